This is an optimization exercise on Yosys and OpenROAD, whose aim is small area, a short achievable clock period and few clock cycles, not a production implementation. RTL that was checked went through simulation tests only; none was proved equivalent to the original. The runs stand in the order in which they began. Some may have run side by side, so a run need not build on the results above it, and the first need not be the original design. The series may have gaps, and a smaller design here may also do less where the tests do not look. For runs 7, 8 and 13, only the layout was checked, not whether the RTL still works.

`design/flow/run.sh`:
```
#!/bin/bash
# synth_recipe.tcl (not shown) runs the flow's synth.tcl, then flattens the netlist and writes it again
# the make line also repeats each setting of config.mk as NAME=value (left out here)
make -C /OpenROAD-flow-scripts/flow DESIGN_CONFIG=/design/flow/config.mk WORK_HOME=/design/flow/orfs CLKGATE_MAP_FILE= SYNTH_SCRIPT=/design/flow/synth_recipe.tcl finish
```
`design/flow/config.mk`:
```
export PLATFORM = sky130hd
export DESIGN_NAME = gmc4_core
export DESIGN_NICKNAME = gmc4_core
export VERILOG_FILES = /design/flow/design.v
export SDC_FILE = /design/flow/constraint.sdc
export NUM_CORES = 4
export LEC_CHECK = 0
export CAP_MARGIN = 20
export CORE_MARGIN = 2
export CORE_UTILIZATION = 40
export SLEW_MARGIN = 20
```
`design/flow/constraint.sdc`:
```
create_clock -name core_clock -period 12.0 [get_ports {clk}]
set_input_delay 2.4000 -clock core_clock [delete_from_list [all_inputs] [get_ports {clk}]]
set_output_delay 2.4000 -clock core_clock [all_outputs]
set_load 0.01 [all_outputs]
```
`design/flow/design.v`:
```
module gmc4_core (
    input  wire       clk,
    input  wire       rst,
    input  wire       cmd_valid,
    output wire       cmd_ready,
    input  wire [2:0] cmd_op,
    input  wire [7:0] cmd_addr,
    input  wire [3:0] cmd_data,
    output reg  [3:0] rdata,
    output reg  [4:0] step_delay,
    output reg  [3:0] reg_a,
    output reg  [3:0] reg_b,
    output reg  [3:0] reg_y,
    output reg  [3:0] reg_z,
    output reg  [6:0] pc,
    output reg        flag,
    output reg  [3:0] display,
    output reg  [6:0] leds,
    output reg  [4:0] sound,
    output wire       halted,
    output wire       waiting
);
    localparam [2:0] CMD_STEP  = 3'd0,
                     CMD_SET   = 3'd1,
                     CMD_GET   = 3'd2,
                     CMD_KEY   = 3'd3,
                     CMD_HALT  = 3'd4,
                     CMD_SOFT  = 3'd5,
                     CMD_HARD  = 3'd6,
                     CMD_START = 3'd7;
    localparam [1:0] ST_RUNNING = 2'd0,
                     ST_HALTED  = 2'd1,
                     ST_WAITING = 2'd2;
    localparam [2:0] S_IDLE = 3'd0,
                     S_OPC  = 3'd1,
                     S_OP1  = 3'd2,
                     S_OP2  = 3'd3,
                     S_EXEC = 3'd4;
    localparam [4:0] SND_NONE  = 5'd0,
                     SND_END   = 5'd1,
                     SND_ERROR = 5'd2,
                     SND_SHORT = 5'd3,
                     SND_LONG  = 5'd4;
    reg  [511:0] mem;           
    reg  [3:0]   sh_a, sh_b, sh_y, sh_z;
    reg  [1:0]   status;
    reg          key_valid;
    reg  [3:0]   key_val;
    reg          runlatch;
    reg  [2:0]   state;
    reg  [6:0]   start_pc;
    reg  [3:0]   ir_op, ir_n1, ir_n2;
    assign cmd_ready = (state == S_IDLE);
    assign halted    = (status == ST_HALTED);
    assign waiting   = (status == ST_WAITING);
    wire accept    = cmd_valid && cmd_ready;
    wire hard_rst  = rst || (accept && cmd_op == CMD_HARD);
    wire [6:0] data_addr = {3'b101, reg_y};    
    reg  [6:0] rd_addr;
    always @(*) begin
        case (state)
            S_IDLE:  rd_addr = cmd_addr[6:0];
            S_EXEC:  rd_addr = data_addr;
            default: rd_addr = pc;
        endcase
    end
    wire [3:0] rd_data  = mem[{rd_addr, 2'b00} +: 4];
    wire [3:0] mem_5e   = mem[4*8'h5E +: 4];
    wire [2:0] mem_5f   = mem[4*8'h5F +: 3];
    wire [3:0] m      = rd_data;                   
    wire [3:0] imm    = ir_n1;
    wire [4:0] sum_am = {1'b0, reg_a} + {1'b0, m};
    wire [4:0] dif_am = {1'b0, reg_a} - {1'b0, m};
    wire [4:0] sum_ai = {1'b0, reg_a} + {1'b0, imm};
    wire [4:0] sum_yi = {1'b0, reg_y} + {1'b0, imm};
    wire [5:0] dem_m    = (m > 4'd9) ? ({2'b00, m} - 6'd6) : {2'b00, m};
    wire [5:0] dem_d    = dem_m - {2'b00, reg_a};
    wire [5:0] dem_sub  = dem_d[5] ? (dem_d + 6'd10) : dem_d;
    wire [5:0] dep_s    = {2'b00, m} + {2'b00, reg_a};
    wire [5:0] dep_add  = (dep_s > 6'd9) ? (dep_s + 6'd6) : dep_s;
    reg        mem_we;
    reg  [6:0] mem_waddr;
    reg  [3:0] mem_wdata;
    always @(*) begin
        mem_we    = 1'b0;
        mem_waddr = data_addr;
        mem_wdata = reg_a;
        if (state == S_IDLE) begin
            if (accept && cmd_op == CMD_SET && !cmd_addr[7]) begin
                mem_we    = 1'b1;
                mem_waddr = cmd_addr[6:0];
                mem_wdata = cmd_data;
            end
        end else if (state == S_EXEC) begin
            if (ir_op == 4'h4) begin
                mem_we    = 1'b1;
                mem_wdata = reg_a;
            end else if (ir_op == 4'hE && ir_n1 == 4'hE) begin
                mem_we    = 1'b1;
                mem_wdata = dem_sub[3:0];
            end else if (ir_op == 4'hE && ir_n1 == 4'hF) begin
                mem_we    = 1'b1;
                mem_wdata = dep_add[3:0];
            end
        end
    end
    genvar gi;
    generate
        for (gi = 0; gi < 128; gi = gi + 1) begin : g_cell
            always @(posedge clk) begin
                if (hard_rst)
                    mem[4*gi +: 4] <= 4'hF;
                else if (mem_we && mem_waddr == gi)
                    mem[4*gi +: 4] <= mem_wdata;
            end
        end
    endgenerate
    always @(posedge clk) begin
        if (hard_rst) begin
            state      <= S_IDLE;
            reg_a      <= 4'd0;
            reg_b      <= 4'd0;
            reg_y      <= 4'd0;
            reg_z      <= 4'd0;
            sh_a       <= 4'd0;
            sh_b       <= 4'd0;
            sh_y       <= 4'd0;
            sh_z       <= 4'd0;
            pc         <= 7'd0;
            flag       <= 1'b1;
            display    <= 4'd0;
            leds       <= 7'd0;
            sound      <= SND_NONE;
            status     <= ST_RUNNING;
            key_valid  <= 1'b0;
            key_val    <= 4'd0;
            runlatch   <= 1'b0;
            start_pc   <= 7'd0;
            ir_op      <= 4'd0;
            ir_n1      <= 4'd0;
            ir_n2      <= 4'd0;
            rdata      <= 4'd0;
            step_delay <= 5'd0;
        end else begin
            case (state)
                S_IDLE: begin
                    if (accept) begin
                        case (cmd_op)
                            CMD_STEP: begin
                                step_delay <= 5'd0;
                                if (status == ST_HALTED) begin
                                end else if (status == ST_WAITING && !key_valid) begin
                                end else begin
                                    state <= S_OPC;
                                end
                            end
                            CMD_GET: rdata <= cmd_addr[7] ? 4'd0 : rd_data;
                            CMD_KEY: begin
                                key_valid <= 1'b1;
                                key_val   <= cmd_data;
                                if (status == ST_WAITING)
                                    status <= ST_RUNNING;
                            end
                            CMD_HALT: status <= ST_HALTED;
                            CMD_SOFT: begin
                                pc     <= 7'd0;
                                status <= ST_RUNNING;
                            end
                            CMD_START: runlatch <= cmd_data[0];
                            default: ;   
                        endcase
                    end
                end
                S_OPC: begin
                    start_pc <= pc;
                    ir_op    <= rd_data;
                    pc       <= pc + 7'd1;
                    state    <= rd_data[3] ? S_OP1 : S_EXEC;
                end
                S_OP1: begin
                    ir_n1 <= rd_data;
                    pc    <= pc + 7'd1;
                    state <= (ir_op == 4'hF) ? S_OP2 : S_EXEC;
                end
                S_OP2: begin
                    ir_n2 <= rd_data;
                    pc    <= pc + 7'd1;
                    state <= S_EXEC;
                end
                S_EXEC: begin
                    state    <= S_IDLE;
                    runlatch <= 1'b0;
                    flag     <= 1'b1;
                    case (ir_op)
                        4'h0: begin   
                            if (key_valid || runlatch) begin
                                reg_a     <= key_valid ? key_val : 4'd0;
                                key_valid <= 1'b0;
                                flag      <= 1'b0;
                                status    <= ST_RUNNING;
                            end else begin
                                status <= ST_WAITING;
                                pc     <= start_pc;
                            end
                        end
                        4'h1: display <= reg_a;                        
                        4'h2: begin                                      
                            reg_a <= reg_b;
                            reg_b <= reg_a;
                            reg_y <= reg_z;
                            reg_z <= reg_y;
                        end
                        4'h3: begin                                      
                            reg_a <= reg_y;
                            reg_y <= reg_a;
                        end
                        4'h4: ;                                          
                        4'h5: reg_a <= m;                                
                        4'h6: begin                                      
                            reg_a <= sum_am[3:0];
                            flag  <= sum_am[4];
                        end
                        4'h7: begin                                      
                            reg_a <= dif_am[3:0];
                            flag  <= dif_am[4];
                        end
                        4'h8: reg_a <= imm;                              
                        4'h9: begin                                      
                            reg_a <= sum_ai[3:0];
                            flag  <= sum_ai[4];
                        end
                        4'hA: reg_y <= imm;                              
                        4'hB: begin                                      
                            reg_y <= sum_yi[3:0];
                            flag  <= sum_yi[4];
                        end
                        4'hC: flag <= (reg_a != imm);                    
                        4'hD: flag <= (reg_y != imm);                    
                        4'hE: begin                                      
                            case (ir_n1)
                                4'h0: display <= 4'd0;                   
                                4'h1: if (reg_y[2:0] != 3'd7)            
                                          leds[reg_y[2:0]] <= 1'b1;
                                4'h2: if (reg_y[2:0] != 3'd7)            
                                          leds[reg_y[2:0]] <= 1'b0;
                                4'h3: ;                                  
                                4'h4: reg_a <= ~reg_a;                   
                                4'h5: begin                              
                                    reg_a <= sh_a;  sh_a <= reg_a;
                                    reg_b <= sh_b;  sh_b <= reg_b;
                                    reg_y <= sh_y;  sh_y <= reg_y;
                                    reg_z <= sh_z;  sh_z <= reg_z;
                                end
                                4'h6: begin                              
                                    reg_a <= {1'b0, reg_a[3:1]};
                                    flag  <= ~reg_a[0];
                                end
                                4'h7: sound <= SND_END;                  
                                4'h8: sound <= SND_ERROR;                
                                4'h9: sound <= SND_SHORT;                
                                4'hA: sound <= SND_LONG;                 
                                4'hB: sound <= (reg_a >= 4'd1 && reg_a <= 4'd14)
                                               ? {1'b1, reg_a} : SND_NONE;   
                                4'hC: step_delay <= {1'b0, reg_a} + 5'd1;    
                                4'hD: leds <= {mem_5f, mem_5e};     
                                4'hE: reg_y <= reg_y - 4'd1;             
                                4'hF: reg_y <= reg_y - 4'd1;             
                            endcase
                        end
                        4'hF: begin                                      
                            if (flag)
                                pc <= {ir_n1[2:0], ir_n2};
                        end
                    endcase
                end
                default: state <= S_IDLE;
            endcase
        end
    end
endmodule
```
==> flow_summary.toml, run 1 <==
[sta]
tightest_slew_ns = 1.22
setup_tns_ns = 0
setup_violations = 0
maxSlewViolCount = 0
fmax_mhz = 103
worst_slack_ns = 2.27
fin_crit_sh = 0.811
whs_ns = 0.452
max_slew_margin = 0.186
fin_worst_skew_ns = 0.0296
finalHoldViolCount = 0
period_needed_ns = 9.73
rsz0062_at_grt = "no"

[detailed_routing]
dr_total_vias = 25528
dr.pass1.iters = 6
drt_wl_total_microns = 93600
vias_per_cell = 5.85
drc = 0
drt_iter0_markers = 2479
ant_nets = 0
wl_per_cell_microns = 21.4

[floorplanning]
dieArea_sq_mm = 0.0739
core_sq_mm = 0.0712
die-width_microns = 272
start_util = 0.403
fp-row-count = 98
ios = 70
die_height_microns = 272

[clocking]
cts_hold_buf = 0
cts_tree = "built"
clock_path_buffers = 3
cts_buffers = 68
cts.repair.resized = 0
insertion_delay_ns = 0.62
post_cts_buffers = 0
root_buffer = "clkbuf_16"
numClockSinks = 607
clkSlewWorstSetupHoldPaths_ns = 0.06
htreeDepth = 3

[yosys]
ys_ff_latch = 607
synth.most_common_cell = "nand2_1"
syn_inst = 3419
syn-cell-area_sq_mm = 0.0287
synth-compound-area-share = 0.205
muxShareOfSynthArea = 0.110
syn_area_per_cell_sq_um = 8.39
synthTopCellsByArea = "dfxtp_1, nand2_1, o211ai_1"
syn-num-nets = 3475
synth_top_cell_by_area = "dfxtp_1"
synthFlopType = "dfxtp_1"
yosysWarningCount = 1
synthTopCellsByCount = "nand2_1, dfxtp_1, o211ai_1"
synthAdderAreaFrac = 0.0179
ys_seq_area_frac = 0.424
synth_xor_area_frac = 0.00580
synth_simple_gate_area_frac = 0.195
synth-edff-count = 0
synth_cell_type_count = 81
synth_comb_area_leader = "compound AO/OA/AOI/OAI gates"
ys_async_sr_fraction = 0
synth_top_area_share = 0.424

[cells_and_area]
register_area_sq_mm = 0.0122
fill_cells = 7019
diodes = 0
multi_input_area_sq_mm = 0.0155
area_growth_pct = 13.0
drive_above_1_share = 0.0884
nets = 3432

[global_routing]
grt_use_total = 0.247
grt_max_degree = 238
grt_pass1_vias = 23563
antenna_found_initial = 0
grt_pass1_wl_microns = 144000
grt_overflow = 0

[place]
hpwl_microns = 60200
dp_slack_ns = 1.88
globalplace.congestion = 0.928
port_buffers = 69

[setup_path]
crit_type = "in -> reg"
worst_ep_required_time_ns = 12.55
cp_max_fo = 44
start_kind = "input pin"
arrival_ns = 10.28
cp-end-kind = "register"

[worst_hold_path]
hold_class = "reg -> reg"

[flow_run]
cap_violations = 0

[status]
status = "no timing/DRC/antenna violations"
## worst paths after layout
| kind | slack [ns] | depth (start not counted) | to | start |
|---|---|---|---|---|
| worst max-delay path | 2.27 | 22 | mem[174]$_SDFFE_PP1P_ | cmd_addr[0] |
| worst min-delay path | 0.45 | 2 | rdata[3]$_SDFFE_PP0P_ | rdata[3]$_SDFFE_PP0P_ |
| worst max register to register | 3.65 | 22 | mem[174]$_SDFFE_PP1P_ | state[1]$_SDFFE_PP0P_ |
| worst min register to register | 0.45 | 2 | rdata[3]$_SDFFE_PP0P_ | rdata[3]$_SDFFE_PP0P_ |
## worst max-delay path, stage by stage
cell	delay, ns
clkdlybuf4s50_1	0.61
mux2_2	0.25
mux2_4	0.64
mux4_2	0.58
a22oi_1	0.35
nand2_1	0.22
o32ai_1	0.37
o32a_1	0.62
inv_1	0.18
ha_1	0.26
fa_1	0.43
xnor2_1	0.21
ha_1	0.21
inv_1	0.09
a21oi_1	0.07
o21ai_0	0.40
mux2_2	0.39
a211oi_1	0.49
a221o_2	0.67
buf_4	0.47
nor2_1	0.09
o21ai_0	0.18
## area by class of cell
| type | instances | area share |
|---|---|---|
| tap | 950 | 0.0367 |
| sequential | 607 | 0.375 |
| multi-input combinational | 2535 | 0.477 |
| clock buffer | 96 | 0.0614 |
| inverter | 21 | 0.00243 |
| clock inverter | 15 | 0.00563 |
| timing repair buffer | 143 | 0.0418 |
## placed cells by master, fill, tap and decap left out, types with 33 or more instances in the layout
| cell | count |
|---|---|
| nand2_1 | 892 |
| dfxtp_1 | 607 |
| o211ai_1 | 384 |
| mux2i_1 | 213 |
| a21oi_1 | 160 |
| nor2_1 | 159 |
| nand3_1 | 121 |
| o21ai_0 | 96 |
| clkbuf_16 | 71 |
| clkdlybuf4s50_1 | 69 |
| buf_4 | 66 |
| mux2_2 | 50 |
| o22ai_1 | 42 |
| a211oi_1 | 33 |
| ha_1 | 33 |
## kinds of logic (layout without fill, tap and decap cells)
logic type / Yosys count / in the layout
mux: 286 / 286
simple gates: 1332 / 1332
compound gates: 860 / 860
flops: 607 / 607
buf+inv: 277 / 275
xor+xnor: 19 / 19
fa+ha+maj: 38 / 38
## layer usage
| metal | track usage | part of all wire |
|---|---|---|
| met3 | 0.0430 | 0.074 |
| met5 | 0 | 0 |
| met4 | 0.0883 | 0.035 |
| met1 | 0.340 | 0.44 |
| met2 | 0.389 | 0.45 |
## stage by stage
step                 util  instances  instance area, sq um
global placement    0.424       4255                 30200
global route        0.455       4367                 32400
detailed placement  0.424       4255                 30200
floorplan               -       3419                 28700
CTS                 0.455       4366                 32400
finish              0.455       4367                 32400
## flip-flops by register name, summed over array words and instances (netlist names), 5 cells and up, named ones only
| signal | count |
|---|---|
| start_pc | 7 |
| mem | 512 |
| pc | 7 |
| step_delay | 5 |
| sound | 5 |
Testbench counts, summed over its fixed seeds: cycles 140,950.
Power of run 1 is not shown: the default activity estimate is doubtful for this run.
==> inputs of run 2 (changes only) <==
==> design/flow/design.v (replaced) <==
module gmc4_core (
    input  wire       clk,
    input  wire       rst,
    input  wire       cmd_valid,
    output wire       cmd_ready,
    input  wire [2:0] cmd_op,
    input  wire [7:0] cmd_addr,
    input  wire [3:0] cmd_data,
    output reg  [3:0] rdata,
    output reg  [4:0] step_delay,
    output reg  [3:0] reg_a,
    output reg  [3:0] reg_b,
    output reg  [3:0] reg_y,
    output reg  [3:0] reg_z,
    output reg  [6:0] pc,
    output reg        flag,
    output reg  [3:0] display,
    output reg  [6:0] leds,
    output reg  [4:0] sound,
    output reg        halted,
    output reg        waiting
);
    localparam [2:0] CMD_STEP  = 3'd0,
                     CMD_SET   = 3'd1,
                     CMD_GET   = 3'd2,
                     CMD_KEY   = 3'd3,
                     CMD_HALT  = 3'd4,
                     CMD_SOFT  = 3'd5,
                     CMD_HARD  = 3'd6,
                     CMD_START = 3'd7;
    localparam [4:0] SND_NONE  = 5'd0,
                     SND_END   = 5'd1,
                     SND_ERROR = 5'd2,
                     SND_SHORT = 5'd3,
                     SND_LONG  = 5'd4;
    reg  [511:0] mem;           
    reg  [3:0]   sh_a, sh_b, sh_y, sh_z;
    reg          key_valid;
    reg  [3:0]   key_val;
    reg          runlatch;
    reg          rdy;           
    reg  [6:0]   ra;            
    reg          get_oor;       
    assign cmd_ready = rdy;
    wire accept   = cmd_valid && rdy;
    wire hard_rst = rst || (accept && cmd_op == CMD_HARD);
    wire [4:0] row0 = ra[6:2];
    wire [4:0] row1 = ra[6:2] + 5'd1;
    wire [127:0] bank0, bank1, bank2, bank3;
    genvar gi;
    generate
        for (gi = 0; gi < 32; gi = gi + 1) begin : g_bank
            assign bank0[4*gi +: 4] = mem[4*(4*gi+0) +: 4];
            assign bank1[4*gi +: 4] = mem[4*(4*gi+1) +: 4];
            assign bank2[4*gi +: 4] = mem[4*(4*gi+2) +: 4];
            assign bank3[4*gi +: 4] = mem[4*(4*gi+3) +: 4];
        end
    endgenerate
    wire [4:0] rsel0 = (ra[1:0] > 2'd0) ? row1 : row0;
    wire [4:0] rsel1 = (ra[1:0] > 2'd1) ? row1 : row0;
    wire [4:0] rsel2 = (ra[1:0] > 2'd2) ? row1 : row0;
    wire [4:0] rsel3 = row0;
    wire [3:0] q0 = bank0[{rsel0, 2'b00} +: 4];
    wire [3:0] q1 = bank1[{rsel1, 2'b00} +: 4];
    wire [3:0] q2 = bank2[{rsel2, 2'b00} +: 4];
    wire [3:0] q3 = bank3[{rsel3, 2'b00} +: 4];
    reg  [3:0] op, n1, n2;
    always @(*) begin
        case (ra[1:0])
            2'd0: begin op = q0; n1 = q1; n2 = q2; end
            2'd1: begin op = q1; n1 = q2; n2 = q3; end
            2'd2: begin op = q2; n1 = q3; n2 = q0; end
            default: begin op = q3; n1 = q0; n2 = q1; end
        endcase
    end
    wire [63:0] win = mem[4*8'h50 +: 64];
    wire [3:0]  m   = win[{reg_y, 2'b00} +: 4];
    wire [3:0]  mem_5e = mem[4*8'h5E +: 4];
    wire [2:0]  mem_5f = mem[4*8'h5F +: 3];
    wire [4:0] sum_am = {1'b0, reg_a} + {1'b0, m};
    wire [4:0] dif_am = {1'b0, reg_a} - {1'b0, m};
    wire [4:0] sum_ai = {1'b0, reg_a} + {1'b0, n1};
    wire [4:0] sum_yi = {1'b0, reg_y} + {1'b0, n1};
    wire [5:0] dem_m    = (m > 4'd9) ? ({2'b00, m} - 6'd6) : {2'b00, m};
    wire [5:0] dem_d    = dem_m - {2'b00, reg_a};
    wire [5:0] dem_sub  = dem_d[5] ? (dem_d + 6'd10) : dem_d;
    wire [5:0] dep_s    = {2'b00, m} + {2'b00, reg_a};
    wire [5:0] dep_add  = (dep_s > 6'd9) ? (dep_s + 6'd6) : dep_s;
    wire is_step = accept && cmd_op == CMD_STEP;
    wire exec    = is_step && !halted && !(waiting && !key_valid);
    wire       is_set  = accept && cmd_op == CMD_SET && !cmd_addr[7];
    wire       win_we  = exec && (op == 4'h4 || (op == 4'hE && n1[3:1] == 3'b111));
    wire [3:0] win_wd  = (op == 4'h4) ? reg_a : (n1[0] ? dep_add[3:0] : dem_sub[3:0]);
    wire [3:0] set_wd  = hard_rst ? 4'hF : cmd_data;
    wire [3:0] wwin_wd = hard_rst ? 4'hF : ((cmd_op == CMD_SET) ? cmd_data : win_wd);
    generate
        for (gi = 0; gi < 128; gi = gi + 1) begin : g_cell
            if (gi >= 8'h50 && gi < 8'h60) begin : g_w
                wire we = hard_rst || (is_set && cmd_addr[6:0] == gi)
                          || (win_we && reg_y == (gi - 8'h50));
                always @(posedge clk)
                    if (we) mem[4*gi +: 4] <= wwin_wd;
            end else begin : g_n
                wire we = hard_rst || (is_set && cmd_addr[6:0] == gi);
                always @(posedge clk)
                    if (we) mem[4*gi +: 4] <= set_wd;
            end
        end
    endgenerate
    wire ka_take = key_valid || runlatch;
    reg  [6:0] npc;
    always @(*) begin
        if (op == 4'hF)
            npc = flag ? {n1[2:0], n2} : ra + 7'd3;
        else if (op[3])
            npc = ra + 7'd2;
        else if (op == 4'h0 && !ka_take)
            npc = ra;
        else
            npc = ra + 7'd1;
    end
    always @(posedge clk) begin
        if (hard_rst) begin
            rdy        <= 1'b1;
            ra         <= 7'd0;
            get_oor    <= 1'b0;
            reg_a      <= 4'd0;
            reg_b      <= 4'd0;
            reg_y      <= 4'd0;
            reg_z      <= 4'd0;
            sh_a       <= 4'd0;
            sh_b       <= 4'd0;
            sh_y       <= 4'd0;
            sh_z       <= 4'd0;
            pc         <= 7'd0;
            flag       <= 1'b1;
            display    <= 4'd0;
            leds       <= 7'd0;
            sound      <= SND_NONE;
            halted     <= 1'b0;
            waiting    <= 1'b0;
            key_valid  <= 1'b0;
            key_val    <= 4'd0;
            runlatch   <= 1'b0;
            rdata      <= 4'd0;
            step_delay <= 5'd0;
        end else if (!rdy) begin
            rdata <= get_oor ? 4'd0 : op;
            ra    <= pc;
            rdy   <= 1'b1;
        end else if (accept) begin
            case (cmd_op)
                CMD_STEP: begin
                    step_delay <= 5'd0;
                    if (exec) begin
                        pc       <= npc;
                        ra       <= npc;
                        runlatch <= 1'b0;
                        flag     <= 1'b1;
                        case (op)
                            4'h0: begin   
                                if (ka_take) begin
                                    reg_a     <= key_valid ? key_val : 4'd0;
                                    key_valid <= 1'b0;
                                    flag      <= 1'b0;
                                    waiting   <= 1'b0;
                                end else begin
                                    waiting   <= 1'b1;
                                end
                            end
                            4'h1: display <= reg_a;                        
                            4'h2: begin                                      
                                reg_a <= reg_b;
                                reg_b <= reg_a;
                                reg_y <= reg_z;
                                reg_z <= reg_y;
                            end
                            4'h3: begin                                      
                                reg_a <= reg_y;
                                reg_y <= reg_a;
                            end
                            4'h4: ;                                          
                            4'h5: reg_a <= m;                                
                            4'h6: begin                                      
                                reg_a <= sum_am[3:0];
                                flag  <= sum_am[4];
                            end
                            4'h7: begin                                      
                                reg_a <= dif_am[3:0];
                                flag  <= dif_am[4];
                            end
                            4'h8: reg_a <= n1;                               
                            4'h9: begin                                      
                                reg_a <= sum_ai[3:0];
                                flag  <= sum_ai[4];
                            end
                            4'hA: reg_y <= n1;                               
                            4'hB: begin                                      
                                reg_y <= sum_yi[3:0];
                                flag  <= sum_yi[4];
                            end
                            4'hC: flag <= (reg_a != n1);                     
                            4'hD: flag <= (reg_y != n1);                     
                            4'hE: begin                                      
                                case (n1)
                                    4'h0: display <= 4'd0;                   
                                    4'h1: if (reg_y[2:0] != 3'd7)            
                                              leds[reg_y[2:0]] <= 1'b1;
                                    4'h2: if (reg_y[2:0] != 3'd7)            
                                              leds[reg_y[2:0]] <= 1'b0;
                                    4'h3: ;                                  
                                    4'h4: reg_a <= ~reg_a;                   
                                    4'h5: begin                              
                                        reg_a <= sh_a;  sh_a <= reg_a;
                                        reg_b <= sh_b;  sh_b <= reg_b;
                                        reg_y <= sh_y;  sh_y <= reg_y;
                                        reg_z <= sh_z;  sh_z <= reg_z;
                                    end
                                    4'h6: begin                              
                                        reg_a <= {1'b0, reg_a[3:1]};
                                        flag  <= ~reg_a[0];
                                    end
                                    4'h7: sound <= SND_END;                  
                                    4'h8: sound <= SND_ERROR;                
                                    4'h9: sound <= SND_SHORT;                
                                    4'hA: sound <= SND_LONG;                 
                                    4'hB: sound <= (reg_a >= 4'd1 && reg_a <= 4'd14)
                                                   ? {1'b1, reg_a} : SND_NONE;   
                                    4'hC: step_delay <= {1'b0, reg_a} + 5'd1;    
                                    4'hD: leds <= {mem_5f, mem_5e};          
                                    4'hE: reg_y <= reg_y - 4'd1;             
                                    4'hF: reg_y <= reg_y - 4'd1;             
                                endcase
                            end
                            default: ;                                       
                        endcase
                    end
                end
                CMD_GET: begin
                    ra      <= cmd_addr[6:0];
                    get_oor <= cmd_addr[7];
                    rdy     <= 1'b0;
                end
                CMD_KEY: begin
                    key_valid <= 1'b1;
                    key_val   <= cmd_data;
                    waiting   <= 1'b0;
                end
                CMD_HALT: begin
                    halted  <= 1'b1;
                    waiting <= 1'b0;
                end
                CMD_SOFT: begin
                    pc      <= 7'd0;
                    ra      <= 7'd0;
                    halted  <= 1'b0;
                    waiting <= 1'b0;
                end
                CMD_START: runlatch <= cmd_data[0];
                default: ;   
            endcase
        end
    end
endmodule
==> flow_summary.toml, run 2 <==
[cells_and_area]
layout_common_cells = "edfxtp_1, nand2_1, mux2i_1"
largestRegisters = "mem (512), pc (7), ra (7)"
diodes = 0
max_flop_register = "mem"
drive_above_1_share = 0.131
largest_reg_flops = 512
nets = 2473
fill_cells = 6730
area_growth_pct = 12.1
mostFrequentLayoutCell = "edfxtp_1"

[global_routing]
antenna_found_initial = 2
grt_pass1_vias = 21309
grt_max_degree = 99
grt_overflow = 0
grt_pass1_wl_microns = 144000
grt_use_total = 0.246

[detailed_routing]
dr_total_vias = 21958
vias_per_cell = 6.39
dr.pass1.iters = 6
drt_iter0_markers = 2923
ant_nets = 0
wl_per_cell_microns = 28.3
drc = 0
drt_wl_total_microns = 97300

[place]
globalplace.congestion = 0.981
hpwl_microns = 66200
port_buffers = 69

[clocking]
insertion_delay_ns = 0.66
cts_tree = "built"
cts_buffers = 61
clock_path_buffers = 3
root_buffer = "clkbuf_16"
cts.repair.resized = 0
cts_hold_buf = 0
post_cts_buffers = 0
clkSlewWorstSetupHoldPaths_ns = 0.06
numClockSinks = 594
htreeDepth = 2

[sta]
fin_worst_skew_ns = 0.0336
rsz0062_at_grt = "no"
maxSlewViolCount = 0
setup_violations = 0
fin_crit_sh = 0.672
fmax_mhz = 124
setup_tns_ns = 0
max_slew_margin = 0.232
period_needed_ns = 8.06
finalHoldViolCount = 0
tightest_slew_ns = 1.15

[worst_hold_path]
hold_class = "reg -> reg"
worstHoldStart = "rdata[2]$_SDFFE_PP0N_"
holdPathStages = 2
holdPathEnd = "rdata[2]$_SDFFE_PP0N_"

[status]
status = "no timing/DRC/antenna violations"

[yosys]
ys_seq_area_frac = 0.560
synth_top_area_share = 0.506
ys_ff_latch = 594
syn-num-nets = 2465
syn_area_per_cell_sq_um = 12.6
syn-cell-area_sq_mm = 0.0304
synth_cell_type_count = 101
synthFlopType = "edfxtp_1"
synthTopCellsByCount = "edfxtp_1, nand2_1, mux2i_1"
synth.most_common_cell = "edfxtp_1"
synth_top_cell_by_area = "edfxtp_1"
synth-edff-count = 512
syn_inst = 2402
yosysWarningCount = 1
synthTopCellsByArea = "edfxtp_1, mux4_2, mux2i_1"
ys_async_sr_fraction = 0

[setup_path]
start_kind = "register"
crit_slowest_cell = "nor2b_1"
regToRegStartpoint = "ra[1]$_SDFFE_PP0P_"
worst_ep_required_time_ns = 12.55
max_stage_delay_ns = 0.98
critPathBufInv = 3
cp_top_family = "compound AO/OA/AOI/OAI gates"
cp_cell_sequence = "inv_1 -> ha_1 -> nor2b_1 -> o21ai_2 -> buf_4 -> mux4_2 -> a2111oi_1 -> nor3_1 -> o31a_1 -> o31a_1 -> inv_2 -> nand4_1 -> a21boi_1 -> a21oi_1 -> a211oi_1"
crit_type = "reg -> reg"
arrival_ns = 8.62
r2r.worst_path.cells = 15
crit_path_frequent_cell = "o31a_1"
cp_max_fo = 21
cp-end-kind = "register"
r2r_setup_slack_ns = 3.94

[floorplanning]
ios = 70
core_sq_mm = 0.0756
die_height_microns = 280
dieArea_sq_mm = 0.0781
fp-row-count = 101
die-width_microns = 280
start_util = 0.402

[flow_run]
cap_violations = 0
[run 2: kinds of logic after synthesis]
logic type | Yosys count | synth area share
compound gates | 615 | 0.137
fa+ha+maj | 45 | 0.0198
mux | 294 | 0.140
flops | 594 | 0.560
simple gates | 596 | 0.0975
buf+inv | 220 | 0.0330
xor+xnor | 38 | 0.0123
[run 2: area by class of cell]
class	count	area, sq um	share of cell area
Clock buffer	68	1610	0.0472
Clock inverter	42	498	0.0146
Inverter	45	169	0.00496
Multi-Input combinational cell	1588	12400	0.365
Sequential cell	594	17000	0.500
Tap cell	978	1220	0.0360
Timing Repair Buffer	120	1070	0.0315
[run 2: per-layer routing]
| metal | track usage | routed length [microns] | vias to the layer above |
|---|---|---|---|
| li1 | - | - | 9471 |
| met1 | 0.345 | 40600 | 11067 |
| met2 | 0.375 | 43600 | 1192 |
| met3 | 0.0465 | 8760 | 226 |
| met4 | 0.101 | 4350 | 2 |
| met5 | 0 | 10 | - |
[run 2: stage by stage]
step | hold WS (ns) | cells | util | instance area, sq um | setup slack, ns
3_5_place_dp | 0.457 | 3325 | 0.423 | 31900 | 4.28
6_report | 0.469 | 3435 | 0.450 | 34000 | 3.94
4_1_cts | 0.471 | 3435 | 0.450 | 34000 | 4.27
3_3_place_gp | 0.443 | 3324 | 0.422 | 31900 | 4.47
5_1_grt | 0.495 | 3435 | 0.450 | 34000 | 3.52
2_1_floorplan | 0.450 | 2402 | - | 30400 | 6.68
[run 2: how the worst max path moves through the flow]
stage,startpoint,end,depth (start not counted)
5_1_grt,ra[1]$_SDFFE_PP0P_,register,15
3_5_place_dp,ra[1]$_SDFFE_PP0P_,register,15
2_1_floorplan,cmd_op[2],mem[0]$_DFFE_PP_,6
4_1_cts,ra[1]$_SDFFE_PP0P_,register,15
3_3_place_gp,ra[1]$_SDFFE_PP0P_,mem[333]$_DFFE_PP_,12
6_report,ra[1]$_SDFFE_PP0P_,register,15
[run 2: worst reg2reg max path, cell delays in order, from the launching register on]
cell and delay [ns]:
dfxtp_1 0.81, inv_1 0.20, ha_1 0.52, nor2b_1 0.99, o21ai_2 0.42, buf_4 0.35, mux4_2 0.37, a2111oi_1 0.86
nor3_1 0.28, o31a_1 0.33, o31a_1 0.55, inv_2 0.36, nand4_1 0.53, a21boi_1 0.98, a21oi_1 0.14, a211oi_1 0.28
Testbench counts for the RTL of run 2, summed over its fixed seeds: cycles 42,055.
Power of run 2 is not shown: the default activity estimate is doubtful for this run.
==> inputs of run 3 (changes only) <==
--- a/design/flow/config.mk
+++ b/design/flow/config.mk
@@ -5,7 +5,9 @@
 export SDC_FILE = /design/flow/constraint.sdc
 export NUM_CORES = 4
 export LEC_CHECK = 0
+export ABC_CLOCK_PERIOD_IN_PS = 3000
 export CAP_MARGIN = 20
 export CORE_MARGIN = 2
-export CORE_UTILIZATION = 40
+export CORE_UTILIZATION = 60
+export SETUP_SLACK_MARGIN = 5
 export SLEW_MARGIN = 20
==> flow_summary.toml, run 3 <==
[worst_hold_path]
hold_class = "reg -> reg"

[setup_path]
crit_slowest_cell = "a2111oi_1"
cp_cell_sequence = "ha_1 -> mux2i_4 -> nand2_1 -> a32o_1 -> a2111oi_1 -> o31a_1 -> o21a_1 -> o21ai_1 -> or3_1 -> a21oi_1 -> nand2_1 -> o221ai_1"
arrival_ns = 7.01
crit_type = "reg -> reg"
crit_path_frequent_cell = "nand2_1"
worst_ep_required_time_ns = 12.29
max_stage_delay_ns = 0.96
cp_max_fo = 19
start_kind = "register"
cp-end-kind = "register"

[sta]
finalHoldViolCount = 0
whs_ns = 0.454
fin_worst_skew_ns = 0.0506
fmax_mhz = 149
setup_tns_ns = 0
rsz0062_at_grt = "no"
tightest_slew_ns = 1.08
setup_violations = 0
fin_crit_sh = 0.560
period_needed_ns = 6.72
max_slew_margin = 0.277
maxSlewViolCount = 0

[cells_and_area]
register_area_sq_mm = 0.0170
fill_cells = 3728
largest_reg_flops = 512
stdcell_count = 3127
diodes = 0
max_flop_register = "mem"
area_growth_pct = 10.5
mostFrequentLayoutCell = "edfxtp_1"
nets = 2469
drive_above_1_share = 0.129
layout_common_cells = "edfxtp_1, nand2_1, mux2i_1"
multi_input_area_sq_mm = 0.0124
largestRegisters = "mem (512), pc (7), ra (7)"

[yosys]
synth_top_cell_by_area = "edfxtp_1"
syn-cell-area_sq_mm = 0.0304
ys_seq_area_frac = 0.560
syn-num-nets = 2465
syn_inst = 2402
syn_area_per_cell_sq_um = 12.6
synth.most_common_cell = "edfxtp_1"
yosysWarningCount = 1
synthTopCellsByArea = "edfxtp_1, mux4_2, mux2i_1"
synth-edff-count = 512
synthFlopType = "edfxtp_1"
synth_top_area_share = 0.506
synth_cell_type_count = 101
synthTopCellsByCount = "edfxtp_1, nand2_1, mux2i_1"
ys_async_sr_fraction = 0
ys_ff_latch = 594

[detailed_routing]
drt_wl_total_microns = 92100
dr.pass1.iters = 5
drc = 0
ant_nets = 0
wl_per_cell_microns = 29.4
wl_met2_microns = 41200
dr_total_vias = 21972
wl_met3_microns = 9560
top_layer_used = "met4"
wl_met1_microns = 37400
drt_iter0_markers = 2924
vias_per_cell = 7.03

[clocking]
post_cts_buffers = 0
root_buffer = "clkbuf_16"
clock_path_buffers = 3
cts_buffers = 60
cts_tree = "built"
numClockSinks = 594
insertion_delay_ns = 0.67
htreeDepth = 2
clkSlewWorstSetupHoldPaths_ns = 0.06

[place]
dp.cells = 3016
port_buffers = 69
globalplace.congestion = 1.03
hpwl_microns = 61900

[global_routing]
grt_max_degree = 84
grt_use_total = 0.350
grt_pass1_vias = 21120
antenna_found_initial = 0
grt_pass1_wl_microns = 137000
grt_overflow = 0

[flow_run]
cap_violations = 0

[floorplanning]
dieArea_sq_mm = 0.0524
core_sq_mm = 0.0501
ios = 70
start_util = 0.606
die_height_microns = 229
fp-row-count = 82
die-width_microns = 229

[status]
status = "no timing/DRC/antenna violations"
run 3: cell counts after synthesis:
No cell type changed its count.
run 3: per-stage QoR:
step / cell area (sq um) / util / setup WS (ns)
after floorplan: 30400 / - / 6.68
after global placement: 31500 / 0.630 / 5.11
after detailed placement: 31500 / 0.630 / 4.99
after CTS: 33500 / 0.670 / 5.19
after global routing: 33500 / 0.670 / 5.05
final: 33500 / 0.670 / 5.28
run 3: cell families after synthesis:
group           synth area share
compound gates             0.137
xor+xnor                  0.0123
mux                        0.140
flops                      0.560
fa+ha+maj                 0.0198
simple gates              0.0975
buf+inv                   0.0330
run 3: final cells by class:
cell class	count	share of cell area
flip-flops and latches	594	0.508
multi-input cells	1588	0.371
clock buffers	72	0.0467
repair buffers	117	0.0313
well taps	672	0.0251
clock inverters	39	0.0134
inverters	45	0.00503
run 3: timing repair:
item                                    4_1_cts  5_1_grt
resized for setup                             1        3
pin swaps                                     0        0
endpoints found under the setup margin       14       73
hold buffers                                  0        0
run 3: worst paths after layout:
kind / to / startpoint / slack [ns] / depth (start not counted)
setup / recovery: mem[323]$_DFFE_PP_ / ra[1]$_SDFFE_PP0P_ / 5.28 / 12
hold / removal: step_delay[4]$_SDFFE_PP0P_ / step_delay[4]$_SDFFE_PP0P_ / 0.45 / 2
setup reg to reg: mem[323]$_DFFE_PP_ / ra[1]$_SDFFE_PP0P_ / 5.28 / 12
hold reg to reg: step_delay[4]$_SDFFE_PP0P_ / step_delay[4]$_SDFFE_PP0P_ / 0.45 / 2
run 3: worst max-delay path: cells and delay by family (launching register included):
kind                     cells  cell delay [ns]
AND/OR/NAND/NOR              3             0.88
adder cells (fa/ha/maj)      1             0.71
multiplexers                 1             0.78
flip-flops                   1             0.61
AO/OA/AOI/OAI                7             3.39
run 3: per-layer routing:
metal  up-vias  track usage
met1     11009        0.503
met5         -            0
li1       9452            -
met3       214       0.0715
met2      1297        0.526
met4         0        0.138
Power of run 3 is not shown: the default activity estimate is doubtful for this run.
==> inputs of run 4 (changes only) <==
--- a/design/flow/design.v
+++ b/design/flow/design.v
@@ -39,13 +39,12 @@
     reg  [3:0]   key_val;
     reg          runlatch;
     reg          rdy;           
-    reg  [6:0]   ra;            
+    reg  [4:0]   rs0, rs1, rs2, rs3;
+    reg  [1:0]   rot;
     reg          get_oor;       
     assign cmd_ready = rdy;
     wire accept   = cmd_valid && rdy;
     wire hard_rst = rst || (accept && cmd_op == CMD_HARD);
-    wire [4:0] row0 = ra[6:2];
-    wire [4:0] row1 = ra[6:2] + 5'd1;
     wire [127:0] bank0, bank1, bank2, bank3;
     genvar gi;
     generate
@@ -56,17 +55,13 @@
             assign bank3[4*gi +: 4] = mem[4*(4*gi+3) +: 4];
         end
     endgenerate
-    wire [4:0] rsel0 = (ra[1:0] > 2'd0) ? row1 : row0;
-    wire [4:0] rsel1 = (ra[1:0] > 2'd1) ? row1 : row0;
-    wire [4:0] rsel2 = (ra[1:0] > 2'd2) ? row1 : row0;
-    wire [4:0] rsel3 = row0;
-    wire [3:0] q0 = bank0[{rsel0, 2'b00} +: 4];
-    wire [3:0] q1 = bank1[{rsel1, 2'b00} +: 4];
-    wire [3:0] q2 = bank2[{rsel2, 2'b00} +: 4];
-    wire [3:0] q3 = bank3[{rsel3, 2'b00} +: 4];
+    wire [3:0] q0 = bank0[{rs0, 2'b00} +: 4];
+    wire [3:0] q1 = bank1[{rs1, 2'b00} +: 4];
+    wire [3:0] q2 = bank2[{rs2, 2'b00} +: 4];
+    wire [3:0] q3 = bank3[{rs3, 2'b00} +: 4];
     reg  [3:0] op, n1, n2;
     always @(*) begin
-        case (ra[1:0])
+        case (rot)
             2'd0: begin op = q0; n1 = q1; n2 = q2; end
             2'd1: begin op = q1; n1 = q2; n2 = q3; end
             2'd2: begin op = q2; n1 = q3; n2 = q0; end
@@ -108,21 +103,55 @@
         end
     endgenerate
     wire ka_take = key_valid || runlatch;
+    wire [6:0] pc1 = pc + 7'd1;
+    wire [6:0] pc2 = pc + 7'd2;
+    wire [6:0] pc3 = pc + 7'd3;
+    wire [6:0] tgt = {n1[2:0], n2};
     reg  [6:0] npc;
     always @(*) begin
         if (op == 4'hF)
-            npc = flag ? {n1[2:0], n2} : ra + 7'd3;
+            npc = flag ? tgt : pc3;
         else if (op[3])
-            npc = ra + 7'd2;
+            npc = pc2;
         else if (op == 4'h0 && !ka_take)
-            npc = ra;
+            npc = pc;
         else
-            npc = ra + 7'd1;
+            npc = pc1;
+    end
+    function [19:0] rows;
+        input [6:0] x;
+        reg   [4:0] r0, r1;
+        begin
+            r0 = x[6:2];
+            r1 = x[6:2] + 5'd1;
+            rows = {r0,
+                    (x[1:0] > 2'd2) ? r1 : r0,
+                    (x[1:0] > 2'd1) ? r1 : r0,
+                    (x[1:0] > 2'd0) ? r1 : r0};
+        end
+    endfunction
+    wire [19:0] rows_pc  = rows(pc);
+    wire [19:0] rows_pc1 = rows(pc1);
+    wire [19:0] rows_pc2 = rows(pc2);
+    wire [19:0] rows_pc3 = rows(pc3);
+    wire [19:0] rows_tgt = rows(tgt);
+    wire [19:0] rows_get = rows(cmd_addr[6:0]);
+    reg  [19:0] nrows;
+    always @(*) begin
+        if (op == 4'hF)
+            nrows = flag ? rows_tgt : rows_pc3;
+        else if (op[3])
+            nrows = rows_pc2;
+        else if (op == 4'h0 && !ka_take)
+            nrows = rows_pc;
+        else
+            nrows = rows_pc1;
     end
     always @(posedge clk) begin
         if (hard_rst) begin
             rdy        <= 1'b1;
-            ra         <= 7'd0;
+            {rs3, rs2, rs1, rs0} <= 20'd0;
+            rot        <= 2'd0;
             get_oor    <= 1'b0;
             reg_a      <= 4'd0;
             reg_b      <= 4'd0;
@@ -146,7 +175,8 @@
             step_delay <= 5'd0;
         end else if (!rdy) begin
             rdata <= get_oor ? 4'd0 : op;
-            ra    <= pc;
+            {rs3, rs2, rs1, rs0} <= rows_pc;
+            rot   <= pc[1:0];
             rdy   <= 1'b1;
         end else if (accept) begin
             case (cmd_op)
@@ -154,7 +184,8 @@
                     step_delay <= 5'd0;
                     if (exec) begin
                         pc       <= npc;
-                        ra       <= npc;
+                        {rs3, rs2, rs1, rs0} <= nrows;
+                        rot      <= npc[1:0];
                         runlatch <= 1'b0;
                         flag     <= 1'b1;
                         case (op)
@@ -237,7 +268,8 @@
                     end
                 end
                 CMD_GET: begin
-                    ra      <= cmd_addr[6:0];
+                    {rs3, rs2, rs1, rs0} <= rows_get;
+                    rot     <= cmd_addr[1:0];
                     get_oor <= cmd_addr[7];
                     rdy     <= 1'b0;
                 end
@@ -252,7 +284,8 @@
                 end
                 CMD_SOFT: begin
                     pc      <= 7'd0;
-                    ra      <= 7'd0;
+                    {rs3, rs2, rs1, rs0} <= 20'd0;
+                    rot     <= 2'd0;
                     halted  <= 1'b0;
                     waiting <= 1'b0;
                 end
--- a/design/flow/config.mk
+++ b/design/flow/config.mk
@@ -5,7 +5,6 @@
 export SDC_FILE = /design/flow/constraint.sdc
 export NUM_CORES = 4
 export LEC_CHECK = 0
-export ABC_CLOCK_PERIOD_IN_PS = 3000
 export CAP_MARGIN = 20
 export CORE_MARGIN = 2
 export CORE_UTILIZATION = 60
==> flow_summary.toml, run 4 <==
[global_routing]
grt_pass1_vias = 19800
antenna_found_initial = 0
grt_max_degree = 89
grt_use_total = 0.330
grt_pass1_wl_microns = 129000
grt_overflow = 0

[sta]
fin_crit_sh = 0.494
maxSlewViolCount = 0
tightest_slew_ns = 1.14
period_needed_ns = 5.93
max_slew_margin = 0.237
finalHoldViolCount = 0
fmax_mhz = 169
fin_worst_skew_ns = 0.0439
rsz0062_at_grt = "no"
setup_violations = 0
setup_tns_ns = 0

[status]
status = "no timing/DRC/antenna violations"

[clocking]
htreeDepth = 2
cts_hold_buf = 0
cts_buffers = 60
cts_tree = "built"
insertion_delay_ns = 0.66
post_cts_buffers = 0
clock_path_buffers = 3
clkSlewWorstSetupHoldPaths_ns = 0.06
cts.repair.resized = 0
numClockSinks = 609
root_buffer = "clkbuf_16"

[cells_and_area]
largest_reg_flops = 512
drive_above_1_share = 0.176
layout_common_cells = "edfxtp_1, mux4_2, o21ai_0"
largestRegisters = "mem (512), pc (7)"
diodes = 0
max_flop_register = "mem"
mostFrequentLayoutCell = "edfxtp_1"
nets = 2281
area_growth_pct = 10.6

[yosys]
syn_inst = 2210
syn-num-nets = 2280
ys_ff_latch = 609
syn_area_per_cell_sq_um = 13.7
synthTopCellsByArea = "edfxtp_1, mux4_2, dfxtp_1"
yosysWarningCount = 1
ys_seq_area_frac = 0.573
syn-cell-area_sq_mm = 0.0302
synth_top_area_share = 0.508
synthTopCellsByCount = "edfxtp_1, mux4_2, o21ai_0"
synth.most_common_cell = "edfxtp_1"
synth_cell_type_count = 84
synthFlopType = "edfxtp_1"
synth-edff-count = 512
ys_async_sr_fraction = 0
synth_top_cell_by_area = "edfxtp_1"

[detailed_routing]
wl_per_cell_microns = 29.2
ant_nets = 0
drt_iter0_markers = 2720
drc = 0
dr_total_vias = 20125
vias_per_cell = 6.86
dr.pass1.iters = 6
drt_wl_total_microns = 85800

[setup_path]
crit_type = "in -> reg"
cp-end-kind = "register"
cp_max_fo = 11
start_kind = "input pin"
r2r_setup_slack_ns = 6.32
arrival_ns = 6.21
worst_ep_required_time_ns = 12.28

[floorplanning]
dieArea_sq_mm = 0.0522
start_util = 0.605
die_height_microns = 229
core_sq_mm = 0.0500
fp-row-count = 82
ios = 70
die-width_microns = 229

[flow_run]
cap_violations = 0

[place]
port_buffers = 69
hpwl_microns = 57600
globalplace.congestion = 0.965

[worst_hold_path]
hold_class = "reg -> reg"
==> run 4: cell count changes after synthesis, sizes merged, moves of 21 or more <==
cell    change
mux2i     -126
mux4       +89
nand2      -46
xor2       +34
buf        -31
clkbuf     +30
nand2b     -25
xnor2      +21
==> run 4: area by class of cell <==
class | instances | area, sq um
Sequential cell | 609 | 17300
Fill cell | 3588 | 16500
Multi-Input combinational cell | 1386 | 12100
Clock buffer | 67 | 1530
Timing Repair Buffer | 113 | 1030
Tap cell | 672 | 841
Clock inverter | 46 | 529
Inverter | 41 | 154
==> run 4: path summary, 6_finish.rpt <==
check,from,to,cells past startpoint
worst max-delay path,cmd_op[2],mem[133]$_DFFE_PP_,6
worst min-delay path,step_delay[4]$_SDFFE_PP0P_,step_delay[4]$_SDFFE_PP0P_,2
worst max register to register,rs1[0]$_SDFFE_PP0P_,reg_y[3]$_SDFFE_PP0P_,15
worst min register to register,step_delay[4]$_SDFFE_PP0P_,step_delay[4]$_SDFFE_PP0P_,2
==> run 4: kinds of logic after synthesis <==
family | after synthesis | share of synthesized area
AOI/OAI and AO/OA | 509 | 0.108
xor gates and xnor gates | 93 | 0.0269
adders and majority gates | 52 | 0.0228
buffers and inverters | 215 | 0.0310
DFF | 609 | 0.573
muxes | 260 | 0.166
and+or+nand+nor | 472 | 0.0732
==> run 4: metal layers <==
metal | track usage | part of all wire | vias up
met1 | 0.467 | 0.40 | 10097
met4 | 0.107 | 0.033 | 0
li1 | - | - | 8699
met5 | 0 | 0 | -
met3 | 0.0692 | 0.10 | 159
met2 | 0.519 | 0.46 | 1170
==> run 4: metrics by stage <==
stage	worst slack, ns	cell area, sq um	instances	utilization	hold slack [ns]
after CTS	6.22	33500	2934	0.670	0.457
after floorplan	6.63	30200	2210	-	0.431
after global routing	5.81	33500	2934	0.670	0.474
after detailed placement	5.54	31400	2821	0.629	0.448
final	6.07	33500	2934	0.670	0.454
after global placement	5.61	31400	2819	0.628	0.442
==> run 4: critical path, stage by stage <==
cell	delay [ns]
clkdlybuf4s50_1	0.62
nor3b_1	0.92
nand2_1	0.56
nor3b_1	0.63
nand2_1	0.45
o21ai_0	0.61
Testbench counts for the RTL of run 4, summed over its fixed seeds: cycles 42,055.
Power of run 4 is not shown: the default activity estimate is doubtful for this run.
==> inputs of run 5 (changes only) <==
==> design/flow/flow/run.sh (new file) <==
#!/bin/bash
# Standard layout (standard.sh: unchanged synthesis, floorplan, place,
# CTS, route), with the resizer's setup target tightened: repair_timing works
# until the setup slack is at least SETUP_SLACK_MARGIN. The clock period and
# the constraints stay the design's. CTS adds no dummy loads. Each tool's
# output is in orfs/logs/.
set -euo pipefail
bash standard.sh SETUP_SLACK_MARGIN=7.5 \
  "CTS_ARGS=-sink_clustering_enable -repair_clock_nets -dont_use_dummy_load -buf_list {sky130_fd_sc_hd__clkbuf_4 sky130_fd_sc_hd__clkbuf_8}" \
  finish > standard.log 2>&1
==> design/flow/standard.sh (new file) <==
#!/bin/bash
# synth_recipe.tcl (not shown) runs the flow's synth.tcl, then flattens the netlist and writes it again
# the make line also repeats each setting of config.mk as NAME=value (left out here)
make -C /OpenROAD-flow-scripts/flow DESIGN_CONFIG=/design/flow/config.mk WORK_HOME=/design/flow/orfs CLKGATE_MAP_FILE= SYNTH_SCRIPT=/design/flow/synth_recipe.tcl "${@:-finish}"
--- a/design/flow/config.mk
+++ b/design/flow/config.mk
@@ -7,6 +7,6 @@
 export LEC_CHECK = 0
 export CAP_MARGIN = 20
 export CORE_MARGIN = 2
-export CORE_UTILIZATION = 60
-export SETUP_SLACK_MARGIN = 5
+export CORE_UTILIZATION = 70
+export CTS_BUF_LIST = sky130_fd_sc_hd__clkbuf_4 sky130_fd_sc_hd__clkbuf_8
 export SLEW_MARGIN = 20
removed: design/flow/run.sh
==> flow_summary.toml, run 5 <==
[setup_path]
cp_cell_sequence = "clkdlybuf4s50_1 -> ha_2 -> nand4_1 -> o21ai_0"
r2r.worst_path.cells = 10
crit_start = "cmd_addr[3]"
r2r_setup_slack_ns = 7.29
arrival_ns = 5.16
cp-end-kind = "register"
max_stage_delay_ns = 0.86
worst_ep_required_time_ns = 12.31
regToRegStartpoint = "rs2[1]$_SDFFE_PP0P_"
r2r-end = "mem[348]$_DFFE_PP_"
cp_max_fo = 10
crit_type = "in -> reg"
crit_slowest_cell = "o21ai_0"
start_kind = "input pin"

[yosys]
synth-edff-count = 512
synth_cell_type_count = 84
syn_area_per_cell_sq_um = 13.7
ys_async_sr_fraction = 0
synth.most_common_cell = "edfxtp_1"
ys_ff_latch = 609
syn-cell-area_sq_mm = 0.0302
synth_top_cell_by_area = "edfxtp_1"
synthTopCellsByCount = "edfxtp_1, mux4_2, o21ai_0"
synthFlopType = "edfxtp_1"
yosysWarningCount = 1
ys_seq_area_frac = 0.573
synth_top_area_share = 0.508
syn_inst = 2210
synthTopCellsByArea = "edfxtp_1, mux4_2, dfxtp_1"
syn-num-nets = 2280

[detailed_routing]
ant_nets = 0
dr.pass1.iters = 12
drt_wl_total_microns = 106000
vias_per_cell = 7.83
drc = 0
drt_iter0_markers = 4073
wl_per_cell_microns = 35.9
dr_total_vias = 23064

[status]
status = "no timing/DRC/antenna violations"

[clocking]
clock_path_buffers = 3
cts_buffers = 94
cts_tree = "built"
root_buffer = "clkbuf_8"
insertion_delay_ns = 0.74
numClockSinks = 609
clkSlewWorstSetupHoldPaths_ns = 0.06
htreeDepth = 3

[sta]
max_slew_margin = 0.209
finalHoldViolCount = 0
fmax_mhz = 206
fin_crit_sh = 0.404
setup_violations = 0
rsz0062_at_grt = "yes"
tightest_slew_ns = 1.18
maxSlewViolCount = 0
fin_worst_skew_ns = 0.0788
setup_tns_ns = 0
period_needed_ns = 4.84

[floorplanning]
dieArea_sq_mm = 0.0449
die_height_microns = 212
die-width_microns = 212
ios = 70
core_sq_mm = 0.0429
start_util = 0.705
fp-row-count = 76

[worst_hold_path]
holdPathStages = 2
holdPathEnd = "sh_b[3]$_SDFFE_PP0P_"
hold_class = "reg -> reg"
worstHoldStart = "sh_b[3]$_SDFFE_PP0P_"

[cells_and_area]
nets = 2428
largestRegisters = "mem (512), pc (7)"
layout_common_cells = "edfxtp_1, mux4_2, nand2_1"
largest_reg_flops = 512
mostFrequentLayoutCell = "edfxtp_1"
area_growth_pct = 15.4
max_flop_register = "mem"
fill_cells = 2127
fin_util = 0.813
drive_above_1_share = 0.292

[place]
port_buffers = 69
hpwl_microns = 56900
globalplace.congestion = 1.00

[global_routing]
antenna_found_initial = 10
grt_use_total = 0.421
grt_busiest_layer = "met2"
grt_overflow = 0
grt_max_degree = 113
grt_pass1_wl_microns = 136000
met2_usage = 0.660
grt_use_met1 = 0.544
grt_pass1_vias = 21294
met3_usage = 0.112

[flow_run]
cap_violations = 0
## run 5: changes by cell type in the layout (fill, tap and decap cells not counted), sizes merged, moves of 4 or more
cell	change
bufinv	-9
diode	+5
clkdlybuf4s50	-4
buf	+101
clkinvlp	-5
clkbuf	+34
clkinv	-29
## run 5: metal layers
layer	share of wire	vias up
met5	0.00088	-
met4	0.083	10
met3	0.15	613
met2	0.45	2454
met1	0.31	10984
li1	-	9003
## run 5: what timing repair did
action	CTS	global route
setup buffers	50	54
gates resized for setup	207	100
pin swaps	15	33
setup endpoints to repair	1076	632
hold buffers	0	0
gates cloned	7	10
## run 5: worst max-delay path by stage
stage / slack [ns] / to / cells after the start
floorplan: 7.33 / mem[101]$_DFFE_PP_ / 6
global placement: 6.08 / reg_a[2]$_SDFFE_PP0P_ / 9
detailed placement: 5.95 / reg_a[2]$_SDFFE_PP0P_ / 9
CTS: 7.37 / reg_y[3]$_SDFFE_PP0P_ / 15
global route: 7.23 / mem[497]$_DFFE_PP_ / 4
finish: 7.16 / mem[497]$_DFFE_PP_ / 4
## run 5: cell type report
cell class | count | area (sq um) | share of cell area
clock buffer | 94 | 1290 | 0.0371
timing repair buffer | 222 | 2380 | 0.0681
antenna | 5 | 12.5 | 0.000359
multi-input combinational | 1390 | 13000 | 0.372
sequential | 609 | 17400 | 0.497
tap | 585 | 732 | 0.0210
inverter | 41 | 156 | 0.00448
## run 5: cells by family after synthesis
| group | share of synthesized area |
|---|---|
| multiplexers | 0.166 |
| buffers and inverters | 0.0310 |
| flip-flops | 0.573 |
| adder cells (fa/ha/maj) | 0.0228 |
| AND/OR/NAND/NOR | 0.0732 |
| AO/OA/AOI/OAI | 0.108 |
| XOR/XNOR | 0.0269 |
## run 5: through the flow
| stage | hold WS [ns] | area, sq um | cells | worst slack [ns] |
|---|---|---|---|---|
| 2_1_floorplan | 0.431 | 30300 | 2210 | 7.33 |
| 3_3_place_gp | 0.442 | 31300 | 2724 | 6.08 |
| 3_5_place_dp | 0.447 | 31300 | 2725 | 5.95 |
| 4_1_cts | 0.456 | 33800 | 2876 | 7.37 |
| 5_1_grt | 0.478 | 34900 | 2943 | 7.23 |
| 6_report | 0.455 | 34900 | 2946 | 7.16 |
## run 5: worst max-delay path: cells and delay by family
family	cells	cell delay, ns
adders and majority gates	1	0.51
buffers and inverters	1	0.79
and+or+nand+nor	1	0.58
AOI/OAI and AO/OA	1	0.86
Power of run 5 is not shown: the default activity estimate is doubtful for this run.
==> inputs of run 6 (changes only) <==
==> design/flow/flow/run.sh (replaced) <==
#!/bin/bash
# Standard layout (standard.sh: unchanged synthesis, floorplan, place,
# CTS, route), with the resizer's setup target tightened: repair_timing works
# until the setup slack is at least SETUP_SLACK_MARGIN. The clock period and
# the constraints stay the design's. Each tool's output is in orfs/logs/.
set -euo pipefail
bash standard.sh SETUP_SLACK_MARGIN=7.5 finish > standard.log 2>&1
--- a/design/flow/config.mk
+++ b/design/flow/config.mk
@@ -7,6 +7,5 @@
 export LEC_CHECK = 0
 export CAP_MARGIN = 20
 export CORE_MARGIN = 2
-export CORE_UTILIZATION = 70
-export CTS_BUF_LIST = sky130_fd_sc_hd__clkbuf_4 sky130_fd_sc_hd__clkbuf_8
+export CORE_UTILIZATION = 60
 export SLEW_MARGIN = 20
==> flow_summary.toml, run 6 <==
[sta]
finalHoldViolCount = 0
setup_violations = 0
rsz0062_at_grt = "yes"
period_needed_ns = 4.51
max_slew_margin = 0.306
fin_crit_sh = 0.376
fmax_mhz = 222
fin_worst_skew_ns = 0.0165
setup_tns_ns = 0
maxSlewViolCount = 0
tightest_slew_ns = 1.03

[yosys]
ys_seq_area_frac = 0.573
synth_top_cell_by_area = "edfxtp_1"
synth-edff-count = 512
synthTopCellsByCount = "edfxtp_1, mux4_2, o21ai_0"
ys_async_sr_fraction = 0
syn_inst = 2210
synth_top_area_share = 0.508
syn_area_per_cell_sq_um = 13.7
synth.most_common_cell = "edfxtp_1"
ys_ff_latch = 609
synthTopCellsByArea = "edfxtp_1, mux4_2, dfxtp_1"
syn-num-nets = 2280
syn-cell-area_sq_mm = 0.0302
synthFlopType = "edfxtp_1"
yosysWarningCount = 1
synth_cell_type_count = 84

[global_routing]
grt_pass1_vias = 20397
antenna_found_initial = 1
grt_max_degree = 85
grt_pass1_wl_microns = 134000
grt_use_total = 0.341
grt_overflow = 0

[status]
status = "no timing/DRC/antenna violations"

[setup_path]
crit_type = "reg -> out"
arrival_ns = 2.11
cp_max_fo = 10
cp-end-kind = "output port"
r2r.worst_path.cells = 15
regToRegStartpoint = "rs3[1]$_SDFFE_PP0P_"
r2r_setup_slack_ns = 7.49
start_kind = "register"
worst_ep_required_time_ns = 9.60
r2r-end = "reg_a[3]$_SDFFE_PP0P_"

[cells_and_area]
mostFrequentLayoutCell = "edfxtp_1"
nets = 2392
register_area_sq_mm = 0.0173
fill_cells = 3351
largestRegisters = "mem (512), pc (7)"
diodes = 0
largest_reg_flops = 512
layout_common_cells = "edfxtp_1, mux4_2, nand2_1"
area_growth_pct = 18.6
max_flop_register = "mem"
drive_above_1_share = 0.304
multi_input_area_sq_mm = 0.0132

[clocking]
insertion_delay_ns = 0.64
cts_tree = "built"
numClockSinks = 609
htreeDepth = 2
clkSlewWorstSetupHoldPaths_ns = 0.06
clock_path_buffers = 3
cts_buffers = 61
root_buffer = "clkbuf_16"

[place]
globalplace.congestion = 0.939
hpwl_microns = 58000
port_buffers = 69

[floorplanning]
fp-row-count = 82
ios = 70
core_sq_mm = 0.0500
die-width_microns = 229
die_height_microns = 229
start_util = 0.605
dieArea_sq_mm = 0.0522

[detailed_routing]
drc = 0
ant_nets = 0
dr.pass1.iters = 6
vias_per_cell = 6.93
drt_iter0_markers = 2880
wl_per_cell_microns = 30.3
dr_total_vias = 21118
drt_wl_total_microns = 92300

[worst_hold_path]
holdPathStages = 2
worstHoldStart = "sh_b[3]$_SDFFE_PP0P_"
holdPathEnd = "sh_b[3]$_SDFFE_PP0P_"
hold_class = "reg -> reg"

[flow_run]
cap_violations = 0
## run 6: layout make-up
type / instances / share of cell area
flip-flops and latches: 609 / 0.484
multi-input cells: 1390 / 0.369
repair buffers: 219 / 0.0625
clock buffers: 72 / 0.0451
well taps: 672 / 0.0234
clock inverters: 43 / 0.0125
inverters: 41 / 0.00429
## run 6: worst max-delay path, cell delays in order, from the launching register on
cell and delay, ns:
dfxtp_1 0.64, buf_4 0.29, clkdlybuf4s50_1 0.56
## run 6: worst max-delay path by stage
stage / to / from / slack (ns) / depth (start not counted)
final: reg_y[3] / reg_y[3]$_SDFFE_PP0P_ / 7.49 / 2
after global routing: reg_y[3]$_SDFFE_PP0P_ / rs1[0]$_SDFFE_PP0P_ / 7.36 / 17
after CTS: mem[509]$_DFFE_PP_ / cmd_addr[3] / 7.41 / 4
after detailed placement: reg_a[2]$_SDFFE_PP0P_ / cmd_op[2] / 5.87 / 9
after global placement: reg_a[2]$_SDFFE_PP0P_ / cmd_op[2] / 5.99 / 9
after floorplan: mem[101]$_DFFE_PP_ / cmd_op[1] / 7.33 / 6
## run 6: timing repair
| action | CTS | global route |
|---|---|---|
| gates resized for setup | 228 | 108 |
| pin swaps | 14 | 35 |
| endpoints found under the setup margin | 970 | 885 |
| gates cloned | 6 | 10 |
| hold buffers | 0 | 0 |
| setup buffers | 38 | 54 |
## run 6: logic make-up (layout without fill, tap and decap cells)
group	after synthesis	after routing	share of synthesized area
flip-flops	609	609	0.573
AO/OA/AOI/OAI	509	509	0.108
AND/OR/NAND/NOR	472	475	0.0732
multiplexers	260	261	0.166
buffers and inverters	215	375	0.0310
XOR/XNOR	93	93	0.0269
adder cells (fa/ha/maj)	52	52	0.0228
## run 6: per-stage QoR
step | cell area (sq um) | hold WS (ns) | setup WS [ns] | std cells | util
floorplan | 30300 | 0.431 | 7.33 | 2210 | -
global placement | 31500 | 0.446 | 5.99 | 2823 | 0.630
detailed placement | 31500 | 0.448 | 5.87 | 2823 | 0.630
CTS | 34800 | 0.456 | 7.41 | 2982 | 0.696
global route | 35900 | 0.483 | 7.36 | 3046 | 0.718
finish | 35900 | 0.455 | 7.49 | 3046 | 0.718
## run 6: layer usage
metal	GRT usage	part of all wire
met5	0	0.00014
met4	0.116	0.039
met3	0.0599	0.10
met2	0.542	0.47
met1	0.482	0.38
Power of run 6 is not shown: the default activity estimate is doubtful for this run.
==> inputs of run 7 (changes only) <==
--- a/design/flow/design.v
+++ b/design/flow/design.v
@@ -84,15 +84,16 @@
     wire is_step = accept && cmd_op == CMD_STEP;
     wire exec    = is_step && !halted && !(waiting && !key_valid);
     wire       is_set  = accept && cmd_op == CMD_SET && !cmd_addr[7];
-    wire       win_we  = exec && (op == 4'h4 || (op == 4'hE && n1[3:1] == 3'b111));
-    wire [3:0] win_wd  = (op == 4'h4) ? reg_a : (n1[0] ? dep_add[3:0] : dem_sub[3:0]);
+    wire       win_op  = (op == 4'h4) || (op == 4'hE && n1[3:1] == 3'b111);
+    wire [3:0] win_wd  = !win_op ? m :
+                         (op == 4'h4) ? reg_a : (n1[0] ? dep_add[3:0] : dem_sub[3:0]);
     wire [3:0] set_wd  = hard_rst ? 4'hF : cmd_data;
     wire [3:0] wwin_wd = hard_rst ? 4'hF : ((cmd_op == CMD_SET) ? cmd_data : win_wd);
     generate
         for (gi = 0; gi < 128; gi = gi + 1) begin : g_cell
             if (gi >= 8'h50 && gi < 8'h60) begin : g_w
                 wire we = hard_rst || (is_set && cmd_addr[6:0] == gi)
-                          || (win_we && reg_y == (gi - 8'h50));
+                          || (exec && reg_y == (gi - 8'h50));
                 always @(posedge clk)
                     if (we) mem[4*gi +: 4] <= wwin_wd;
             end else begin : g_n
@@ -103,9 +104,15 @@
         end
     endgenerate
     wire ka_take = key_valid || runlatch;
-    wire [6:0] pc1 = pc + 7'd1;
-    wire [6:0] pc2 = pc + 7'd2;
-    wire [6:0] pc3 = pc + 7'd3;
+    wire [4:0] p0 = pc[6:2];
+    wire [4:0] p1 = p0 + 5'd1;
+    wire [4:0] p2 = p0 + 5'd2;
+    wire [2:0] l1 = {1'b0, pc[1:0]} + 3'd1;
+    wire [2:0] l2 = {1'b0, pc[1:0]} + 3'd2;
+    wire [2:0] l3 = {1'b0, pc[1:0]} + 3'd3;
+    wire [6:0] pc1 = {l1[2] ? p1 : p0, l1[1:0]};
+    wire [6:0] pc2 = {l2[2] ? p1 : p0, l2[1:0]};
+    wire [6:0] pc3 = {l3[2] ? p1 : p0, l3[1:0]};
     wire [6:0] tgt = {n1[2:0], n2};
     reg  [6:0] npc;
     always @(*) begin
@@ -118,24 +125,27 @@
         else
             npc = pc1;
     end
-    function [19:0] rows;
-        input [6:0] x;
-        reg   [4:0] r0, r1;
+    function [19:0] rows_of;
+        input [1:0] lo;
+        input [1:0] k;
+        input [4:0] r0, r1, r2;
+        integer b;
+        reg [3:0] t;
         begin
-            r0 = x[6:2];
-            r1 = x[6:2] + 5'd1;
-            rows = {r0,
-                    (x[1:0] > 2'd2) ? r1 : r0,
-                    (x[1:0] > 2'd1) ? r1 : r0,
-                    (x[1:0] > 2'd0) ? r1 : r0};
+            for (b = 0; b < 4; b = b + 1) begin
+                t = {2'b00, lo} + {2'b00, k} + 4'd3 - b;
+                rows_of[5*b +: 5] = t[3] ? r2 : (t[2] ? r1 : r0);
+            end
         end
     endfunction
-    wire [19:0] rows_pc  = rows(pc);
-    wire [19:0] rows_pc1 = rows(pc1);
-    wire [19:0] rows_pc2 = rows(pc2);
-    wire [19:0] rows_pc3 = rows(pc3);
-    wire [19:0] rows_tgt = rows(tgt);
-    wire [19:0] rows_get = rows(cmd_addr[6:0]);
+    wire [4:0]  t1  = tgt[6:2] + 5'd1;
+    wire [4:0]  g1  = cmd_addr[6:2] + 5'd1;
+    wire [19:0] rows_pc  = rows_of(pc[1:0], 2'd0, p0, p1, p2);
+    wire [19:0] rows_pc1 = rows_of(pc[1:0], 2'd1, p0, p1, p2);
+    wire [19:0] rows_pc2 = rows_of(pc[1:0], 2'd2, p0, p1, p2);
+    wire [19:0] rows_pc3 = rows_of(pc[1:0], 2'd3, p0, p1, p2);
+    wire [19:0] rows_tgt = rows_of(tgt[1:0], 2'd0, tgt[6:2], t1, t1);
+    wire [19:0] rows_get = rows_of(cmd_addr[1:0], 2'd0, cmd_addr[6:2], g1, g1);
     reg  [19:0] nrows;
     always @(*) begin
         if (op == 4'hF)
==> flow_summary.toml, run 7 <==
[yosys]
yosysWarningCount = 1
syn_inst = 2255
syn_area_per_cell_sq_um = 13.6
synth_top_area_share = 0.500
ys_ff_latch = 609
synthTopCellsByCount = "edfxtp_1, mux4_2, o21ai_0"
synth_top_cell_by_area = "edfxtp_1"
syn-cell-area_sq_mm = 0.0307
syn-num-nets = 2335
ys_async_sr_fraction = 0
synthFlopType = "edfxtp_1"
synth-edff-count = 512
synth_cell_type_count = 86
synth.most_common_cell = "edfxtp_1"
synthTopCellsByArea = "edfxtp_1, mux4_2, dfxtp_1"
ys_seq_area_frac = 0.564

[cells_and_area]
layout_common_cells = "edfxtp_1, mux4_2, nand2_1"
fill_cells = 3396
mostFrequentLayoutCell = "edfxtp_1"
largest_reg_flops = 512
final_cell_area_sq_mm = 0.0358
drive_above_1_share = 0.245
max_flop_register = "mem"
nets = 2424
stdcell_count = 3071
area_growth_pct = 16.4
fin_util = 0.710
largestRegisters = "mem (512), pc (7)"

[sta]
max_slew_margin = 0.343
maxSlewViolCount = 0
fmax_mhz = 220
tightest_slew_ns = 0.979
setup_tns_ns = 0
finalHoldViolCount = 0
period_needed_ns = 4.54
setup_violations = 0
fin_worst_skew_ns = 0.0439
fin_crit_sh = 0.378
rsz0062_at_grt = "yes"

[global_routing]
met2_usage = 0.554
grt_max_degree = 85
antenna_found_initial = 5
grt_use_total = 0.353
grt_use_met1 = 0.481
met3_usage = 0.0764
grt_busiest_layer = "met2"
grt_pass1_wl_microns = 137000
grt_overflow = 0
grt_pass1_vias = 20783

[setup_path]
r2r_setup_slack_ns = 7.53
crit_type = "in -> reg"
regToRegStartpoint = "rs0[1]$_SDFFE_PP0P_"
r2r.worst_path.cells = 14
arrival_ns = 4.87
cp_max_fo = 8
r2r-end = "rs2[4]$_SDFFE_PP0P_"
start_kind = "input pin"
worst_ep_required_time_ns = 12.33
cp-end-kind = "register"

[place]
dp.cells = 2856
dpl_cell_area_sq_mm = 0.0318
hpwl_microns = 59200
port_buffers = 69
globalplace.congestion = 0.936

[detailed_routing]
drt_wl_total_microns = 95200
ant_nets = 0
vias_per_cell = 7.09
drc = 0
wl_per_cell_microns = 31.0
dr_total_vias = 21762
drt_iter0_markers = 3222
dr.pass1.iters = 8

[floorplanning]
ios = 70
die_height_microns = 230
fp-row-count = 82
start_util = 0.610
core_sq_mm = 0.0504
die-width_microns = 230
dieArea_sq_mm = 0.0530

[clocking]
numClockSinks = 609
cts_buffers = 61
root_buffer = "clkbuf_16"
clkSlewWorstSetupHoldPaths_ns = 0.06
cts_tree = "built"
htreeDepth = 2
insertion_delay_ns = 0.68
clock_path_buffers = 3

[worst_hold_path]
holdPathEnd = "step_delay[4]$_SDFFE_PP0P_"
worstHoldStart = "step_delay[4]$_SDFFE_PP0P_"
holdPathStages = 2
hold_class = "reg -> reg"

[status]
status = "no timing/DRC/antenna violations"

[flow_run]
cap_violations = 0
-- run 7: cell types whose count changed after synthesis, sizes merged, moves of 14 or more --
cell,change
o211ai,+16
clkbuf,-14
xor2,-16
nand3,-15
xnor2,+15
mux2i,+18
buf,+16
-- run 7: area by class of cell --
type                       count  area, sq um  share of cell area
clock inverter                44          455              0.0127
inverter                      55          208             0.00581
antenna                        2         5.00            0.000140
tap                          672          841              0.0235
clock buffer                  72         1580              0.0443
timing repair buffer         194         2110              0.0591
multi-input combinational   1423        13200               0.369
sequential                   609        17300               0.485
-- run 7: logic make-up after synthesis --
kind of cell,after synthesis,synth area share
flip-flops,609,0.564
AO/OA/AOI/OAI,539,0.115
AND/OR/NAND/NOR,455,0.0686
multiplexers,267,0.165
buffers and inverters,231,0.0349
XOR/XNOR,92,0.0262
adder cells (fa/ha/maj),62,0.0265
-- run 7: timing repair --
action	4_1_cts	5_1_grt
pin swaps	19	15
endpoints found under the setup margin	931	819
cloned	14	4
gates resized for setup	178	119
setup buffers	41	38
hold buffers	0	0
-- run 7: worst max path at each step --
stage	to	from
finish	mem[356]$_DFFE_PP_	cmd_op[0]
floorplan	mem[0]$_DFFE_PP_	cmd_valid
global route	mem[375]$_DFFE_PP_	cmd_op[0]
CTS	mem[278]$_DFFE_PP_	cmd_op[2]
detailed placement	mem[411]$_DFFE_PP_	cmd_op[2]
global placement	rs2[2]$_SDFFE_PP0P_	cmd_op[2]
-- run 7: per-stage QoR --
| step | setup WS, ns | hold slack [ns] |
|---|---|---|
| 2_1_floorplan | 7.38 | 0.454 |
| 3_3_place_gp | 6.02 | 0.455 |
| 3_5_place_dp | 5.97 | 0.467 |
| 4_1_cts | 7.51 | 0.477 |
| 5_1_grt | 7.37 | 0.499 |
| 6_report | 7.46 | 0.470 |
-- run 7: metal layers --
layer / share of wire / wire length [microns]
met1: 0.37 / 35000
met2: 0.47 / 44600
met3: 0.12 / 11200
met4: 0.046 / 4380
met5: 0.00034 / 32
-- run 7: critical path, cell delays in order --
cell           delay (ns)
dlygate4sd2_1        0.35
or3b_2               0.58
nor3_4               0.33
and2_1               0.30
nand2_1              0.38
o211ai_1             0.52
Power of run 7 is not shown: the default activity estimate is doubtful for this run.
==> inputs of run 8 (changes only) <==
--- a/design/flow/flow/run.sh
+++ b/design/flow/flow/run.sh
@@ -4,4 +4,4 @@
 # until the setup slack is at least SETUP_SLACK_MARGIN. The clock period and
 # the constraints stay the design's. Each tool's output is in orfs/logs/.
 set -euo pipefail
-bash standard.sh SETUP_SLACK_MARGIN=7.5 finish > standard.log 2>&1
+bash standard.sh SETUP_SLACK_MARGIN=8 finish > standard.log 2>&1
==> flow_summary.toml, run 8 <==
[flow_run]
cap_violations = 0

[cells_and_area]
area_growth_pct = 29.1
register_area_sq_mm = 0.0174
nets = 2550
fill_cells = 2793
drive_above_1_share = 0.390
largest_reg_flops = 512
mostFrequentLayoutCell = "edfxtp_1"
largestRegisters = "mem (512), pc (7)"
max_flop_register = "mem"
multi_input_area_sq_mm = 0.0156
layout_common_cells = "edfxtp_1, mux4_2, buf_4"
diodes = 0
final_cell_area_sq_mm = 0.0397

[setup_path]
r2r-end = "reg_y[3]$_SDFFE_PP0P_"
arrival_ns = 4.86
cp-endpoint = "reg_y[3]$_SDFFE_PP0P_"
max_stage_delay_ns = 0.61
r2r_setup_slack_ns = 7.63
crit_path_frequent_cell = "mux4_2"
cp_top_family = "multiplexers"
crit_type = "reg -> reg"
crit_start = "rs2[1]$_SDFFE_PP0P_"
critPathBufInv = 3
cp_num_cells = 16
r2r.worst_path.cells = 16
crit_slowest_cell = "mux4_2"
cp_cell_sequence = "buf_6 -> buf_16 -> mux4_2 -> mux4_2 -> mux2_4 -> mux4_2 -> buf_6 -> ha_4 -> a21o_1 -> a21oi_2 -> xnor2_1 -> nand2_1 -> o21ai_2 -> a32o_2 -> a21oi_2 -> a31oi_1"
cp-end-kind = "register"
cp_max_fo = 8
regToRegStartpoint = "rs2[1]$_SDFFE_PP0P_"
start_kind = "register"
worst_ep_required_time_ns = 12.49

[yosys]
synth_cell_type_count = 86
ys_seq_area_frac = 0.564
synth_top_cell_by_area = "edfxtp_1"
syn_inst = 2255
synthFlopType = "edfxtp_1"
yosysWarningCount = 1
synthTopCellsByCount = "edfxtp_1, mux4_2, o21ai_0"
synth-edff-count = 512
synth.most_common_cell = "edfxtp_1"
ys_async_sr_fraction = 0
syn_area_per_cell_sq_um = 13.6
synthTopCellsByArea = "edfxtp_1, mux4_2, dfxtp_1"
synth_top_area_share = 0.500
ys_ff_latch = 609
syn-cell-area_sq_mm = 0.0307
syn-num-nets = 2335

[detailed_routing]
drt_iter0_markers = 3155
drc = 0
vias_per_cell = 7.18
wl_per_cell_microns = 31.8
dr_total_vias = 22896
ant_nets = 0
dr.pass1.iters = 9
drt_wl_total_microns = 101000

[global_routing]
grt_use_total = 0.368
grt_overflow = 0
grt_pass1_wl_microns = 144000
grt_max_degree = 112
grt_pass1_vias = 21774
antenna_found_initial = 2

[clocking]
clock_path_buffers = 3
clkSlewWorstSetupHoldPaths_ns = 0.07
insertion_delay_ns = 0.65
htreeDepth = 2
cts_hold_buf = 0
numClockSinks = 609
cts_tree = "built"
root_buffer = "clkbuf_16"
cts_buffers = 60

[place]
dpl_cell_area_sq_mm = 0.0334
port_buffers = 69
hpwl_microns = 60100
globalplace.congestion = 1.02

[sta]
fin_crit_sh = 0.364
tightest_slew_ns = 1.06
whs_ns = 0.475
setup_violations = 0
fmax_mhz = 229
setup_tns_ns = 0
maxSlewViolCount = 0
finalHoldViolCount = 0
max_slew_margin = 0.285
fin_worst_skew_ns = 0.0273
period_needed_ns = 4.37
rsz0062_at_grt = "yes"

[floorplanning]
die_height_microns = 230
core_sq_mm = 0.0504
start_util = 0.610
ios = 70
die-width_microns = 230
dieArea_sq_mm = 0.0530
fp-row-count = 82

[worst_hold_path]
hold_class = "reg -> reg"
worstHoldStart = "step_delay[4]$_SDFFE_PP0P_"

[status]
status = "no timing/DRC/antenna violations"
run 8: cell counts after synthesis:
Identical to the previous run, type by type.
run 8: per-stage QoR:
stage	std cells	worst slack, ns	utilization
finish	3188	7.63	0.787
global placement	2861	5.96	0.664
floorplan	2255	7.47	-
detailed placement	2862	5.90	0.664
CTS	3095	7.73	0.750
global route	3188	7.57	0.787
run 8: per-layer routing:
metal	GRT usage	wire, microns	part of all wire
met3	0.0805	11000	0.11
met1	0.501	37200	0.37
met5	0	11	0.00011
met2	0.583	47300	0.47
met4	0.147	5780	0.057
run 8: area by class of cell:
cell class / instances / area share
sequential: 609 / 0.439
multi-input combinational: 1419 / 0.393
timing repair buffer: 325 / 0.0920
clock buffer: 73 / 0.0404
tap: 672 / 0.0212
clock inverter: 35 / 0.00962
inverter: 55 / 0.00555
run 8: how the worst min path moves through the flow:
| stage | to | slack, ns | cells after the start |
|---|---|---|---|
| floorplan | reg_z[1]$_SDFFE_PP0P_ | 0.45 | 2 |
| global placement | step_delay[4]$_SDFFE_PP0P_ | 0.46 | 2 |
| detailed placement | step_delay[4]$_SDFFE_PP0P_ | 0.46 | 2 |
| CTS | step_delay[4]$_SDFFE_PP0P_ | 0.47 | 2 |
| global route | step_delay[4]$_SDFFE_PP0P_ | 0.50 | 2 |
| finish | step_delay[4]$_SDFFE_PP0P_ | 0.47 | 2 |
run 8: cell families after synthesis:
| kind of cell | Yosys count | share of synthesized area |
|---|---|---|
| DFF | 609 | 0.564 |
| AOI/OAI and AO/OA | 539 | 0.115 |
| and+or+nand+nor | 455 | 0.0686 |
| muxes | 267 | 0.165 |
| buffers and inverters | 231 | 0.0349 |
| xor gates and xnor gates | 92 | 0.0262 |
| adders and majority gates | 62 | 0.0265 |
run 8: repair_timing:
action                      CTS  global route
resized for setup           278           229
setup endpoints to repair  1085           528
gates cloned                 14             9
pin swaps                    58           113
setup buffers               111            84
run 8: worst reg2reg max path: stages, from the launching register on:
cell and delay, ns:
dfxtp_4 0.46, buf_6 0.14, buf_16 0.14, mux4_2 0.54, mux4_2 0.51, mux2_4 0.30
mux4_2 0.61, buf_6 0.19, ha_4 0.20, a21o_1 0.16, a21oi_2 0.17, xnor2_1 0.08
nand2_1 0.08, o21ai_2 0.07, a32o_2 0.29, a21oi_2 0.16, a31oi_1 0.12
Power of run 8 is not shown: the default activity estimate is doubtful for this run.
==> inputs of run 9 (changes only) <==
==> design/flow/design.v: back to that of run 4 <==
==> design/flow/flow/run.sh (replaced) <==
#!/bin/bash
# Standard layout (standard.sh: unchanged synthesis, floorplan, place,
# CTS, route), with the resizer's setup target tightened: repair_timing works
# until the setup slack is at least SETUP_SLACK_MARGIN. The clock period and
# the constraints stay the design's. CTS adds no dummy loads. Each tool's
# output is in orfs/logs/.
set -euo pipefail
bash standard.sh SETUP_SLACK_MARGIN=7.5 \
  "CTS_ARGS=-sink_clustering_enable -repair_clock_nets -dont_use_dummy_load" \
  finish > standard.log 2>&1
==> flow_summary.toml, run 9 <==
[floorplanning]
die-width_microns = 229
start_util = 0.605
ios = 70
core_sq_mm = 0.0500
fp-row-count = 82
dieArea_sq_mm = 0.0522
die_height_microns = 229

[setup_path]
arrival_ns = 4.98
r2r_setup_slack_ns = 7.45
worst_ep_required_time_ns = 12.44
crit_path_frequent_cell = "mux4_2"
crit_type = "reg -> reg"
cp-end-kind = "register"
cp_max_fo = 8
crit_start = "reg_y[0]$_SDFFE_PP0P_"
cp_cell_sequence = "buf_12 -> mux4_2 -> mux4_2 -> buf_6 -> fa_2 -> xor2_4 -> ha_2 -> nand2b_1 -> a22o_1 -> o21ai_2 -> mux2_4 -> mux2i_4 -> a21oi_2 -> o211ai_1 -> buf_4 -> buf_8"
max_stage_delay_ns = 0.62
r2r.worst_path.cells = 16
crit_slowest_cell = "mux4_2"
r2r-end = "mem[322]$_DFFE_PP_"
cp-endpoint = "mem[322]$_DFFE_PP_"
start_kind = "register"
regToRegStartpoint = "reg_y[0]$_SDFFE_PP0P_"

[sta]
setup_tns_ns = 0
fin_worst_skew_ns = 0.0637
tightest_slew_ns = 1.02
rsz0062_at_grt = "yes"
finalHoldViolCount = 0
setup_violations = 0
maxSlewViolCount = 0
fin_crit_sh = 0.379
period_needed_ns = 4.55
fmax_mhz = 220
max_slew_margin = 0.313
worst_slack_ns = 7.45

[cells_and_area]
largest_reg_flops = 512
mostFrequentLayoutCell = "edfxtp_1"
nets = 2367
fill_cells = 3440
register_area_sq_mm = 0.0173
drive_above_1_share = 0.261
layout_common_cells = "edfxtp_1, mux4_2, nand2_1"
area_growth_pct = 15.2
largestRegisters = "mem (512), pc (7)"
max_flop_register = "mem"
multi_input_area_sq_mm = 0.0130

[clocking]
clock_path_buffers = 3
cts_hold_buf = 0
htreeDepth = 2
numClockSinks = 609
insertion_delay_ns = 0.64
cts_buffers = 61
root_buffer = "clkbuf_16"
cts_tree = "built"
clkSlewWorstSetupHoldPaths_ns = 0.06

[yosys]
synth.most_common_cell = "edfxtp_1"
ys_ff_latch = 609
synthFlopType = "edfxtp_1"
syn-num-nets = 2280
synth_cell_type_count = 84
yosysWarningCount = 1
ys_seq_area_frac = 0.573
synthTopCellsByArea = "edfxtp_1, mux4_2, dfxtp_1"
synth_top_cell_by_area = "edfxtp_1"
syn_inst = 2210
synth-edff-count = 512
synthTopCellsByCount = "edfxtp_1, mux4_2, o21ai_0"
synth_top_area_share = 0.508
syn-cell-area_sq_mm = 0.0302
syn_area_per_cell_sq_um = 13.7
ys_async_sr_fraction = 0

[global_routing]
grt_use_total = 0.338
grt_pass1_vias = 20336
grt_overflow = 0
grt_max_degree = 85
antenna_found_initial = 2
grt_pass1_wl_microns = 133000

[flow_run]
cap_violations = 0

[place]
port_buffers = 69
hpwl_microns = 58000
dp_slack_ns = 5.87
globalplace.congestion = 0.939

[detailed_routing]
drc = 0
dr.pass1.iters = 5
vias_per_cell = 7.02
ant_nets = 0
wl_per_cell_microns = 30.3
drt_wl_total_microns = 90000
drt_iter0_markers = 2926
dr_total_vias = 20827

[worst_hold_path]
hold_class = "reg -> reg"

[status]
status = "no timing/DRC/antenna violations"
run 9: cell type report:
cell class                 instances  area share
inverter                          41     0.00442
antenna                            1   0.0000718
sequential                       609       0.498
clock buffer                      61      0.0438
tap                              672      0.0241
timing repair buffer             196      0.0582
multi-input combinational       1388       0.372
run 9: worst min path at each step:
stage / from / to / slack [ns] / cells past startpoint
floorplan: sh_y[2]$_SDFFE_PP0P_ / sh_y[2]$_SDFFE_PP0P_ / 0.43 / 2
global placement: sh_y[2]$_SDFFE_PP0P_ / sh_y[2]$_SDFFE_PP0P_ / 0.45 / 2
detailed placement: sh_b[3]$_SDFFE_PP0P_ / sh_b[3]$_SDFFE_PP0P_ / 0.45 / 2
CTS: sh_b[3]$_SDFFE_PP0P_ / sh_b[3]$_SDFFE_PP0P_ / 0.46 / 2
global route: sound[1]$_SDFFE_PP0P_ / sound[1]$_SDFFE_PP0P_ / 0.48 / 2
finish: sh_b[3]$_SDFFE_PP0P_ / sh_b[3]$_SDFFE_PP0P_ / 0.45 / 2
run 9: repair_timing:
item	4_1_cts	5_1_grt
setup buffers	35	34
pin swaps	11	27
gates cloned	6	8
setup endpoints to repair	969	571
gates resized for setup	197	69
run 9: cell families after synthesis:
logic type                 synth area share
DFF                                   0.573
AOI/OAI and AO/OA                     0.108
and+or+nand+nor                      0.0732
muxes                                 0.166
buffers and inverters                0.0310
xor gates and xnor gates             0.0269
adders and majority gates            0.0228
run 9: layer usage:
layer / part of all wire / vias to the layer above / GRT usage
li1: - / 8861 / -
met1: 0.38 / 10417 / 0.470
met2: 0.47 / 1312 / 0.534
met3: 0.11 / 235 / 0.0697
met4: 0.040 / 2 / 0.121
met5: 0.00010 / - / 0
run 9: worst max-delay path, delay by kind of cell, from the launching register on:
family | cells | cell delay, ns
multiplexers | 4 | 1.60
AO/OA/AOI/OAI | 4 | 0.73
buffers and inverters | 4 | 0.69
adder cells (fa/ha/maj) | 2 | 0.65
flip-flops | 1 | 0.41
XOR/XNOR | 1 | 0.21
AND/OR/NAND/NOR | 1 | 0.06
run 9: per-stage QoR:
| stage | utilization | cells | cell area [sq um] | hold WS (ns) |
|---|---|---|---|---|
| global route | 0.697 | 2967 | 34800 | 0.482 |
| floorplan | - | 2210 | 30300 | 0.431 |
| detailed placement | 0.630 | 2823 | 31500 | 0.448 |
| global placement | 0.630 | 2823 | 31500 | 0.446 |
| finish | 0.697 | 2968 | 34800 | 0.455 |
| CTS | 0.682 | 2925 | 34100 | 0.456 |
Testbench counts for the RTL of run 9, summed over its fixed seeds: cycles 42,055.
Power of run 9 is not shown: the default activity estimate is doubtful for this run.
==> inputs of run 10 (changes only) <==
==> design/flow/flow/run.sh (replaced) <==
#!/bin/bash
# Standard layout (standard.sh: unchanged synthesis, floorplan, place,
# CTS, route), with the resizer's setup target tightened: repair_timing works
# until the setup slack is at least SETUP_SLACK_MARGIN. The clock period and
# the constraints stay the design's. CTS adds no dummy loads and clusters up
# to 30 sinks per leaf buffer. Each tool's output is in orfs/logs/.
set -euo pipefail
bash standard.sh SETUP_SLACK_MARGIN=7.5 \
  "CTS_ARGS=-sink_clustering_enable -repair_clock_nets -dont_use_dummy_load -sink_clustering_size 30 -sink_clustering_max_diameter 100" \
  finish > standard.log 2>&1
==> flow_summary.toml, run 10 <==
[status]
status = "no timing/DRC/antenna violations"

[cells_and_area]
largestRegisters = "mem (512), pc (7)"
nets = 2335
max_flop_register = "mem"
layout_common_cells = "edfxtp_1, mux4_2, nand2_1"
drive_above_1_share = 0.257
diodes = 0
area_growth_pct = 12.5
largest_reg_flops = 512
mostFrequentLayoutCell = "edfxtp_1"

[detailed_routing]
wl_per_cell_microns = 30.7
drt_wl_total_microns = 90000
drc = 0
drt_iter0_markers = 2738
dr.pass1.iters = 6
dr_total_vias = 20822
vias_per_cell = 7.09
ant_nets = 0

[setup_path]
crit_type = "reg -> reg"
regToRegStartpoint = "reg_y[0]$_SDFFE_PP0P_"
worst_ep_required_time_ns = 12.43
r2r_setup_slack_ns = 7.40
critPathBufInv = 5
cp_cell_sequence = "buf_6 -> buf_12 -> mux4_2 -> mux4_2 -> buf_6 -> fa_2 -> xor2_4 -> ha_2 -> nand2b_1 -> a22o_1 -> o21ai_2 -> mux2_4 -> mux2i_4 -> a21oi_4 -> o211ai_1 -> buf_4 -> buf_8"
arrival_ns = 5.03
cp_max_fo = 8
cp_top_family = "multiplexers"
cp-endpoint = "mem[374]$_DFFE_PP_"
cp_num_cells = 17
crit_slowest_cell = "mux4_2"
max_stage_delay_ns = 0.63
cp-end-kind = "register"
r2r.worst_path.cells = 17
start_kind = "register"
crit_start = "reg_y[0]$_SDFFE_PP0P_"
r2r-end = "mem[374]$_DFFE_PP_"

[sta]
fmax_mhz = 217
setup_tns_ns = 0
rsz0062_at_grt = "yes"
max_slew_margin = 0.249
maxSlewViolCount = 0
fin_worst_skew_ns = 0.0467
fin_crit_sh = 0.383
finalHoldViolCount = 0
worst_slack_ns = 7.40
setup_violations = 0
period_needed_ns = 4.60
tightest_slew_ns = 1.12

[floorplanning]
ios = 70
dieArea_sq_mm = 0.0522
start_util = 0.605
fp-row-count = 82
die-width_microns = 229
die_height_microns = 229
core_sq_mm = 0.0500

[clocking]
htreeDepth = 1
cts_hold_buf = 0
clock_path_buffers = 3
clkSlewWorstSetupHoldPaths_ns = 0.09
cts_buffers = 26
insertion_delay_ns = 0.60
numClockSinks = 609
root_buffer = "clkbuf_16"
cts_tree = "built"

[yosys]
muxShareOfSynthArea = 0.166
synthTopCellsByCount = "edfxtp_1, mux4_2, o21ai_0"
ys_ff_latch = 609
synth_top_area_share = 0.508
synth_top_cell_by_area = "edfxtp_1"
synth_comb_area_leader = "multiplexers"
synth_xor_area_frac = 0.0269
synth.most_common_cell = "edfxtp_1"
ys_seq_area_frac = 0.573
ys_async_sr_fraction = 0
synth_simple_gate_area_frac = 0.0732
synth-compound-area-share = 0.108
synthAdderAreaFrac = 0.0228
syn-cell-area_sq_mm = 0.0302
synthFlopType = "edfxtp_1"
synth_cell_type_count = 84
synth-edff-count = 512
syn-num-nets = 2280
synthTopCellsByArea = "edfxtp_1, mux4_2, dfxtp_1"
yosysWarningCount = 1
syn_area_per_cell_sq_um = 13.7
syn_inst = 2210

[global_routing]
grt_overflow = 0
antenna_found_initial = 0
grt_use_total = 0.332
grt_pass1_vias = 19949
grt_max_degree = 85
grt_pass1_wl_microns = 131000

[place]
globalplace.congestion = 0.939
dp_slack_ns = 5.87
hpwl_microns = 58000
port_buffers = 69

[flow_run]
cap_violations = 0

[worst_hold_path]
hold_class = "reg -> reg"
run 10: cell counts after synthesis:
Identical to the previous run, type by type.
run 10: kinds of logic after synthesis:
family          after synthesis
fa+ha+maj                    52
simple gates                472
xor+xnor                     93
buf+inv                     215
mux                         260
flops                       609
compound gates              509
run 10: routing by layer:
layer  global-route usage  vias to the layer above  share of wire
met4                0.115                        0          0.039
met2                0.530                     1342           0.47
met3               0.0488                      211           0.10
met5                    0                        -              0
li1                     -                     8787              -
met1                0.472                    10482           0.39
run 10: worst min-delay path by stage:
stage	end	cells after the start	startpoint	slack (ns)
2_1_floorplan	sh_y[2]$_SDFFE_PP0P_	2	sh_y[2]$_SDFFE_PP0P_	0.43
3_3_place_gp	sh_y[2]$_SDFFE_PP0P_	2	sh_y[2]$_SDFFE_PP0P_	0.45
3_5_place_dp	sh_b[3]$_SDFFE_PP0P_	2	sh_b[3]$_SDFFE_PP0P_	0.45
4_1_cts	step_delay[4]$_SDFFE_PP0P_	2	step_delay[4]$_SDFFE_PP0P_	0.46
5_1_grt	sound[1]$_SDFFE_PP0P_	2	sound[1]$_SDFFE_PP0P_	0.49
6_report	step_delay[4]$_SDFFE_PP0P_	2	step_delay[4]$_SDFFE_PP0P_	0.46
run 10: area by class of cell:
type | instances | area (sq um)
Tap cell | 672 | 841
Inverter | 41 | 154
Sequential cell | 609 | 17300
Timing Repair Buffer | 197 | 2020
Clock buffer | 26 | 651
Fill cell | 3547 | 16000
Multi-Input combinational cell | 1390 | 13000
run 10: through the flow:
step                      utilization  cell area (sq um)  cells  hold slack (ns)
after floorplan                     -              30300   2210            0.431
after global placement          0.630              31500   2823            0.446
after detailed placement        0.630              31500   2823            0.448
after CTS                       0.664              33200   2891            0.464
after global routing            0.681              34000   2935            0.488
final                           0.681              34000   2935            0.464
run 10: worst reg2reg max path, stage by stage (launching register included):
cell and delay, ns:
dfxtp_4 0.40, buf_6 0.11, buf_12 0.12, mux4_2 0.52, mux4_2 0.63, buf_6 0.19, fa_2 0.41, xor2_4 0.22
ha_2 0.20, nand2b_1 0.05, a22o_1 0.22, o21ai_2 0.20, mux2_4 0.34, mux2i_4 0.17, a21oi_4 0.09, o211ai_1 0.21
buf_4 0.21, buf_8 0.16
run 10: what timing repair did:
item                       in CTS  in global routing
setup endpoints to repair     976                285
gates resized for setup       200                 83
gates cloned                    6                  8
pin swaps                      11                 29
setup buffers                  36                 36
Power of run 10 is not shown: the default activity estimate is doubtful for this run.
==> inputs of run 11 (changes only) <==
==> design/flow/flow/run.sh (replaced) <==
#!/bin/bash
# Standard layout (standard.sh: unchanged synthesis, floorplan, place,
# CTS, route), with the resizer's setup target tightened: repair_timing works
# until the setup slack is at least SETUP_SLACK_MARGIN. The clock period and
# the constraints stay the design's. CTS adds no dummy loads. Each tool's
# output is in orfs/logs/.
set -euo pipefail
bash standard.sh SETUP_SLACK_MARGIN=7.75 \
  "CTS_ARGS=-sink_clustering_enable -repair_clock_nets -dont_use_dummy_load" \
  finish > standard.log 2>&1
==> flow_summary.toml, run 11 <==
[detailed_routing]
dr.pass1.iters = 9
top_layer_used = "met4"
drt_wl_total_microns = 93700
ant_nets = 0
drt_iter0_markers = 2964
dr_total_vias = 21329
drc = 0
wl_per_cell_microns = 30.9
wl_met1_microns = 36000
vias_per_cell = 7.03
wl_met3_microns = 9850
wl_met2_microns = 43700

[clocking]
numClockSinks = 609
insertion_delay_ns = 0.63
clkSlewWorstSetupHoldPaths_ns = 0.06
root_buffer = "clkbuf_16"
cts_hold_buf = 0
cts_tree = "built"
cts_buffers = 60
htreeDepth = 2
clock_path_buffers = 3

[yosys]
synthTopCellsByArea = "edfxtp_1, mux4_2, dfxtp_1"
synthFlopType = "edfxtp_1"
synthTopCellsByCount = "edfxtp_1, mux4_2, o21ai_0"
synth_cell_type_count = 84
ys_ff_latch = 609
synth.most_common_cell = "edfxtp_1"
ys_seq_area_frac = 0.573
yosysWarningCount = 1
syn-num-nets = 2280
syn_inst = 2210
syn-cell-area_sq_mm = 0.0302
ys_async_sr_fraction = 0
synth_top_area_share = 0.508
synth-edff-count = 512
syn_area_per_cell_sq_um = 13.7
synth_top_cell_by_area = "edfxtp_1"

[setup_path]
arrival_ns = 5.08
cp_max_fo = 8
cp_num_cells = 15
start_kind = "register"
crit_slowest_cell = "mux4_2"
worst_ep_required_time_ns = 12.53
cp_top_family = "multiplexers"
crit_path_frequent_cell = "mux4_2"
cp_cell_sequence = "buf_12 -> buf_16 -> mux4_2 -> mux4_2 -> mux2_4 -> mux4_2 -> ha_4 -> a21o_1 -> a21oi_2 -> xnor2_1 -> o21ai_1 -> a32o_2 -> o211ai_1 -> or3b_4 -> a21oi_2"
crit_type = "reg -> reg"
critPathBufInv = 2
r2r.worst_path.cells = 15
cp-end-kind = "register"
max_stage_delay_ns = 0.58

[cells_and_area]
area_growth_pct = 19.7
mostFrequentLayoutCell = "edfxtp_1"
drive_above_1_share = 0.321
largest_reg_flops = 512
largestRegisters = "mem (512), pc (7)"
nets = 2435
register_area_sq_mm = 0.0174
multi_input_area_sq_mm = 0.0136
fill_cells = 3308
max_flop_register = "mem"
layout_common_cells = "edfxtp_1, mux4_2, buf_4"

[floorplanning]
die-width_microns = 229
core_sq_mm = 0.0500
die_height_microns = 229
fp-row-count = 82
dieArea_sq_mm = 0.0522
ios = 70
start_util = 0.605

[place]
hpwl_microns = 58600
port_buffers = 69
globalplace.congestion = 0.977

[sta]
fmax_mhz = 220
setup_violations = 0
tightest_slew_ns = 1.03
fin_crit_sh = 0.379
max_slew_margin = 0.310
maxSlewViolCount = 0
period_needed_ns = 4.55
fin_worst_skew_ns = 0.0236
finalHoldViolCount = 0
whs_ns = 0.458
setup_tns_ns = 0
rsz0062_at_grt = "yes"

[global_routing]
grt_use_total = 0.356
antenna_found_initial = 0
grt_overflow = 0
grt_max_degree = 79
grt_pass1_vias = 20581
grt_pass1_wl_microns = 138000

[worst_hold_path]
holdPathStages = 2
hold_class = "reg -> reg"

[status]
status = "no timing/DRC/antenna violations"

[flow_run]
cap_violations = 0
[run 11: cell counts after synthesis]
Identical to the previous run, type by type.
[run 11: path summary, 6_finish.rpt]
| check | endpoint | slack, ns | startpoint |
|---|---|---|---|
| min | step_delay[4]$_SDFFE_PP0P_ | 0.46 | step_delay[4]$_SDFFE_PP0P_ |
| max reg2reg | reg_y[3]$_SDFFE_PP0P_ | 7.45 | rs2[1]$_SDFFE_PP0P_ |
| max | reg_y[3]$_SDFFE_PP0P_ | 7.45 | rs2[1]$_SDFFE_PP0P_ |
| min reg2reg | step_delay[4]$_SDFFE_PP0P_ | 0.46 | step_delay[4]$_SDFFE_PP0P_ |
[run 11: per-stage QoR]
| step | worst slack, ns | cells | utilization | cell area [sq um] |
|---|---|---|---|---|
| global placement | 6.11 | 2817 | 0.635 | 31700 |
| CTS | 7.49 | 2971 | 0.704 | 35200 |
| global route | 7.40 | 3035 | 0.725 | 36200 |
| finish | 7.45 | 3036 | 0.725 | 36200 |
| floorplan | 7.67 | 2210 | - | 30700 |
| detailed placement | 6.04 | 2818 | 0.635 | 31700 |
[run 11: timing repair]
| action | CTS | global route |
|---|---|---|
| cloned | 14 | 1 |
| endpoints found under the setup margin | 1122 | 883 |
| resized for setup | 247 | 111 |
| pin swaps | 45 | 43 |
| setup buffers | 79 | 63 |
| hold endpoints to repair | 0 | 0 |
[run 11: tightest hold or removal path: cells and delay by family, from the launching register on]
| kind | cells | cell delay (ns) |
|---|---|---|
| compound gates | 1 | 0.05 |
| flops | 1 | 0.31 |
| simple gates | 1 | 0.05 |
[run 11: logic make-up (layout without fill, tap and decap cells)]
logic type               Yosys count  after routing  synth area share
flip-flops                       609            609             0.573
AO/OA/AOI/OAI                    509            509             0.108
other                              0              1                 0
XOR/XNOR                          93             93            0.0269
adder cells (fa/ha/maj)           52             52            0.0228
buffers and inverters            215            362            0.0310
AND/OR/NAND/NOR                  472            477            0.0732
multiplexers                     260            261             0.166
[run 11: per-layer routing]
layer	vias to the layer above	global-route usage
met5	-	0
met1	10723	0.502
met3	235	0.0671
met4	0	0.146
met2	1359	0.553
li1	9012	-
[run 11: cell type report]
class | instances | share of cell area
Sequential cell | 609 | 0.479
Antenna cell | 1 | 0.0000691
Tap cell | 672 | 0.0232
Clock buffer | 60 | 0.0415
Timing Repair Buffer | 261 | 0.0759
Inverter | 41 | 0.00435
Multi-Input combinational cell | 1392 | 0.376
Power of run 11 is not shown: the default activity estimate is doubtful for this run.
==> inputs of run 12 (changes only) <==
==> design/flow/flow/run.sh (replaced) <==
#!/bin/bash
# Standard layout (standard.sh: unchanged synthesis, floorplan, place,
# CTS, route), with the resizer's setup target tightened: repair_timing works
# until the setup slack is at least SETUP_SLACK_MARGIN. The clock period and
# the constraints stay the design's. Every port still gets a buffer (buf_2).
# CTS adds no dummy loads and clusters up to 25 sinks per leaf buffer.
# Each tool's output is in orfs/logs/.
set -euo pipefail
bash standard.sh SETUP_SLACK_MARGIN=7.5 \
  "BUFFER_PORTS_ARGS=-buffer_cell sky130_fd_sc_hd__buf_2" \
  "CTS_ARGS=-sink_clustering_enable -repair_clock_nets -dont_use_dummy_load -sink_clustering_size 25 -sink_clustering_max_diameter 80" \
  finish > standard.log 2>&1
==> flow_summary.toml, run 12 <==
[place]
port_buffers = 69
hpwl_microns = 57300
globalplace.congestion = 0.965

[detailed_routing]
dr_total_vias = 20530
dr.pass1.iters = 5
vias_per_cell = 7.00
top_layer_used = "met4"
ant_nets = 0
wl_per_cell_microns = 30.0
wl_met2_microns = 41300
wl_met3_microns = 7620
drt_iter0_markers = 2802
wl_met1_microns = 35900
drc = 0
drt_wl_total_microns = 88000

[sta]
finalHoldViolCount = 0
fin_worst_skew_ns = 0.0917
max_slew_margin = 0.164
setup_violations = 0
tightest_slew_ns = 1.25
setup_tns_ns = 0
fmax_mhz = 217
period_needed_ns = 4.62
rsz0062_at_grt = "yes"
maxSlewViolCount = 0
fin_crit_sh = 0.385

[cells_and_area]
layout_common_cells = "edfxtp_1, mux4_2, nand2_1"
drive_above_1_share = 0.256
nets = 2332
mostFrequentLayoutCell = "edfxtp_1"
largest_reg_flops = 512
diodes = 0
max_flop_register = "mem"
area_growth_pct = 10.6
largestRegisters = "mem (512), pc (7)"

[global_routing]
grt_max_degree = 113
antenna_found_initial = 0
grt_overflow = 0
grt_use_total = 0.336
grt_pass1_vias = 19516
grt_pass1_wl_microns = 131000

[yosys]
synthAdderAreaFrac = 0.0228
synth_simple_gate_area_frac = 0.0732
syn_inst = 2210
syn_area_per_cell_sq_um = 13.7
ys_async_sr_fraction = 0
syn-cell-area_sq_mm = 0.0302
synthTopCellsByCount = "edfxtp_1, mux4_2, o21ai_0"
synth_comb_area_leader = "multiplexers"
synth_xor_area_frac = 0.0269
synth.most_common_cell = "edfxtp_1"
synthTopCellsByArea = "edfxtp_1, mux4_2, dfxtp_1"
synth-compound-area-share = 0.108
ys_seq_area_frac = 0.573
muxShareOfSynthArea = 0.166
synthFlopType = "edfxtp_1"
synth_cell_type_count = 84
synth_top_area_share = 0.508
syn-num-nets = 2280
ys_ff_latch = 609
synth_top_cell_by_area = "edfxtp_1"
synth-edff-count = 512
yosysWarningCount = 1

[setup_path]
r2r_setup_slack_ns = 7.55
start_kind = "input pin"
cp-end-kind = "register"
cp_cell_sequence = "buf_2 -> nor3b_4 -> nand2_1 -> nor3b_2 -> nand2_1 -> o21ai_1"
r2r.worst_path.cells = 15
max_stage_delay_ns = 0.52
cp_max_fo = 11
crit_slowest_cell = "nor3b_2"
crit_path_frequent_cell = "nand2_1"
r2r-end = "mem[358]$_DFFE_PP_"
crit_type = "in -> reg"
arrival_ns = 4.88
worst_ep_required_time_ns = 12.26
regToRegStartpoint = "reg_y[0]$_SDFFE_PP0P_"

[floorplanning]
ios = 70
dieArea_sq_mm = 0.0522
fp-row-count = 82
die_height_microns = 229
core_sq_mm = 0.0500
start_util = 0.605
die-width_microns = 229

[clocking]
cts_hold_buf = 0
clkSlewWorstSetupHoldPaths_ns = 0.09
clock_path_buffers = 3
htreeDepth = 2
root_buffer = "clkbuf_16"
cts_buffers = 35
cts_tree = "built"
insertion_delay_ns = 0.61
numClockSinks = 609

[flow_run]
cap_violations = 0

[worst_hold_path]
holdPathStages = 2
holdPathEnd = "step_delay[4]$_SDFFE_PP0P_"
worstHoldStart = "step_delay[4]$_SDFFE_PP0P_"
hold_class = "reg -> reg"

[status]
status = "no timing/DRC/antenna violations"
-- run 12: cell counts after synthesis --
No cell type changed its count.
-- run 12: area by class of cell --
class | count | area, sq um
Timing Repair Buffer | 188 | 1580
Multi-Input combinational cell | 1387 | 12700
Sequential cell | 609 | 17300
Clock buffer | 35 | 876
Tap cell | 672 | 841
Inverter | 41 | 156
Fill cell | 3599 | 16500
-- run 12: worst max path at each step --
stage                                   start                    end  slack (ns)  depth (start not counted)
after floorplan                     cmd_op[1]     mem[101]$_DFFE_PP_        7.33                          6
after global placement              cmd_op[2]  reg_a[2]$_SDFFE_PP0P_        6.44                          9
after detailed placement            cmd_op[2]  reg_a[2]$_SDFFE_PP0P_        6.35                          9
after CTS                 rs1[0]$_SDFFE_PP0P_     mem[378]$_DFFE_PP_        7.42                         11
after global routing                cmd_op[2]     mem[106]$_DFFE_PP_        7.28                          6
final                               cmd_op[2]     mem[265]$_DFFE_PP_        7.38                          6
-- run 12: cells by family after synthesis --
logic type	count (synthesis)
simple gates	472
xor+xnor	93
fa+ha+maj	52
buf+inv	215
mux	260
flops	609
compound gates	509
-- run 12: timing repair --
| item | CTS | global route |
|---|---|---|
| pin swaps | 5 | 25 |
| cloned | 7 | 2 |
| resized for setup | 73 | 107 |
| endpoints found under the setup margin | 630 | 509 |
| setup buffers | 34 | 39 |
-- run 12: stage by stage --
step	instances	setup slack (ns)	cell area [sq um]	hold WS [ns]	util
6_report	2932	7.38	33500	0.455	0.670
5_1_grt	2932	7.28	33500	0.475	0.670
4_1_cts	2890	7.42	32800	0.460	0.656
3_5_place_dp	2814	6.35	31100	0.450	0.622
3_3_place_gp	2813	6.44	31000	0.439	0.621
2_1_floorplan	2210	7.33	30300	0.431	-
-- run 12: critical path, delay by kind of cell --
family | cells | cell delay [ns]
compound gates | 1 | 0.47
buf+inv | 1 | 0.18
simple gates | 4 | 1.81
-- run 12: routing by layer --
metal | GRT usage | vias up
li1 | - | 8765
met1 | 0.492 | 10342
met2 | 0.528 | 1242
met3 | 0.0454 | 181
met4 | 0.112 | 0
met5 | 0 | -
Power of run 12 is not shown: the default activity estimate is doubtful for this run.
==> inputs of run 13 (changes only) <==
--- a/design/flow/design.v
+++ b/design/flow/design.v
@@ -76,16 +76,532 @@
     wire [4:0] dif_am = {1'b0, reg_a} - {1'b0, m};
     wire [4:0] sum_ai = {1'b0, reg_a} + {1'b0, n1};
     wire [4:0] sum_yi = {1'b0, reg_y} + {1'b0, n1};
-    wire [5:0] dem_m    = (m > 4'd9) ? ({2'b00, m} - 6'd6) : {2'b00, m};
-    wire [5:0] dem_d    = dem_m - {2'b00, reg_a};
-    wire [5:0] dem_sub  = dem_d[5] ? (dem_d + 6'd10) : dem_d;
-    wire [5:0] dep_s    = {2'b00, m} + {2'b00, reg_a};
-    wire [5:0] dep_add  = (dep_s > 6'd9) ? (dep_s + 6'd6) : dep_s;
+    reg  [3:0] dem_sub, dem_add;
+    always @(*) begin
+        case ({m, reg_a})
+            8'h00: dem_sub = 4'h0;
+            8'h01: dem_sub = 4'h9;
+            8'h02: dem_sub = 4'h8;
+            8'h03: dem_sub = 4'h7;
+            8'h04: dem_sub = 4'h6;
+            8'h05: dem_sub = 4'h5;
+            8'h06: dem_sub = 4'h4;
+            8'h07: dem_sub = 4'h3;
+            8'h08: dem_sub = 4'h2;
+            8'h09: dem_sub = 4'h1;
+            8'h0a: dem_sub = 4'h0;
+            8'h0b: dem_sub = 4'hf;
+            8'h0c: dem_sub = 4'he;
+            8'h0d: dem_sub = 4'hd;
+            8'h0e: dem_sub = 4'hc;
+            8'h0f: dem_sub = 4'hb;
+            8'h10: dem_sub = 4'h1;
+            8'h11: dem_sub = 4'h0;
+            8'h12: dem_sub = 4'h9;
+            8'h13: dem_sub = 4'h8;
+            8'h14: dem_sub = 4'h7;
+            8'h15: dem_sub = 4'h6;
+            8'h16: dem_sub = 4'h5;
+            8'h17: dem_sub = 4'h4;
+            8'h18: dem_sub = 4'h3;
+            8'h19: dem_sub = 4'h2;
+            8'h1a: dem_sub = 4'h1;
+            8'h1b: dem_sub = 4'h0;
+            8'h1c: dem_sub = 4'hf;
+            8'h1d: dem_sub = 4'he;
+            8'h1e: dem_sub = 4'hd;
+            8'h1f: dem_sub = 4'hc;
+            8'h20: dem_sub = 4'h2;
+            8'h21: dem_sub = 4'h1;
+            8'h22: dem_sub = 4'h0;
+            8'h23: dem_sub = 4'h9;
+            8'h24: dem_sub = 4'h8;
+            8'h25: dem_sub = 4'h7;
+            8'h26: dem_sub = 4'h6;
+            8'h27: dem_sub = 4'h5;
+            8'h28: dem_sub = 4'h4;
+            8'h29: dem_sub = 4'h3;
+            8'h2a: dem_sub = 4'h2;
+            8'h2b: dem_sub = 4'h1;
+            8'h2c: dem_sub = 4'h0;
+            8'h2d: dem_sub = 4'hf;
+            8'h2e: dem_sub = 4'he;
+            8'h2f: dem_sub = 4'hd;
+            8'h30: dem_sub = 4'h3;
+            8'h31: dem_sub = 4'h2;
+            8'h32: dem_sub = 4'h1;
+            8'h33: dem_sub = 4'h0;
+            8'h34: dem_sub = 4'h9;
+            8'h35: dem_sub = 4'h8;
+            8'h36: dem_sub = 4'h7;
+            8'h37: dem_sub = 4'h6;
+            8'h38: dem_sub = 4'h5;
+            8'h39: dem_sub = 4'h4;
+            8'h3a: dem_sub = 4'h3;
+            8'h3b: dem_sub = 4'h2;
+            8'h3c: dem_sub = 4'h1;
+            8'h3d: dem_sub = 4'h0;
+            8'h3e: dem_sub = 4'hf;
+            8'h3f: dem_sub = 4'he;
+            8'h40: dem_sub = 4'h4;
+            8'h41: dem_sub = 4'h3;
+            8'h42: dem_sub = 4'h2;
+            8'h43: dem_sub = 4'h1;
+            8'h44: dem_sub = 4'h0;
+            8'h45: dem_sub = 4'h9;
+            8'h46: dem_sub = 4'h8;
+            8'h47: dem_sub = 4'h7;
+            8'h48: dem_sub = 4'h6;
+            8'h49: dem_sub = 4'h5;
+            8'h4a: dem_sub = 4'h4;
+            8'h4b: dem_sub = 4'h3;
+            8'h4c: dem_sub = 4'h2;
+            8'h4d: dem_sub = 4'h1;
+            8'h4e: dem_sub = 4'h0;
+            8'h4f: dem_sub = 4'hf;
+            8'h50: dem_sub = 4'h5;
+            8'h51: dem_sub = 4'h4;
+            8'h52: dem_sub = 4'h3;
+            8'h53: dem_sub = 4'h2;
+            8'h54: dem_sub = 4'h1;
+            8'h55: dem_sub = 4'h0;
+            8'h56: dem_sub = 4'h9;
+            8'h57: dem_sub = 4'h8;
+            8'h58: dem_sub = 4'h7;
+            8'h59: dem_sub = 4'h6;
+            8'h5a: dem_sub = 4'h5;
+            8'h5b: dem_sub = 4'h4;
+            8'h5c: dem_sub = 4'h3;
+            8'h5d: dem_sub = 4'h2;
+            8'h5e: dem_sub = 4'h1;
+            8'h5f: dem_sub = 4'h0;
+            8'h60: dem_sub = 4'h6;
+            8'h61: dem_sub = 4'h5;
+            8'h62: dem_sub = 4'h4;
+            8'h63: dem_sub = 4'h3;
+            8'h64: dem_sub = 4'h2;
+            8'h65: dem_sub = 4'h1;
+            8'h66: dem_sub = 4'h0;
+            8'h67: dem_sub = 4'h9;
+            8'h68: dem_sub = 4'h8;
+            8'h69: dem_sub = 4'h7;
+            8'h6a: dem_sub = 4'h6;
+            8'h6b: dem_sub = 4'h5;
+            8'h6c: dem_sub = 4'h4;
+            8'h6d: dem_sub = 4'h3;
+            8'h6e: dem_sub = 4'h2;
+            8'h6f: dem_sub = 4'h1;
+            8'h70: dem_sub = 4'h7;
+            8'h71: dem_sub = 4'h6;
+            8'h72: dem_sub = 4'h5;
+            8'h73: dem_sub = 4'h4;
+            8'h74: dem_sub = 4'h3;
+            8'h75: dem_sub = 4'h2;
+            8'h76: dem_sub = 4'h1;
+            8'h77: dem_sub = 4'h0;
+            8'h78: dem_sub = 4'h9;
+            8'h79: dem_sub = 4'h8;
+            8'h7a: dem_sub = 4'h7;
+            8'h7b: dem_sub = 4'h6;
+            8'h7c: dem_sub = 4'h5;
+            8'h7d: dem_sub = 4'h4;
+            8'h7e: dem_sub = 4'h3;
+            8'h7f: dem_sub = 4'h2;
+            8'h80: dem_sub = 4'h8;
+            8'h81: dem_sub = 4'h7;
+            8'h82: dem_sub = 4'h6;
+            8'h83: dem_sub = 4'h5;
+            8'h84: dem_sub = 4'h4;
+            8'h85: dem_sub = 4'h3;
+            8'h86: dem_sub = 4'h2;
+            8'h87: dem_sub = 4'h1;
+            8'h88: dem_sub = 4'h0;
+            8'h89: dem_sub = 4'h9;
+            8'h8a: dem_sub = 4'h8;
+            8'h8b: dem_sub = 4'h7;
+            8'h8c: dem_sub = 4'h6;
+            8'h8d: dem_sub = 4'h5;
+            8'h8e: dem_sub = 4'h4;
+            8'h8f: dem_sub = 4'h3;
+            8'h90: dem_sub = 4'h9;
+            8'h91: dem_sub = 4'h8;
+            8'h92: dem_sub = 4'h7;
+            8'h93: dem_sub = 4'h6;
+            8'h94: dem_sub = 4'h5;
+            8'h95: dem_sub = 4'h4;
+            8'h96: dem_sub = 4'h3;
+            8'h97: dem_sub = 4'h2;
+            8'h98: dem_sub = 4'h1;
+            8'h99: dem_sub = 4'h0;
+            8'h9a: dem_sub = 4'h9;
+            8'h9b: dem_sub = 4'h8;
+            8'h9c: dem_sub = 4'h7;
+            8'h9d: dem_sub = 4'h6;
+            8'h9e: dem_sub = 4'h5;
+            8'h9f: dem_sub = 4'h4;
+            8'ha0: dem_sub = 4'h4;
+            8'ha1: dem_sub = 4'h3;
+            8'ha2: dem_sub = 4'h2;
+            8'ha3: dem_sub = 4'h1;
+            8'ha4: dem_sub = 4'h0;
+            8'ha5: dem_sub = 4'h9;
+            8'ha6: dem_sub = 4'h8;
+            8'ha7: dem_sub = 4'h7;
+            8'ha8: dem_sub = 4'h6;
+            8'ha9: dem_sub = 4'h5;
+            8'haa: dem_sub = 4'h4;
+            8'hab: dem_sub = 4'h3;
+            8'hac: dem_sub = 4'h2;
+            8'had: dem_sub = 4'h1;
+            8'hae: dem_sub = 4'h0;
+            8'haf: dem_sub = 4'hf;
+            8'hb0: dem_sub = 4'h5;
+            8'hb1: dem_sub = 4'h4;
+            8'hb2: dem_sub = 4'h3;
+            8'hb3: dem_sub = 4'h2;
+            8'hb4: dem_sub = 4'h1;
+            8'hb5: dem_sub = 4'h0;
+            8'hb6: dem_sub = 4'h9;
+            8'hb7: dem_sub = 4'h8;
+            8'hb8: dem_sub = 4'h7;
+            8'hb9: dem_sub = 4'h6;
+            8'hba: dem_sub = 4'h5;
+            8'hbb: dem_sub = 4'h4;
+            8'hbc: dem_sub = 4'h3;
+            8'hbd: dem_sub = 4'h2;
+            8'hbe: dem_sub = 4'h1;
+            8'hbf: dem_sub = 4'h0;
+            8'hc0: dem_sub = 4'h6;
+            8'hc1: dem_sub = 4'h5;
+            8'hc2: dem_sub = 4'h4;
+            8'hc3: dem_sub = 4'h3;
+            8'hc4: dem_sub = 4'h2;
+            8'hc5: dem_sub = 4'h1;
+            8'hc6: dem_sub = 4'h0;
+            8'hc7: dem_sub = 4'h9;
+            8'hc8: dem_sub = 4'h8;
+            8'hc9: dem_sub = 4'h7;
+            8'hca: dem_sub = 4'h6;
+            8'hcb: dem_sub = 4'h5;
+            8'hcc: dem_sub = 4'h4;
+            8'hcd: dem_sub = 4'h3;
+            8'hce: dem_sub = 4'h2;
+            8'hcf: dem_sub = 4'h1;
+            8'hd0: dem_sub = 4'h7;
+            8'hd1: dem_sub = 4'h6;
+            8'hd2: dem_sub = 4'h5;
+            8'hd3: dem_sub = 4'h4;
+            8'hd4: dem_sub = 4'h3;
+            8'hd5: dem_sub = 4'h2;
+            8'hd6: dem_sub = 4'h1;
+            8'hd7: dem_sub = 4'h0;
+            8'hd8: dem_sub = 4'h9;
+            8'hd9: dem_sub = 4'h8;
+            8'hda: dem_sub = 4'h7;
+            8'hdb: dem_sub = 4'h6;
+            8'hdc: dem_sub = 4'h5;
+            8'hdd: dem_sub = 4'h4;
+            8'hde: dem_sub = 4'h3;
+            8'hdf: dem_sub = 4'h2;
+            8'he0: dem_sub = 4'h8;
+            8'he1: dem_sub = 4'h7;
+            8'he2: dem_sub = 4'h6;
+            8'he3: dem_sub = 4'h5;
+            8'he4: dem_sub = 4'h4;
+            8'he5: dem_sub = 4'h3;
+            8'he6: dem_sub = 4'h2;
+            8'he7: dem_sub = 4'h1;
+            8'he8: dem_sub = 4'h0;
+            8'he9: dem_sub = 4'h9;
+            8'hea: dem_sub = 4'h8;
+            8'heb: dem_sub = 4'h7;
+            8'hec: dem_sub = 4'h6;
+            8'hed: dem_sub = 4'h5;
+            8'hee: dem_sub = 4'h4;
+            8'hef: dem_sub = 4'h3;
+            8'hf0: dem_sub = 4'h9;
+            8'hf1: dem_sub = 4'h8;
+            8'hf2: dem_sub = 4'h7;
+            8'hf3: dem_sub = 4'h6;
+            8'hf4: dem_sub = 4'h5;
+            8'hf5: dem_sub = 4'h4;
+            8'hf6: dem_sub = 4'h3;
+            8'hf7: dem_sub = 4'h2;
+            8'hf8: dem_sub = 4'h1;
+            8'hf9: dem_sub = 4'h0;
+            8'hfa: dem_sub = 4'h9;
+            8'hfb: dem_sub = 4'h8;
+            8'hfc: dem_sub = 4'h7;
+            8'hfd: dem_sub = 4'h6;
+            8'hfe: dem_sub = 4'h5;
+            8'hff: dem_sub = 4'h4;
+        endcase
+    end
+    always @(*) begin
+        case ({m, reg_a})
+            8'h00: dem_add = 4'h0;
+            8'h01: dem_add = 4'h1;
+            8'h02: dem_add = 4'h2;
+            8'h03: dem_add = 4'h3;
+            8'h04: dem_add = 4'h4;
+            8'h05: dem_add = 4'h5;
+            8'h06: dem_add = 4'h6;
+            8'h07: dem_add = 4'h7;
+            8'h08: dem_add = 4'h8;
+            8'h09: dem_add = 4'h9;
+            8'h0a: dem_add = 4'h0;
+            8'h0b: dem_add = 4'h1;
+            8'h0c: dem_add = 4'h2;
+            8'h0d: dem_add = 4'h3;
+            8'h0e: dem_add = 4'h4;
+            8'h0f: dem_add = 4'h5;
+            8'h10: dem_add = 4'h1;
+            8'h11: dem_add = 4'h2;
+            8'h12: dem_add = 4'h3;
+            8'h13: dem_add = 4'h4;
+            8'h14: dem_add = 4'h5;
+            8'h15: dem_add = 4'h6;
+            8'h16: dem_add = 4'h7;
+            8'h17: dem_add = 4'h8;
+            8'h18: dem_add = 4'h9;
+            8'h19: dem_add = 4'h0;
+            8'h1a: dem_add = 4'h1;
+            8'h1b: dem_add = 4'h2;
+            8'h1c: dem_add = 4'h3;
+            8'h1d: dem_add = 4'h4;
+            8'h1e: dem_add = 4'h5;
+            8'h1f: dem_add = 4'h6;
+            8'h20: dem_add = 4'h2;
+            8'h21: dem_add = 4'h3;
+            8'h22: dem_add = 4'h4;
+            8'h23: dem_add = 4'h5;
+            8'h24: dem_add = 4'h6;
+            8'h25: dem_add = 4'h7;
+            8'h26: dem_add = 4'h8;
+            8'h27: dem_add = 4'h9;
+            8'h28: dem_add = 4'h0;
+            8'h29: dem_add = 4'h1;
+            8'h2a: dem_add = 4'h2;
+            8'h2b: dem_add = 4'h3;
+            8'h2c: dem_add = 4'h4;
+            8'h2d: dem_add = 4'h5;
+            8'h2e: dem_add = 4'h6;
+            8'h2f: dem_add = 4'h7;
+            8'h30: dem_add = 4'h3;
+            8'h31: dem_add = 4'h4;
+            8'h32: dem_add = 4'h5;
+            8'h33: dem_add = 4'h6;
+            8'h34: dem_add = 4'h7;
+            8'h35: dem_add = 4'h8;
+            8'h36: dem_add = 4'h9;
+            8'h37: dem_add = 4'h0;
+            8'h38: dem_add = 4'h1;
+            8'h39: dem_add = 4'h2;
+            8'h3a: dem_add = 4'h3;
+            8'h3b: dem_add = 4'h4;
+            8'h3c: dem_add = 4'h5;
+            8'h3d: dem_add = 4'h6;
+            8'h3e: dem_add = 4'h7;
+            8'h3f: dem_add = 4'h8;
+            8'h40: dem_add = 4'h4;
+            8'h41: dem_add = 4'h5;
+            8'h42: dem_add = 4'h6;
+            8'h43: dem_add = 4'h7;
+            8'h44: dem_add = 4'h8;
+            8'h45: dem_add = 4'h9;
+            8'h46: dem_add = 4'h0;
+            8'h47: dem_add = 4'h1;
+            8'h48: dem_add = 4'h2;
+            8'h49: dem_add = 4'h3;
+            8'h4a: dem_add = 4'h4;
+            8'h4b: dem_add = 4'h5;
+            8'h4c: dem_add = 4'h6;
+            8'h4d: dem_add = 4'h7;
+            8'h4e: dem_add = 4'h8;
+            8'h4f: dem_add = 4'h9;
+            8'h50: dem_add = 4'h5;
+            8'h51: dem_add = 4'h6;
+            8'h52: dem_add = 4'h7;
+            8'h53: dem_add = 4'h8;
+            8'h54: dem_add = 4'h9;
+            8'h55: dem_add = 4'h0;
+            8'h56: dem_add = 4'h1;
+            8'h57: dem_add = 4'h2;
+            8'h58: dem_add = 4'h3;
+            8'h59: dem_add = 4'h4;
+            8'h5a: dem_add = 4'h5;
+            8'h5b: dem_add = 4'h6;
+            8'h5c: dem_add = 4'h7;
+            8'h5d: dem_add = 4'h8;
+            8'h5e: dem_add = 4'h9;
+            8'h5f: dem_add = 4'ha;
+            8'h60: dem_add = 4'h6;
+            8'h61: dem_add = 4'h7;
+            8'h62: dem_add = 4'h8;
+            8'h63: dem_add = 4'h9;
+            8'h64: dem_add = 4'h0;
+            8'h65: dem_add = 4'h1;
+            8'h66: dem_add = 4'h2;
+            8'h67: dem_add = 4'h3;
+            8'h68: dem_add = 4'h4;
+            8'h69: dem_add = 4'h5;
+            8'h6a: dem_add = 4'h6;
+            8'h6b: dem_add = 4'h7;
+            8'h6c: dem_add = 4'h8;
+            8'h6d: dem_add = 4'h9;
+            8'h6e: dem_add = 4'ha;
+            8'h6f: dem_add = 4'hb;
+            8'h70: dem_add = 4'h7;
+            8'h71: dem_add = 4'h8;
+            8'h72: dem_add = 4'h9;
+            8'h73: dem_add = 4'h0;
+            8'h74: dem_add = 4'h1;
+            8'h75: dem_add = 4'h2;
+            8'h76: dem_add = 4'h3;
+            8'h77: dem_add = 4'h4;
+            8'h78: dem_add = 4'h5;
+            8'h79: dem_add = 4'h6;
+            8'h7a: dem_add = 4'h7;
+            8'h7b: dem_add = 4'h8;
+            8'h7c: dem_add = 4'h9;
+            8'h7d: dem_add = 4'ha;
+            8'h7e: dem_add = 4'hb;
+            8'h7f: dem_add = 4'hc;
+            8'h80: dem_add = 4'h8;
+            8'h81: dem_add = 4'h9;
+            8'h82: dem_add = 4'h0;
+            8'h83: dem_add = 4'h1;
+            8'h84: dem_add = 4'h2;
+            8'h85: dem_add = 4'h3;
+            8'h86: dem_add = 4'h4;
+            8'h87: dem_add = 4'h5;
+            8'h88: dem_add = 4'h6;
+            8'h89: dem_add = 4'h7;
+            8'h8a: dem_add = 4'h8;
+            8'h8b: dem_add = 4'h9;
+            8'h8c: dem_add = 4'ha;
+            8'h8d: dem_add = 4'hb;
+            8'h8e: dem_add = 4'hc;
+            8'h8f: dem_add = 4'hd;
+            8'h90: dem_add = 4'h9;
+            8'h91: dem_add = 4'h0;
+            8'h92: dem_add = 4'h1;
+            8'h93: dem_add = 4'h2;
+            8'h94: dem_add = 4'h3;
+            8'h95: dem_add = 4'h4;
+            8'h96: dem_add = 4'h5;
+            8'h97: dem_add = 4'h6;
+            8'h98: dem_add = 4'h7;
+            8'h99: dem_add = 4'h8;
+            8'h9a: dem_add = 4'h9;
+            8'h9b: dem_add = 4'ha;
+            8'h9c: dem_add = 4'hb;
+            8'h9d: dem_add = 4'hc;
+            8'h9e: dem_add = 4'hd;
+            8'h9f: dem_add = 4'he;
+            8'ha0: dem_add = 4'h0;
+            8'ha1: dem_add = 4'h1;
+            8'ha2: dem_add = 4'h2;
+            8'ha3: dem_add = 4'h3;
+            8'ha4: dem_add = 4'h4;
+            8'ha5: dem_add = 4'h5;
+            8'ha6: dem_add = 4'h6;
+            8'ha7: dem_add = 4'h7;
+            8'ha8: dem_add = 4'h8;
+            8'ha9: dem_add = 4'h9;
+            8'haa: dem_add = 4'ha;
+            8'hab: dem_add = 4'hb;
+            8'hac: dem_add = 4'hc;
+            8'had: dem_add = 4'hd;
+            8'hae: dem_add = 4'he;
+            8'haf: dem_add = 4'hf;
+            8'hb0: dem_add = 4'h1;
+            8'hb1: dem_add = 4'h2;
+            8'hb2: dem_add = 4'h3;
+            8'hb3: dem_add = 4'h4;
+            8'hb4: dem_add = 4'h5;
+            8'hb5: dem_add = 4'h6;
+            8'hb6: dem_add = 4'h7;
+            8'hb7: dem_add = 4'h8;
+            8'hb8: dem_add = 4'h9;
+            8'hb9: dem_add = 4'ha;
+            8'hba: dem_add = 4'hb;
+            8'hbb: dem_add = 4'hc;
+            8'hbc: dem_add = 4'hd;
+            8'hbd: dem_add = 4'he;
+            8'hbe: dem_add = 4'hf;
+            8'hbf: dem_add = 4'h0;
+            8'hc0: dem_add = 4'h2;
+            8'hc1: dem_add = 4'h3;
+            8'hc2: dem_add = 4'h4;
+            8'hc3: dem_add = 4'h5;
+            8'hc4: dem_add = 4'h6;
+            8'hc5: dem_add = 4'h7;
+            8'hc6: dem_add = 4'h8;
+            8'hc7: dem_add = 4'h9;
+            8'hc8: dem_add = 4'ha;
+            8'hc9: dem_add = 4'hb;
+            8'hca: dem_add = 4'hc;
+            8'hcb: dem_add = 4'hd;
+            8'hcc: dem_add = 4'he;
+            8'hcd: dem_add = 4'hf;
+            8'hce: dem_add = 4'h0;
+            8'hcf: dem_add = 4'h1;
+            8'hd0: dem_add = 4'h3;
+            8'hd1: dem_add = 4'h4;
+            8'hd2: dem_add = 4'h5;
+            8'hd3: dem_add = 4'h6;
+            8'hd4: dem_add = 4'h7;
+            8'hd5: dem_add = 4'h8;
+            8'hd6: dem_add = 4'h9;
+            8'hd7: dem_add = 4'ha;
+            8'hd8: dem_add = 4'hb;
+            8'hd9: dem_add = 4'hc;
+            8'hda: dem_add = 4'hd;
+            8'hdb: dem_add = 4'he;
+            8'hdc: dem_add = 4'hf;
+            8'hdd: dem_add = 4'h0;
+            8'hde: dem_add = 4'h1;
+            8'hdf: dem_add = 4'h2;
+            8'he0: dem_add = 4'h4;
+            8'he1: dem_add = 4'h5;
+            8'he2: dem_add = 4'h6;
+            8'he3: dem_add = 4'h7;
+            8'he4: dem_add = 4'h8;
+            8'he5: dem_add = 4'h9;
+            8'he6: dem_add = 4'ha;
+            8'he7: dem_add = 4'hb;
+            8'he8: dem_add = 4'hc;
+            8'he9: dem_add = 4'hd;
+            8'hea: dem_add = 4'he;
+            8'heb: dem_add = 4'hf;
+            8'hec: dem_add = 4'h0;
+            8'hed: dem_add = 4'h1;
+            8'hee: dem_add = 4'h2;
+            8'hef: dem_add = 4'h3;
+            8'hf0: dem_add = 4'h5;
+            8'hf1: dem_add = 4'h6;
+            8'hf2: dem_add = 4'h7;
+            8'hf3: dem_add = 4'h8;
+            8'hf4: dem_add = 4'h9;
+            8'hf5: dem_add = 4'ha;
+            8'hf6: dem_add = 4'hb;
+            8'hf7: dem_add = 4'hc;
+            8'hf8: dem_add = 4'hd;
+            8'hf9: dem_add = 4'he;
+            8'hfa: dem_add = 4'hf;
+            8'hfb: dem_add = 4'h0;
+            8'hfc: dem_add = 4'h1;
+            8'hfd: dem_add = 4'h2;
+            8'hfe: dem_add = 4'h3;
+            8'hff: dem_add = 4'h4;
+        endcase
+    end
     wire is_step = accept && cmd_op == CMD_STEP;
     wire exec    = is_step && !halted && !(waiting && !key_valid);
     wire       is_set  = accept && cmd_op == CMD_SET && !cmd_addr[7];
     wire       win_we  = exec && (op == 4'h4 || (op == 4'hE && n1[3:1] == 3'b111));
-    wire [3:0] win_wd  = (op == 4'h4) ? reg_a : (n1[0] ? dep_add[3:0] : dem_sub[3:0]);
+    wire [3:0] win_wd  = (op == 4'h4) ? reg_a : (n1[0] ? dem_add : dem_sub);
     wire [3:0] set_wd  = hard_rst ? 4'hF : cmd_data;
     wire [3:0] wwin_wd = hard_rst ? 4'hF : ((cmd_op == CMD_SET) ? cmd_data : win_wd);
     generate
==> flow_summary.toml, run 13 <==
[status]
status = "no timing/DRC/antenna violations"

[yosys]
synthFlopType = "edfxtp_1"
syn-num-nets = 2407
synth_xor_area_frac = 0.0251
syn-cell-area_sq_mm = 0.0311
synth-compound-area-share = 0.116
syn_inst = 2327
ys_ff_latch = 609
ys_seq_area_frac = 0.558
synth_simple_gate_area_frac = 0.0720
ys_async_sr_fraction = 0
muxShareOfSynthArea = 0.171
synth.most_common_cell = "edfxtp_1"
synth_top_cell_by_area = "edfxtp_1"
synthTopCellsByArea = "edfxtp_1, mux4_2, dfxtp_1"
synth-edff-count = 512
yosysWarningCount = 1
synth_top_area_share = 0.495
syn_area_per_cell_sq_um = 13.3
synth_comb_area_leader = "multiplexers"
synthAdderAreaFrac = 0.0259
synth_cell_type_count = 85
synthTopCellsByCount = "edfxtp_1, mux4_2, o21ai_0"

[setup_path]
start_kind = "input pin"
max_stage_delay_ns = 0.57
crit_slowest_cell = "or3_1"
cp-endpoint = "mem[478]$_DFFE_PP_"
r2r.worst_path.cells = 12
crit_start = "cmd_op[2]"
crit_type = "in -> reg"
arrival_ns = 4.76
cp-end-kind = "register"
regToRegStartpoint = "rs1[0]$_SDFFE_PP0P_"
r2r-end = "mem[381]$_DFFE_PP_"
cp_max_fo = 11
worst_ep_required_time_ns = 12.18
r2r_setup_slack_ns = 7.49
cp_cell_sequence = "buf_2 -> nor2_1 -> nand2_1 -> or3_1 -> nor2_1 -> nand2_1 -> o21ai_1"

[floorplanning]
start_util = 0.607
ios = 70
die-width_microns = 231
core_sq_mm = 0.0512
die_height_microns = 231
fp-row-count = 83
dieArea_sq_mm = 0.0536

[global_routing]
grt_max_degree = 114
grt_busiest_layer = "met2"
antenna_found_initial = 3
grt_use_total = 0.331
grt_pass1_wl_microns = 131000
grt_overflow = 0
grt_pass1_vias = 20209
grt_use_met1 = 0.481
met2_usage = 0.519
met3_usage = 0.0468

[detailed_routing]
dr.pass1.iters = 6
dr_total_vias = 21334
vias_per_cell = 7.11
ant_nets = 0
drt_iter0_markers = 2843
wl_per_cell_microns = 30.2
drc = 0
drt_wl_total_microns = 90700

[cells_and_area]
drive_above_1_share = 0.226
final_cell_area_sq_mm = 0.0339
max_flop_register = "mem"
layout_common_cells = "edfxtp_1, mux4_2, nor2_1"
nets = 2404
fin_util = 0.662
largest_reg_flops = 512
area_growth_pct = 9.07
register_area_sq_mm = 0.0173
fill_cells = 3752
multi_input_area_sq_mm = 0.0134
diodes = 0
largestRegisters = "mem (512), pc (7)"
mostFrequentLayoutCell = "edfxtp_1"

[place]
port_buffers = 69
globalplace.congestion = 0.964
dpl_cell_area_sq_mm = 0.0318
hpwl_microns = 58500

[clocking]
insertion_delay_ns = 0.62
cts_buffers = 35
numClockSinks = 609
cts_tree = "built"
root_buffer = "clkbuf_16"
htreeDepth = 2
clkSlewWorstSetupHoldPaths_ns = 0.10
clock_path_buffers = 3

[sta]
tightest_slew_ns = 1.24
finalHoldViolCount = 0
whs_ns = 0.463
setup_violations = 0
fmax_mhz = 218
setup_tns_ns = 0
fin_crit_sh = 0.382
fin_worst_skew_ns = 0.110
period_needed_ns = 4.58
max_slew_margin = 0.172
rsz0062_at_grt = "yes"
maxSlewViolCount = 0

[flow_run]
cap_violations = 0

[worst_hold_path]
hold_class = "reg -> reg"
==> run 13: changes by cell type after synthesis, moves of 7 or more <==
cell and change:
xor2_1 -10, o21ai_0 +22, a31oi_1 +7, mux2_2 -10
mux2i_1 +32, ha_1 +11, o31ai_1 +9, buf_2 +13
nor2_1 +24
==> run 13: critical path, delay by kind of cell <==
kind,cells,cell delay [ns]
compound gates,1,0.52
buf+inv,1,0.16
simple gates,5,1.66
==> run 13: logic make-up after synthesis <==
kind of cell / after synthesis
muxes: 286
xor gates and xnor gates: 89
DFF: 609
buffers and inverters: 242
and+or+nand+nor: 481
AOI/OAI and AO/OA: 558
adders and majority gates: 62
==> run 13: layer usage <==
metal,vias up,wire length (microns)
li1,9132,-
met1,10716,36200
met2,1265,42600
met3,217,8530
met4,4,3330
met5,-,27
==> run 13: worst min path at each step <==
| stage | startpoint | endpoint | slack [ns] | cells past startpoint |
|---|---|---|---|---|
| 2_1_floorplan | sh_a[2]$_SDFFE_PP0P_ | sh_a[2]$_SDFFE_PP0P_ | 0.45 | 2 |
| 3_3_place_gp | step_delay[0]$_SDFFE_PP0P_ | step_delay[0]$_SDFFE_PP0P_ | 0.44 | 2 |
| 3_5_place_dp | step_delay[0]$_SDFFE_PP0P_ | step_delay[0]$_SDFFE_PP0P_ | 0.46 | 2 |
| 4_1_cts | step_delay[0]$_SDFFE_PP0P_ | step_delay[0]$_SDFFE_PP0P_ | 0.47 | 2 |
| 5_1_grt | sound[3]$_SDFFE_PP0P_ | sound[3]$_SDFFE_PP0P_ | 0.49 | 2 |
| 6_report | step_delay[0]$_SDFFE_PP0P_ | step_delay[0]$_SDFFE_PP0P_ | 0.46 | 2 |
==> run 13: what timing repair did <==
action	in CTS	in global routing
gates cloned	3	9
endpoints found under the setup margin	710	622
setup buffers	10	23
resized for setup	106	98
hold buffers	0	0
pin swaps	1	2
==> run 13: area by class of cell <==
class	count	share of cell area
clock buffers	35	0.0259
inverters	49	0.00584
flip-flops and latches	609	0.512
multi-input cells	1481	0.396
repair buffers	148	0.0358
well taps	680	0.0251
==> run 13: metrics by stage <==
step / std cells / setup slack [ns]
after CTS: 2969 / 7.41
after global placement: 2920 / 6.40
final: 3002 / 7.42
after detailed placement: 2921 / 6.34
after floorplan: 2327 / 7.38
after global routing: 3002 / 7.28
Power of run 13 is not shown: the default activity estimate is doubtful for this run.
==> inputs of run 14 (changes only) <==
==> design/flow/design.v: back to that of run 4 <==
--- a/design/flow/flow/run.sh
+++ b/design/flow/flow/run.sh
@@ -6,7 +6,7 @@
 # CTS adds no dummy loads and clusters up to 25 sinks per leaf buffer.
 # Each tool's output is in orfs/logs/.
 set -euo pipefail
-bash standard.sh SETUP_SLACK_MARGIN=7.5 \
+bash standard.sh SETUP_SLACK_MARGIN=7.25 \
   "BUFFER_PORTS_ARGS=-buffer_cell sky130_fd_sc_hd__buf_2" \
   "CTS_ARGS=-sink_clustering_enable -repair_clock_nets -dont_use_dummy_load -sink_clustering_size 25 -sink_clustering_max_diameter 80" \
   finish > standard.log 2>&1
==> flow_summary.toml, run 14 <==
[status]
status = "no timing/DRC/antenna violations"

[global_routing]
grt_max_degree = 85
grt_use_total = 0.330
grt_overflow = 0
antenna_found_initial = 1
grt_pass1_vias = 19351
grt_pass1_wl_microns = 128000

[yosys]
synth_comb_area_leader = "multiplexers"
synth-compound-area-share = 0.108
ys_ff_latch = 609
syn-num-nets = 2280
yosysWarningCount = 1
syn_area_per_cell_sq_um = 13.7
muxShareOfSynthArea = 0.166
synthFlopType = "edfxtp_1"
synth_cell_type_count = 84
ys_async_sr_fraction = 0
synth_simple_gate_area_frac = 0.0732
ys_seq_area_frac = 0.573
synth_top_area_share = 0.508
synth_top_cell_by_area = "edfxtp_1"
synthAdderAreaFrac = 0.0228
synth-edff-count = 512
syn-cell-area_sq_mm = 0.0302
synth_xor_area_frac = 0.0269
synthTopCellsByCount = "edfxtp_1, mux4_2, o21ai_0"
synth.most_common_cell = "edfxtp_1"
syn_inst = 2210
synthTopCellsByArea = "edfxtp_1, mux4_2, dfxtp_1"

[detailed_routing]
drc = 0
dr.pass1.iters = 6
dr_total_vias = 20361
drt_wl_total_microns = 87000
ant_nets = 0
drt_iter0_markers = 2639
vias_per_cell = 7.07
wl_per_cell_microns = 30.2

[sta]
maxSlewViolCount = 0
period_needed_ns = 4.68
setup_tns_ns = 0
setup_violations = 0
max_slew_margin = 0.193
fmax_mhz = 214
finalHoldViolCount = 0
fin_worst_skew_ns = 0.0759
rsz0062_at_grt = "yes"
fin_crit_sh = 0.390
tightest_slew_ns = 1.21

[floorplanning]
core_sq_mm = 0.0500
fp-row-count = 82
start_util = 0.605
ios = 70
die_height_microns = 229
die-width_microns = 229
dieArea_sq_mm = 0.0522

[flow_run]
cap_violations = 0

[cells_and_area]
mostFrequentLayoutCell = "edfxtp_1"
layout_common_cells = "edfxtp_1, mux4_2, nand2_1"
area_growth_pct = 7.43
fill_cells = 3715
largest_reg_flops = 512
largestRegisters = "mem (512), pc (7)"
max_flop_register = "mem"
drive_above_1_share = 0.209
nets = 2277

[place]
globalplace.congestion = 0.975
hpwl_microns = 57400
port_buffers = 69

[clocking]
insertion_delay_ns = 0.60
clock_path_buffers = 3
cts_tree = "built"
cts_buffers = 36
clkSlewWorstSetupHoldPaths_ns = 0.06
cts_hold_buf = 0
numClockSinks = 609
htreeDepth = 2
root_buffer = "clkbuf_16"

[setup_path]
worst_ep_required_time_ns = 12.15
arrival_ns = 4.84
cp-end-kind = "register"
crit_type = "in -> reg"
cp_max_fo = 11
start_kind = "input pin"
crit_start = "cmd_op[2]"
regToRegStartpoint = "rs1[0]$_SDFFE_PP0P_"

[worst_hold_path]
hold_class = "reg -> reg"
worstHoldStart = "step_delay[4]$_SDFFE_PP0P_"
-- run 14: changes by cell type after synthesis, sizes merged, moves of 10 or more --
cell / delta
nor2: -25
o21ai: -23
ha: -11
buf: -13
mux2i: -32
xor2: +10
-- run 14: worst max-delay path, cell delays in order --
cell     delay, ns
buf_2         0.18
nor3b_4       0.45
nand2_1       0.40
nor3b_2       0.43
nand2_1       0.33
o21ai_0       0.63
-- run 14: repair_timing --
item                       4_1_cts  5_1_grt
setup buffers                    4       11
pin swaps                        0        4
cloned                           1        3
setup endpoints to repair      611      648
gates resized for setup         50       56
-- run 14: layer usage --
metal / share of wire / GRT usage
met1: 0.39 / 0.479
met2: 0.47 / 0.517
met3: 0.11 / 0.0543
met4: 0.033 / 0.104
met5: 0 / 0
-- run 14: kinds of logic (layout without fill, tap and decap cells) --
logic type / count (synthesis) / in the layout
flops: 609 / 609
other cells: 0 / 1
compound gates: 509 / 509
fa+ha+maj: 52 / 52
mux: 260 / 261
buf+inv: 215 / 209
xor+xnor: 93 / 93
simple gates: 472 / 472
-- run 14: final cells by class --
type	instances	area [sq um]	area share
tap	672	841	0.0259
inverter	41	154	0.00474
multi-input combinational	1387	12300	0.378
sequential	609	17300	0.533
timing repair buffer	132	967	0.0298
antenna	1	2.50	0.0000770
clock buffer	36	901	0.0277
-- run 14: per-stage QoR --
| stage | worst slack, ns | instance area, sq um | hold WS, ns | utilization | std cells |
|---|---|---|---|---|---|
| after floorplan | 6.65 | 30300 | 0.431 | - | 2210 |
| after global routing | 7.11 | 32500 | 0.474 | 0.650 | 2877 |
| after detailed placement | 5.91 | 31100 | 0.448 | 0.621 | 2821 |
| final | 7.32 | 32500 | 0.452 | 0.650 | 2878 |
| after CTS | 7.25 | 32200 | 0.457 | 0.644 | 2862 |
| after global placement | 6.05 | 31100 | 0.440 | 0.621 | 2821 |
-- run 14: worst paths after layout --
check	endpoint	slack [ns]	cells after the start
worst max-delay path	mem[280]$_DFFE_PP_	7.32	6
worst min-delay path	step_delay[4]$_SDFFE_PP0P_	0.45	2
worst max register to register	rs0[4]$_SDFFE_PP0P_	7.32	11
worst min register to register	step_delay[4]$_SDFFE_PP0P_	0.45	2
Testbench counts for the RTL of run 14, summed over its fixed seeds: cycles 42,055.
Power of run 14 is not shown: the default activity estimate is doubtful for this run.
==> inputs of run 15 (changes only) <==
--- a/design/flow/flow/run.sh
+++ b/design/flow/flow/run.sh
@@ -6,7 +6,7 @@
 # CTS adds no dummy loads and clusters up to 25 sinks per leaf buffer.
 # Each tool's output is in orfs/logs/.
 set -euo pipefail
-bash standard.sh SETUP_SLACK_MARGIN=7.25 \
+bash standard.sh SETUP_SLACK_MARGIN=7.5 \
   "BUFFER_PORTS_ARGS=-buffer_cell sky130_fd_sc_hd__buf_2" \
   "CTS_ARGS=-sink_clustering_enable -repair_clock_nets -dont_use_dummy_load -sink_clustering_size 25 -sink_clustering_max_diameter 80" \
   finish > standard.log 2>&1
--- a/design/flow/config.mk
+++ b/design/flow/config.mk
@@ -7,5 +7,5 @@
 export LEC_CHECK = 0
 export CAP_MARGIN = 20
 export CORE_MARGIN = 2
-export CORE_UTILIZATION = 60
+export CORE_UTILIZATION = 65
 export SLEW_MARGIN = 20
==> flow_summary.toml, run 15 <==
[status]
status = "no timing/DRC/antenna violations"

[clocking]
root_buffer = "clkbuf_16"
cts_buffers = 30
numClockSinks = 609
cts_tree = "built"
insertion_delay_ns = 0.62
htreeDepth = 1
clkSlewWorstSetupHoldPaths_ns = 0.10
clock_path_buffers = 3

[setup_path]
r2r.worst_path.cells = 18
cp_max_fo = 8
worst_ep_required_time_ns = 12.37
crit_slowest_cell = "mux4_2"
crit_type = "reg -> reg"
cp_cell_sequence = "buf_6 -> mux4_2 -> mux4_2 -> buf_12 -> ha_4 -> a2bb2oi_2 -> ha_1 -> xor2_1 -> ha_2 -> nor2_4 -> nor3_2 -> nor3_1 -> a21oi_1 -> o21ai_1 -> mux2i_1 -> o211ai_1 -> buf_4 -> buf_6"
max_stage_delay_ns = 0.62
cp-end-kind = "register"
cp_top_family = "multiplexers"
cp_num_cells = 18
start_kind = "register"
critPathBufInv = 4
arrival_ns = 4.90

[sta]
maxSlewViolCount = 0
whs_ns = 0.453
finalHoldViolCount = 0
fin_crit_sh = 0.377
fmax_mhz = 221
rsz0062_at_grt = "yes"
setup_violations = 0
max_slew_margin = 0.148
tightest_slew_ns = 1.27
setup_tns_ns = 0
period_needed_ns = 4.52
fin_worst_skew_ns = 0.0375

[cells_and_area]
area_growth_pct = 9.89
multi_input_area_sq_mm = 0.0126
diodes = 0
nets = 2327
fill_cells = 3048
register_area_sq_mm = 0.0173
largestRegisters = "mem (512), pc (7)"
layout_common_cells = "edfxtp_1, mux4_2, nand2_1"
largest_reg_flops = 512
drive_above_1_share = 0.248
max_flop_register = "mem"
mostFrequentLayoutCell = "edfxtp_1"

[detailed_routing]
wl_per_cell_microns = 30.2
wl_met3_microns = 9550
wl_met2_microns = 41100
drt_iter0_markers = 2929
vias_per_cell = 7.26
drt_wl_total_microns = 86500
drc = 0
ant_nets = 0
top_layer_used = "met4"
wl_met1_microns = 32600
dr.pass1.iters = 7
dr_total_vias = 20782

[floorplanning]
core_sq_mm = 0.0463
die-width_microns = 220
start_util = 0.654
ios = 70
die_height_microns = 220
dieArea_sq_mm = 0.0483
fp-row-count = 79

[yosys]
ys_async_sr_fraction = 0
syn_area_per_cell_sq_um = 13.7
synth_top_cell_by_area = "edfxtp_1"
synth_top_area_share = 0.508
synth-edff-count = 512
syn-num-nets = 2280
synth_cell_type_count = 84
synthTopCellsByCount = "edfxtp_1, mux4_2, o21ai_0"
synthFlopType = "edfxtp_1"
syn-cell-area_sq_mm = 0.0302
synth.most_common_cell = "edfxtp_1"
synthTopCellsByArea = "edfxtp_1, mux4_2, dfxtp_1"
syn_inst = 2210
ys_seq_area_frac = 0.573
ys_ff_latch = 609
yosysWarningCount = 1

[place]
port_buffers = 69
globalplace.congestion = 1.01
hpwl_microns = 56100

[global_routing]
antenna_found_initial = 0
grt_pass1_wl_microns = 127000
grt_use_total = 0.358
grt_pass1_vias = 19458
grt_overflow = 0
grt_max_degree = 113

[flow_run]
cap_violations = 0

[worst_hold_path]
holdPathStages = 2
hold_class = "reg -> reg"
## run 15: cell counts after synthesis
No cell type changed its count.
## run 15: final cells by class
type                            count  area share
Inverter                           41     0.00463
Multi-Input combinational cell   1387       0.378
Sequential cell                   609       0.522
Timing Repair Buffer              188      0.0499
Tap cell                          607      0.0229
Clock buffer                       30      0.0226
## run 15: per-layer routing
metal,track usage,vias up
met5,0,-
met4,0.106,0
met3,0.0580,228
met2,0.575,1413
met1,0.513,10372
li1,-,8769
## run 15: worst paths after layout
path	from	endpoint	slack, ns
setup reg to reg	reg_y[0]$_SDFFE_PP0P_	mem[359]$_DFFE_PP_	7.48
hold / removal	step_delay[4]$_SDFFE_PP0P_	step_delay[4]$_SDFFE_PP0P_	0.45
hold reg to reg	step_delay[4]$_SDFFE_PP0P_	step_delay[4]$_SDFFE_PP0P_	0.45
setup / recovery	reg_y[0]$_SDFFE_PP0P_	mem[359]$_DFFE_PP_	7.48
## run 15: timing repair
action	in CTS	in global routing
hold endpoints to repair	0	0
endpoints found under the setup margin	599	405
resized for setup	62	94
setup buffers	37	38
pin swaps	10	25
hold buffers	0	0
gates cloned	5	4
## run 15: metrics by stage
stage	std cells	utilization	worst slack, ns	instance area, sq um
floorplan	2210	-	7.33	30300
global placement	2747	0.669	6.53	31000
detailed placement	2748	0.670	6.42	31000
CTS	2820	0.702	7.44	32500
global route	2862	0.718	7.35	33200
finish	2862	0.718	7.48	33200
## run 15: worst reg2reg max path, delay by kind of cell, from the launching register on
family                     cells  cell delay, ns
AOI/OAI and AO/OA              4            0.53
buffers and inverters          4            0.72
muxes                          3            1.40
adders and majority gates      3            0.74
and+or+nand+nor                3            0.26
xor gates and xnor gates       1            0.20
DFF                            1            0.43
## run 15: cell families after synthesis
logic type | after synthesis | share of synthesized area
buffers and inverters | 215 | 0.0310
flip-flops | 609 | 0.573
AND/OR/NAND/NOR | 472 | 0.0732
AO/OA/AOI/OAI | 509 | 0.108
adder cells (fa/ha/maj) | 52 | 0.0228
XOR/XNOR | 93 | 0.0269
multiplexers | 260 | 0.166
Power of run 15 is not shown: the default activity estimate is doubtful for this run.
==> inputs of run 16 (changes only) <==
--- a/design/flow/design.v
+++ b/design/flow/design.v
@@ -88,15 +88,25 @@
     wire [3:0] win_wd  = (op == 4'h4) ? reg_a : (n1[0] ? dep_add[3:0] : dem_sub[3:0]);
     wire [3:0] set_wd  = hard_rst ? 4'hF : cmd_data;
     wire [3:0] wwin_wd = hard_rst ? 4'hF : ((cmd_op == CMD_SET) ? cmd_data : win_wd);
+    wire [7:0]  set_hi;      
+    wire [15:0] set_lo;      
+    generate
+        for (gi = 0; gi < 8; gi = gi + 1) begin : g_hi
+            assign set_hi[gi] = hard_rst || (is_set && cmd_addr[6:4] == gi);
+        end
+        for (gi = 0; gi < 16; gi = gi + 1) begin : g_lo
+            assign set_lo[gi] = hard_rst || (cmd_addr[3:0] == gi);
+        end
+    endgenerate
     generate
         for (gi = 0; gi < 128; gi = gi + 1) begin : g_cell
             if (gi >= 8'h50 && gi < 8'h60) begin : g_w
-                wire we = hard_rst || (is_set && cmd_addr[6:0] == gi)
+                wire we = (set_hi[gi / 16] && set_lo[gi % 16])
                           || (win_we && reg_y == (gi - 8'h50));
                 always @(posedge clk)
                     if (we) mem[4*gi +: 4] <= wwin_wd;
             end else begin : g_n
-                wire we = hard_rst || (is_set && cmd_addr[6:0] == gi);
+                wire we = set_hi[gi / 16] && set_lo[gi % 16];
                 always @(posedge clk)
                     if (we) mem[4*gi +: 4] <= set_wd;
             end
--- a/design/flow/flow/run.sh
+++ b/design/flow/flow/run.sh
@@ -6,7 +6,7 @@
 # CTS adds no dummy loads and clusters up to 25 sinks per leaf buffer.
 # Each tool's output is in orfs/logs/.
 set -euo pipefail
-bash standard.sh SETUP_SLACK_MARGIN=7.5 \
+bash standard.sh SETUP_SLACK_MARGIN=7.0 \
   "BUFFER_PORTS_ARGS=-buffer_cell sky130_fd_sc_hd__buf_2" \
   "CTS_ARGS=-sink_clustering_enable -repair_clock_nets -dont_use_dummy_load -sink_clustering_size 25 -sink_clustering_max_diameter 80" \
   finish > standard.log 2>&1
--- a/design/flow/config.mk
+++ b/design/flow/config.mk
@@ -7,5 +7,5 @@
 export LEC_CHECK = 0
 export CAP_MARGIN = 20
 export CORE_MARGIN = 2
-export CORE_UTILIZATION = 65
+export CORE_UTILIZATION = 60
 export SLEW_MARGIN = 20
==> flow_summary.toml, run 16 <==
[floorplanning]
ios = 70
fp-row-count = 81
die-width_microns = 227
die_height_microns = 227
core_sq_mm = 0.0491
dieArea_sq_mm = 0.0517
start_util = 0.610

[yosys]
synth-edff-count = 512
synthTopCellsByArea = "edfxtp_1, mux4_2, dfxtp_1"
synth_cell_type_count = 87
syn_area_per_cell_sq_um = 13.9
ys_async_sr_fraction = 0
synthTopCellsByCount = "edfxtp_1, nor2_1, mux4_2"
synth.most_common_cell = "edfxtp_1"
syn_inst = 2153
syn-cell-area_sq_mm = 0.0299
ys_seq_area_frac = 0.579
yosysWarningCount = 1
syn-num-nets = 2223
synth_top_area_share = 0.514
ys_ff_latch = 609
synth_top_cell_by_area = "edfxtp_1"
synthFlopType = "edfxtp_1"

[setup_path]
r2r_setup_slack_ns = 7.11
crit_type = "reg -> reg"
worst_ep_required_time_ns = 12.37
r2r-end = "mem[343]$_DFFE_PP_"
arrival_ns = 5.26
start_kind = "register"
cp_max_fo = 17
r2r.worst_path.cells = 12
regToRegStartpoint = "reg_y[1]$_SDFFE_PP0P_"
cp-end-kind = "register"

[clocking]
cts_buffers = 34
insertion_delay_ns = 0.60
clkSlewWorstSetupHoldPaths_ns = 0.08
cts_tree = "built"
clock_path_buffers = 3
root_buffer = "clkbuf_16"
numClockSinks = 609
htreeDepth = 2
cts_hold_buf = 0

[cells_and_area]
drive_above_1_share = 0.207
area_growth_pct = 7.45
register_area_sq_mm = 0.0173
nets = 2246
fill_cells = 3675
largest_reg_flops = 512
layout_common_cells = "edfxtp_1, nor2_1, mux4_2"
multi_input_area_sq_mm = 0.0120
diodes = 0
max_flop_register = "mem"
largestRegisters = "mem (512), pc (7)"
mostFrequentLayoutCell = "edfxtp_1"

[detailed_routing]
drt_wl_total_microns = 85900
dr.pass1.iters = 6
ant_nets = 0
vias_per_cell = 6.97
dr_total_vias = 19795
wl_per_cell_microns = 30.3
drt_iter0_markers = 2643
drc = 0

[sta]
tightest_slew_ns = 1.15
finalHoldViolCount = 0
period_needed_ns = 4.89
setup_violations = 0
maxSlewViolCount = 0
fin_crit_sh = 0.407
fin_worst_skew_ns = 0.0934
rsz0062_at_grt = "yes"
max_slew_margin = 0.232
fmax_mhz = 205
setup_tns_ns = 0

[place]
port_buffers = 69
globalplace.congestion = 0.998
hpwl_microns = 58300

[global_routing]
grt_pass1_wl_microns = 127000
grt_pass1_vias = 19368
grt_use_total = 0.339
antenna_found_initial = 1
grt_max_degree = 103
grt_overflow = 0

[worst_hold_path]
holdPathEnd = "step_delay[4]$_SDFFE_PP0P_"
holdPathStages = 2
hold_class = "reg -> reg"
worstHoldStart = "step_delay[4]$_SDFFE_PP0P_"

[flow_run]
cap_violations = 0

[status]
status = "no timing/DRC/antenna violations"
==> run 16: changes by cell type after synthesis, moves of 13 or more <==
| cell | change |
|---|---|
| buf_6 | -13 |
| clkbuf_1 | -31 |
| nand2_1 | -41 |
| nand3_1 | -13 |
| nor2_1 | +130 |
| o21ai_0 | -109 |
| o221ai_1 | -13 |
==> run 16: cell type report <==
cell class,instances,area share
clock buffers,34,0.0265
inverters,49,0.00584
multi-input cells,1344,0.375
flip-flops and latches,609,0.539
well taps,664,0.0258
repair buffers,138,0.0280
==> run 16: kinds of logic after synthesis <==
kind of cell / share of synthesized area
muxes: 0.171
xor gates and xnor gates: 0.0272
AOI/OAI and AO/OA: 0.0947
buffers and inverters: 0.0280
and+or+nand+nor: 0.0772
DFF: 0.579
adders and majority gates: 0.0230
==> run 16: how the worst max path moves through the flow <==
| stage | start | endpoint | depth (start not counted) |
|---|---|---|---|
| final | reg_y[1]$_SDFFE_PP0P_ | mem[343]$_DFFE_PP_ | 12 |
| after global routing | rs0[1]$_SDFFE_PP0P_ | register | 10 |
| after CTS | rs1[0]$_SDFFE_PP0P_ | rs2[1]$_SDFFE_PP0P_ | 10 |
| after detailed placement | cmd_valid | mem[326]$_DFFE_PP_ | 8 |
| after global placement | cmd_valid | mem[324]$_DFFE_PP_ | 8 |
| after floorplan | cmd_op[2] | reg_a[1]$_SDFFE_PP0P_ | 12 |
==> run 16: what timing repair did <==
action	CTS	global route
pin swaps	1	2
cloned	1	1
setup endpoints to repair	191	126
setup buffers	7	4
resized for setup	18	20
==> run 16: layer usage <==
layer,vias to the layer above,share of wire,GRT usage
met5,-,0.00050,0
met1,9938,0.39,0.472
li1,8445,-,-
met2,1155,0.47,0.537
met4,4,0.045,0.131
met3,253,0.098,0.0627
==> run 16: stage by stage <==
stage / hold WS, ns / util / instances / cell area [sq um] / setup slack (ns)
after floorplan: 0.451 / - / 2153 / 30000 / 7.02
after global placement: 0.436 / 0.631 / 2790 / 31000 / 6.33
after detailed placement: 0.443 / 0.632 / 2791 / 31000 / 6.16
after CTS: 0.454 / 0.653 / 2833 / 32000 / 6.91
after global routing: 0.472 / 0.655 / 2838 / 32100 / 6.96
final: 0.449 / 0.655 / 2838 / 32100 / 7.11
==> run 16: critical path, cell delays in order (launching register included) <==
cell      delay (ns)
dfxtp_1         0.82
mux4_2          0.44
mux4_2          0.61
inv_1           0.20
o21ai_0         0.20
fa_1            0.44
xor2_1          0.19
ha_1            0.21
or4_1           0.54
a31oi_1         0.29
mux2i_1         0.15
o211ai_1        0.30
buf_4           0.30
Testbench counts for the RTL of run 16, summed over its fixed seeds: cycles 42,055.
Power of run 16 is not shown: the default activity estimate is doubtful for this run.
==> inputs of run 17 (changes only) <==
--- a/design/flow/flow/run.sh
+++ b/design/flow/flow/run.sh
@@ -6,7 +6,7 @@
 # CTS adds no dummy loads and clusters up to 25 sinks per leaf buffer.
 # Each tool's output is in orfs/logs/.
 set -euo pipefail
-bash standard.sh SETUP_SLACK_MARGIN=7.0 \
+bash standard.sh SETUP_SLACK_MARGIN=7.5 \
   "BUFFER_PORTS_ARGS=-buffer_cell sky130_fd_sc_hd__buf_2" \
   "CTS_ARGS=-sink_clustering_enable -repair_clock_nets -dont_use_dummy_load -sink_clustering_size 25 -sink_clustering_max_diameter 80" \
   finish > standard.log 2>&1
==> flow_summary.toml, run 17 <==
[global_routing]
antenna_found_initial = 1
grt_use_total = 0.336
grt_max_degree = 84
grt_pass1_wl_microns = 126000
grt_pass1_vias = 19177
grt_overflow = 0

[clocking]
htreeDepth = 1
numClockSinks = 609
clkSlewWorstSetupHoldPaths_ns = 0.08
cts_buffers = 31
root_buffer = "clkbuf_16"
insertion_delay_ns = 0.65
cts_tree = "built"
clock_path_buffers = 3

[yosys]
synth_xor_area_frac = 0.0272
yosysWarningCount = 1
syn-cell-area_sq_mm = 0.0299
synth_top_area_share = 0.514
muxShareOfSynthArea = 0.171
synth_simple_gate_area_frac = 0.0772
syn_inst = 2153
synthTopCellsByArea = "edfxtp_1, mux4_2, dfxtp_1"
synthTopCellsByCount = "edfxtp_1, nor2_1, mux4_2"
syn-num-nets = 2223
ys_async_sr_fraction = 0
synth-edff-count = 512
synth_cell_type_count = 87
synth.most_common_cell = "edfxtp_1"
synthFlopType = "edfxtp_1"
synth-compound-area-share = 0.0947
synth_top_cell_by_area = "edfxtp_1"
ys_seq_area_frac = 0.579
syn_area_per_cell_sq_um = 13.9
synth_comb_area_leader = "multiplexers"
synthAdderAreaFrac = 0.0230
ys_ff_latch = 609

[place]
globalplace.congestion = 1.04
port_buffers = 69
hpwl_microns = 58600

[sta]
max_slew_margin = 0.229
setup_violations = 0
tightest_slew_ns = 1.16
fin_crit_sh = 0.378
fin_worst_skew_ns = 0.0545
rsz0062_at_grt = "yes"
fmax_mhz = 220
period_needed_ns = 4.54
finalHoldViolCount = 0
setup_tns_ns = 0
maxSlewViolCount = 0

[cells_and_area]
mostFrequentLayoutCell = "edfxtp_1"
largest_reg_flops = 512
max_flop_register = "mem"
largestRegisters = "mem (512), pc (7)"
area_growth_pct = 10.4
fin_util = 0.673
layout_common_cells = "edfxtp_1, nor2_1, mux4_2"
drive_above_1_share = 0.252
nets = 2315

[setup_path]
arrival_ns = 5.07
worst_ep_required_time_ns = 12.53
r2r.worst_path.cells = 14
cp-end-kind = "register"
r2r-end = "flag$_SDFFE_PP1P_"
crit_type = "reg -> reg"
crit_start = "rs2[1]$_SDFFE_PP0P_"
regToRegStartpoint = "rs2[1]$_SDFFE_PP0P_"
cp-endpoint = "flag$_SDFFE_PP1P_"
cp_max_fo = 8
start_kind = "register"
r2r_setup_slack_ns = 7.46

[floorplanning]
start_util = 0.610
ios = 70
die-width_microns = 227
core_sq_mm = 0.0491
die_height_microns = 227
fp-row-count = 81
dieArea_sq_mm = 0.0517

[flow_run]
cap_violations = 0

[detailed_routing]
wl_per_cell_microns = 29.9
drc = 0
drt_wl_total_microns = 87000
ant_nets = 0
dr.pass1.iters = 7
vias_per_cell = 7.02
dr_total_vias = 20427
drt_iter0_markers = 3037

[worst_hold_path]
hold_class = "reg -> reg"

[status]
status = "no timing/DRC/antenna violations"
## run 17: final cells by class
cell class,count,area [sq um]
timing repair buffer,208,1590
antenna,1,2.50
clock buffer,31,776
multi-input combinational,1346,12300
tap,664,831
sequential,609,17300
inverter,49,189
fill,3515,16000
## run 17: routing by layer
layer,GRT usage,part of all wire,wire length (microns)
met3,0.0627,0.10,8920
met1,0.472,0.38,33500
met2,0.528,0.46,40300
met4,0.130,0.050,4350
met5,0,0.00018,16
## run 17: timing repair
action / 4_1_cts / 5_1_grt
gates cloned: 5 / 4
gates resized for setup: 46 / 59
setup buffers: 33 / 48
endpoints found under the setup margin: 276 / 214
hold buffers: 0 / 0
pin swaps: 6 / 18
## run 17: critical path, stage by stage, from the launching register on
cell	delay [ns]
dfxtp_4	0.46
bufbuf_16	0.32
mux4_2	0.51
mux4_2	0.55
mux2i_2	0.40
mux4_2	0.41
inv_1	0.27
ha_1	0.44
a21o_1	0.13
a21oi_1	0.07
nand2_1	0.07
a21oi_1	0.07
a211oi_1	0.46
nor3_1	0.12
a32oi_1	0.17
## run 17: cell families (layout without fill, tap and decap cells)
family / count (synthesis) / count (layout)
DFF: 609 / 609
and+or+nand+nor: 515 / 517
AOI/OAI and AO/OA: 415 / 415
muxes: 267 / 269
buffers and inverters: 202 / 288
xor gates and xnor gates: 93 / 93
adders and majority gates: 52 / 52
other: 0 / 1
## run 17: worst min-delay path by stage
stage,start,end,cells past startpoint
floorplan,sh_y[0]$_SDFFE_PP0P_,sh_y[0]$_SDFFE_PP0P_,2
global placement,sound[3]$_SDFFE_PP0P_,sound[3]$_SDFFE_PP0P_,2
detailed placement,sound[3]$_SDFFE_PP0P_,sound[3]$_SDFFE_PP0P_,2
CTS,sound[3]$_SDFFE_PP0P_,sound[3]$_SDFFE_PP0P_,2
global route,sound[3]$_SDFFE_PP0P_,sound[3]$_SDFFE_PP0P_,2
finish,sound[3]$_SDFFE_PP0P_,sound[3]$_SDFFE_PP0P_,2
## run 17: metrics by stage
stage	hold slack, ns	std cells	area, sq um	setup slack, ns
6_report	0.452	2908	33000	7.46
5_1_grt	0.477	2907	33000	7.34
4_1_cts	0.452	2853	32400	7.48
3_5_place_dp	0.441	2784	31000	6.37
3_3_place_gp	0.436	2781	31000	6.53
2_1_floorplan	0.451	2153	30100	7.20
Power of run 17 is not shown: the default activity estimate is doubtful for this run.
==> inputs of run 18 (changes only) <==
--- a/design/flow/flow/run.sh
+++ b/design/flow/flow/run.sh
@@ -6,7 +6,7 @@
 # CTS adds no dummy loads and clusters up to 25 sinks per leaf buffer.
 # Each tool's output is in orfs/logs/.
 set -euo pipefail
-bash standard.sh SETUP_SLACK_MARGIN=7.5 \
+bash standard.sh SETUP_SLACK_MARGIN=7.25 \
   "BUFFER_PORTS_ARGS=-buffer_cell sky130_fd_sc_hd__buf_2" \
   "CTS_ARGS=-sink_clustering_enable -repair_clock_nets -dont_use_dummy_load -sink_clustering_size 25 -sink_clustering_max_diameter 80" \
   finish > standard.log 2>&1
==> flow_summary.toml, run 18 <==
[setup_path]
cp_top_family = "multiplexers"
crit_slowest_cell = "mux4_2"
cp_num_cells = 16
crit_type = "reg -> reg"
start_kind = "register"
cp_max_fo = 9
r2r.worst_path.cells = 16
worst_ep_required_time_ns = 12.55
cp-end-kind = "register"
max_stage_delay_ns = 0.55
cp_cell_sequence = "buf_12 -> mux4_2 -> mux4_2 -> mux2_2 -> a22o_2 -> nor2_1 -> buf_6 -> clkinvlp_4 -> ha_1 -> a21o_1 -> a21oi_1 -> xnor2_1 -> a21oi_1 -> o211a_1 -> a31o_2 -> o31ai_1"
arrival_ns = 5.24
critPathBufInv = 3

[clocking]
root_buffer = "clkbuf_16"
cts_buffers = 31
cts_tree = "built"
numClockSinks = 609
clkSlewWorstSetupHoldPaths_ns = 0.10
clock_path_buffers = 3
insertion_delay_ns = 0.63
cts_hold_buf = 0
htreeDepth = 1

[cells_and_area]
area_growth_pct = 8.40
mostFrequentLayoutCell = "edfxtp_1"
largestRegisters = "mem (512), pc (7)"
drive_above_1_share = 0.215
layout_common_cells = "edfxtp_1, nor2_1, mux4_2"
largest_reg_flops = 512
nets = 2256
max_flop_register = "mem"

[worst_hold_path]
hold_class = "reg -> reg"
holdPathStages = 2

[yosys]
synth-edff-count = 512
syn_inst = 2153
syn-num-nets = 2223
synthTopCellsByCount = "edfxtp_1, nor2_1, mux4_2"
yosysWarningCount = 1
ys_async_sr_fraction = 0
ys_ff_latch = 609
synth_top_cell_by_area = "edfxtp_1"
syn-cell-area_sq_mm = 0.0299
synth_top_area_share = 0.514
synth_cell_type_count = 87
syn_area_per_cell_sq_um = 13.9
synthTopCellsByArea = "edfxtp_1, mux4_2, dfxtp_1"
ys_seq_area_frac = 0.579
synth.most_common_cell = "edfxtp_1"
synthFlopType = "edfxtp_1"

[detailed_routing]
vias_per_cell = 6.98
drc = 0
ant_nets = 0
dr.pass1.iters = 5
dr_total_vias = 19883
wl_per_cell_microns = 29.9
drt_iter0_markers = 2453
drt_wl_total_microns = 85100

[floorplanning]
fp-row-count = 81
die_height_microns = 227
die-width_microns = 227
start_util = 0.610
ios = 70
core_sq_mm = 0.0491
dieArea_sq_mm = 0.0517

[sta]
tightest_slew_ns = 1.24
period_needed_ns = 4.69
fin_crit_sh = 0.391
fmax_mhz = 213
setup_violations = 0
rsz0062_at_grt = "no"
maxSlewViolCount = 0
max_slew_margin = 0.172
finalHoldViolCount = 0
fin_worst_skew_ns = 0.0433
setup_tns_ns = 0

[place]
globalplace.congestion = 0.990
hpwl_microns = 57100
port_buffers = 69

[global_routing]
grt_pass1_vias = 18940
grt_overflow = 0
grt_max_degree = 113
grt_use_total = 0.329
antenna_found_initial = 2
grt_pass1_wl_microns = 124000

[status]
status = "no timing/DRC/antenna violations"

[flow_run]
cap_violations = 0
-- run 18: cell count changes in the layout (fill, tap and decap cells not counted), sizes merged --
cell    before  now
buf        204  145
clkbuf      34   36
bufbuf       1    0
diode        1    2
or2          4    3
-- run 18: cell type report --
type	count	area, sq um
tap	664	831
clock buffer	31	776
antenna	2	5.00
multi-input combinational	1345	12100
timing repair buffer	150	1180
inverter	49	189
sequential	609	17300
fill	3611	16600
-- run 18: worst paths after layout --
kind / from / to / slack [ns]
min reg2reg: rdata[0]$_SDFFE_PP0N_ / rdata[0]$_SDFFE_PP0N_ / 0.46
max: rs1[0]$_SDFFE_PP0P_ / reg_y[3]$_SDFFE_PP0P_ / 7.31
max reg2reg: rs1[0]$_SDFFE_PP0P_ / reg_y[3]$_SDFFE_PP0P_ / 7.31
min: rdata[0]$_SDFFE_PP0N_ / rdata[0]$_SDFFE_PP0N_ / 0.46
-- run 18: timing repair --
action                                  CTS  global route
setup buffers                            15            11
cloned                                    3             4
endpoints found under the setup margin  209           140
pin swaps                                 3             3
gates resized for setup                  36            26
-- run 18: metrics by stage --
step	util	area, sq um	setup slack, ns	hold slack [ns]	cells
2_1_floorplan	-	30000	7.21	0.451	2153
3_3_place_gp	0.630	30900	6.60	0.439	2780
3_5_place_dp	0.630	30900	6.51	0.450	2780
4_1_cts	0.653	32000	7.27	0.462	2829
5_1_grt	0.661	32400	7.23	0.492	2848
6_report	0.661	32400	7.31	0.456	2850
-- run 18: cells by family after synthesis --
family,count (synthesis),synth area share
multiplexers,267,0.171
flip-flops,609,0.579
buffers and inverters,202,0.0280
AND/OR/NAND/NOR,515,0.0772
AO/OA/AOI/OAI,415,0.0947
XOR/XNOR,93,0.0272
adder cells (fa/ha/maj),52,0.0230
-- run 18: routing by layer --
metal | wire [microns] | track usage | share of wire | up-vias
met2 | 39500 | 0.522 | 0.46 | 1183
met3 | 8090 | 0.0472 | 0.095 | 248
met5 | 12 | 0 | 0.00014 | -
met4 | 4320 | 0.132 | 0.051 | 2
li1 | - | - | - | 8461
met1 | 33200 | 0.466 | 0.39 | 9989
-- run 18: worst min-delay path: cells and delay by family, from the launching register on --
| family | cells | cell delay, ns |
|---|---|---|
| flip-flops | 1 | 0.31 |
| AND/OR/NAND/NOR | 1 | 0.05 |
| AO/OA/AOI/OAI | 1 | 0.05 |
Power of run 18 is not shown: the default activity estimate is doubtful for this run.
==> inputs of run 19 (changes only) <==
--- a/design/flow/flow/run.sh
+++ b/design/flow/flow/run.sh
@@ -6,7 +6,7 @@
 # CTS adds no dummy loads and clusters up to 25 sinks per leaf buffer.
 # Each tool's output is in orfs/logs/.
 set -euo pipefail
-bash standard.sh SETUP_SLACK_MARGIN=7.25 \
+bash standard.sh SETUP_SLACK_MARGIN=7.5 \
   "BUFFER_PORTS_ARGS=-buffer_cell sky130_fd_sc_hd__buf_2" \
   "CTS_ARGS=-sink_clustering_enable -repair_clock_nets -dont_use_dummy_load -sink_clustering_size 25 -sink_clustering_max_diameter 80" \
   finish > standard.log 2>&1
--- a/design/flow/config.mk
+++ b/design/flow/config.mk
@@ -7,5 +7,5 @@
 export LEC_CHECK = 0
 export CAP_MARGIN = 20
 export CORE_MARGIN = 2
-export CORE_UTILIZATION = 60
+export CORE_UTILIZATION = 65
 export SLEW_MARGIN = 20
==> flow_summary.toml, run 19 <==
[worst_hold_path]
hold_class = "reg -> reg"
holdPathStages = 2
holdPathEnd = "sound[3]$_SDFFE_PP0P_"
worstHoldStart = "sound[3]$_SDFFE_PP0P_"

[floorplanning]
start_util = 0.659
die-width_microns = 219
die_height_microns = 219
core_sq_mm = 0.0454
ios = 70
dieArea_sq_mm = 0.0477
fp-row-count = 78

[sta]
fmax_mhz = 222
fin_crit_sh = 0.375
whs_ns = 0.456
maxSlewViolCount = 0
period_needed_ns = 4.50
tightest_slew_ns = 1.15
setup_violations = 0
rsz0062_at_grt = "yes"
fin_worst_skew_ns = 0.0539
finalHoldViolCount = 0
setup_tns_ns = 0
max_slew_margin = 0.233

[clocking]
clock_path_buffers = 3
htreeDepth = 1
clkSlewWorstSetupHoldPaths_ns = 0.09
insertion_delay_ns = 0.63
cts_tree = "built"
cts_buffers = 31
root_buffer = "clkbuf_16"
numClockSinks = 609
cts_hold_buf = 0

[yosys]
synth-edff-count = 512
ys_ff_latch = 609
synth_top_area_share = 0.514
syn-cell-area_sq_mm = 0.0299
synth_cell_type_count = 87
syn_area_per_cell_sq_um = 13.9
synthTopCellsByArea = "edfxtp_1, mux4_2, dfxtp_1"
synthFlopType = "edfxtp_1"
synth_top_cell_by_area = "edfxtp_1"
synthTopCellsByCount = "edfxtp_1, nor2_1, mux4_2"
syn_inst = 2153
ys_async_sr_fraction = 0
syn-num-nets = 2223
yosysWarningCount = 1
ys_seq_area_frac = 0.579
synth.most_common_cell = "edfxtp_1"

[cells_and_area]
area_growth_pct = 10.2
mostFrequentLayoutCell = "edfxtp_1"
largestRegisters = "mem (512), pc (7)"
layout_common_cells = "edfxtp_1, nor2_1, mux4_2"
largest_reg_flops = 512
diodes = 0
max_flop_register = "mem"
fin_util = 0.726
drive_above_1_share = 0.249
nets = 2300

[global_routing]
grt_max_degree = 89
grt_pass1_vias = 19476
grt_use_total = 0.360
grt_pass1_wl_microns = 126000
grt_overflow = 0
antenna_found_initial = 1

[setup_path]
cp-end-kind = "register"
regToRegStartpoint = "reg_y[0]$_SDFFE_PP0P_"
crit_slowest_cell = "mux4_2"
max_stage_delay_ns = 0.60
r2r.worst_path.cells = 14
r2r-end = "mem[331]$_DFFE_PP_"
r2r_setup_slack_ns = 7.50
cp_top_family = "multiplexers"
critPathBufInv = 3
crit_type = "reg -> reg"
cp_max_fo = 8
worst_ep_required_time_ns = 12.45
arrival_ns = 4.95
cp_cell_sequence = "buf_12 -> buf_4 -> mux4_2 -> mux4_2 -> ha_4 -> a2bb2oi_2 -> ha_4 -> xor2_2 -> ha_2 -> or4_1 -> a31oi_1 -> mux2i_1 -> o211ai_1 -> buf_4"
start_kind = "register"

[detailed_routing]
dr.pass1.iters = 5
vias_per_cell = 7.23
dr_total_vias = 20454
ant_nets = 0
wl_per_cell_microns = 30.7
drt_iter0_markers = 2921
drt_wl_total_microns = 86900
drc = 0

[flow_run]
cap_violations = 0

[place]
hpwl_microns = 56800
port_buffers = 69
globalplace.congestion = 1.00

[status]
status = "no timing/DRC/antenna violations"
[run 19: cell counts after synthesis]
Identical to the previous run, type by type.
[run 19: area by class of cell]
type / instances / area, sq um
sequential: 609 / 17300
fill: 2914 / 12400
multi-input combinational: 1346 / 12400
timing repair buffer: 193 / 1510
clock buffer: 31 / 776
tap: 600 / 751
inverter: 49 / 194
[run 19: logic make-up after synthesis]
kind of cell               after synthesis  synth area share
xor gates and xnor gates                93            0.0272
DFF                                    609             0.579
buffers and inverters                  202            0.0280
muxes                                  267             0.171
adders and majority gates               52            0.0230
and+or+nand+nor                        515            0.0772
AOI/OAI and AO/OA                      415            0.0947
[run 19: metal layers]
metal | track usage | vias to the layer above | wire, microns
met5 | 0 | - | 12
met2 | 0.570 | 1375 | 40900
met3 | 0.0704 | 265 | 9460
li1 | - | 8554 | -
met1 | 0.504 | 10258 | 32700
met4 | 0.132 | 2 | 3840
[run 19: worst max-delay path by stage]
stage                          startpoint                    end  slack, ns  depth (start not counted)
detailed placement              cmd_op[1]    rs2[1]$_SDFFE_PP0P_       5.89                          8
global route        reg_y[0]$_SDFFE_PP0P_     mem[331]$_DFFE_PP_       7.41                         14
CTS                   rs3[1]$_SDFFE_PP0P_    rs2[1]$_SDFFE_PP0P_       7.41                         11
floorplan                       cmd_op[2]  reg_a[1]$_SDFFE_PP0P_       7.20                         12
global placement                cmd_op[1]    rs2[1]$_SDFFE_PP0P_       5.57                          8
finish              reg_y[0]$_SDFFE_PP0P_     mem[331]$_DFFE_PP_       7.50                         14
[run 19: what timing repair did]
item,4_1_cts,5_1_grt
setup buffers,21,45
endpoints found under the setup margin,659,215
pin swaps,8,4
cloned,3,6
gates resized for setup,45,79
[run 19: worst register-to-register path: stages, from the launching register on]
cell and delay (ns):
dfxtp_4 0.37, buf_12 0.12, buf_4 0.12, mux4_2 0.53
mux4_2 0.60, ha_4 0.32, a2bb2oi_2 0.17, ha_4 0.23
xor2_2 0.15, ha_2 0.19, or4_1 0.52, a31oi_1 0.20
mux2i_1 0.10, o211ai_1 0.46, buf_4 0.28
[run 19: through the flow]
step | cells | setup WS (ns) | instance area, sq um
floorplan | 2153 | 7.20 | 30100
global placement | 2722 | 5.57 | 30900
detailed placement | 2722 | 5.89 | 30900
CTS | 2777 | 7.41 | 32100
global route | 2828 | 7.41 | 33000
finish | 2828 | 7.50 | 33000
Power of run 19 is not shown: the default activity estimate is doubtful for this run.

-- re-timing with driven ports --
Ports are ideal in the flow. The routed layouts listed here were re-timed in OpenROAD. Step 1: set_driving_cell puts a clkbuf_16 on clk and a buf_2 on each other input, an assumption about the parent block. Step 2, shift: input delay + t, output delay - t, t = (earliest + latest rising clock arrival at the registers) / 2. This alone moves slack from input paths to output paths. a / b / c = ideal ports / drivers / drivers and shift; a / b = the first two.
| run | t, ns | slack for setup (ns) | hold WS [ns] | worst setup path at the end |
|---|---|---|---|---|
| run 1 | 0.671 | 2.270 / 2.302 / 1.631 | 0.452 / 0.452 / 0.452 | input to register |
| run 2 | 0.701 | 3.938 / 3.938 / 3.938 | 0.469 / 0.469 / 0.469 | register to register |
| run 3 | 0.703 | 5.277 / 5.277 / 5.277 | 0.454 / 0.454 / 0.454 | register to register |
| run 4 | 0.695 | 6.074 / 6.105 / 5.410 | 0.454 / 0.454 / 0.454 | input to register |
| run 5 | 0.762 | 7.157 / 7.183 / 6.420 | 0.455 / 0.455 / 0.455 | input to register |
| run 6 | 0.690 | 7.487 / 7.427 / 6.875 | 0.455 / 0.455 / 0.455 | input to register |
| run 7 | 0.714 | 7.459 / 7.481 / 6.785 | 0.470 / 0.470 / 0.470 | input to register |
| run 8 | 0.699 | 7.627 / 7.627 / 7.189 | 0.475 / 0.475 / 0.475 | input to register |
| run 9 | 0.665 | 7.455 / 7.437 / 6.932 | 0.455 / 0.455 / 0.455 | input to register |
| run 10 | 0.631 | 7.399 / 7.399 / 6.914 | 0.464 / 0.464 / 0.464 | input to register |
| run 11 | 0.680 | 7.449 / 7.449 / 7.095 | 0.458 / 0.458 / 0.458 | input to register |
| run 12 | 0.627 | 7.381 / 7.424 / 6.797 | 0.455 / 0.455 / 0.455 | input to register |
| run 13 | 0.623 | 7.415 / 7.446 / 6.824 | 0.463 / 0.463 / 0.463 | input to register |
| run 14 | 0.621 | 7.316 / 7.320 / 6.733 | 0.452 / 0.452 / 0.452 | input to register |
| run 15 | 0.663 | 7.477 / 7.477 / 6.852 | 0.453 / 0.453 / 0.453 | input to register |
| run 16 | 0.612 | 7.110 / 7.110 / 6.581 | 0.449 / 0.449 / 0.449 | input to register |
| run 17 | 0.683 | 7.458 / 7.458 / 6.824 | 0.452 / 0.452 / 0.452 | input to register |
| run 18 | 0.669 | 7.308 / 7.308 / 6.749 | 0.456 / 0.456 / 0.456 | input to register |
| run 19 | 0.657 | 7.503 / 7.503 / 6.898 | 0.456 / 0.456 / 0.456 | input to register |
After both steps setup and hold are still met in every run listed. For run 5, which loses most, drivers alone change the setup slack by +0.026 ns; drivers and shift together by -0.737 ns.
